What follows belongs to an exercise in optimizing a design on an open flow for small area, a short achievable clock period and few clock cycles per item; a production flow would make more cautious choices. Function was checked by simulation only, so behaviour that the tests miss may differ from the original. Runs are listed by start time; runs that overlapped did not see each other's results, and the first one shown may already differ from the original design. Not every run is shown, and edits may drop behaviour that the tests do not exercise.

`flow/design.v`:
```
module qnt_pal_rom (
    input  wire [7:0]  addr,
    output wire [23:0] data
);
  wire r1 = addr >= 8'd37;
  wire r2 = addr >= 8'd73;
  wire r3 = addr >= 8'd109;
  wire r4 = addr >= 8'd145;
  wire r5 = addr >= 8'd181;
  wire [5:0] cj = r5 ? 6'd11 : r4 ? 6'd47 : r3 ? 6'd19 : r2 ? 6'd55 : r1 ? 6'd27 : 6'd63;
  wire [5:0] j  = addr[5:0] + cj;
  wire g1 = j >= 6'd6;
  wire g2 = j >= 6'd12;
  wire g3 = j >= 6'd18;
  wire g4 = j >= 6'd24;
  wire g5 = j >= 6'd30;
  wire [2:0] cb = g5 ? 3'd2 : g4 ? 3'd0 : g3 ? 3'd6 : g2 ? 3'd4 : g1 ? 3'd2 : 3'd0;
  wire [2:0] kb = j[2:0] + cb;
  wire [3:0] tr = {r3, (r2 & ~r3) | r4, (r1 & ~r3) | r5, (r1 & ~r2) | (r3 & ~r4) | r5};
  wire [3:0] tg = {g3, (g2 & ~g3) | g4, (g1 & ~g3) | g5, (g1 & ~g2) | (g3 & ~g4) | g5};
  wire [3:0] tb = {kb[2] | (kb[1] & kb[0]), (kb[1] & ~kb[0]) | kb[2], (~kb[2] & (kb[1] ^ kb[0])) | (kb[2] & kb[0]), kb[0]};
  reg [7:0] v;
  always @(*) begin
    case (addr[4:0])
      5'd25: v = 8'd0;   5'd26: v = 8'd11;  5'd27: v = 8'd22;  5'd28: v = 8'd33;
      5'd29: v = 8'd44;  5'd30: v = 8'd55;  5'd31: v = 8'd67;  5'd0:  v = 8'd78;
      5'd1:  v = 8'd89;  5'd2:  v = 8'd100; 5'd3:  v = 8'd111; 5'd4:  v = 8'd122;
      5'd5:  v = 8'd133; 5'd6:  v = 8'd144; 5'd7:  v = 8'd155; 5'd8:  v = 8'd166;
      5'd9:  v = 8'd177; 5'd10: v = 8'd188; 5'd11: v = 8'd200; 5'd12: v = 8'd211;
      5'd13: v = 8'd222; 5'd14: v = 8'd233; 5'd15: v = 8'd244; 5'd16: v = 8'd255;
      default: v = 8'd0;
    endcase
  end
  wire is_cube = (addr != 8'd0) && (addr <= 8'd216);
  wire is_grey = (addr >= 8'd217) && (addr <= 8'd240);
  assign data = is_cube ? {tr, tr, tg, tg, tb, tb} : is_grey ? {v, v, v} : 24'd0;
endmodule
module qnt_quantizer (
    input  wire        clk,
    input  wire        rst,
    input  wire        cmd_valid,
    output wire        cmd_ready,
    input  wire [63:0] cmd_word,
    output wire        rsp_valid,
    input  wire        rsp_ready,
    output wire [63:0] rsp_word
);
  localparam [7:0] OP_QUANT = 8'h30;
  localparam [7:0] OP_PALRD = 8'h31;
  reg go;             
  reg s1_v, s2_v, s3_v;
  reg o_v, k_v;       
  wire incoming = go & s3_v;
  wire o_en     = ~o_v | rsp_ready;
  wire k_v_nx   = o_en ? (k_v & incoming) : (k_v | incoming);
  assign cmd_ready = go;
  assign rsp_valid = o_v;
  always @(posedge clk) begin
    if (rst) begin
      go   <= 1'b1;
      s1_v <= 1'b0;
      s2_v <= 1'b0;
      s3_v <= 1'b0;
      o_v  <= 1'b0;
      k_v  <= 1'b0;
    end else begin
      go <= ~k_v_nx;
      k_v <= k_v_nx;
      if (o_en) o_v <= k_v | incoming;
      if (go) begin
        s1_v <= cmd_valid;
        s2_v <= s1_v;
        s3_v <= s2_v;
      end
    end
  end
  wire [7:0] op   = cmd_word[63:56];
  wire       qok  = (op == OP_QUANT) && (cmd_word[55:32] == 24'd0);
  wire       pok  = (op == OP_PALRD) && (cmd_word[55:8] == 48'd0);
  reg  [7:0] s1_op;
  reg        s1_ref, s1_pal, s1_qnt;
  reg  [7:0] s1_r, s1_g, s1_b;    
  always @(posedge clk) begin
    if (go) begin
      s1_op  <= op;
      s1_ref <= ~(qok | pok);
      s1_pal <= pok;
      s1_qnt <= qok & cmd_word[7];
      s1_r   <= cmd_word[31:24] | (cmd_word[7:0] & {8{op[0]}});
      s1_g   <= cmd_word[23:16];
      s1_b   <= cmd_word[15:8];
    end
  end
  wire [9:0] s = s1_r + s1_g + s1_b;
  wire t1 = (s[9] | (s[8] | (s[7] | (s[6] | (s[5] | (s[4] & (s[3] | (s[2] | (s[1] | s[0])))))))));
  wire t2 = (s[9] | (s[8] | (s[7] | (s[6] | (s[5] & (s[4] & (s[3] | (s[2] | s[1]))))))));
  wire t3 = (s[9] | (s[8] | (s[7] | (s[6] & (s[5] | (s[4] & (s[3] | (s[2] | (s[1] & s[0])))))))));
  wire t4 = (s[9] | (s[8] | (s[7] | (s[6] & (s[5] & (s[4] & (s[3] | s[2])))))));
  wire t5 = (s[9] | (s[8] | (s[7] & (s[6] | (s[5] | (s[4] & (s[3] | (s[2] & (s[1] | s[0])))))))));
  wire t6 = (s[9] | (s[8] | (s[7] & (s[6] | (s[5] & (s[4] & s[3]))))));
  wire t7 = (s[9] | (s[8] | (s[7] & (s[6] & (s[5] | (s[4] & (s[3] & (s[2] | s[1]))))))));
  wire t8 = (s[9] | (s[8] | (s[7] & (s[6] & (s[5] & (s[4] & (s[3] & (s[2] | (s[1] & s[0])))))))));
  wire t9 = (s[9] | (s[8] & (s[7] | (s[6] | (s[5] | (s[4] & (s[3] & s[2])))))));
  wire t10 = (s[9] | (s[8] & (s[7] | (s[6] | (s[5] & (s[4] & (s[3] & (s[2] & (s[1] | s[0])))))))));
  wire t11 = (s[9] | (s[8] & (s[7] | (s[6] & (s[5] | (s[4] & (s[3] & (s[2] & s[1]))))))));
  wire t12 = (s[9] | (s[8] & (s[7] | (s[6] & (s[5] & (s[4] & (s[3] & (s[2] & (s[1] & s[0])))))))));
  wire t13 = (s[9] | (s[8] & (s[7] & (s[6] | s[5]))));
  wire t14 = (s[9] | (s[8] & (s[7] & (s[6] & (s[5] | (s[4] | (s[3] | (s[2] | (s[1] | s[0])))))))));
  wire t15 = (s[9] | (s[8] & (s[7] & (s[6] & (s[5] & (s[4] | (s[3] | (s[2] | s[1]))))))));
  wire t16 = (s[9] & (s[8] | (s[7] | (s[6] | (s[5] | (s[4] | (s[3] | (s[2] | (s[1] & s[0])))))))));
  wire t17 = (s[9] & (s[8] | (s[7] | (s[6] | (s[5] & (s[4] | (s[3] | s[2])))))));
  wire t18 = (s[9] & (s[8] | (s[7] | (s[6] & (s[5] | (s[4] | (s[3] | (s[2] & (s[1] & s[0])))))))));
  wire t19 = (s[9] & (s[8] | (s[7] | (s[6] & (s[5] & (s[4] | (s[3] & (s[2] | (s[1] | s[0])))))))));
  wire t20 = (s[9] & (s[8] | (s[7] & (s[6] | (s[5] | (s[4] | (s[3] & (s[2] | s[1]))))))));
  wire t21 = (s[9] & (s[8] | (s[7] & (s[6] | (s[5] & (s[4] | (s[3] & (s[2] | (s[1] & s[0])))))))));
  wire t22 = (s[9] & (s[8] | (s[7] & (s[6] & (s[5] | (s[4] | (s[3] & s[2])))))));
  wire t23 = (s[9] & (s[8] | (s[7] & (s[6] & (s[5] & (s[4] | (s[3] & (s[2] & (s[1] | s[0])))))))));
  wire t0 = 1'b1;
  wire t24 = 1'b0;
  wire oh0 = t0 & ~t1;
  wire oh1 = t1 & ~t2;
  wire oh2 = t2 & ~t3;
  wire oh3 = t3 & ~t4;
  wire oh4 = t4 & ~t5;
  wire oh5 = t5 & ~t6;
  wire oh6 = t6 & ~t7;
  wire oh7 = t7 & ~t8;
  wire oh8 = t8 & ~t9;
  wire oh9 = t9 & ~t10;
  wire oh10 = t10 & ~t11;
  wire oh11 = t11 & ~t12;
  wire oh12 = t12 & ~t13;
  wire oh13 = t13 & ~t14;
  wire oh14 = t14 & ~t15;
  wire oh15 = t15 & ~t16;
  wire oh16 = t16 & ~t17;
  wire oh17 = t17 & ~t18;
  wire oh18 = t18 & ~t19;
  wire oh19 = t19 & ~t20;
  wire oh20 = t20 & ~t21;
  wire oh21 = t21 & ~t22;
  wire oh22 = t22 & ~t23;
  wire oh23 = t23 & ~t24;
  wire [7:0] gv = {(oh12 | oh13 | oh14 | oh15 | oh16 | oh17 | oh18 | oh19 | oh20 | oh21 | oh22 | oh23), (oh6 | oh7 | oh8 | oh9 | oh10 | oh11 | oh18 | oh19 | oh20 | oh21 | oh22 | oh23), (oh3 | oh4 | oh5 | oh9 | oh10 | oh11 | oh15 | oh16 | oh17 | oh21 | oh22 | oh23), (oh2 | oh5 | oh8 | oh11 | oh13 | oh14 | oh16 | oh17 | oh19 | oh20 | oh22 | oh23), (oh1 | oh4 | oh7 | oh8 | oh10 | oh11 | oh14 | oh17 | oh18 | oh20 | oh21 | oh23), (oh2 | oh4 | oh5 | oh7 | oh9 | oh10 | oh12 | oh15 | oh17 | oh20 | oh22 | oh23), (oh1 | oh2 | oh5 | oh6 | oh7 | oh10 | oh11 | oh14 | oh15 | oh19 | oh20 | oh23), (oh1 | oh3 | oh5 | oh6 | oh8 | oh10 | oh12 | oh14 | oh16 | oh19 | oh21 | oh23)};    
  wire [4:0] gn = {(oh16 | oh17 | oh18 | oh19 | oh20 | oh21 | oh22 | oh23), (oh8 | oh9 | oh10 | oh11 | oh12 | oh13 | oh14 | oh15), (oh4 | oh5 | oh6 | oh7 | oh12 | oh13 | oh14 | oh15 | oh20 | oh21 | oh22 | oh23), (oh2 | oh3 | oh6 | oh7 | oh10 | oh11 | oh14 | oh15 | oh18 | oh19 | oh22 | oh23), (oh1 | oh3 | oh5 | oh7 | oh9 | oh11 | oh13 | oh15 | oh17 | oh19 | oh21 | oh23)};    
  wire r_ge1 = (s1_r[7] | (s1_r[6] | (s1_r[5] | (s1_r[4] & (s1_r[3] & (s1_r[2] | s1_r[1]))))));
  wire r_ge2 = (s1_r[7] | (s1_r[6] & (s1_r[5] | (s1_r[4] | (s1_r[3] & (s1_r[2] & (s1_r[1] | s1_r[0])))))));
  wire r_ge3 = s1_r[7];
  wire r_ge4 = (s1_r[7] & (s1_r[6] | (s1_r[5] & (s1_r[4] & (s1_r[3] | (s1_r[2] | (s1_r[1] & s1_r[0])))))));
  wire r_ge5 = (s1_r[7] & (s1_r[6] & (s1_r[5] & (s1_r[4] | (s1_r[3] | (s1_r[2] & s1_r[1]))))));
  wire [2:0] kr = {r_ge4, r_ge2 & ~r_ge4, (r_ge1 & ~r_ge2) | (r_ge3 & ~r_ge4) | r_ge5};
  wire g_ge1 = (s1_g[7] | (s1_g[6] | (s1_g[5] | (s1_g[4] & (s1_g[3] & (s1_g[2] | s1_g[1]))))));
  wire g_ge2 = (s1_g[7] | (s1_g[6] & (s1_g[5] | (s1_g[4] | (s1_g[3] & (s1_g[2] & (s1_g[1] | s1_g[0])))))));
  wire g_ge3 = s1_g[7];
  wire g_ge4 = (s1_g[7] & (s1_g[6] | (s1_g[5] & (s1_g[4] & (s1_g[3] | (s1_g[2] | (s1_g[1] & s1_g[0])))))));
  wire g_ge5 = (s1_g[7] & (s1_g[6] & (s1_g[5] & (s1_g[4] | (s1_g[3] | (s1_g[2] & s1_g[1]))))));
  wire [2:0] kg = {g_ge4, g_ge2 & ~g_ge4, (g_ge1 & ~g_ge2) | (g_ge3 & ~g_ge4) | g_ge5};
  wire b_ge1 = (s1_b[7] | (s1_b[6] | (s1_b[5] | (s1_b[4] & (s1_b[3] & (s1_b[2] | s1_b[1]))))));
  wire b_ge2 = (s1_b[7] | (s1_b[6] & (s1_b[5] | (s1_b[4] | (s1_b[3] & (s1_b[2] & (s1_b[1] | s1_b[0])))))));
  wire b_ge3 = s1_b[7];
  wire b_ge4 = (s1_b[7] & (s1_b[6] | (s1_b[5] & (s1_b[4] & (s1_b[3] | (s1_b[2] | (s1_b[1] & s1_b[0])))))));
  wire b_ge5 = (s1_b[7] & (s1_b[6] & (s1_b[5] & (s1_b[4] | (s1_b[3] | (s1_b[2] & s1_b[1]))))));
  wire [2:0] kb = {b_ge4, b_ge2 & ~b_ge4, (b_ge1 & ~b_ge2) | (b_ge3 & ~b_ge4) | b_ge5};
  function [5:0] m51;    
    input [2:0] k;
    begin
      case (k)
        3'd1: m51 = 6'd51;
        3'd2: m51 = 6'd38;
        3'd3: m51 = 6'd25;
        3'd4: m51 = 6'd12;
        3'd5: m51 = 6'd63;
        default: m51 = 6'd0;
      endcase
    end
  endfunction
  wire [5:0] er = s1_r[5:0] - m51(kr);    
  wire [5:0] eg = s1_g[5:0] - m51(kg);
  wire [5:0] eb = s1_b[5:0] - m51(kb);
  wire [7:0] cube_idx = 8'd1 + 8'd36 * kr + 8'd6 * kg + kb;
  reg  [7:0] s2_op;
  reg        s2_ref, s2_pal, s2_qnt;
  reg  [7:0] s2_r, s2_g, s2_b, s2_v8, s2_cidx;
  reg  [4:0] s2_n;
  reg  [5:0] s2_er, s2_eg, s2_eb;
  always @(posedge clk) begin
    if (go) begin
      s2_op   <= s1_op;
      s2_ref  <= s1_ref;
      s2_pal  <= s1_pal;
      s2_qnt  <= s1_qnt;
      s2_r    <= s1_r;
      s2_g    <= s1_g;
      s2_b    <= s1_b;
      s2_v8   <= gv;
      s2_n    <= gn;
      s2_er   <= er;
      s2_eg   <= eg;
      s2_eb   <= eb;
      s2_cidx <= s1_pal ? s1_r : cube_idx;
    end
  end
  wire [8:0] dr = {1'b0, s2_r} - {1'b0, s2_v8};
  wire [8:0] dg = {1'b0, s2_g} - {1'b0, s2_v8};
  wire [8:0] db = {1'b0, s2_b} - {1'b0, s2_v8};
  wire near = (dr[8:6] == 3'b000 || dr[8:6] == 3'b111) &&
              (dg[8:6] == 3'b000 || dg[8:6] == 3'b111) &&
              (db[8:6] == 3'b000 || db[8:6] == 3'b111);
  wire [5:0] ur = dr[5:0] ^ {6{dr[8]}};
  wire [5:0] ug = dg[5:0] ^ {6{dg[8]}};
  wire [5:0] ub = db[5:0] ^ {6{db[8]}};
  wire [4:0] ar = s2_er[4:0] ^ {5{s2_er[5]}};
  wire [4:0] ag = s2_eg[4:0] ^ {5{s2_eg[5]}};
  wire [4:0] ab = s2_eb[4:0] ^ {5{s2_eb[5]}};
  wire fs1 = (ar[0] & ar[3]) ^ (ar[1] & ar[2]) ^ ar[2];
  wire fc2 = ((ar[0] & ar[3]) & (ar[1] & ar[2])) | ((ar[0] & ar[3]) & ar[2]) | ((ar[1] & ar[2]) & ar[2]);
  wire fs3 = (s2_er[5] & ar[3]) ^ (ag[0] & ag[3]) ^ (ag[1] & ag[2]);
  wire fc4 = ((s2_er[5] & ar[3]) & (ag[0] & ag[3])) | ((s2_er[5] & ar[3]) & (ag[1] & ag[2])) | ((ag[0] & ag[3]) & (ag[1] & ag[2]));
  wire fs5 = ag[2] ^ (s2_eg[5] & ag[3]) ^ (ab[0] & ab[3]);
  wire fc6 = (ag[2] & (s2_eg[5] & ag[3])) | (ag[2] & (ab[0] & ab[3])) | ((s2_eg[5] & ag[3]) & (ab[0] & ab[3]));
  wire fs7 = (ar[0] & ar[4]) ^ (ar[1] & ar[3]) ^ (s2_er[5] & ar[4]);
  wire fc8 = ((ar[0] & ar[4]) & (ar[1] & ar[3])) | ((ar[0] & ar[4]) & (s2_er[5] & ar[4])) | ((ar[1] & ar[3]) & (s2_er[5] & ar[4]));
  wire hs9 = (ag[0] & ag[4]) ^ (ag[1] & ag[3]);
  wire hc10 = (ag[0] & ag[4]) & (ag[1] & ag[3]);
  wire fs11 = (ar[1] & ar[4]) ^ (ar[2] & ar[3]) ^ ar[3];
  wire fc12 = ((ar[1] & ar[4]) & (ar[2] & ar[3])) | ((ar[1] & ar[4]) & ar[3]) | ((ar[2] & ar[3]) & ar[3]);
  wire fs13 = (ag[1] & ag[4]) ^ (ag[2] & ag[3]) ^ ag[3];
  wire fc14 = ((ag[1] & ag[4]) & (ag[2] & ag[3])) | ((ag[1] & ag[4]) & ag[3]) | ((ag[2] & ag[3]) & ag[3]);
  wire fs15 = (ab[1] & ab[4]) ^ (ab[2] & ab[3]) ^ ab[3];
  wire fc16 = ((ab[1] & ab[4]) & (ab[2] & ab[3])) | ((ab[1] & ab[4]) & ab[3]) | ((ab[2] & ab[3]) & ab[3]);
  wire fs17 = ~(ur[0] & ur[5]) ^ ~(ur[1] & ur[4]) ^ ~(ur[2] & ur[3]);
  wire fc18 = (~(ur[0] & ur[5]) & ~(ur[1] & ur[4])) | (~(ur[0] & ur[5]) & ~(ur[2] & ur[3])) | (~(ur[1] & ur[4]) & ~(ur[2] & ur[3]));
  wire fs19 = (ar[0] & ar[1]) ^ ar[1] ^ (s2_er[5] & ar[1]);
  wire fc20 = ((ar[0] & ar[1]) & ar[1]) | ((ar[0] & ar[1]) & (s2_er[5] & ar[1])) | (ar[1] & (s2_er[5] & ar[1]));
  wire fs21 = (ag[0] & ag[1]) ^ ag[1] ^ (s2_eg[5] & ag[1]);
  wire fc22 = ((ag[0] & ag[1]) & ag[1]) | ((ag[0] & ag[1]) & (s2_eg[5] & ag[1])) | (ag[1] & (s2_eg[5] & ag[1]));
  wire fs23 = (ab[0] & ab[1]) ^ ab[1] ^ (s2_eb[5] & ab[1]);
  wire fc24 = ((ab[0] & ab[1]) & ab[1]) | ((ab[0] & ab[1]) & (s2_eb[5] & ab[1])) | (ab[1] & (s2_eb[5] & ab[1]));
  wire fs25 = (ar[0] & ar[2]) ^ (s2_er[5] & ar[2]) ^ (ag[0] & ag[2]);
  wire fc26 = ((ar[0] & ar[2]) & (s2_er[5] & ar[2])) | ((ar[0] & ar[2]) & (ag[0] & ag[2])) | ((s2_er[5] & ar[2]) & (ag[0] & ag[2]));
  wire hs27 = (s2_eg[5] & ag[2]) ^ (ab[0] & ab[2]);
  wire hc28 = (s2_eg[5] & ag[2]) & (ab[0] & ab[2]);
  wire fs29 = (ab[1] & ab[2]) ^ ab[2] ^ (s2_eb[5] & ab[3]);
  wire fc30 = ((ab[1] & ab[2]) & ab[2]) | ((ab[1] & ab[2]) & (s2_eb[5] & ab[3])) | (ab[2] & (s2_eb[5] & ab[3]));
  wire fs31 = ~(ur[0] & ur[3]) ^ ~(ur[1] & ur[2]) ^ ~ur[2];
  wire fc32 = (~(ur[0] & ur[3]) & ~(ur[1] & ur[2])) | (~(ur[0] & ur[3]) & ~ur[2]) | (~(ur[1] & ur[2]) & ~ur[2]);
  wire fs33 = ~(dr[8] & ur[3]) ^ ~(ug[0] & ug[3]) ^ ~(ug[1] & ug[2]);
  wire fc34 = (~(dr[8] & ur[3]) & ~(ug[0] & ug[3])) | (~(dr[8] & ur[3]) & ~(ug[1] & ug[2])) | (~(ug[0] & ug[3]) & ~(ug[1] & ug[2]));
  wire fs35 = ~ug[2] ^ ~(dg[8] & ug[3]) ^ ~(ub[0] & ub[3]);
  wire fc36 = (~ug[2] & ~(dg[8] & ug[3])) | (~ug[2] & ~(ub[0] & ub[3])) | (~(dg[8] & ug[3]) & ~(ub[0] & ub[3]));
  wire fs37 = (s2_eg[5] & ag[4]) ^ (ab[0] & ab[4]) ^ (ab[1] & ab[3]);
  wire fc38 = ((s2_eg[5] & ag[4]) & (ab[0] & ab[4])) | ((s2_eg[5] & ag[4]) & (ab[1] & ab[3])) | ((ab[0] & ab[4]) & (ab[1] & ab[3]));
  wire fs39 = (s2_eb[5] & ab[4]) ^ ~(ur[0] & ur[4]) ^ ~(ur[1] & ur[3]);
  wire fc40 = ((s2_eb[5] & ab[4]) & ~(ur[0] & ur[4])) | ((s2_eb[5] & ab[4]) & ~(ur[1] & ur[3])) | (~(ur[0] & ur[4]) & ~(ur[1] & ur[3]));
  wire fs41 = ~(dr[8] & ur[4]) ^ ~(ug[0] & ug[4]) ^ ~(ug[1] & ug[3]);
  wire fc42 = (~(dr[8] & ur[4]) & ~(ug[0] & ug[4])) | (~(dr[8] & ur[4]) & ~(ug[1] & ug[3])) | (~(ug[0] & ug[4]) & ~(ug[1] & ug[3]));
  wire fs43 = ~(dg[8] & ug[4]) ^ ~(ub[0] & ub[4]) ^ ~(ub[1] & ub[3]);
  wire fc44 = (~(dg[8] & ug[4]) & ~(ub[0] & ub[4])) | (~(dg[8] & ug[4]) & ~(ub[1] & ub[3])) | (~(ub[0] & ub[4]) & ~(ub[1] & ub[3]));
  wire fs45 = ~(db[8] & ub[4]) ^ 1'b1 ^ fc2;
  wire fc46 = (~(db[8] & ub[4]) & 1'b1) | (~(db[8] & ub[4]) & fc2) | (1'b1 & fc2);
  wire fs47 = ~ur[3] ^ ~(dr[8] & ur[5]) ^ ~(ug[0] & ug[5]);
  wire fc48 = (~ur[3] & ~(dr[8] & ur[5])) | (~ur[3] & ~(ug[0] & ug[5])) | (~(dr[8] & ur[5]) & ~(ug[0] & ug[5]));
  wire fs49 = ~(ug[1] & ug[4]) ^ ~(ug[2] & ug[3]) ^ ~ug[3];
  wire fc50 = (~(ug[1] & ug[4]) & ~(ug[2] & ug[3])) | (~(ug[1] & ug[4]) & ~ug[3]) | (~(ug[2] & ug[3]) & ~ug[3]);
  wire fs51 = ~(dg[8] & ug[5]) ^ ~(ub[0] & ub[5]) ^ ~(ub[1] & ub[4]);
  wire fc52 = (~(dg[8] & ug[5]) & ~(ub[0] & ub[5])) | (~(dg[8] & ug[5]) & ~(ub[1] & ub[4])) | (~(ub[0] & ub[5]) & ~(ub[1] & ub[4]));
  wire fs53 = ~(ub[2] & ub[3]) ^ ~ub[3] ^ ~(db[8] & ub[5]);
  wire fc54 = (~(ub[2] & ub[3]) & ~ub[3]) | (~(ub[2] & ub[3]) & ~(db[8] & ub[5])) | (~ub[3] & ~(db[8] & ub[5]));
  wire fs55 = 1'b1 ^ fc8 ^ hc10;
  wire fc56 = (1'b1 & fc8) | (1'b1 & hc10) | (fc8 & hc10);
  wire hs57 = fs11 ^ fs13;
  wire hc58 = fs11 & fs13;
  wire fs59 = (ar[2] & ar[4]) ^ (ag[2] & ag[4]) ^ (ab[2] & ab[4]);
  wire fc60 = ((ar[2] & ar[4]) & (ag[2] & ag[4])) | ((ar[2] & ar[4]) & (ab[2] & ab[4])) | ((ag[2] & ag[4]) & (ab[2] & ab[4]));
  wire fs61 = ~(ur[1] & ur[5]) ^ ~(ur[2] & ur[4]) ^ ~(ug[1] & ug[5]);
  wire fc62 = (~(ur[1] & ur[5]) & ~(ur[2] & ur[4])) | (~(ur[1] & ur[5]) & ~(ug[1] & ug[5])) | (~(ur[2] & ur[4]) & ~(ug[1] & ug[5]));
  wire fs63 = ~(ug[2] & ug[4]) ^ ~(ub[1] & ub[5]) ^ ~(ub[2] & ub[4]);
  wire fc64 = (~(ug[2] & ug[4]) & ~(ub[1] & ub[5])) | (~(ug[2] & ug[4]) & ~(ub[2] & ub[4])) | (~(ub[1] & ub[5]) & ~(ub[2] & ub[4]));
  wire hs65 = 1'b1 ^ fc12;
  wire hc66 = 1'b1 & fc12;
  wire fs67 = (ar[3] & ar[4]) ^ ar[4] ^ (ag[3] & ag[4]);
  wire fc68 = ((ar[3] & ar[4]) & ar[4]) | ((ar[3] & ar[4]) & (ag[3] & ag[4])) | (ar[4] & (ag[3] & ag[4]));
  wire fs69 = ag[4] ^ (ab[3] & ab[4]) ^ ab[4];
  wire fc70 = (ag[4] & (ab[3] & ab[4])) | (ag[4] & ab[4]) | ((ab[3] & ab[4]) & ab[4]);
  wire fs71 = ~(ur[2] & ur[5]) ^ ~(ur[3] & ur[4]) ^ ~ur[4];
  wire fc72 = (~(ur[2] & ur[5]) & ~(ur[3] & ur[4])) | (~(ur[2] & ur[5]) & ~ur[4]) | (~(ur[3] & ur[4]) & ~ur[4]);
  wire hs73 = ~(ug[2] & ug[5]) ^ ~(ug[3] & ug[4]);
  wire hc74 = ~(ug[2] & ug[5]) & ~(ug[3] & ug[4]);
  wire fs75 = ar[0] ^ s2_er[5] ^ ag[0];
  wire fc76 = (ar[0] & s2_er[5]) | (ar[0] & ag[0]) | (s2_er[5] & ag[0]);
  wire fs77 = s2_eg[5] ^ ab[0] ^ s2_eb[5];
  wire fc78 = (s2_eg[5] & ab[0]) | (s2_eg[5] & s2_eb[5]) | (ab[0] & s2_eb[5]);
  wire fs79 = ~(ur[0] & ur[1]) ^ ~ur[1] ^ ~(dr[8] & ur[1]);
  wire fc80 = (~(ur[0] & ur[1]) & ~ur[1]) | (~(ur[0] & ur[1]) & ~(dr[8] & ur[1])) | (~ur[1] & ~(dr[8] & ur[1]));
  wire fs81 = ~(ug[0] & ug[1]) ^ ~ug[1] ^ ~(dg[8] & ug[1]);
  wire fc82 = (~(ug[0] & ug[1]) & ~ug[1]) | (~(ug[0] & ug[1]) & ~(dg[8] & ug[1])) | (~ug[1] & ~(dg[8] & ug[1]));
  wire fs83 = (s2_eb[5] & ab[2]) ^ ~(ur[0] & ur[2]) ^ ~(dr[8] & ur[2]);
  wire fc84 = ((s2_eb[5] & ab[2]) & ~(ur[0] & ur[2])) | ((s2_eb[5] & ab[2]) & ~(dr[8] & ur[2])) | (~(ur[0] & ur[2]) & ~(dr[8] & ur[2]));
  wire fs85 = ~(ug[0] & ug[2]) ^ ~(dg[8] & ug[2]) ^ ~(ub[0] & ub[2]);
  wire fc86 = (~(ug[0] & ug[2]) & ~(dg[8] & ug[2])) | (~(ug[0] & ug[2]) & ~(ub[0] & ub[2])) | (~(dg[8] & ug[2]) & ~(ub[0] & ub[2]));
  wire fs87 = ~(db[8] & ub[2]) ^ 1'b1 ^ fc20;
  wire fc88 = (~(db[8] & ub[2]) & 1'b1) | (~(db[8] & ub[2]) & fc20) | (1'b1 & fc20);
  wire fs89 = ~(ub[1] & ub[2]) ^ ~ub[2] ^ ~(db[8] & ub[3]);
  wire fc90 = (~(ub[1] & ub[2]) & ~ub[2]) | (~(ub[1] & ub[2]) & ~(db[8] & ub[3])) | (~ub[2] & ~(db[8] & ub[3]));
  wire fs91 = 1'b1 ^ fs1 ^ fs3;
  wire fc92 = (1'b1 & fs1) | (1'b1 & fs3) | (fs1 & fs3);
  wire fs93 = fs5 ^ fc26 ^ hc28;
  wire fc94 = (fs5 & fc26) | (fs5 & hc28) | (fc26 & hc28);
  wire hs95 = fs29 ^ fs31;
  wire hc96 = fs29 & fs31;
  wire fs97 = fc4 ^ fc6 ^ fs7;
  wire fc98 = (fc4 & fc6) | (fc4 & fs7) | (fc6 & fs7);
  wire fs99 = hs9 ^ fc30 ^ fc32;
  wire fc100 = (hs9 & fc30) | (hs9 & fc32) | (fc30 & fc32);
  wire fs101 = fc34 ^ fc36 ^ fs37;
  wire fc102 = (fc34 & fc36) | (fc34 & fs37) | (fc36 & fs37);
  wire fs103 = fs39 ^ fs41 ^ fs43;
  wire fc104 = (fs39 & fs41) | (fs39 & fs43) | (fs41 & fs43);
  wire fs105 = fs15 ^ fs17 ^ fc38;
  wire fc106 = (fs15 & fs17) | (fs15 & fc38) | (fs17 & fc38);
  wire fs107 = fc40 ^ fc42 ^ fc44;
  wire fc108 = (fc40 & fc42) | (fc40 & fc44) | (fc42 & fc44);
  wire fs109 = fc46 ^ fs47 ^ fs49;
  wire fc110 = (fc46 & fs47) | (fc46 & fs49) | (fs47 & fs49);
  wire fs111 = fs51 ^ fs53 ^ fs55;
  wire fc112 = (fs51 & fs53) | (fs51 & fs55) | (fs53 & fs55);
  wire fs113 = fc14 ^ fc16 ^ fc18;
  wire fc114 = (fc14 & fc16) | (fc14 & fc18) | (fc16 & fc18);
  wire fs115 = fc48 ^ fc50 ^ fc52;
  wire fc116 = (fc48 & fc50) | (fc48 & fc52) | (fc50 & fc52);
  wire fs117 = fc54 ^ fc56 ^ hc58;
  wire fc118 = (fc54 & fc56) | (fc54 & hc58) | (fc56 & hc58);
  wire fs119 = fs59 ^ fs61 ^ fs63;
  wire fc120 = (fs59 & fs61) | (fs59 & fs63) | (fs61 & fs63);
  wire fs121 = ~ug[4] ^ ~(ub[2] & ub[5]) ^ ~(ub[3] & ub[4]);
  wire fc122 = (~ug[4] & ~(ub[2] & ub[5])) | (~ug[4] & ~(ub[3] & ub[4])) | (~(ub[2] & ub[5]) & ~(ub[3] & ub[4]));
  wire fs123 = ~ub[4] ^ 1'b1 ^ fc60;
  wire fc124 = (~ub[4] & 1'b1) | (~ub[4] & fc60) | (1'b1 & fc60);
  wire fs125 = fc62 ^ fc64 ^ hc66;
  wire fc126 = (fc62 & fc64) | (fc62 & hc66) | (fc64 & hc66);
  wire fs127 = fs67 ^ fs69 ^ fs71;
  wire fc128 = (fs67 & fs69) | (fs67 & fs71) | (fs69 & fs71);
  wire fs129 = ~(ur[3] & ur[5]) ^ ~(ug[3] & ug[5]) ^ ~(ub[3] & ub[5]);
  wire fc130 = (~(ur[3] & ur[5]) & ~(ug[3] & ug[5])) | (~(ur[3] & ur[5]) & ~(ub[3] & ub[5])) | (~(ug[3] & ug[5]) & ~(ub[3] & ub[5]));
  wire hs131 = 1'b1 ^ fc68;
  wire hc132 = 1'b1 & fc68;
  wire fs133 = ~ur[0] ^ ~dr[8] ^ ~ug[0];
  wire fc134 = (~ur[0] & ~dr[8]) | (~ur[0] & ~ug[0]) | (~dr[8] & ~ug[0]);
  wire hs135 = ~dg[8] ^ ~ub[0];
  wire hc136 = ~dg[8] & ~ub[0];
  wire fs137 = (s2_er[5] & ar[0]) ^ (s2_eg[5] & ag[0]) ^ (s2_eb[5] & ab[0]);
  wire fc138 = ((s2_er[5] & ar[0]) & (s2_eg[5] & ag[0])) | ((s2_er[5] & ar[0]) & (s2_eb[5] & ab[0])) | ((s2_eg[5] & ag[0]) & (s2_eb[5] & ab[0]));
  wire fs139 = ~(dr[8] & ur[0]) ^ ~(dg[8] & ug[0]) ^ ~(db[8] & ub[0]);
  wire fc140 = (~(dr[8] & ur[0]) & ~(dg[8] & ug[0])) | (~(dr[8] & ur[0]) & ~(db[8] & ub[0])) | (~(dg[8] & ug[0]) & ~(db[8] & ub[0]));
  wire hs141 = 1'b1 ^ fc76;
  wire hc142 = 1'b1 & fc76;
  wire fs143 = ~(ub[0] & ub[1]) ^ ~ub[1] ^ ~(db[8] & ub[1]);
  wire fc144 = (~(ub[0] & ub[1]) & ~ub[1]) | (~(ub[0] & ub[1]) & ~(db[8] & ub[1])) | (~ub[1] & ~(db[8] & ub[1]));
  wire fs145 = 1'b1 ^ fs19 ^ fs21;
  wire fc146 = (1'b1 & fs19) | (1'b1 & fs21) | (fs19 & fs21);
  wire fs147 = fs23 ^ fs79 ^ fs81;
  wire fc148 = (fs23 & fs79) | (fs23 & fs81) | (fs79 & fs81);
  wire fs149 = fc22 ^ fc24 ^ fs25;
  wire fc150 = (fc22 & fc24) | (fc22 & fs25) | (fc24 & fs25);
  wire fs151 = hs27 ^ fc80 ^ fc82;
  wire fc152 = (hs27 & fc80) | (hs27 & fc82) | (fc80 & fc82);
  wire fs153 = fs83 ^ fs85 ^ fs87;
  wire fc154 = (fs83 & fs85) | (fs83 & fs87) | (fs85 & fs87);
  wire fs155 = fs33 ^ fs35 ^ fc84;
  wire fc156 = (fs33 & fs35) | (fs33 & fc84) | (fs35 & fc84);
  wire fs157 = fc86 ^ fc88 ^ fs89;
  wire fc158 = (fc86 & fc88) | (fc86 & fs89) | (fc88 & fs89);
  wire fs159 = fs91 ^ fs93 ^ hs95;
  wire fc160 = (fs91 & fs93) | (fs91 & hs95) | (fs93 & hs95);
  wire fs161 = fs45 ^ fc90 ^ fc92;
  wire fc162 = (fs45 & fc90) | (fs45 & fc92) | (fc90 & fc92);
  wire fs163 = fc94 ^ hc96 ^ fs97;
  wire fc164 = (fc94 & hc96) | (fc94 & fs97) | (hc96 & fs97);
  wire fs165 = fs99 ^ fs101 ^ fs103;
  wire fc166 = (fs99 & fs101) | (fs99 & fs103) | (fs101 & fs103);
  wire fs167 = hs57 ^ fc98 ^ fc100;
  wire fc168 = (hs57 & fc98) | (hs57 & fc100) | (fc98 & fc100);
  wire fs169 = fc102 ^ fc104 ^ fs105;
  wire fc170 = (fc102 & fc104) | (fc102 & fs105) | (fc104 & fs105);
  wire fs171 = fs107 ^ fs109 ^ fs111;
  wire fc172 = (fs107 & fs109) | (fs107 & fs111) | (fs109 & fs111);
  wire fs173 = hs65 ^ fc106 ^ fc108;
  wire fc174 = (hs65 & fc106) | (hs65 & fc108) | (fc106 & fc108);
  wire fs175 = fc110 ^ fc112 ^ fs113;
  wire fc176 = (fc110 & fc112) | (fc110 & fs113) | (fc112 & fs113);
  wire fs177 = fs115 ^ fs117 ^ fs119;
  wire fc178 = (fs115 & fs117) | (fs115 & fs119) | (fs117 & fs119);
  wire fs179 = hs73 ^ fc114 ^ fc116;
  wire fc180 = (hs73 & fc114) | (hs73 & fc116) | (fc114 & fc116);
  wire fs181 = fc118 ^ fc120 ^ fs121;
  wire fc182 = (fc118 & fc120) | (fc118 & fs121) | (fc120 & fs121);
  wire fs183 = fs123 ^ fs125 ^ fs127;
  wire fc184 = (fs123 & fs125) | (fs123 & fs127) | (fs125 & fs127);
  wire fs185 = fc70 ^ fc72 ^ hc74;
  wire fc186 = (fc70 & fc72) | (fc70 & hc74) | (fc72 & hc74);
  wire fs187 = fc122 ^ fc124 ^ fc126;
  wire fc188 = (fc122 & fc124) | (fc122 & fc126) | (fc124 & fc126);
  wire fs189 = fc128 ^ fs129 ^ hs131;
  wire fc190 = (fc128 & fs129) | (fc128 & hs131) | (fs129 & hs131);
  wire fs191 = ~(ur[4] & ur[5]) ^ ~ur[5] ^ ~(ug[4] & ug[5]);
  wire fc192 = (~(ur[4] & ur[5]) & ~ur[5]) | (~(ur[4] & ur[5]) & ~(ug[4] & ug[5])) | (~ur[5] & ~(ug[4] & ug[5]));
  wire fs193 = ~ug[5] ^ ~(ub[4] & ub[5]) ^ ~ub[5];
  wire fc194 = (~ug[5] & ~(ub[4] & ub[5])) | (~ug[5] & ~ub[5]) | (~(ub[4] & ub[5]) & ~ub[5]);
  wire fs195 = 1'b1 ^ fc130 ^ hc132;
  wire fc196 = (1'b1 & fc130) | (1'b1 & hc132) | (fc130 & hc132);
  wire fs197 = ~db[8] ^ 1'b1 ^ fs75;
  wire fc198 = (~db[8] & 1'b1) | (~db[8] & fs75) | (1'b1 & fs75);
  wire fs199 = fc78 ^ fc134 ^ hc136;
  wire fc200 = (fc78 & fc134) | (fc78 & hc136) | (fc134 & hc136);
  wire hs201 = fs137 ^ fs139;
  wire hc202 = fs137 & fs139;
  wire fs203 = fc138 ^ fc140 ^ hc142;
  wire fc204 = (fc138 & fc140) | (fc138 & hc142) | (fc140 & hc142);
  wire fs205 = fs143 ^ fs145 ^ fs147;
  wire fc206 = (fs143 & fs145) | (fs143 & fs147) | (fs145 & fs147);
  wire fs207 = fc144 ^ fc146 ^ fc148;
  wire fc208 = (fc144 & fc146) | (fc144 & fc148) | (fc146 & fc148);
  wire fs209 = fs149 ^ fs151 ^ fs153;
  wire fc210 = (fs149 & fs151) | (fs149 & fs153) | (fs151 & fs153);
  wire fs211 = fc150 ^ fc152 ^ fc154;
  wire fc212 = (fc150 & fc152) | (fc150 & fc154) | (fc152 & fc154);
  wire fs213 = fs155 ^ fs157 ^ fs159;
  wire fc214 = (fs155 & fs157) | (fs155 & fs159) | (fs157 & fs159);
  wire fs215 = fc156 ^ fc158 ^ fc160;
  wire fc216 = (fc156 & fc158) | (fc156 & fc160) | (fc158 & fc160);
  wire fs217 = fs161 ^ fs163 ^ fs165;
  wire fc218 = (fs161 & fs163) | (fs161 & fs165) | (fs163 & fs165);
  wire fs219 = fc162 ^ fc164 ^ fc166;
  wire fc220 = (fc162 & fc164) | (fc162 & fc166) | (fc164 & fc166);
  wire fs221 = fs167 ^ fs169 ^ fs171;
  wire fc222 = (fs167 & fs169) | (fs167 & fs171) | (fs169 & fs171);
  wire fs223 = fc168 ^ fc170 ^ fc172;
  wire fc224 = (fc168 & fc170) | (fc168 & fc172) | (fc170 & fc172);
  wire fs225 = fs173 ^ fs175 ^ fs177;
  wire fc226 = (fs173 & fs175) | (fs173 & fs177) | (fs175 & fs177);
  wire fs227 = fc174 ^ fc176 ^ fc178;
  wire fc228 = (fc174 & fc176) | (fc174 & fc178) | (fc176 & fc178);
  wire fs229 = fs179 ^ fs181 ^ fs183;
  wire fc230 = (fs179 & fs181) | (fs179 & fs183) | (fs181 & fs183);
  wire fs231 = fc180 ^ fc182 ^ fc184;
  wire fc232 = (fc180 & fc182) | (fc180 & fc184) | (fc182 & fc184);
  wire fs233 = fs185 ^ fs187 ^ fs189;
  wire fc234 = (fs185 & fs187) | (fs185 & fs189) | (fs187 & fs189);
  wire fs235 = fc186 ^ fc188 ^ fc190;
  wire fc236 = (fc186 & fc188) | (fc186 & fc190) | (fc188 & fc190);
  wire fs237 = fs191 ^ fs193 ^ fs195;
  wire fc238 = (fs191 & fs193) | (fs191 & fs195) | (fs193 & fs195);
  wire fs239 = 1'b1 ^ fc192 ^ fc194;
  wire fc240 = (1'b1 & fc192) | (1'b1 & fc194) | (fc192 & fc194);
  reg  [7:0] s3_op;
  reg        s3_ref, s3_pal, s3_qnt, s3_near;
  reg  [7:0] s3_cidx;
  reg  [4:0] s3_n;
  reg  [49:0] s3_t;
  always @(posedge clk) begin
    if (go) begin
      s3_op   <= s2_op;
      s3_ref  <= s2_ref;
      s3_pal  <= s2_pal;
      s3_qnt  <= s2_qnt;
      s3_near <= near;
      s3_cidx <= s2_cidx;
      s3_n    <= s2_n;
      s3_t[0] <= fs77;
      s3_t[1] <= fs133;
      s3_t[2] <= hs135;
      s3_t[3] <= fs197;
      s3_t[4] <= hs141;
      s3_t[5] <= fc198;
      s3_t[6] <= fs199;
      s3_t[7] <= hs201;
      s3_t[8] <= fc200;
      s3_t[9] <= hc202;
      s3_t[10] <= fs203;
      s3_t[11] <= fs205;
      s3_t[12] <= fc204;
      s3_t[13] <= fc206;
      s3_t[14] <= fs207;
      s3_t[15] <= fs209;
      s3_t[16] <= fc208;
      s3_t[17] <= fc210;
      s3_t[18] <= fs211;
      s3_t[19] <= fs213;
      s3_t[20] <= fc212;
      s3_t[21] <= fc214;
      s3_t[22] <= fs215;
      s3_t[23] <= fs217;
      s3_t[24] <= fc216;
      s3_t[25] <= fc218;
      s3_t[26] <= fs219;
      s3_t[27] <= fs221;
      s3_t[28] <= fc220;
      s3_t[29] <= fc222;
      s3_t[30] <= fs223;
      s3_t[31] <= fs225;
      s3_t[32] <= fc224;
      s3_t[33] <= fc226;
      s3_t[34] <= fs227;
      s3_t[35] <= fs229;
      s3_t[36] <= fc228;
      s3_t[37] <= fc230;
      s3_t[38] <= fs231;
      s3_t[39] <= fs233;
      s3_t[40] <= fc232;
      s3_t[41] <= fc234;
      s3_t[42] <= fs235;
      s3_t[43] <= fs237;
      s3_t[44] <= fc196;
      s3_t[45] <= fc236;
      s3_t[46] <= fc238;
      s3_t[47] <= fs239;
      s3_t[48] <= fc240;
      s3_t[49] <= 1'b1;
    end
  end
  wire hs291 = s3_t[0] ^ s3_t[1];
  wire hc292 = s3_t[0] & s3_t[1];
  wire fs293 = s3_t[4] ^ s3_t[5] ^ s3_t[6];
  wire fc294 = (s3_t[4] & s3_t[5]) | (s3_t[4] & s3_t[6]) | (s3_t[5] & s3_t[6]);
  wire fs295 = s3_t[8] ^ s3_t[9] ^ s3_t[10];
  wire fc296 = (s3_t[8] & s3_t[9]) | (s3_t[8] & s3_t[10]) | (s3_t[9] & s3_t[10]);
  wire fs297 = s3_t[12] ^ s3_t[13] ^ s3_t[14];
  wire fc298 = (s3_t[12] & s3_t[13]) | (s3_t[12] & s3_t[14]) | (s3_t[13] & s3_t[14]);
  wire fs299 = s3_t[16] ^ s3_t[17] ^ s3_t[18];
  wire fc300 = (s3_t[16] & s3_t[17]) | (s3_t[16] & s3_t[18]) | (s3_t[17] & s3_t[18]);
  wire fs301 = s3_t[20] ^ s3_t[21] ^ s3_t[22];
  wire fc302 = (s3_t[20] & s3_t[21]) | (s3_t[20] & s3_t[22]) | (s3_t[21] & s3_t[22]);
  wire fs303 = s3_t[24] ^ s3_t[25] ^ s3_t[26];
  wire fc304 = (s3_t[24] & s3_t[25]) | (s3_t[24] & s3_t[26]) | (s3_t[25] & s3_t[26]);
  wire fs305 = s3_t[28] ^ s3_t[29] ^ s3_t[30];
  wire fc306 = (s3_t[28] & s3_t[29]) | (s3_t[28] & s3_t[30]) | (s3_t[29] & s3_t[30]);
  wire fs307 = s3_t[32] ^ s3_t[33] ^ s3_t[34];
  wire fc308 = (s3_t[32] & s3_t[33]) | (s3_t[32] & s3_t[34]) | (s3_t[33] & s3_t[34]);
  wire fs309 = s3_t[36] ^ s3_t[37] ^ s3_t[38];
  wire fc310 = (s3_t[36] & s3_t[37]) | (s3_t[36] & s3_t[38]) | (s3_t[37] & s3_t[38]);
  wire fs311 = s3_t[40] ^ s3_t[41] ^ s3_t[42];
  wire fc312 = (s3_t[40] & s3_t[41]) | (s3_t[40] & s3_t[42]) | (s3_t[41] & s3_t[42]);
  wire fs313 = s3_t[44] ^ s3_t[45] ^ s3_t[46];
  wire fc314 = (s3_t[44] & s3_t[45]) | (s3_t[44] & s3_t[46]) | (s3_t[45] & s3_t[46]);
  wire hs315 = s3_t[2] ^ s3_t[3];
  wire hc316 = s3_t[2] & s3_t[3];
  wire fs317 = s3_t[7] ^ hc292 ^ fs293;
  wire fc318 = (s3_t[7] & hc292) | (s3_t[7] & fs293) | (hc292 & fs293);
  wire fs319 = s3_t[11] ^ fc294 ^ fs295;
  wire fc320 = (s3_t[11] & fc294) | (s3_t[11] & fs295) | (fc294 & fs295);
  wire fs321 = s3_t[15] ^ fc296 ^ fs297;
  wire fc322 = (s3_t[15] & fc296) | (s3_t[15] & fs297) | (fc296 & fs297);
  wire fs323 = s3_t[19] ^ fc298 ^ fs299;
  wire fc324 = (s3_t[19] & fc298) | (s3_t[19] & fs299) | (fc298 & fs299);
  wire fs325 = s3_t[23] ^ fc300 ^ fs301;
  wire fc326 = (s3_t[23] & fc300) | (s3_t[23] & fs301) | (fc300 & fs301);
  wire fs327 = s3_t[27] ^ fc302 ^ fs303;
  wire fc328 = (s3_t[27] & fc302) | (s3_t[27] & fs303) | (fc302 & fs303);
  wire fs329 = s3_t[31] ^ fc304 ^ fs305;
  wire fc330 = (s3_t[31] & fc304) | (s3_t[31] & fs305) | (fc304 & fs305);
  wire fs331 = s3_t[35] ^ fc306 ^ fs307;
  wire fc332 = (s3_t[35] & fc306) | (s3_t[35] & fs307) | (fc306 & fs307);
  wire fs333 = s3_t[39] ^ fc308 ^ fs309;
  wire fc334 = (s3_t[39] & fc308) | (s3_t[39] & fs309) | (fc308 & fs309);
  wire fs335 = s3_t[43] ^ fc310 ^ fs311;
  wire fc336 = (s3_t[43] & fc310) | (s3_t[43] & fs311) | (fc310 & fs311);
  wire fs337 = s3_t[47] ^ fc312 ^ fs313;
  wire fc338 = (s3_t[47] & fc312) | (s3_t[47] & fs313) | (fc312 & fs313);
  wire hs339 = s3_t[48] ^ fc314;
  wire hc340 = s3_t[48] & fc314;
  wire [14:0] fa = {s3_t[49], hc340, fc338, fc336, fc334, fc332, fc330, fc328, fc326, fc324, fc322, fc320, fc318, hc316, hs291};
  wire [14:0] fb = {1'b0, 1'b0, hs339, fs337, fs335, fs333, fs331, fs329, fs327, fs325, fs323, fs321, fs319, fs317, hs315};
  wire [14:0] fsum = fa + fb;    
  wire grey = s3_near & ~fsum[14];
  wire [7:0]  q_idx = grey ? (8'd217 + {3'd0, s3_n}) : s3_cidx;
  wire [23:0] pal;
  qnt_pal_rom u_rom (.addr(s3_cidx), .data(pal));
  wire [23:0] payload = s3_pal ? pal : (s3_qnt ? {16'd0, q_idx} : 24'd0);
  wire [32:0] rsp_in = {s3_op, s3_ref, payload};
  reg [32:0] o_d, k_d;
  always @(posedge clk) begin
    if (incoming) k_d <= rsp_in;
    if (o_en) o_d <= k_v ? k_d : rsp_in;
  end
  assign rsp_word = {o_d[32:25], 3'd0, o_d[24], 28'd0, o_d[23:0]};
endmodule
```
`flow/run.sh`:
```
#!/bin/bash
# synth_recipe.tcl (not shown) runs the flow's synth.tcl, then flattens the netlist and writes it again
# the make line also repeats each setting of config.mk as NAME=value (left out here)
make -C /OpenROAD-flow-scripts/flow DESIGN_CONFIG=/design/flow/config.mk WORK_HOME=/design/flow/orfs CLKGATE_MAP_FILE= SYNTH_SCRIPT=/design/flow/synth_recipe.tcl finish
```
`flow/config.mk`:
```
export PLATFORM = sky130hd
export DESIGN_NAME = qnt_quantizer
export DESIGN_NICKNAME = qnt_quantizer
export VERILOG_FILES = /design/flow/design.v
export SDC_FILE = /design/flow/constraint.sdc
export NUM_CORES = 4
export LEC_CHECK = 0
export CAP_MARGIN = 20
export CORE_MARGIN = 2
export CORE_UTILIZATION = 40
export SLEW_MARGIN = 20
export SYNTH_MEMORY_MAX_BITS = 16384
```
`flow/constraint.sdc`:
```
create_clock -name core_clock -period 12.0 [get_ports {clk}]
set_input_delay 2.4000 -clock core_clock [delete_from_list [all_inputs] [get_ports {clk}]]
set_output_delay 2.4000 -clock core_clock [all_outputs]
set_load 0.01 [all_outputs]
```
==> results of run 1 <==
-- critical path: cells and delay by family (launching register included) --
kind / cells / cell delay [ns]
AOI/OAI and AO/OA: 5 / 1.47
adders and majority gates: 7 / 2.75
buffers and inverters: 4 / 0.27
DFF: 1 / 0.36
and+or+nand+nor: 3 / 0.61
-- final timing paths --
kind                                 end  slack, ns  depth (start not counted)
worst min register to register    s3_pal       0.41                          0
worst min-delay path              s3_pal       0.41                          0
worst max-delay path            s3_t[23]       6.27                         19
worst max register to register  s3_t[23]       6.27                         19
-- placed cells by master (no fill, tap or decap), types with 12 or more instances in the layout --
master and count:
a21o_1 38, a21oi_1 73, a31oi_1 13, and2_1 12, clkbuf_16 30, clkdlybuf4s50_1 102
conb_1 32, dfxtp_1 13, edfxtp_1 249, fa_1 121, ha_1 144, inv_1 212
mux2_2 22, mux2i_1 14, nand2_1 88, nand2b_1 17, nand3_1 24, nor2_1 171
nor2b_1 20, nor3_1 21, nor4_1 16, o211ai_1 14, o21a_1 12, o21ai_0 69
o31ai_1 19, or2_2 26, xnor2_1 52, xor2_1 18
-- cells by family after synthesis --
group,count (synthesis),synth area share [%]
flip-flops,263,41.9
other,1,0.0203
AO/OA/AOI/OAI,321,11.6
XOR/XNOR,70,3.31
AND/OR/NAND/NOR,442,11.5
multiplexers,39,2.30
adder cells (fa/ha/maj),268,23.0
buffers and inverters,279,6.38
-- routing by layer --
metal / part of all wire [%] / vias to the layer above / global-route usage, %
met4: 2.5 / 0 / 5.56
li1: - / 6046 / -
met2: 50 / 249 / 33.0
met3: 3.8 / 50 / 2.08
met1: 43 / 6098 / 24.0
met5: 0 / - / 0
-- state kept, by name (all words and copies together), names as in the netlist, 8 cells and up --
name,cells
s1_op,8
s3_cidx,8
s2_b,8
o_d,33
s3_op,8
s2_op,8
s2_cidx,8
s3_t,49
s2_g,8
s1_g,8
s2_r,8
s1_r,8
k_d,33
s2_v8,8
u_rom.v,8
s1_b,8
-- metrics by stage --
stage	worst slack, ns	util, %	hold WS, ns	std cells
finish	6.27	46.3	0.412	2410
global route	5.98	46.3	0.422	2410
CTS	6.28	46.3	0.417	2410
detailed placement	6.33	44.2	0.405	2359
global placement	6.40	44.2	0.401	2359
floorplan	5.18	-	0.400	1714
-- area by class of cell --
| class | instances | area, sq um | share of cell area (%) |
|---|---|---|---|
| multi-input combinational | 1172 | 9700 | 46.1 |
| tap | 600 | 751 | 3.57 |
| inverter | 213 | 800 | 3.80 |
| clock inverter | 11 | 126 | 0.600 |
| sequential | 263 | 7760 | 36.9 |
| clock buffer | 40 | 818 | 3.89 |
| timing repair buffer | 111 | 1100 | 5.23 |
==> results.ini, run 1 <==
[worst_hold_path]
holdCritStartpoint = s2_pal
hold_path_class = register to register

[logic_synthesis]
yosys.area.top_type_share_pct = 40.4
synth_area_per_cell_sq_um = 11.0
synth_cell_type_count = 83
synthFlopType = edfxtp_1
ys_seq_elements = 263
yosysMostFrequentCell = edfxtp_1
synth_area_leaders = edfxtp_1 40%, fa_1 13%, ha_1 9.7%
netlist_area_sq_mm = 0.0185
async_reset_ff_share_pct = 0
seq_area_frac_synth_pct = 41.9
synth_edf_count = 249
synthCells = 1683
synth_common_cells = 249 x edfxtp_1, 212 x inv_1, 171 x nor2_1
yosysWarnings = 2
yosys.area.top_type = edfxtp_1

[drt]
viasPerCell = 5.16
drc_errors = 0
firstDrtPassIters = 5
wire_per_inst_microns = 18.2
num_vias = 12443
drt_wl_total_mm = 43.8
ant_nets = 0
first_iter_violations = 696

[sta]
rsz0062_at_grt = no
hold_viol_final = 0
period_minus_slack_ns = 5.73
skew_ns = 0.00873
tightest_slew_ns = 0.959
fmax_ghz = 0.174
setup_violations = 0
worst_slew_margin_rel_pct = 34.4
slew_viol_final = 0
tns_ns = 0
post-route-period-util_pct = 47.8

[job]
maxCapViolations = 0

[cts]
cts_sinks = 263
postCtsSetupBuffers = 0
holdBufCountCts = 0
cts_tree = built
post_cts_resized = 0
root_buffer = clkbuf_16
htree_levels = 1
cts_buffer_depth = 3
insertion_delay_ns = 0.58
numCtsBuffers = 29
clk_pin_slew_worst_paths_ns = 0.06

[finish]
stdcell_area_sq_mm = 0.0211
num-fill-cells = 4227
synthToLayoutAreaGrowth_pct = 13.7
layout-drive-gt1-share_pct = 6.52
diodes = 0
final_nets = 2123

[worst_setup_path]
path_class = register to register
worst_setup_path_start_kind = register
crit_path_max_fanout = 7
critPathRequiredTime_ns = 12.32
cpPeakStageDelay_ns = 0.55
crit_top_cell = fa_1
worstSetupStartpoint = s2_b[0]
cp_slowest_cell = a21oi_1
r2r-start = s2_b[0]
path_cells = inv_1 -> ha_1 -> inv_1 -> fa_1 -> a21o_1 -> a21oi_1 -> o21ai_0 -> a21oi_1 -> nand2b_1 -> nand2_1 -> a21oi_1 -> ha_1 -> or2_2 -> fa_1 -> inv_1 -> fa_1 -> fa_1 -> inv_1 -> fa_1
arrival_ns = 6.05
critPathCaptureType = register

[outcome]
status = no timing/DRC/antenna violations

[global_routing]
grt_max_degree = 160
grt_pass1_wl_mm = 69.7
antenna_found_initial = 0
gr-total-overflow = 0
grt_usage_pct = 18.6
grt_pass1_vias = 12889

[die]
die_area_sq_mm = 0.0480
pin_count = 134
dieWidth_microns = 219
die_y_microns = 219
initial_core_util_pct = 40.7
num_rows = 78
coreArea_sq_mm = 0.0455

[place]
hpwl_mm = 34.6
io_buffers = 102
place_congestion = 0.895
postPlaceCellArea_sq_mm = 0.0201

Testbench counts, summed over its fixed seeds: cycles 2,592, items 2,560.
Power of run 1 is not shown: default switching activity piles up to over one toggle a cycle in this logic, so the estimate is an artifact.
==> inputs of run 2 (changes only) <==
==> flow/design.v (replaced) <==
module qnt_quantizer (
    input  wire        clk,
    input  wire        rst,
    input  wire        cmd_valid,
    output wire        cmd_ready,
    input  wire [63:0] cmd_word,
    output wire        rsp_valid,
    input  wire        rsp_ready,
    output wire [63:0] rsp_word
);
  reg go;             
  reg s1_v, s2_v, s3_v;
  reg o_v, k_v;       
  wire incoming = go & s3_v;
  wire o_en     = ~o_v | rsp_ready;
  wire k_v_nx   = o_en ? (k_v & incoming) : (k_v | incoming);
  assign cmd_ready = go;
  assign rsp_valid = o_v;
  always @(posedge clk) begin
    if (rst) begin
      go   <= 1'b1;
      s1_v <= 1'b0;
      s2_v <= 1'b0;
      s3_v <= 1'b0;
      o_v  <= 1'b0;
      k_v  <= 1'b0;
    end else begin
      go  <= ~k_v_nx;
      k_v <= k_v_nx;
      if (o_en) o_v <= k_v | incoming;
      if (go) begin
        s1_v <= cmd_valid;
        s2_v <= s1_v;
        s3_v <= s2_v;
      end
    end
  end
  wire [7:0] op   = cmd_word[63:56];
  wire       is30 = (op == 8'h30);
  wire       is31 = (op == 8'h31);
  wire       qok  = is30 && (cmd_word[55:32] == 24'd0);
  wire       pok  = is31 && (cmd_word[55:8] == 48'd0);
  reg        s1_qnt, s1_pal, s1_ref, s1_oth, s1_31;
  reg  [7:0] s1_r, s1_g, s1_b;    
  reg  [9:0] s1_s;                
  always @(posedge clk) begin
    if (go) begin
      s1_qnt <= qok & cmd_word[7];
      s1_pal <= pok;
      s1_ref <= ~(qok | pok);
      s1_oth <= ~(is30 | is31);
      s1_31  <= is31;
      s1_r   <= cmd_word[31:24] | (cmd_word[7:0] & {8{op[0]}});
      s1_g   <= (is30 | is31) ? cmd_word[23:16] : op;
      s1_b   <= cmd_word[15:8];
      s1_s   <= cmd_word[31:24] + cmd_word[23:16] + cmd_word[15:8];
    end
  end
  wire t1 = (s1_s[9] | (s1_s[8] | (s1_s[7] | (s1_s[6] | (s1_s[5] | (s1_s[4] & (s1_s[3] | (s1_s[2] | (s1_s[1] | s1_s[0])))))))));
  wire t2 = (s1_s[9] | (s1_s[8] | (s1_s[7] | (s1_s[6] | (s1_s[5] & (s1_s[4] & (s1_s[3] | (s1_s[2] | s1_s[1]))))))));
  wire t3 = (s1_s[9] | (s1_s[8] | (s1_s[7] | (s1_s[6] & (s1_s[5] | (s1_s[4] & (s1_s[3] | (s1_s[2] | (s1_s[1] & s1_s[0])))))))));
  wire t4 = (s1_s[9] | (s1_s[8] | (s1_s[7] | (s1_s[6] & (s1_s[5] & (s1_s[4] & (s1_s[3] | s1_s[2])))))));
  wire t5 = (s1_s[9] | (s1_s[8] | (s1_s[7] & (s1_s[6] | (s1_s[5] | (s1_s[4] & (s1_s[3] | (s1_s[2] & (s1_s[1] | s1_s[0])))))))));
  wire t6 = (s1_s[9] | (s1_s[8] | (s1_s[7] & (s1_s[6] | (s1_s[5] & (s1_s[4] & s1_s[3]))))));
  wire t7 = (s1_s[9] | (s1_s[8] | (s1_s[7] & (s1_s[6] & (s1_s[5] | (s1_s[4] & (s1_s[3] & (s1_s[2] | s1_s[1]))))))));
  wire t8 = (s1_s[9] | (s1_s[8] | (s1_s[7] & (s1_s[6] & (s1_s[5] & (s1_s[4] & (s1_s[3] & (s1_s[2] | (s1_s[1] & s1_s[0])))))))));
  wire t9 = (s1_s[9] | (s1_s[8] & (s1_s[7] | (s1_s[6] | (s1_s[5] | (s1_s[4] & (s1_s[3] & s1_s[2])))))));
  wire t10 = (s1_s[9] | (s1_s[8] & (s1_s[7] | (s1_s[6] | (s1_s[5] & (s1_s[4] & (s1_s[3] & (s1_s[2] & (s1_s[1] | s1_s[0])))))))));
  wire t11 = (s1_s[9] | (s1_s[8] & (s1_s[7] | (s1_s[6] & (s1_s[5] | (s1_s[4] & (s1_s[3] & (s1_s[2] & s1_s[1]))))))));
  wire t12 = (s1_s[9] | (s1_s[8] & (s1_s[7] | (s1_s[6] & (s1_s[5] & (s1_s[4] & (s1_s[3] & (s1_s[2] & (s1_s[1] & s1_s[0])))))))));
  wire t13 = (s1_s[9] | (s1_s[8] & (s1_s[7] & (s1_s[6] | s1_s[5]))));
  wire t14 = (s1_s[9] | (s1_s[8] & (s1_s[7] & (s1_s[6] & (s1_s[5] | (s1_s[4] | (s1_s[3] | (s1_s[2] | (s1_s[1] | s1_s[0])))))))));
  wire t15 = (s1_s[9] | (s1_s[8] & (s1_s[7] & (s1_s[6] & (s1_s[5] & (s1_s[4] | (s1_s[3] | (s1_s[2] | s1_s[1]))))))));
  wire t16 = (s1_s[9] & (s1_s[8] | (s1_s[7] | (s1_s[6] | (s1_s[5] | (s1_s[4] | (s1_s[3] | (s1_s[2] | (s1_s[1] & s1_s[0])))))))));
  wire t17 = (s1_s[9] & (s1_s[8] | (s1_s[7] | (s1_s[6] | (s1_s[5] & (s1_s[4] | (s1_s[3] | s1_s[2])))))));
  wire t18 = (s1_s[9] & (s1_s[8] | (s1_s[7] | (s1_s[6] & (s1_s[5] | (s1_s[4] | (s1_s[3] | (s1_s[2] & (s1_s[1] & s1_s[0])))))))));
  wire t19 = (s1_s[9] & (s1_s[8] | (s1_s[7] | (s1_s[6] & (s1_s[5] & (s1_s[4] | (s1_s[3] & (s1_s[2] | (s1_s[1] | s1_s[0])))))))));
  wire t20 = (s1_s[9] & (s1_s[8] | (s1_s[7] & (s1_s[6] | (s1_s[5] | (s1_s[4] | (s1_s[3] & (s1_s[2] | s1_s[1]))))))));
  wire t21 = (s1_s[9] & (s1_s[8] | (s1_s[7] & (s1_s[6] | (s1_s[5] & (s1_s[4] | (s1_s[3] & (s1_s[2] | (s1_s[1] & s1_s[0])))))))));
  wire t22 = (s1_s[9] & (s1_s[8] | (s1_s[7] & (s1_s[6] & (s1_s[5] | (s1_s[4] | (s1_s[3] & s1_s[2])))))));
  wire t23 = (s1_s[9] & (s1_s[8] | (s1_s[7] & (s1_s[6] & (s1_s[5] & (s1_s[4] | (s1_s[3] & (s1_s[2] & (s1_s[1] | s1_s[0])))))))));
  wire t0 = 1'b1;
  wire t24 = 1'b0;
  wire oh0 = t0 & ~t1;
  wire oh1 = t1 & ~t2;
  wire oh2 = t2 & ~t3;
  wire oh3 = t3 & ~t4;
  wire oh4 = t4 & ~t5;
  wire oh5 = t5 & ~t6;
  wire oh6 = t6 & ~t7;
  wire oh7 = t7 & ~t8;
  wire oh8 = t8 & ~t9;
  wire oh9 = t9 & ~t10;
  wire oh10 = t10 & ~t11;
  wire oh11 = t11 & ~t12;
  wire oh12 = t12 & ~t13;
  wire oh13 = t13 & ~t14;
  wire oh14 = t14 & ~t15;
  wire oh15 = t15 & ~t16;
  wire oh16 = t16 & ~t17;
  wire oh17 = t17 & ~t18;
  wire oh18 = t18 & ~t19;
  wire oh19 = t19 & ~t20;
  wire oh20 = t20 & ~t21;
  wire oh21 = t21 & ~t22;
  wire oh22 = t22 & ~t23;
  wire oh23 = t23 & ~t24;
  wire [7:0] gv = {(oh12 | oh13 | oh14 | oh15 | oh16 | oh17 | oh18 | oh19 | oh20 | oh21 | oh22 | oh23), (oh6 | oh7 | oh8 | oh9 | oh10 | oh11 | oh18 | oh19 | oh20 | oh21 | oh22 | oh23), (oh3 | oh4 | oh5 | oh9 | oh10 | oh11 | oh15 | oh16 | oh17 | oh21 | oh22 | oh23), (oh2 | oh5 | oh8 | oh11 | oh13 | oh14 | oh16 | oh17 | oh19 | oh20 | oh22 | oh23), (oh1 | oh4 | oh7 | oh8 | oh10 | oh11 | oh14 | oh17 | oh18 | oh20 | oh21 | oh23), (oh2 | oh4 | oh5 | oh7 | oh9 | oh10 | oh12 | oh15 | oh17 | oh20 | oh22 | oh23), (oh1 | oh2 | oh5 | oh6 | oh7 | oh10 | oh11 | oh14 | oh15 | oh19 | oh20 | oh23), (oh1 | oh3 | oh5 | oh6 | oh8 | oh10 | oh12 | oh14 | oh16 | oh19 | oh21 | oh23)};    
  wire [4:0] gn = {(oh16 | oh17 | oh18 | oh19 | oh20 | oh21 | oh22 | oh23), (oh8 | oh9 | oh10 | oh11 | oh12 | oh13 | oh14 | oh15), (oh4 | oh5 | oh6 | oh7 | oh12 | oh13 | oh14 | oh15 | oh20 | oh21 | oh22 | oh23), (oh2 | oh3 | oh6 | oh7 | oh10 | oh11 | oh14 | oh15 | oh18 | oh19 | oh22 | oh23), (oh1 | oh3 | oh5 | oh7 | oh9 | oh11 | oh13 | oh15 | oh17 | oh19 | oh21 | oh23)};    
  function [7:0] offs;    
    input [7:0] c;
    input [7:0] gl;
    reg [6:0] m;
    reg [4:0] dh;
    begin
      m  = c[6:0] - gl[6:0];
      dh = {1'b0, c[7:4]} - {1'b0, gl[7:4]};
      offs = {(dh[4] ? (dh >= 5'd29) : (dh <= 5'd3)), m[6], m[5:0] ^ {6{m[6]}}};
    end
  endfunction
  wire [7:0] mr = offs(s1_r, gv);
  wire [7:0] mg = offs(s1_g, gv);
  wire [7:0] mb = offs(s1_b, gv);
  wire r_ge1 = (s1_r[7] | (s1_r[6] | (s1_r[5] | (s1_r[4] & (s1_r[3] & (s1_r[2] | s1_r[1]))))));
  wire r_ge2 = (s1_r[7] | (s1_r[6] & (s1_r[5] | (s1_r[4] | (s1_r[3] & (s1_r[2] & (s1_r[1] | s1_r[0])))))));
  wire r_ge3 = s1_r[7];
  wire r_ge4 = (s1_r[7] & (s1_r[6] | (s1_r[5] & (s1_r[4] & (s1_r[3] | (s1_r[2] | (s1_r[1] & s1_r[0])))))));
  wire r_ge5 = (s1_r[7] & (s1_r[6] & (s1_r[5] & (s1_r[4] | (s1_r[3] | (s1_r[2] & s1_r[1]))))));
  wire [2:0] kr = {r_ge4, r_ge2 & ~r_ge4, (r_ge1 & ~r_ge2) | (r_ge3 & ~r_ge4) | r_ge5};
  wire g_ge1 = (s1_g[7] | (s1_g[6] | (s1_g[5] | (s1_g[4] & (s1_g[3] & (s1_g[2] | s1_g[1]))))));
  wire g_ge2 = (s1_g[7] | (s1_g[6] & (s1_g[5] | (s1_g[4] | (s1_g[3] & (s1_g[2] & (s1_g[1] | s1_g[0])))))));
  wire g_ge3 = s1_g[7];
  wire g_ge4 = (s1_g[7] & (s1_g[6] | (s1_g[5] & (s1_g[4] & (s1_g[3] | (s1_g[2] | (s1_g[1] & s1_g[0])))))));
  wire g_ge5 = (s1_g[7] & (s1_g[6] & (s1_g[5] & (s1_g[4] | (s1_g[3] | (s1_g[2] & s1_g[1]))))));
  wire [2:0] kg = {g_ge4, g_ge2 & ~g_ge4, (g_ge1 & ~g_ge2) | (g_ge3 & ~g_ge4) | g_ge5};
  wire b_ge1 = (s1_b[7] | (s1_b[6] | (s1_b[5] | (s1_b[4] & (s1_b[3] & (s1_b[2] | s1_b[1]))))));
  wire b_ge2 = (s1_b[7] | (s1_b[6] & (s1_b[5] | (s1_b[4] | (s1_b[3] & (s1_b[2] & (s1_b[1] | s1_b[0])))))));
  wire b_ge3 = s1_b[7];
  wire b_ge4 = (s1_b[7] & (s1_b[6] | (s1_b[5] & (s1_b[4] & (s1_b[3] | (s1_b[2] | (s1_b[1] & s1_b[0])))))));
  wire b_ge5 = (s1_b[7] & (s1_b[6] & (s1_b[5] & (s1_b[4] | (s1_b[3] | (s1_b[2] & s1_b[1]))))));
  wire [2:0] kb = {b_ge4, b_ge2 & ~b_ge4, (b_ge1 & ~b_ge2) | (b_ge3 & ~b_ge4) | b_ge5};
  function [5:0] m51;    
    input [2:0] k;
    begin
      case (k)
        3'd1: m51 = 6'd51;
        3'd2: m51 = 6'd38;
        3'd3: m51 = 6'd25;
        3'd4: m51 = 6'd12;
        3'd5: m51 = 6'd63;
        default: m51 = 6'd0;
      endcase
    end
  endfunction
  wire [5:0] er = s1_r[5:0] - m51(kr);    
  wire [5:0] eg = s1_g[5:0] - m51(kg);
  wire [5:0] eb = s1_b[5:0] - m51(kb);
  wire [7:0] cube_idx = 8'd1 + 8'd36 * kr + 8'd6 * kg + kb;
  wire [7:0] pi  = s1_r;
  wire p1 = pi >= 8'd37;
  wire p2 = pi >= 8'd73;
  wire p3 = pi >= 8'd109;
  wire p4 = pi >= 8'd145;
  wire p5 = pi >= 8'd181;
  wire [5:0] pcj = p5 ? 6'd11 : p4 ? 6'd47 : p3 ? 6'd19 : p2 ? 6'd55 : p1 ? 6'd27 : 6'd63;
  wire [5:0] pj  = pi[5:0] + pcj;
  wire [3:0] ptr = {p3, (p2 & ~p3) | p4, (p1 & ~p3) | p5, (p1 & ~p2) | (p3 & ~p4) | p5};    
  wire pcube = (pi != 8'd0) && (pi <= 8'd216);
  wire pgrey = (pi >= 8'd217) && (pi <= 8'd240);
  reg        s2_qnt, s2_pal, s2_ref, s2_oth, s2_31;
  reg  [7:0] s2_mr, s2_mg, s2_mb;
  reg  [17:0] s2_e;        
  reg  [4:0] s2_n;
  reg  [7:0] s2_idx;       
  always @(posedge clk) begin
    if (go) begin
      s2_qnt <= s1_qnt;
      s2_pal <= s1_pal;
      s2_ref <= s1_ref;
      s2_oth <= s1_oth;
      s2_31  <= s1_31;
      s2_mr  <= mr;
      s2_mg  <= mg;
      s2_mb  <= mb;
      s2_e   <= s1_pal ? {6'd0, pcube, pgrey, ptr, pj} : {er, eg, eb};
      s2_n   <= gn;
      s2_idx <= s1_pal ? s1_r : s1_oth ? s1_g : cube_idx;
    end
  end
  wire [5:0] ur = s2_mr[5:0];
  wire [5:0] ug = s2_mg[5:0];
  wire [5:0] ub = s2_mb[5:0];
  wire near = s2_mr[7] & s2_mg[7] & s2_mb[7];
  wire [5:0] er2 = s2_e[17:12];
  wire [5:0] eg2 = s2_e[11:6];
  wire [5:0] eb2 = s2_e[5:0];
  wire [4:0] ar = er2[4:0] ^ {5{er2[5]}};
  wire [4:0] ag = eg2[4:0] ^ {5{eg2[5]}};
  wire [4:0] ab = eb2[4:0] ^ {5{eb2[5]}};
  reg [7:0] ptgb;    
  always @(*) begin
    case (s2_e[5:0])
      6'd0: ptgb = 8'h00;
      6'd1: ptgb = 8'h03;
      6'd2: ptgb = 8'h06;
      6'd3: ptgb = 8'h09;
      6'd4: ptgb = 8'h0c;
      6'd5: ptgb = 8'h0f;
      6'd6: ptgb = 8'h30;
      6'd7: ptgb = 8'h33;
      6'd8: ptgb = 8'h36;
      6'd9: ptgb = 8'h39;
      6'd10: ptgb = 8'h3c;
      6'd11: ptgb = 8'h3f;
      6'd12: ptgb = 8'h60;
      6'd13: ptgb = 8'h63;
      6'd14: ptgb = 8'h66;
      6'd15: ptgb = 8'h69;
      6'd16: ptgb = 8'h6c;
      6'd17: ptgb = 8'h6f;
      6'd18: ptgb = 8'h90;
      6'd19: ptgb = 8'h93;
      6'd20: ptgb = 8'h96;
      6'd21: ptgb = 8'h99;
      6'd22: ptgb = 8'h9c;
      6'd23: ptgb = 8'h9f;
      6'd24: ptgb = 8'hc0;
      6'd25: ptgb = 8'hc3;
      6'd26: ptgb = 8'hc6;
      6'd27: ptgb = 8'hc9;
      6'd28: ptgb = 8'hcc;
      6'd29: ptgb = 8'hcf;
      6'd30: ptgb = 8'hf0;
      6'd31: ptgb = 8'hf3;
      6'd32: ptgb = 8'hf6;
      6'd33: ptgb = 8'hf9;
      6'd34: ptgb = 8'hfc;
      6'd35: ptgb = 8'hff;
      default: ptgb = 8'h00;
    endcase
  end
  wire [13:0] ppal = {s2_e[11:6], ptgb};    
  wire fs1 = (ar[0] & ar[3]) ^ (ar[1] & ar[2]) ^ ar[2];
  wire fc2 = ((ar[0] & ar[3]) & (ar[1] & ar[2])) | ((ar[0] & ar[3]) & ar[2]) | ((ar[1] & ar[2]) & ar[2]);
  wire fs3 = (er2[5] & ar[3]) ^ (ag[0] & ag[3]) ^ (ag[1] & ag[2]);
  wire fc4 = ((er2[5] & ar[3]) & (ag[0] & ag[3])) | ((er2[5] & ar[3]) & (ag[1] & ag[2])) | ((ag[0] & ag[3]) & (ag[1] & ag[2]));
  wire fs5 = ag[2] ^ (eg2[5] & ag[3]) ^ (ab[0] & ab[3]);
  wire fc6 = (ag[2] & (eg2[5] & ag[3])) | (ag[2] & (ab[0] & ab[3])) | ((eg2[5] & ag[3]) & (ab[0] & ab[3]));
  wire fs7 = (ar[0] & ar[4]) ^ (ar[1] & ar[3]) ^ (er2[5] & ar[4]);
  wire fc8 = ((ar[0] & ar[4]) & (ar[1] & ar[3])) | ((ar[0] & ar[4]) & (er2[5] & ar[4])) | ((ar[1] & ar[3]) & (er2[5] & ar[4]));
  wire hs9 = (ag[0] & ag[4]) ^ (ag[1] & ag[3]);
  wire hc10 = (ag[0] & ag[4]) & (ag[1] & ag[3]);
  wire fs11 = (ar[1] & ar[4]) ^ (ar[2] & ar[3]) ^ ar[3];
  wire fc12 = ((ar[1] & ar[4]) & (ar[2] & ar[3])) | ((ar[1] & ar[4]) & ar[3]) | ((ar[2] & ar[3]) & ar[3]);
  wire fs13 = (ag[1] & ag[4]) ^ (ag[2] & ag[3]) ^ ag[3];
  wire fc14 = ((ag[1] & ag[4]) & (ag[2] & ag[3])) | ((ag[1] & ag[4]) & ag[3]) | ((ag[2] & ag[3]) & ag[3]);
  wire fs15 = (ab[1] & ab[4]) ^ (ab[2] & ab[3]) ^ ab[3];
  wire fc16 = ((ab[1] & ab[4]) & (ab[2] & ab[3])) | ((ab[1] & ab[4]) & ab[3]) | ((ab[2] & ab[3]) & ab[3]);
  wire fs17 = ~(ur[0] & ur[5]) ^ ~(ur[1] & ur[4]) ^ ~(ur[2] & ur[3]);
  wire fc18 = (~(ur[0] & ur[5]) & ~(ur[1] & ur[4])) | (~(ur[0] & ur[5]) & ~(ur[2] & ur[3])) | (~(ur[1] & ur[4]) & ~(ur[2] & ur[3]));
  wire fs19 = (ar[0] & ar[1]) ^ ar[1] ^ (er2[5] & ar[1]);
  wire fc20 = ((ar[0] & ar[1]) & ar[1]) | ((ar[0] & ar[1]) & (er2[5] & ar[1])) | (ar[1] & (er2[5] & ar[1]));
  wire fs21 = (ag[0] & ag[1]) ^ ag[1] ^ (eg2[5] & ag[1]);
  wire fc22 = ((ag[0] & ag[1]) & ag[1]) | ((ag[0] & ag[1]) & (eg2[5] & ag[1])) | (ag[1] & (eg2[5] & ag[1]));
  wire fs23 = (ab[0] & ab[1]) ^ ab[1] ^ (eb2[5] & ab[1]);
  wire fc24 = ((ab[0] & ab[1]) & ab[1]) | ((ab[0] & ab[1]) & (eb2[5] & ab[1])) | (ab[1] & (eb2[5] & ab[1]));
  wire fs25 = (ar[0] & ar[2]) ^ (er2[5] & ar[2]) ^ (ag[0] & ag[2]);
  wire fc26 = ((ar[0] & ar[2]) & (er2[5] & ar[2])) | ((ar[0] & ar[2]) & (ag[0] & ag[2])) | ((er2[5] & ar[2]) & (ag[0] & ag[2]));
  wire hs27 = (eg2[5] & ag[2]) ^ (ab[0] & ab[2]);
  wire hc28 = (eg2[5] & ag[2]) & (ab[0] & ab[2]);
  wire fs29 = (ab[1] & ab[2]) ^ ab[2] ^ (eb2[5] & ab[3]);
  wire fc30 = ((ab[1] & ab[2]) & ab[2]) | ((ab[1] & ab[2]) & (eb2[5] & ab[3])) | (ab[2] & (eb2[5] & ab[3]));
  wire fs31 = ~(ur[0] & ur[3]) ^ ~(ur[1] & ur[2]) ^ ~ur[2];
  wire fc32 = (~(ur[0] & ur[3]) & ~(ur[1] & ur[2])) | (~(ur[0] & ur[3]) & ~ur[2]) | (~(ur[1] & ur[2]) & ~ur[2]);
  wire fs33 = ~(s2_mr[6] & ur[3]) ^ ~(ug[0] & ug[3]) ^ ~(ug[1] & ug[2]);
  wire fc34 = (~(s2_mr[6] & ur[3]) & ~(ug[0] & ug[3])) | (~(s2_mr[6] & ur[3]) & ~(ug[1] & ug[2])) | (~(ug[0] & ug[3]) & ~(ug[1] & ug[2]));
  wire fs35 = ~ug[2] ^ ~(s2_mg[6] & ug[3]) ^ ~(ub[0] & ub[3]);
  wire fc36 = (~ug[2] & ~(s2_mg[6] & ug[3])) | (~ug[2] & ~(ub[0] & ub[3])) | (~(s2_mg[6] & ug[3]) & ~(ub[0] & ub[3]));
  wire fs37 = (eg2[5] & ag[4]) ^ (ab[0] & ab[4]) ^ (ab[1] & ab[3]);
  wire fc38 = ((eg2[5] & ag[4]) & (ab[0] & ab[4])) | ((eg2[5] & ag[4]) & (ab[1] & ab[3])) | ((ab[0] & ab[4]) & (ab[1] & ab[3]));
  wire fs39 = (eb2[5] & ab[4]) ^ ~(ur[0] & ur[4]) ^ ~(ur[1] & ur[3]);
  wire fc40 = ((eb2[5] & ab[4]) & ~(ur[0] & ur[4])) | ((eb2[5] & ab[4]) & ~(ur[1] & ur[3])) | (~(ur[0] & ur[4]) & ~(ur[1] & ur[3]));
  wire fs41 = ~(s2_mr[6] & ur[4]) ^ ~(ug[0] & ug[4]) ^ ~(ug[1] & ug[3]);
  wire fc42 = (~(s2_mr[6] & ur[4]) & ~(ug[0] & ug[4])) | (~(s2_mr[6] & ur[4]) & ~(ug[1] & ug[3])) | (~(ug[0] & ug[4]) & ~(ug[1] & ug[3]));
  wire fs43 = ~(s2_mg[6] & ug[4]) ^ ~(ub[0] & ub[4]) ^ ~(ub[1] & ub[3]);
  wire fc44 = (~(s2_mg[6] & ug[4]) & ~(ub[0] & ub[4])) | (~(s2_mg[6] & ug[4]) & ~(ub[1] & ub[3])) | (~(ub[0] & ub[4]) & ~(ub[1] & ub[3]));
  wire fs45 = ~(s2_mb[6] & ub[4]) ^ 1'b1 ^ fc2;
  wire fc46 = (~(s2_mb[6] & ub[4]) & 1'b1) | (~(s2_mb[6] & ub[4]) & fc2) | (1'b1 & fc2);
  wire fs47 = ~ur[3] ^ ~(s2_mr[6] & ur[5]) ^ ~(ug[0] & ug[5]);
  wire fc48 = (~ur[3] & ~(s2_mr[6] & ur[5])) | (~ur[3] & ~(ug[0] & ug[5])) | (~(s2_mr[6] & ur[5]) & ~(ug[0] & ug[5]));
  wire fs49 = ~(ug[1] & ug[4]) ^ ~(ug[2] & ug[3]) ^ ~ug[3];
  wire fc50 = (~(ug[1] & ug[4]) & ~(ug[2] & ug[3])) | (~(ug[1] & ug[4]) & ~ug[3]) | (~(ug[2] & ug[3]) & ~ug[3]);
  wire fs51 = ~(s2_mg[6] & ug[5]) ^ ~(ub[0] & ub[5]) ^ ~(ub[1] & ub[4]);
  wire fc52 = (~(s2_mg[6] & ug[5]) & ~(ub[0] & ub[5])) | (~(s2_mg[6] & ug[5]) & ~(ub[1] & ub[4])) | (~(ub[0] & ub[5]) & ~(ub[1] & ub[4]));
  wire fs53 = ~(ub[2] & ub[3]) ^ ~ub[3] ^ ~(s2_mb[6] & ub[5]);
  wire fc54 = (~(ub[2] & ub[3]) & ~ub[3]) | (~(ub[2] & ub[3]) & ~(s2_mb[6] & ub[5])) | (~ub[3] & ~(s2_mb[6] & ub[5]));
  wire fs55 = 1'b1 ^ fc8 ^ hc10;
  wire fc56 = (1'b1 & fc8) | (1'b1 & hc10) | (fc8 & hc10);
  wire hs57 = fs11 ^ fs13;
  wire hc58 = fs11 & fs13;
  wire fs59 = (ar[2] & ar[4]) ^ (ag[2] & ag[4]) ^ (ab[2] & ab[4]);
  wire fc60 = ((ar[2] & ar[4]) & (ag[2] & ag[4])) | ((ar[2] & ar[4]) & (ab[2] & ab[4])) | ((ag[2] & ag[4]) & (ab[2] & ab[4]));
  wire fs61 = ~(ur[1] & ur[5]) ^ ~(ur[2] & ur[4]) ^ ~(ug[1] & ug[5]);
  wire fc62 = (~(ur[1] & ur[5]) & ~(ur[2] & ur[4])) | (~(ur[1] & ur[5]) & ~(ug[1] & ug[5])) | (~(ur[2] & ur[4]) & ~(ug[1] & ug[5]));
  wire fs63 = ~(ug[2] & ug[4]) ^ ~(ub[1] & ub[5]) ^ ~(ub[2] & ub[4]);
  wire fc64 = (~(ug[2] & ug[4]) & ~(ub[1] & ub[5])) | (~(ug[2] & ug[4]) & ~(ub[2] & ub[4])) | (~(ub[1] & ub[5]) & ~(ub[2] & ub[4]));
  wire hs65 = 1'b1 ^ fc12;
  wire hc66 = 1'b1 & fc12;
  wire fs67 = (ar[3] & ar[4]) ^ ar[4] ^ (ag[3] & ag[4]);
  wire fc68 = ((ar[3] & ar[4]) & ar[4]) | ((ar[3] & ar[4]) & (ag[3] & ag[4])) | (ar[4] & (ag[3] & ag[4]));
  wire fs69 = ag[4] ^ (ab[3] & ab[4]) ^ ab[4];
  wire fc70 = (ag[4] & (ab[3] & ab[4])) | (ag[4] & ab[4]) | ((ab[3] & ab[4]) & ab[4]);
  wire fs71 = ~(ur[2] & ur[5]) ^ ~(ur[3] & ur[4]) ^ ~ur[4];
  wire fc72 = (~(ur[2] & ur[5]) & ~(ur[3] & ur[4])) | (~(ur[2] & ur[5]) & ~ur[4]) | (~(ur[3] & ur[4]) & ~ur[4]);
  wire hs73 = ~(ug[2] & ug[5]) ^ ~(ug[3] & ug[4]);
  wire hc74 = ~(ug[2] & ug[5]) & ~(ug[3] & ug[4]);
  wire fs75 = ar[0] ^ er2[5] ^ ag[0];
  wire fc76 = (ar[0] & er2[5]) | (ar[0] & ag[0]) | (er2[5] & ag[0]);
  wire fs77 = eg2[5] ^ ab[0] ^ eb2[5];
  wire fc78 = (eg2[5] & ab[0]) | (eg2[5] & eb2[5]) | (ab[0] & eb2[5]);
  wire fs79 = ~(ur[0] & ur[1]) ^ ~ur[1] ^ ~(s2_mr[6] & ur[1]);
  wire fc80 = (~(ur[0] & ur[1]) & ~ur[1]) | (~(ur[0] & ur[1]) & ~(s2_mr[6] & ur[1])) | (~ur[1] & ~(s2_mr[6] & ur[1]));
  wire fs81 = ~(ug[0] & ug[1]) ^ ~ug[1] ^ ~(s2_mg[6] & ug[1]);
  wire fc82 = (~(ug[0] & ug[1]) & ~ug[1]) | (~(ug[0] & ug[1]) & ~(s2_mg[6] & ug[1])) | (~ug[1] & ~(s2_mg[6] & ug[1]));
  wire fs83 = (eb2[5] & ab[2]) ^ ~(ur[0] & ur[2]) ^ ~(s2_mr[6] & ur[2]);
  wire fc84 = ((eb2[5] & ab[2]) & ~(ur[0] & ur[2])) | ((eb2[5] & ab[2]) & ~(s2_mr[6] & ur[2])) | (~(ur[0] & ur[2]) & ~(s2_mr[6] & ur[2]));
  wire fs85 = ~(ug[0] & ug[2]) ^ ~(s2_mg[6] & ug[2]) ^ ~(ub[0] & ub[2]);
  wire fc86 = (~(ug[0] & ug[2]) & ~(s2_mg[6] & ug[2])) | (~(ug[0] & ug[2]) & ~(ub[0] & ub[2])) | (~(s2_mg[6] & ug[2]) & ~(ub[0] & ub[2]));
  wire fs87 = ~(s2_mb[6] & ub[2]) ^ 1'b1 ^ fc20;
  wire fc88 = (~(s2_mb[6] & ub[2]) & 1'b1) | (~(s2_mb[6] & ub[2]) & fc20) | (1'b1 & fc20);
  wire fs89 = ~(ub[1] & ub[2]) ^ ~ub[2] ^ ~(s2_mb[6] & ub[3]);
  wire fc90 = (~(ub[1] & ub[2]) & ~ub[2]) | (~(ub[1] & ub[2]) & ~(s2_mb[6] & ub[3])) | (~ub[2] & ~(s2_mb[6] & ub[3]));
  wire fs91 = 1'b1 ^ fs1 ^ fs3;
  wire fc92 = (1'b1 & fs1) | (1'b1 & fs3) | (fs1 & fs3);
  wire fs93 = fs5 ^ fc26 ^ hc28;
  wire fc94 = (fs5 & fc26) | (fs5 & hc28) | (fc26 & hc28);
  wire hs95 = fs29 ^ fs31;
  wire hc96 = fs29 & fs31;
  wire fs97 = fc4 ^ fc6 ^ fs7;
  wire fc98 = (fc4 & fc6) | (fc4 & fs7) | (fc6 & fs7);
  wire fs99 = hs9 ^ fc30 ^ fc32;
  wire fc100 = (hs9 & fc30) | (hs9 & fc32) | (fc30 & fc32);
  wire fs101 = fc34 ^ fc36 ^ fs37;
  wire fc102 = (fc34 & fc36) | (fc34 & fs37) | (fc36 & fs37);
  wire fs103 = fs39 ^ fs41 ^ fs43;
  wire fc104 = (fs39 & fs41) | (fs39 & fs43) | (fs41 & fs43);
  wire fs105 = fs15 ^ fs17 ^ fc38;
  wire fc106 = (fs15 & fs17) | (fs15 & fc38) | (fs17 & fc38);
  wire fs107 = fc40 ^ fc42 ^ fc44;
  wire fc108 = (fc40 & fc42) | (fc40 & fc44) | (fc42 & fc44);
  wire fs109 = fc46 ^ fs47 ^ fs49;
  wire fc110 = (fc46 & fs47) | (fc46 & fs49) | (fs47 & fs49);
  wire fs111 = fs51 ^ fs53 ^ fs55;
  wire fc112 = (fs51 & fs53) | (fs51 & fs55) | (fs53 & fs55);
  wire fs113 = fc14 ^ fc16 ^ fc18;
  wire fc114 = (fc14 & fc16) | (fc14 & fc18) | (fc16 & fc18);
  wire fs115 = fc48 ^ fc50 ^ fc52;
  wire fc116 = (fc48 & fc50) | (fc48 & fc52) | (fc50 & fc52);
  wire fs117 = fc54 ^ fc56 ^ hc58;
  wire fc118 = (fc54 & fc56) | (fc54 & hc58) | (fc56 & hc58);
  wire fs119 = fs59 ^ fs61 ^ fs63;
  wire fc120 = (fs59 & fs61) | (fs59 & fs63) | (fs61 & fs63);
  wire fs121 = ~ug[4] ^ ~(ub[2] & ub[5]) ^ ~(ub[3] & ub[4]);
  wire fc122 = (~ug[4] & ~(ub[2] & ub[5])) | (~ug[4] & ~(ub[3] & ub[4])) | (~(ub[2] & ub[5]) & ~(ub[3] & ub[4]));
  wire fs123 = ~ub[4] ^ 1'b1 ^ fc60;
  wire fc124 = (~ub[4] & 1'b1) | (~ub[4] & fc60) | (1'b1 & fc60);
  wire fs125 = fc62 ^ fc64 ^ hc66;
  wire fc126 = (fc62 & fc64) | (fc62 & hc66) | (fc64 & hc66);
  wire fs127 = fs67 ^ fs69 ^ fs71;
  wire fc128 = (fs67 & fs69) | (fs67 & fs71) | (fs69 & fs71);
  wire fs129 = ~(ur[3] & ur[5]) ^ ~(ug[3] & ug[5]) ^ ~(ub[3] & ub[5]);
  wire fc130 = (~(ur[3] & ur[5]) & ~(ug[3] & ug[5])) | (~(ur[3] & ur[5]) & ~(ub[3] & ub[5])) | (~(ug[3] & ug[5]) & ~(ub[3] & ub[5]));
  wire hs131 = 1'b1 ^ fc68;
  wire hc132 = 1'b1 & fc68;
  wire fs133 = ~ur[0] ^ ~s2_mr[6] ^ ~ug[0];
  wire fc134 = (~ur[0] & ~s2_mr[6]) | (~ur[0] & ~ug[0]) | (~s2_mr[6] & ~ug[0]);
  wire hs135 = ~s2_mg[6] ^ ~ub[0];
  wire hc136 = ~s2_mg[6] & ~ub[0];
  wire fs137 = (er2[5] & ar[0]) ^ (eg2[5] & ag[0]) ^ (eb2[5] & ab[0]);
  wire fc138 = ((er2[5] & ar[0]) & (eg2[5] & ag[0])) | ((er2[5] & ar[0]) & (eb2[5] & ab[0])) | ((eg2[5] & ag[0]) & (eb2[5] & ab[0]));
  wire fs139 = ~(s2_mr[6] & ur[0]) ^ ~(s2_mg[6] & ug[0]) ^ ~(s2_mb[6] & ub[0]);
  wire fc140 = (~(s2_mr[6] & ur[0]) & ~(s2_mg[6] & ug[0])) | (~(s2_mr[6] & ur[0]) & ~(s2_mb[6] & ub[0])) | (~(s2_mg[6] & ug[0]) & ~(s2_mb[6] & ub[0]));
  wire hs141 = 1'b1 ^ fc76;
  wire hc142 = 1'b1 & fc76;
  wire fs143 = ~(ub[0] & ub[1]) ^ ~ub[1] ^ ~(s2_mb[6] & ub[1]);
  wire fc144 = (~(ub[0] & ub[1]) & ~ub[1]) | (~(ub[0] & ub[1]) & ~(s2_mb[6] & ub[1])) | (~ub[1] & ~(s2_mb[6] & ub[1]));
  wire fs145 = 1'b1 ^ fs19 ^ fs21;
  wire fc146 = (1'b1 & fs19) | (1'b1 & fs21) | (fs19 & fs21);
  wire fs147 = fs23 ^ fs79 ^ fs81;
  wire fc148 = (fs23 & fs79) | (fs23 & fs81) | (fs79 & fs81);
  wire fs149 = fc22 ^ fc24 ^ fs25;
  wire fc150 = (fc22 & fc24) | (fc22 & fs25) | (fc24 & fs25);
  wire fs151 = hs27 ^ fc80 ^ fc82;
  wire fc152 = (hs27 & fc80) | (hs27 & fc82) | (fc80 & fc82);
  wire fs153 = fs83 ^ fs85 ^ fs87;
  wire fc154 = (fs83 & fs85) | (fs83 & fs87) | (fs85 & fs87);
  wire fs155 = fs33 ^ fs35 ^ fc84;
  wire fc156 = (fs33 & fs35) | (fs33 & fc84) | (fs35 & fc84);
  wire fs157 = fc86 ^ fc88 ^ fs89;
  wire fc158 = (fc86 & fc88) | (fc86 & fs89) | (fc88 & fs89);
  wire fs159 = fs91 ^ fs93 ^ hs95;
  wire fc160 = (fs91 & fs93) | (fs91 & hs95) | (fs93 & hs95);
  wire fs161 = fs45 ^ fc90 ^ fc92;
  wire fc162 = (fs45 & fc90) | (fs45 & fc92) | (fc90 & fc92);
  wire fs163 = fc94 ^ hc96 ^ fs97;
  wire fc164 = (fc94 & hc96) | (fc94 & fs97) | (hc96 & fs97);
  wire fs165 = fs99 ^ fs101 ^ fs103;
  wire fc166 = (fs99 & fs101) | (fs99 & fs103) | (fs101 & fs103);
  wire fs167 = hs57 ^ fc98 ^ fc100;
  wire fc168 = (hs57 & fc98) | (hs57 & fc100) | (fc98 & fc100);
  wire fs169 = fc102 ^ fc104 ^ fs105;
  wire fc170 = (fc102 & fc104) | (fc102 & fs105) | (fc104 & fs105);
  wire fs171 = fs107 ^ fs109 ^ fs111;
  wire fc172 = (fs107 & fs109) | (fs107 & fs111) | (fs109 & fs111);
  wire fs173 = hs65 ^ fc106 ^ fc108;
  wire fc174 = (hs65 & fc106) | (hs65 & fc108) | (fc106 & fc108);
  wire fs175 = fc110 ^ fc112 ^ fs113;
  wire fc176 = (fc110 & fc112) | (fc110 & fs113) | (fc112 & fs113);
  wire fs177 = fs115 ^ fs117 ^ fs119;
  wire fc178 = (fs115 & fs117) | (fs115 & fs119) | (fs117 & fs119);
  wire fs179 = hs73 ^ fc114 ^ fc116;
  wire fc180 = (hs73 & fc114) | (hs73 & fc116) | (fc114 & fc116);
  wire fs181 = fc118 ^ fc120 ^ fs121;
  wire fc182 = (fc118 & fc120) | (fc118 & fs121) | (fc120 & fs121);
  wire fs183 = fs123 ^ fs125 ^ fs127;
  wire fc184 = (fs123 & fs125) | (fs123 & fs127) | (fs125 & fs127);
  wire fs185 = fc70 ^ fc72 ^ hc74;
  wire fc186 = (fc70 & fc72) | (fc70 & hc74) | (fc72 & hc74);
  wire fs187 = fc122 ^ fc124 ^ fc126;
  wire fc188 = (fc122 & fc124) | (fc122 & fc126) | (fc124 & fc126);
  wire fs189 = fc128 ^ fs129 ^ hs131;
  wire fc190 = (fc128 & fs129) | (fc128 & hs131) | (fs129 & hs131);
  wire fs191 = ~(ur[4] & ur[5]) ^ ~ur[5] ^ ~(ug[4] & ug[5]);
  wire fc192 = (~(ur[4] & ur[5]) & ~ur[5]) | (~(ur[4] & ur[5]) & ~(ug[4] & ug[5])) | (~ur[5] & ~(ug[4] & ug[5]));
  wire fs193 = ~ug[5] ^ ~(ub[4] & ub[5]) ^ ~ub[5];
  wire fc194 = (~ug[5] & ~(ub[4] & ub[5])) | (~ug[5] & ~ub[5]) | (~(ub[4] & ub[5]) & ~ub[5]);
  wire fs195 = 1'b1 ^ fc130 ^ hc132;
  wire fc196 = (1'b1 & fc130) | (1'b1 & hc132) | (fc130 & hc132);
  wire fs197 = ~s2_mb[6] ^ 1'b1 ^ fs75;
  wire fc198 = (~s2_mb[6] & 1'b1) | (~s2_mb[6] & fs75) | (1'b1 & fs75);
  wire fs199 = fc78 ^ fc134 ^ hc136;
  wire fc200 = (fc78 & fc134) | (fc78 & hc136) | (fc134 & hc136);
  wire hs201 = fs137 ^ fs139;
  wire hc202 = fs137 & fs139;
  wire fs203 = fc138 ^ fc140 ^ hc142;
  wire fc204 = (fc138 & fc140) | (fc138 & hc142) | (fc140 & hc142);
  wire fs205 = fs143 ^ fs145 ^ fs147;
  wire fc206 = (fs143 & fs145) | (fs143 & fs147) | (fs145 & fs147);
  wire fs207 = fc144 ^ fc146 ^ fc148;
  wire fc208 = (fc144 & fc146) | (fc144 & fc148) | (fc146 & fc148);
  wire fs209 = fs149 ^ fs151 ^ fs153;
  wire fc210 = (fs149 & fs151) | (fs149 & fs153) | (fs151 & fs153);
  wire fs211 = fc150 ^ fc152 ^ fc154;
  wire fc212 = (fc150 & fc152) | (fc150 & fc154) | (fc152 & fc154);
  wire fs213 = fs155 ^ fs157 ^ fs159;
  wire fc214 = (fs155 & fs157) | (fs155 & fs159) | (fs157 & fs159);
  wire fs215 = fc156 ^ fc158 ^ fc160;
  wire fc216 = (fc156 & fc158) | (fc156 & fc160) | (fc158 & fc160);
  wire fs217 = fs161 ^ fs163 ^ fs165;
  wire fc218 = (fs161 & fs163) | (fs161 & fs165) | (fs163 & fs165);
  wire fs219 = fc162 ^ fc164 ^ fc166;
  wire fc220 = (fc162 & fc164) | (fc162 & fc166) | (fc164 & fc166);
  wire fs221 = fs167 ^ fs169 ^ fs171;
  wire fc222 = (fs167 & fs169) | (fs167 & fs171) | (fs169 & fs171);
  wire fs223 = fc168 ^ fc170 ^ fc172;
  wire fc224 = (fc168 & fc170) | (fc168 & fc172) | (fc170 & fc172);
  wire fs225 = fs173 ^ fs175 ^ fs177;
  wire fc226 = (fs173 & fs175) | (fs173 & fs177) | (fs175 & fs177);
  wire fs227 = fc174 ^ fc176 ^ fc178;
  wire fc228 = (fc174 & fc176) | (fc174 & fc178) | (fc176 & fc178);
  wire fs229 = fs179 ^ fs181 ^ fs183;
  wire fc230 = (fs179 & fs181) | (fs179 & fs183) | (fs181 & fs183);
  wire fs231 = fc180 ^ fc182 ^ fc184;
  wire fc232 = (fc180 & fc182) | (fc180 & fc184) | (fc182 & fc184);
  wire fs233 = fs185 ^ fs187 ^ fs189;
  wire fc234 = (fs185 & fs187) | (fs185 & fs189) | (fs187 & fs189);
  wire fs235 = fc186 ^ fc188 ^ fc190;
  wire fc236 = (fc186 & fc188) | (fc186 & fc190) | (fc188 & fc190);
  wire fs237 = fs191 ^ fs193 ^ fs195;
  wire fc238 = (fs191 & fs193) | (fs191 & fs195) | (fs193 & fs195);
  wire fs239 = 1'b1 ^ fc192 ^ fc194;
  wire fc240 = (1'b1 & fc192) | (1'b1 & fc194) | (fc192 & fc194);
  wire hs241 = fs77 ^ fs133;
  wire hc242 = fs77 & fs133;
  wire fs243 = hs141 ^ fc198 ^ fs199;
  wire fc244 = (hs141 & fc198) | (hs141 & fs199) | (fc198 & fs199);
  wire fs245 = fc200 ^ hc202 ^ fs203;
  wire fc246 = (fc200 & hc202) | (fc200 & fs203) | (hc202 & fs203);
  wire fs247 = fc204 ^ fc206 ^ fs207;
  wire fc248 = (fc204 & fc206) | (fc204 & fs207) | (fc206 & fs207);
  wire fs249 = fc208 ^ fc210 ^ fs211;
  wire fc250 = (fc208 & fc210) | (fc208 & fs211) | (fc210 & fs211);
  wire fs251 = fc212 ^ fc214 ^ fs215;
  wire fc252 = (fc212 & fc214) | (fc212 & fs215) | (fc214 & fs215);
  wire fs253 = fc216 ^ fc218 ^ fs219;
  wire fc254 = (fc216 & fc218) | (fc216 & fs219) | (fc218 & fs219);
  wire fs255 = fc220 ^ fc222 ^ fs223;
  wire fc256 = (fc220 & fc222) | (fc220 & fs223) | (fc222 & fs223);
  wire fs257 = fc224 ^ fc226 ^ fs227;
  wire fc258 = (fc224 & fc226) | (fc224 & fs227) | (fc226 & fs227);
  wire fs259 = fc228 ^ fc230 ^ fs231;
  wire fc260 = (fc228 & fc230) | (fc228 & fs231) | (fc230 & fs231);
  wire fs261 = fc232 ^ fc234 ^ fs235;
  wire fc262 = (fc232 & fc234) | (fc232 & fs235) | (fc234 & fs235);
  wire fs263 = fc196 ^ fc236 ^ fc238;
  wire fc264 = (fc196 & fc236) | (fc196 & fc238) | (fc236 & fc238);
  wire hs265 = hs135 ^ fs197;
  wire hc266 = hs135 & fs197;
  wire fs267 = hs201 ^ hc242 ^ fs243;
  wire fc268 = (hs201 & hc242) | (hs201 & fs243) | (hc242 & fs243);
  wire fs269 = fs205 ^ fc244 ^ fs245;
  wire fc270 = (fs205 & fc244) | (fs205 & fs245) | (fc244 & fs245);
  wire fs271 = fs209 ^ fc246 ^ fs247;
  wire fc272 = (fs209 & fc246) | (fs209 & fs247) | (fc246 & fs247);
  wire fs273 = fs213 ^ fc248 ^ fs249;
  wire fc274 = (fs213 & fc248) | (fs213 & fs249) | (fc248 & fs249);
  wire fs275 = fs217 ^ fc250 ^ fs251;
  wire fc276 = (fs217 & fc250) | (fs217 & fs251) | (fc250 & fs251);
  wire fs277 = fs221 ^ fc252 ^ fs253;
  wire fc278 = (fs221 & fc252) | (fs221 & fs253) | (fc252 & fs253);
  wire fs279 = fs225 ^ fc254 ^ fs255;
  wire fc280 = (fs225 & fc254) | (fs225 & fs255) | (fc254 & fs255);
  wire fs281 = fs229 ^ fc256 ^ fs257;
  wire fc282 = (fs229 & fc256) | (fs229 & fs257) | (fc256 & fs257);
  wire fs283 = fs233 ^ fc258 ^ fs259;
  wire fc284 = (fs233 & fc258) | (fs233 & fs259) | (fc258 & fs259);
  wire fs285 = fs237 ^ fc260 ^ fs261;
  wire fc286 = (fs237 & fc260) | (fs237 & fs261) | (fc260 & fs261);
  wire fs287 = fs239 ^ fc262 ^ fs263;
  wire fc288 = (fs239 & fc262) | (fs239 & fs263) | (fc262 & fs263);
  wire hs289 = fc240 ^ fc264;
  wire hc290 = fc240 & fc264;
  wire [27:0] tb = {1'b1, hc290, hs289, fc288, fs287, fc286, fs285, fc284, fs283, fc282, fs281, fc280, fs279, fc278, fs277, fc276, fs275, fc274, fs273, fc272, fs271, fc270, fs269, fc268, fs267, hc266, hs265, hs241};
  reg        s3_qnt, s3_pal, s3_ref, s3_oth, s3_31, s3_near;
  reg  [27:0] s3_t;        
  reg  [4:0] s3_n;
  reg  [7:0] s3_idx;
  always @(posedge clk) begin
    if (go) begin
      s3_qnt  <= s2_qnt;
      s3_pal  <= s2_pal;
      s3_ref  <= s2_ref;
      s3_oth  <= s2_oth;
      s3_31   <= s2_31;
      s3_near <= near;
      s3_n    <= s2_n;
      s3_idx  <= s2_idx;
      s3_t    <= s2_pal ? {14'd0, ppal} : tb;
    end
  end
  wire [14:0] fa = {s3_t[27], s3_t[26], s3_t[24], s3_t[22], s3_t[20], s3_t[18], s3_t[16], s3_t[14], s3_t[12], s3_t[10], s3_t[8], s3_t[6], s3_t[4], s3_t[2], s3_t[0]};
  wire [14:0] fb = {1'b0, 1'b0, s3_t[25], s3_t[23], s3_t[21], s3_t[19], s3_t[17], s3_t[15], s3_t[13], s3_t[11], s3_t[9], s3_t[7], s3_t[5], s3_t[3], s3_t[1]};
  wire [14:0] fsum = fa + fb;    
  wire grey = s3_near & ~fsum[14];
  wire [7:0] q_idx = grey ? (8'd217 + {3'd0, s3_n}) : s3_idx;
  reg  [7:0] pv;    
  always @(*) begin
    case (s3_idx[4:0])
      5'd25: pv = 8'd0;
      5'd26: pv = 8'd11;
      5'd27: pv = 8'd22;
      5'd28: pv = 8'd33;
      5'd29: pv = 8'd44;
      5'd30: pv = 8'd55;
      5'd31: pv = 8'd67;
      5'd0: pv = 8'd78;
      5'd1: pv = 8'd89;
      5'd2: pv = 8'd100;
      5'd3: pv = 8'd111;
      5'd4: pv = 8'd122;
      5'd5: pv = 8'd133;
      5'd6: pv = 8'd144;
      5'd7: pv = 8'd155;
      5'd8: pv = 8'd166;
      5'd9: pv = 8'd177;
      5'd10: pv = 8'd188;
      5'd11: pv = 8'd200;
      5'd12: pv = 8'd211;
      5'd13: pv = 8'd222;
      5'd14: pv = 8'd233;
      5'd15: pv = 8'd244;
      5'd16: pv = 8'd255;
      default: pv = 8'd0;
    endcase
  end
  wire [1:0]  c_mode = s3_pal ? (s3_t[13] ? 2'd3 : s3_t[12] ? 2'd2 : 2'd0) : (s3_qnt ? 2'd1 : 2'd0);
  wire [11:0] c_x    = s3_pal ? (s3_t[13] ? s3_t[11:0] : {4'd0, pv}) : {4'd0, s3_qnt ? q_idx : s3_idx};
  wire [16:0] c_rsp  = {c_mode, c_x, s3_ref, s3_oth, s3_31};
  reg  [16:0] k_d;
  reg  [7:0]  o_op;
  reg         o_ref;
  reg  [23:0] o_pay;
  wire [16:0] n_rsp = k_v ? k_d : c_rsp;
  wire [1:0]  n_mode = n_rsp[16:15];
  wire [11:0] n_x    = n_rsp[14:3];
  always @(posedge clk) begin
    if (incoming) k_d <= c_rsp;
    if (o_en) begin
      o_op  <= n_rsp[1] ? n_x[7:0] : {7'h18, n_rsp[0]};
      o_ref <= n_rsp[2];
      o_pay <= (n_mode == 2'd3) ? {n_x[11:8], n_x[11:8], n_x[7:4], n_x[7:4], n_x[3:0], n_x[3:0]} :
               (n_mode == 2'd2) ? {n_x[7:0], n_x[7:0], n_x[7:0]} :
               (n_mode == 2'd1) ? {16'd0, n_x[7:0]} : 24'd0;
    end
  end
  assign rsp_word = {o_op, 3'd0, o_ref, 28'd0, o_pay};
endmodule
==> results.ini, run 2 <==
[logic_synthesis]
async_reset_ff_share_pct = 0
synthFlopType = edfxtp_1
netlist_area_sq_mm = 0.0176
synthCells = 1713
synth_comb_area_leader = adder cells
yosysWarnings = 1
synth_edf_count = 196
muxShareOfSynthArea_pct = 3.55
synth_common_cells = 217 x inv_1, 196 x edfxtp_1, 129 x ha_1
synth-simple-area-share_pct = 12.5
synth_xor_area_share_pct = 4.47
yosysMostFrequentCell = inv_1
synth_fa_ha_area_share_pct = 23.6
yosys.area.top_type = edfxtp_1
synth_compound_area_share_pct = 13.0
seq_area_frac_synth_pct = 35.9
ys_seq_elements = 218
synth_area_leaders = edfxtp_1 33%, fa_1 14%, ha_1 9.1%
yosys.area.top_type_share_pct = 33.4
synth_area_per_cell_sq_um = 10.3
synth_cell_type_count = 86

[sta]
period_minus_slack_ns = 4.83
post-route-period-util_pct = 40.3
hold_viol_final = 0
fmax_ghz = 0.207
worst_slew_margin_rel_pct = 29.5
tns_ns = 0
setup_violations = 0
tightest_slew_ns = 1.03
skew_ns = 0.0116
rsz0062_at_grt = no
slew_viol_final = 0

[place]
io_buffers = 102
place_congestion = 0.894
hpwl_mm = 34.5

[finish]
final_common_cell = inv_1
synthToLayoutAreaGrowth_pct = 13.5
seq_area_sq_mm = 0.00633
reg_top3 = s3_t x28, o_pay x24, s2_e x18
largest_register_ffs = 28
diodes = 0
fin_util_pct = 46.3
num-fill-cells = 4052
largest-register = s3_t
layout-drive-gt1-share_pct = 5.66
final_cell_mix = 217 x inv_1, 196 x edfxtp_1, 129 x ha_1, 125 x fa_1, 115 x nor2_1
multi_input_area_sq_mm = 0.0102
final_nets = 2125

[cts]
numCtsBuffers = 25
postCtsSetupBuffers = 0
cts_tree = built
post_cts_resized = 0
clk_pin_slew_worst_paths_ns = 0.06
htree_levels = 1
insertion_delay_ns = 0.54
cts_sinks = 218
holdBufCountCts = 0
cts_buffer_depth = 3
root_buffer = clkbuf_16

[die]
coreArea_sq_mm = 0.0433
dieWidth_microns = 214
initial_core_util_pct = 40.8
die_area_sq_mm = 0.0458
die_y_microns = 214
num_rows = 76
pin_count = 134

[drt]
num_vias = 12478
viasPerCell = 5.19
drt_wl_total_mm = 42.9
drc_errors = 0
first_iter_violations = 859
wire_per_inst_microns = 17.8
firstDrtPassIters = 5
ant_nets = 0

[worst_setup_path]
arrival_ns = 5.12
crit_path_max_fanout = 8
critPathRequiredTime_ns = 12.29
worst_setup_path_start_kind = register
path_class = register to register
critPathCaptureType = register

[worst_hold_path]
hold_path_class = register to register

[global_routing]
antenna_found_initial = 0
gr-total-overflow = 0
grt_pass1_wl_mm = 68.3
grt_pass1_vias = 12458
grt_usage_pct = 18.7
grt_max_degree = 60

[outcome]
status = no timing/DRC/antenna violations

[job]
maxCapViolations = 0

## run 2: path summary, 6_finish.rpt
| kind | startpoint | endpoint | slack, ns | cells after the start |
|---|---|---|---|---|
| setup / recovery | s2_e[5] | s3_t[11] | 7.17 | 12 |
| hold reg to reg | s2_idx[7] | s3_idx[7] | 0.42 | 0 |
| hold / removal | s2_idx[7] | s3_idx[7] | 0.42 | 0 |
| setup reg to reg | s2_e[5] | s3_t[11] | 7.17 | 12 |
## run 2: cell type report
class	count	share of cell area [%]
Tap cell	585	3.65
Inverter	218	4.09
Clock buffer	32	3.40
Clock inverter	13	0.850
Sequential cell	218	31.6
Timing Repair Buffer	112	5.55
Multi-Input combinational cell	1228	50.9
## run 2: logic make-up after synthesis
| group | after synthesis |
|---|---|
| buffers and inverters | 298 |
| XOR/XNOR | 90 |
| AO/OA/AOI/OAI | 351 |
| multiplexers | 58 |
| adder cells (fa/ha/maj) | 258 |
| flip-flops | 218 |
| AND/OR/NAND/NOR | 439 |
| other | 1 |
## run 2: through the flow
stage | cells | setup slack [ns] | area (sq um) | hold WS (ns)
5_1_grt | 2406 | 6.85 | 20000 | 0.426
4_1_cts | 2406 | 7.16 | 20000 | 0.417
3_3_place_gp | 2359 | 6.88 | 19100 | 0.405
6_report | 2406 | 7.17 | 20000 | 0.422
3_5_place_dp | 2361 | 6.87 | 19200 | 0.408
2_1_floorplan | 1744 | 6.05 | 17800 | 0.400
## run 2: worst max-delay path, cell delays in order, from the launching register on
cell and delay, ns:
edfxtp_1 0.55, ha_1 0.44, or2_2 0.35, fa_1 0.49, inv_1 0.05, fa_1 0.52, inv_1 0.05, fa_1 0.50
inv_1 0.05, fa_1 0.39, fa_1 0.53, fa_1 0.41, mux2_2 0.26
## run 2: metal layers
metal / wire length [microns] / global-route usage, %
met5: 0 / 0
met4: 1620 / 6.81
met3: 2190 / 2.95
met2: 20000 / 30.6
met1: 19100 / 25.1
Testbench counts for the RTL of run 2, summed over its fixed seeds: cycles 2,592, items 2,560.
Power of run 2 is left out for the same reason.
==> inputs of run 3 (changes only) <==
--- a/flow/design.v
+++ b/flow/design.v
@@ -504,35 +504,9 @@
   wire fc262 = (fc232 & fc234) | (fc232 & fs235) | (fc234 & fs235);
   wire fs263 = fc196 ^ fc236 ^ fc238;
   wire fc264 = (fc196 & fc236) | (fc196 & fc238) | (fc236 & fc238);
-  wire hs265 = hs135 ^ fs197;
-  wire hc266 = hs135 & fs197;
-  wire fs267 = hs201 ^ hc242 ^ fs243;
-  wire fc268 = (hs201 & hc242) | (hs201 & fs243) | (hc242 & fs243);
-  wire fs269 = fs205 ^ fc244 ^ fs245;
-  wire fc270 = (fs205 & fc244) | (fs205 & fs245) | (fc244 & fs245);
-  wire fs271 = fs209 ^ fc246 ^ fs247;
-  wire fc272 = (fs209 & fc246) | (fs209 & fs247) | (fc246 & fs247);
-  wire fs273 = fs213 ^ fc248 ^ fs249;
-  wire fc274 = (fs213 & fc248) | (fs213 & fs249) | (fc248 & fs249);
-  wire fs275 = fs217 ^ fc250 ^ fs251;
-  wire fc276 = (fs217 & fc250) | (fs217 & fs251) | (fc250 & fs251);
-  wire fs277 = fs221 ^ fc252 ^ fs253;
-  wire fc278 = (fs221 & fc252) | (fs221 & fs253) | (fc252 & fs253);
-  wire fs279 = fs225 ^ fc254 ^ fs255;
-  wire fc280 = (fs225 & fc254) | (fs225 & fs255) | (fc254 & fs255);
-  wire fs281 = fs229 ^ fc256 ^ fs257;
-  wire fc282 = (fs229 & fc256) | (fs229 & fs257) | (fc256 & fs257);
-  wire fs283 = fs233 ^ fc258 ^ fs259;
-  wire fc284 = (fs233 & fc258) | (fs233 & fs259) | (fc258 & fs259);
-  wire fs285 = fs237 ^ fc260 ^ fs261;
-  wire fc286 = (fs237 & fc260) | (fs237 & fs261) | (fc260 & fs261);
-  wire fs287 = fs239 ^ fc262 ^ fs263;
-  wire fc288 = (fs239 & fc262) | (fs239 & fs263) | (fc262 & fs263);
-  wire hs289 = fc240 ^ fc264;
-  wire hc290 = fc240 & fc264;
-  wire [27:0] tb = {1'b1, hc290, hs289, fc288, fs287, fc286, fs285, fc284, fs283, fc282, fs281, fc280, fs279, fc278, fs277, fc276, fs275, fc274, fs273, fc272, fs271, fc270, fs269, fc268, fs267, hc266, hs265, hs241};
+  wire [38:0] tb = {1'b1, fc264, fc240, fs263, fc262, fs239, fs261, fc260, fs237, fs259, fc258, fs233, fs257, fc256, fs229, fs255, fc254, fs225, fs253, fc252, fs221, fs251, fc250, fs217, fs249, fc248, fs213, fs247, fc246, fs209, fs245, fc244, fs205, fs243, hc242, hs201, hs241, fs197, hs135};
   reg        s3_qnt, s3_pal, s3_ref, s3_oth, s3_31, s3_near;
-  reg  [27:0] s3_t;        
+  reg  [38:0] s3_t;        
   reg  [4:0] s3_n;
   reg  [7:0] s3_idx;
   always @(posedge clk) begin
@@ -545,11 +519,37 @@
       s3_near <= near;
       s3_n    <= s2_n;
       s3_idx  <= s2_idx;
-      s3_t    <= s2_pal ? {14'd0, ppal} : tb;
+      s3_t    <= s2_pal ? {25'd0, ppal} : tb;
     end
   end
-  wire [14:0] fa = {s3_t[27], s3_t[26], s3_t[24], s3_t[22], s3_t[20], s3_t[18], s3_t[16], s3_t[14], s3_t[12], s3_t[10], s3_t[8], s3_t[6], s3_t[4], s3_t[2], s3_t[0]};
-  wire [14:0] fb = {1'b0, 1'b0, s3_t[25], s3_t[23], s3_t[21], s3_t[19], s3_t[17], s3_t[15], s3_t[13], s3_t[11], s3_t[9], s3_t[7], s3_t[5], s3_t[3], s3_t[1]};
+  wire hs265 = s3_t[0] ^ s3_t[1];
+  wire hc266 = s3_t[0] & s3_t[1];
+  wire fs267 = s3_t[3] ^ s3_t[4] ^ s3_t[5];
+  wire fc268 = (s3_t[3] & s3_t[4]) | (s3_t[3] & s3_t[5]) | (s3_t[4] & s3_t[5]);
+  wire fs269 = s3_t[6] ^ s3_t[7] ^ s3_t[8];
+  wire fc270 = (s3_t[6] & s3_t[7]) | (s3_t[6] & s3_t[8]) | (s3_t[7] & s3_t[8]);
+  wire fs271 = s3_t[9] ^ s3_t[10] ^ s3_t[11];
+  wire fc272 = (s3_t[9] & s3_t[10]) | (s3_t[9] & s3_t[11]) | (s3_t[10] & s3_t[11]);
+  wire fs273 = s3_t[12] ^ s3_t[13] ^ s3_t[14];
+  wire fc274 = (s3_t[12] & s3_t[13]) | (s3_t[12] & s3_t[14]) | (s3_t[13] & s3_t[14]);
+  wire fs275 = s3_t[15] ^ s3_t[16] ^ s3_t[17];
+  wire fc276 = (s3_t[15] & s3_t[16]) | (s3_t[15] & s3_t[17]) | (s3_t[16] & s3_t[17]);
+  wire fs277 = s3_t[18] ^ s3_t[19] ^ s3_t[20];
+  wire fc278 = (s3_t[18] & s3_t[19]) | (s3_t[18] & s3_t[20]) | (s3_t[19] & s3_t[20]);
+  wire fs279 = s3_t[21] ^ s3_t[22] ^ s3_t[23];
+  wire fc280 = (s3_t[21] & s3_t[22]) | (s3_t[21] & s3_t[23]) | (s3_t[22] & s3_t[23]);
+  wire fs281 = s3_t[24] ^ s3_t[25] ^ s3_t[26];
+  wire fc282 = (s3_t[24] & s3_t[25]) | (s3_t[24] & s3_t[26]) | (s3_t[25] & s3_t[26]);
+  wire fs283 = s3_t[27] ^ s3_t[28] ^ s3_t[29];
+  wire fc284 = (s3_t[27] & s3_t[28]) | (s3_t[27] & s3_t[29]) | (s3_t[28] & s3_t[29]);
+  wire fs285 = s3_t[30] ^ s3_t[31] ^ s3_t[32];
+  wire fc286 = (s3_t[30] & s3_t[31]) | (s3_t[30] & s3_t[32]) | (s3_t[31] & s3_t[32]);
+  wire fs287 = s3_t[33] ^ s3_t[34] ^ s3_t[35];
+  wire fc288 = (s3_t[33] & s3_t[34]) | (s3_t[33] & s3_t[35]) | (s3_t[34] & s3_t[35]);
+  wire hs289 = s3_t[36] ^ s3_t[37];
+  wire hc290 = s3_t[36] & s3_t[37];
+  wire [14:0] fa = {s3_t[38], hc290, fc288, fc286, fc284, fc282, fc280, fc278, fc276, fc274, fc272, fc270, fc268, hc266, s3_t[2]};
+  wire [14:0] fb = {1'b0, 1'b0, hs289, fs287, fs285, fs283, fs281, fs279, fs277, fs275, fs273, fs271, fs269, fs267, hs265};
   wire [14:0] fsum = fa + fb;    
   wire grey = s3_near & ~fsum[14];
   wire [7:0] q_idx = grey ? (8'd217 + {3'd0, s3_n}) : s3_idx;
==> results.ini, run 3 <==
[outcome]
status = no timing/DRC/antenna violations

[logic_synthesis]
synth_area_leaders = edfxtp_1 34%, fa_1 14%, ha_1 9.0%
synthFlopType = edfxtp_1
synth_edf_count = 207
synth_cell_type_count = 86
synthCells = 1739
yosysMostFrequentCell = edfxtp_1
yosys.area.top_type_share_pct = 34.3
synth_common_cells = 207 x edfxtp_1, 203 x inv_1, 131 x ha_1
yosys.area.top_type = edfxtp_1
yosysWarnings = 1
netlist_area_sq_mm = 0.0181
ys_seq_elements = 229
seq_area_frac_synth_pct = 36.7
async_reset_ff_share_pct = 0
synth_area_per_cell_sq_um = 10.4

[drt]
first_iter_violations = 816
viasPerCell = 5.16
num_vias = 12656
ant_nets = 0
firstDrtPassIters = 5
wire_per_inst_microns = 17.7
drt_wl_total_mm = 43.5
drc_errors = 0

[worst_hold_path]
hold_path_class = register to register
holdCritStartpoint = s1_qnt

[worst_setup_path]
critPathCaptureType = register
critPathCapture = ptgb[1]
r2r-start = s1_r[1]
crit_path_max_fanout = 10
arrival_ns = 5.10
worstSetupStartpoint = s1_r[1]
path_class = register to register
reg2reg_to = ptgb[1]
rrSetupSlack_ns = 7.33
ff2ff_path_depth = 14
critPathRequiredTime_ns = 12.44
worst_setup_path_start_kind = register

[sta]
period_minus_slack_ns = 4.67
skew_ns = 0.0231
hold_viol_final = 0
rsz0062_at_grt = no
slew_viol_final = 0
holdWs_ns = 0.417
tightest_slew_ns = 1.05
layout_setup_ws_ns = 7.33
tns_ns = 0
fmax_ghz = 0.214
setup_violations = 0
worst_slew_margin_rel_pct = 27.8
post-route-period-util_pct = 38.9

[finish]
largest-register = s3_t
largest_register_ffs = 39
num-fill-cells = 4243
final_cell_mix = 207 x edfxtp_1, 202 x inv_1, 131 x ha_1, 129 x nor2_1, 125 x fa_1
final_nets = 2154
multi_input_area_sq_mm = 0.0104
layout-drive-gt1-share_pct = 6.37
stdcell_area_sq_mm = 0.0205
diodes = 0
seq_area_sq_mm = 0.00666
reg_top3 = s3_t x39, o_pay x24, s2_e x18
final_common_cell = edfxtp_1
synthToLayoutAreaGrowth_pct = 13.3

[cts]
insertion_delay_ns = 0.56
cts_buffer_depth = 3
holdBufCountCts = 0
cts_sinks = 229
postCtsSetupBuffers = 0
root_buffer = clkbuf_16
numCtsBuffers = 27
clk_pin_slew_worst_paths_ns = 0.06
post_cts_resized = 0
htree_levels = 1
cts_tree = built

[die]
num_rows = 78
coreArea_sq_mm = 0.0451
die_area_sq_mm = 0.0471
pin_count = 134
dieWidth_microns = 217
die_y_microns = 217
initial_core_util_pct = 40.2

[place]
hpwl_mm = 34.9
pre_cts_ws_ns = 6.80
postPlaceCellArea_sq_mm = 0.0197
io_buffers = 102
place_congestion = 0.886

[global_routing]
gr-total-overflow = 0
grt_pass1_wl_mm = 68.9
grt_usage_pct = 18.7
grt_pass1_vias = 12699
antenna_found_initial = 0
grt_max_degree = 77

[job]
maxCapViolations = 0

==> run 3: cell count changes after synthesis, sizes merged, moves of 8 or more <==
cell,before,now
nand2,101,115
nand4,7,16
a21oi,104,96
inv,217,204
clkbuf,39,31
mux2i,25,38
edfxtp,196,207
nor2,115,130
o21bai,4,12
==> run 3: how the worst min path moves through the flow <==
stage	end	slack, ns	cells after the start
after floorplan	s2_31	0.40	0
after global placement	s3_n[4]	0.40	0
after detailed placement	s2_qnt	0.40	0
after CTS	s2_qnt	0.42	0
after global routing	s3_n[1]	0.43	0
final	s2_qnt	0.42	0
==> run 3: cells by family (layout without fill, tap and decap cells) <==
group / count (synthesis) / in the layout / share of synthesized area, %
AND/OR/NAND/NOR: 475 / 475 / 13.3
buffers and inverters: 282 / 363 / 6.58
flip-flops: 229 / 229 / 36.7
other: 1 / 32 / 0.0207
AO/OA/AOI/OAI: 332 / 332 / 11.8
multiplexers: 71 / 71 / 4.21
XOR/XNOR: 91 / 91 / 4.40
adder cells (fa/ha/maj): 258 / 258 / 22.9
==> run 3: critical path: stages (launching register included) <==
cell,delay [ns]
edfxtp_1,0.65
inv_1,0.26
ha_1,0.35
nor3b_4,0.22
a221oi_2,0.36
nor2_1,0.12
a211oi_4,0.33
ha_1,0.33
o21a_1,0.14
o21ai_1,0.17
a21oi_1,0.12
or4_1,0.72
nor3_1,0.34
a2111oi_0,0.12
o32ai_1,0.33
==> run 3: cell type report <==
cell class / instances / area share [%]
multi-input cells: 1259 / 50.7
flip-flops and latches: 229 / 32.4
repair buffers: 109 / 5.23
inverters: 204 / 3.73
well taps: 600 / 3.66
clock buffers: 36 / 3.50
clock inverters: 14 / 0.786
==> run 3: metal layers <==
layer  track usage [%]  vias up  share of wire, %
li1                  -     6147                 -
met1              25.2     6114                45
met2              30.8      328                47
met3              2.75       67               4.7
met4              6.32        0               3.3
met5                 0        -                 0
==> run 3: metrics by stage <==
step                cells  utilization, %
detailed placement   2401            43.6
global route         2451            45.6
floorplan            1770               -
finish               2451            45.6
global placement     2401            43.6
CTS                  2451            45.5
Testbench counts for the RTL of run 3, summed over its fixed seeds: cycles 2,592, items 2,560.
Power of run 3 is not shown: the default activity estimate is doubtful for this run.
==> inputs of run 4 (changes only) <==
--- a/flow/design.v
+++ b/flow/design.v
@@ -115,7 +115,7 @@
     begin
       m  = c[6:0] - gl[6:0];
       dh = {1'b0, c[7:4]} - {1'b0, gl[7:4]};
-      offs = {(dh[4] ? (dh >= 5'd29) : (dh <= 5'd3)), m[6], m[5:0] ^ {6{m[6]}}};
+      offs = {(dh[4] ? (dh >= 5'd29) : (dh <= 5'd3)), m};
     end
   endfunction
   wire [7:0] mr = offs(s1_r, gv);
@@ -168,7 +168,8 @@
   wire pcube = (pi != 8'd0) && (pi <= 8'd216);
   wire pgrey = (pi >= 8'd217) && (pi <= 8'd240);
   reg        s2_qnt, s2_pal, s2_ref, s2_oth, s2_31;
-  reg  [7:0] s2_mr, s2_mg, s2_mb;
+  reg  [6:0] s2_mr, s2_mg, s2_mb;    
+  reg        s2_near;
   reg  [17:0] s2_e;        
   reg  [4:0] s2_n;
   reg  [7:0] s2_idx;       
@@ -179,18 +180,19 @@
       s2_ref <= s1_ref;
       s2_oth <= s1_oth;
       s2_31  <= s1_31;
-      s2_mr  <= mr;
-      s2_mg  <= mg;
-      s2_mb  <= mb;
+      s2_mr  <= mr[6:0];
+      s2_mg  <= mg[6:0];
+      s2_mb  <= mb[6:0];
+      s2_near <= mr[7] & mg[7] & mb[7];
       s2_e   <= s1_pal ? {6'd0, pcube, pgrey, ptr, pj} : {er, eg, eb};
       s2_n   <= gn;
       s2_idx <= s1_pal ? s1_r : s1_oth ? s1_g : cube_idx;
     end
   end
-  wire [5:0] ur = s2_mr[5:0];
-  wire [5:0] ug = s2_mg[5:0];
-  wire [5:0] ub = s2_mb[5:0];
-  wire near = s2_mr[7] & s2_mg[7] & s2_mb[7];
+  wire [5:0] ur = s2_mr[5:0] ^ {6{s2_mr[6]}};
+  wire [5:0] ug = s2_mg[5:0] ^ {6{s2_mg[6]}};
+  wire [5:0] ub = s2_mb[5:0] ^ {6{s2_mb[6]}};
+  wire near = s2_near;
   wire [5:0] er2 = s2_e[17:12];
   wire [5:0] eg2 = s2_e[11:6];
   wire [5:0] eb2 = s2_e[5:0];
@@ -480,33 +482,9 @@
   wire fc238 = (fs191 & fs193) | (fs191 & fs195) | (fs193 & fs195);
   wire fs239 = 1'b1 ^ fc192 ^ fc194;
   wire fc240 = (1'b1 & fc192) | (1'b1 & fc194) | (fc192 & fc194);
-  wire hs241 = fs77 ^ fs133;
-  wire hc242 = fs77 & fs133;
-  wire fs243 = hs141 ^ fc198 ^ fs199;
-  wire fc244 = (hs141 & fc198) | (hs141 & fs199) | (fc198 & fs199);
-  wire fs245 = fc200 ^ hc202 ^ fs203;
-  wire fc246 = (fc200 & hc202) | (fc200 & fs203) | (hc202 & fs203);
-  wire fs247 = fc204 ^ fc206 ^ fs207;
-  wire fc248 = (fc204 & fc206) | (fc204 & fs207) | (fc206 & fs207);
-  wire fs249 = fc208 ^ fc210 ^ fs211;
-  wire fc250 = (fc208 & fc210) | (fc208 & fs211) | (fc210 & fs211);
-  wire fs251 = fc212 ^ fc214 ^ fs215;
-  wire fc252 = (fc212 & fc214) | (fc212 & fs215) | (fc214 & fs215);
-  wire fs253 = fc216 ^ fc218 ^ fs219;
-  wire fc254 = (fc216 & fc218) | (fc216 & fs219) | (fc218 & fs219);
-  wire fs255 = fc220 ^ fc222 ^ fs223;
-  wire fc256 = (fc220 & fc222) | (fc220 & fs223) | (fc222 & fs223);
-  wire fs257 = fc224 ^ fc226 ^ fs227;
-  wire fc258 = (fc224 & fc226) | (fc224 & fs227) | (fc226 & fs227);
-  wire fs259 = fc228 ^ fc230 ^ fs231;
-  wire fc260 = (fc228 & fc230) | (fc228 & fs231) | (fc230 & fs231);
-  wire fs261 = fc232 ^ fc234 ^ fs235;
-  wire fc262 = (fc232 & fc234) | (fc232 & fs235) | (fc234 & fs235);
-  wire fs263 = fc196 ^ fc236 ^ fc238;
-  wire fc264 = (fc196 & fc236) | (fc196 & fc238) | (fc236 & fc238);
-  wire [38:0] tb = {1'b1, fc264, fc240, fs263, fc262, fs239, fs261, fc260, fs237, fs259, fc258, fs233, fs257, fc256, fs229, fs255, fc254, fs225, fs253, fc252, fs221, fs251, fc250, fs217, fs249, fc248, fs213, fs247, fc246, fs209, fs245, fc244, fs205, fs243, hc242, hs201, hs241, fs197, hs135};
+  wire [49:0] tb = {1'b1, fc240, fs239, fc238, fc236, fc196, fs237, fs235, fc234, fc232, fs233, fs231, fc230, fc228, fs229, fs227, fc226, fc224, fs225, fs223, fc222, fc220, fs221, fs219, fc218, fc216, fs217, fs215, fc214, fc212, fs213, fs211, fc210, fc208, fs209, fs207, fc206, fc204, fs205, fs203, hc202, fc200, hs201, fs199, fc198, hs141, fs197, hs135, fs133, fs77};
   reg        s3_qnt, s3_pal, s3_ref, s3_oth, s3_31, s3_near;
-  reg  [38:0] s3_t;        
+  reg  [49:0] s3_t;        
   reg  [4:0] s3_n;
   reg  [7:0] s3_idx;
   always @(posedge clk) begin
@@ -519,36 +497,60 @@
       s3_near <= near;
       s3_n    <= s2_n;
       s3_idx  <= s2_idx;
-      s3_t    <= s2_pal ? {25'd0, ppal} : tb;
+      s3_t    <= s2_pal ? {36'd0, ppal} : tb;
     end
   end
-  wire hs265 = s3_t[0] ^ s3_t[1];
-  wire hc266 = s3_t[0] & s3_t[1];
-  wire fs267 = s3_t[3] ^ s3_t[4] ^ s3_t[5];
-  wire fc268 = (s3_t[3] & s3_t[4]) | (s3_t[3] & s3_t[5]) | (s3_t[4] & s3_t[5]);
-  wire fs269 = s3_t[6] ^ s3_t[7] ^ s3_t[8];
-  wire fc270 = (s3_t[6] & s3_t[7]) | (s3_t[6] & s3_t[8]) | (s3_t[7] & s3_t[8]);
-  wire fs271 = s3_t[9] ^ s3_t[10] ^ s3_t[11];
-  wire fc272 = (s3_t[9] & s3_t[10]) | (s3_t[9] & s3_t[11]) | (s3_t[10] & s3_t[11]);
-  wire fs273 = s3_t[12] ^ s3_t[13] ^ s3_t[14];
-  wire fc274 = (s3_t[12] & s3_t[13]) | (s3_t[12] & s3_t[14]) | (s3_t[13] & s3_t[14]);
-  wire fs275 = s3_t[15] ^ s3_t[16] ^ s3_t[17];
-  wire fc276 = (s3_t[15] & s3_t[16]) | (s3_t[15] & s3_t[17]) | (s3_t[16] & s3_t[17]);
-  wire fs277 = s3_t[18] ^ s3_t[19] ^ s3_t[20];
-  wire fc278 = (s3_t[18] & s3_t[19]) | (s3_t[18] & s3_t[20]) | (s3_t[19] & s3_t[20]);
-  wire fs279 = s3_t[21] ^ s3_t[22] ^ s3_t[23];
-  wire fc280 = (s3_t[21] & s3_t[22]) | (s3_t[21] & s3_t[23]) | (s3_t[22] & s3_t[23]);
-  wire fs281 = s3_t[24] ^ s3_t[25] ^ s3_t[26];
-  wire fc282 = (s3_t[24] & s3_t[25]) | (s3_t[24] & s3_t[26]) | (s3_t[25] & s3_t[26]);
-  wire fs283 = s3_t[27] ^ s3_t[28] ^ s3_t[29];
-  wire fc284 = (s3_t[27] & s3_t[28]) | (s3_t[27] & s3_t[29]) | (s3_t[28] & s3_t[29]);
-  wire fs285 = s3_t[30] ^ s3_t[31] ^ s3_t[32];
-  wire fc286 = (s3_t[30] & s3_t[31]) | (s3_t[30] & s3_t[32]) | (s3_t[31] & s3_t[32]);
-  wire fs287 = s3_t[33] ^ s3_t[34] ^ s3_t[35];
-  wire fc288 = (s3_t[33] & s3_t[34]) | (s3_t[33] & s3_t[35]) | (s3_t[34] & s3_t[35]);
-  wire hs289 = s3_t[36] ^ s3_t[37];
-  wire hc290 = s3_t[36] & s3_t[37];
-  wire [14:0] fa = {s3_t[38], hc290, fc288, fc286, fc284, fc282, fc280, fc278, fc276, fc274, fc272, fc270, fc268, hc266, s3_t[2]};
+  wire hs241 = s3_t[0] ^ s3_t[1];
+  wire hc242 = s3_t[0] & s3_t[1];
+  wire fs243 = s3_t[4] ^ s3_t[5] ^ s3_t[6];
+  wire fc244 = (s3_t[4] & s3_t[5]) | (s3_t[4] & s3_t[6]) | (s3_t[5] & s3_t[6]);
+  wire fs245 = s3_t[8] ^ s3_t[9] ^ s3_t[10];
+  wire fc246 = (s3_t[8] & s3_t[9]) | (s3_t[8] & s3_t[10]) | (s3_t[9] & s3_t[10]);
+  wire fs247 = s3_t[12] ^ s3_t[13] ^ s3_t[14];
+  wire fc248 = (s3_t[12] & s3_t[13]) | (s3_t[12] & s3_t[14]) | (s3_t[13] & s3_t[14]);
+  wire fs249 = s3_t[16] ^ s3_t[17] ^ s3_t[18];
+  wire fc250 = (s3_t[16] & s3_t[17]) | (s3_t[16] & s3_t[18]) | (s3_t[17] & s3_t[18]);
+  wire fs251 = s3_t[20] ^ s3_t[21] ^ s3_t[22];
+  wire fc252 = (s3_t[20] & s3_t[21]) | (s3_t[20] & s3_t[22]) | (s3_t[21] & s3_t[22]);
+  wire fs253 = s3_t[24] ^ s3_t[25] ^ s3_t[26];
+  wire fc254 = (s3_t[24] & s3_t[25]) | (s3_t[24] & s3_t[26]) | (s3_t[25] & s3_t[26]);
+  wire fs255 = s3_t[28] ^ s3_t[29] ^ s3_t[30];
+  wire fc256 = (s3_t[28] & s3_t[29]) | (s3_t[28] & s3_t[30]) | (s3_t[29] & s3_t[30]);
+  wire fs257 = s3_t[32] ^ s3_t[33] ^ s3_t[34];
+  wire fc258 = (s3_t[32] & s3_t[33]) | (s3_t[32] & s3_t[34]) | (s3_t[33] & s3_t[34]);
+  wire fs259 = s3_t[36] ^ s3_t[37] ^ s3_t[38];
+  wire fc260 = (s3_t[36] & s3_t[37]) | (s3_t[36] & s3_t[38]) | (s3_t[37] & s3_t[38]);
+  wire fs261 = s3_t[40] ^ s3_t[41] ^ s3_t[42];
+  wire fc262 = (s3_t[40] & s3_t[41]) | (s3_t[40] & s3_t[42]) | (s3_t[41] & s3_t[42]);
+  wire fs263 = s3_t[44] ^ s3_t[45] ^ s3_t[46];
+  wire fc264 = (s3_t[44] & s3_t[45]) | (s3_t[44] & s3_t[46]) | (s3_t[45] & s3_t[46]);
+  wire hs265 = s3_t[2] ^ s3_t[3];
+  wire hc266 = s3_t[2] & s3_t[3];
+  wire fs267 = s3_t[7] ^ hc242 ^ fs243;
+  wire fc268 = (s3_t[7] & hc242) | (s3_t[7] & fs243) | (hc242 & fs243);
+  wire fs269 = s3_t[11] ^ fc244 ^ fs245;
+  wire fc270 = (s3_t[11] & fc244) | (s3_t[11] & fs245) | (fc244 & fs245);
+  wire fs271 = s3_t[15] ^ fc246 ^ fs247;
+  wire fc272 = (s3_t[15] & fc246) | (s3_t[15] & fs247) | (fc246 & fs247);
+  wire fs273 = s3_t[19] ^ fc248 ^ fs249;
+  wire fc274 = (s3_t[19] & fc248) | (s3_t[19] & fs249) | (fc248 & fs249);
+  wire fs275 = s3_t[23] ^ fc250 ^ fs251;
+  wire fc276 = (s3_t[23] & fc250) | (s3_t[23] & fs251) | (fc250 & fs251);
+  wire fs277 = s3_t[27] ^ fc252 ^ fs253;
+  wire fc278 = (s3_t[27] & fc252) | (s3_t[27] & fs253) | (fc252 & fs253);
+  wire fs279 = s3_t[31] ^ fc254 ^ fs255;
+  wire fc280 = (s3_t[31] & fc254) | (s3_t[31] & fs255) | (fc254 & fs255);
+  wire fs281 = s3_t[35] ^ fc256 ^ fs257;
+  wire fc282 = (s3_t[35] & fc256) | (s3_t[35] & fs257) | (fc256 & fs257);
+  wire fs283 = s3_t[39] ^ fc258 ^ fs259;
+  wire fc284 = (s3_t[39] & fc258) | (s3_t[39] & fs259) | (fc258 & fs259);
+  wire fs285 = s3_t[43] ^ fc260 ^ fs261;
+  wire fc286 = (s3_t[43] & fc260) | (s3_t[43] & fs261) | (fc260 & fs261);
+  wire fs287 = s3_t[47] ^ fc262 ^ fs263;
+  wire fc288 = (s3_t[47] & fc262) | (s3_t[47] & fs263) | (fc262 & fs263);
+  wire hs289 = s3_t[48] ^ fc264;
+  wire hc290 = s3_t[48] & fc264;
+  wire [14:0] fa = {s3_t[49], hc290, fc288, fc286, fc284, fc282, fc280, fc278, fc276, fc274, fc272, fc270, fc268, hc266, hs241};
   wire [14:0] fb = {1'b0, 1'b0, hs289, fs287, fs285, fs283, fs281, fs279, fs277, fs275, fs273, fs271, fs269, fs267, hs265};
   wire [14:0] fsum = fa + fb;    
   wire grey = s3_near & ~fsum[14];
==> flow/flow/run.sh (new file) <==
#!/bin/bash
# The standard layout (standard.sh), with setup repair aiming for 8.5 ns
# of slack at the design's 12 ns clock (SETUP_SLACK_MARGIN), so that
# repair_timing sizes the pipeline's paths well below the clock period.
# Synthesis, constraints, floorplan, power grid, placement, clock tree and
# routing are otherwise the standard flow's.
set -euo pipefail
bash standard.sh SETUP_SLACK_MARGIN=8.5 finish > standard.log 2>&1
==> flow/standard.sh (new file) <==
#!/bin/bash
# synth_recipe.tcl (not shown) runs the flow's synth.tcl, then flattens the netlist and writes it again
# the make line also repeats each setting of config.mk as NAME=value (left out here)
make -C /OpenROAD-flow-scripts/flow DESIGN_CONFIG=/design/flow/config.mk WORK_HOME=/design/flow/orfs CLKGATE_MAP_FILE= SYNTH_SCRIPT=/design/flow/synth_recipe.tcl "${@:-finish}"
removed: flow/run.sh
==> results.ini, run 4 <==
[cts]
cts_tree = built
cts_sinks = 238
numCtsBuffers = 27
insertion_delay_ns = 0.58
clk_pin_slew_worst_paths_ns = 0.06
holdBufCountCts = 0
htree_levels = 1
cts_buffer_depth = 3
root_buffer = clkbuf_16

[logic_synthesis]
yosysWarnings = 1
synth_cell_type_count = 90
ys_seq_elements = 238
synth_edf_count = 216
synth_common_cells = 220 x inv_1, 216 x edfxtp_1, 147 x ha_1
yosysMostFrequentCell = inv_1
synth_area_leaders = edfxtp_1 35%, fa_1 13%, ha_1 9.9%
seq_area_frac_synth_pct = 37.2
synth_area_per_cell_sq_um = 10.5
async_reset_ff_share_pct = 0
netlist_area_sq_mm = 0.0186
yosys.area.top_type = edfxtp_1
synthCells = 1769
yosys.area.top_type_share_pct = 34.9
synthFlopType = edfxtp_1

[sta]
hold_viol_final = 0
rsz0062_at_grt = yes
fmax_ghz = 0.251
skew_ns = 0.0167
worst_slew_margin_rel_pct = 42.7
tightest_slew_ns = 0.859
tns_ns = 0
slew_viol_final = 0
setup_violations = 0
period_minus_slack_ns = 3.98
post-route-period-util_pct = 33.2

[drt]
wire_per_inst_microns = 18.2
drt_wl_total_mm = 48.9
drc_errors = 0
ant_nets = 0
first_iter_violations = 723
viasPerCell = 5.19
firstDrtPassIters = 6
num_vias = 13907

[die]
pin_count = 134
coreArea_sq_mm = 0.0463
die_area_sq_mm = 0.0483
num_rows = 79
die_y_microns = 220
dieWidth_microns = 220
initial_core_util_pct = 40.2

[worst_hold_path]
holdCritStartpoint = s2_31
hold_path_depth = 0
holdPathEnd = s3_31
hold_path_class = register to register

[global_routing]
grt_pass1_wl_mm = 75.0
use_met2_pct = 34.7
grt_usage_pct = 19.7
antenna_found_initial = 0
grt_pass1_vias = 13614
gr-total-overflow = 0
grt_max_degree = 66
met3_usage_pct = 2.28
top_usage_layer = met2
gr-usage-met1_pct = 25.9

[finish]
reg_top3 = s3_t x50, o_pay x24, s2_e x18
seq_area_sq_mm = 0.00693
final_nets = 2394
num-fill-cells = 4025
largest-register = s3_t
multi_input_area_sq_mm = 0.0122
layout-drive-gt1-share_pct = 30.9
synthToLayoutAreaGrowth_pct = 30.2
final_cell_mix = 216 x edfxtp_1, 195 x inv_1, 170 x buf_4, 132 x nor2_1, 101 x fa_1
final_common_cell = edfxtp_1
largest_register_ffs = 50

[worst_setup_path]
path_class = register to register
cp_num_buf_inv = 3
crit_family = simple AND/OR/NAND/NOR gates
critPathRequiredTime_ns = 12.37
reg2reg_to = s2_near
cp_slowest_cell = or4_4
crit_path_max_fanout = 6
worst_setup_path_start_kind = register
path_cells = or3_4 -> buf_4 -> o2111ai_4 -> or3_4 -> inv_1 -> nor2_2 -> nand2_1 -> or4_4 -> ha_2 -> inv_2 -> fa_2 -> a21o_1 -> a21oi_1 -> or3_1 -> a221oi_4
arrival_ns = 4.35
cpPeakStageDelay_ns = 0.60
critPathCaptureType = register
rrSetupSlack_ns = 8.02
crit_top_cell = or3_4
r2r-start = s1_s[2]
ff2ff_path_depth = 15

[outcome]
status = no timing/DRC/antenna violations

[place]
place_congestion = 0.886
hpwl_mm = 35.1
io_buffers = 102

[job]
maxCapViolations = 0

## run 4: how the worst max path moves through the flow
stage | startpoint | endpoint | slack (ns) | depth (start not counted)
final | s1_s[2] | s2_near | 8.02 | 15
after global routing | s1_s[2] | s2_near | 7.90 | 15
after CTS | s1_s[2] | s2_near | 7.99 | 14
after detailed placement | cmd_word[8] | s1_s[9] | 6.98 | 14
after global placement | cmd_word[8] | s1_s[7] | 6.98 | 13
after floorplan | cmd_word[9] | s1_s[7] | 7.64 | 10
## run 4: layout make-up
type	count	area share, %
multi-input cells	1254	50.5
flip-flops and latches	238	28.6
repair buffers	312	10.3
inverters	222	3.46
well taps	607	3.14
clock buffers	30	2.84
clock inverters	18	1.11
diodes	1	0.0103
## run 4: repair_timing
action | CTS | global route
setup buffers | 128 | 73
gates resized for setup | 427 | 213
setup endpoints to repair | 150 | 136
pin swaps | 124 | 146
gates cloned | 1 | 1
## run 4: kinds of logic after synthesis
kind of cell / synth area share [%]
AO/OA/AOI/OAI: 12.7
buffers and inverters: 7.06
other: 0.0201
flip-flops: 37.2
adder cells (fa/ha/maj): 23.3
XOR/XNOR: 3.53
multiplexers: 3.66
AND/OR/NAND/NOR: 12.5
## run 4: stage by stage
stage / utilization [%] / hold slack [ns] / setup WS, ns / cells / instance area, sq um
global placement: 44.0 / 0.401 / 6.98 / 2430 / 20400
finish: 52.4 / 0.425 / 8.02 / 2682 / 24200
floorplan: - / 0.400 / 7.64 / 1800 / 19000
global route: 52.4 / 0.428 / 7.90 / 2681 / 24200
CTS: 49.5 / 0.425 / 7.99 / 2607 / 22900
detailed placement: 44.0 / 0.411 / 6.98 / 2430 / 20400
## run 4: metal layers
layer	vias to the layer above	part of all wire, %
li1	6675	-
met1	6771	44
met2	383	50
met3	78	4.5
met4	0	2.4
met5	-	0
Testbench counts for the RTL of run 4, summed over its fixed seeds: cycles 2,592, items 2,560.
Power of run 4 is not shown: the default activity estimate is doubtful for this run.
==> inputs of run 5 (changes only) <==
--- a/flow/design.v
+++ b/flow/design.v
@@ -9,16 +9,18 @@
     output wire [63:0] rsp_word
 );
   reg go;             
+  reg rdy;            
   reg s1_v, s2_v, s3_v;
   reg o_v, k_v;       
   wire incoming = go & s3_v;
   wire o_en     = ~o_v | rsp_ready;
   wire k_v_nx   = o_en ? (k_v & incoming) : (k_v | incoming);
-  assign cmd_ready = go;
+  assign cmd_ready = rdy;
   assign rsp_valid = o_v;
   always @(posedge clk) begin
     if (rst) begin
       go   <= 1'b1;
+      rdy  <= 1'b1;
       s1_v <= 1'b0;
       s2_v <= 1'b0;
       s3_v <= 1'b0;
@@ -26,6 +28,7 @@
       k_v  <= 1'b0;
     end else begin
       go  <= ~k_v_nx;
+      rdy <= o_en ? ~(k_v & incoming) : ~(k_v | incoming);
       k_v <= k_v_nx;
       if (o_en) o_v <= k_v | incoming;
       if (go) begin
@@ -40,6 +43,9 @@
   wire       is31 = (op == 8'h31);
   wire       qok  = is30 && (cmd_word[55:32] == 24'd0);
   wire       pok  = is31 && (cmd_word[55:8] == 48'd0);
+  wire [7:0] s_x = cmd_word[31:24] ^ cmd_word[23:16] ^ cmd_word[15:8];
+  wire [7:0] s_y = (cmd_word[31:24] & cmd_word[23:16]) | (cmd_word[31:24] & cmd_word[15:8]) |
+                   (cmd_word[23:16] & cmd_word[15:8]);
   reg        s1_qnt, s1_pal, s1_ref, s1_oth, s1_31;
   reg  [7:0] s1_r, s1_g, s1_b;    
   reg  [9:0] s1_s;                
@@ -53,7 +59,7 @@
       s1_r   <= cmd_word[31:24] | (cmd_word[7:0] & {8{op[0]}});
       s1_g   <= (is30 | is31) ? cmd_word[23:16] : op;
       s1_b   <= cmd_word[15:8];
-      s1_s   <= cmd_word[31:24] + cmd_word[23:16] + cmd_word[15:8];
+      s1_s   <= {2'd0, s_x} + {1'b0, s_y, 1'b0};
     end
   end
   wire t1 = (s1_s[9] | (s1_s[8] | (s1_s[7] | (s1_s[6] | (s1_s[5] | (s1_s[4] & (s1_s[3] | (s1_s[2] | (s1_s[1] | s1_s[0])))))))));
@@ -482,9 +488,33 @@
   wire fc238 = (fs191 & fs193) | (fs191 & fs195) | (fs193 & fs195);
   wire fs239 = 1'b1 ^ fc192 ^ fc194;
   wire fc240 = (1'b1 & fc192) | (1'b1 & fc194) | (fc192 & fc194);
-  wire [49:0] tb = {1'b1, fc240, fs239, fc238, fc236, fc196, fs237, fs235, fc234, fc232, fs233, fs231, fc230, fc228, fs229, fs227, fc226, fc224, fs225, fs223, fc222, fc220, fs221, fs219, fc218, fc216, fs217, fs215, fc214, fc212, fs213, fs211, fc210, fc208, fs209, fs207, fc206, fc204, fs205, fs203, hc202, fc200, hs201, fs199, fc198, hs141, fs197, hs135, fs133, fs77};
+  wire hs241 = fs77 ^ fs133;
+  wire hc242 = fs77 & fs133;
+  wire fs243 = hs141 ^ fc198 ^ fs199;
+  wire fc244 = (hs141 & fc198) | (hs141 & fs199) | (fc198 & fs199);
+  wire fs245 = fc200 ^ hc202 ^ fs203;
+  wire fc246 = (fc200 & hc202) | (fc200 & fs203) | (hc202 & fs203);
+  wire fs247 = fc204 ^ fc206 ^ fs207;
+  wire fc248 = (fc204 & fc206) | (fc204 & fs207) | (fc206 & fs207);
+  wire fs249 = fc208 ^ fc210 ^ fs211;
+  wire fc250 = (fc208 & fc210) | (fc208 & fs211) | (fc210 & fs211);
+  wire fs251 = fc212 ^ fc214 ^ fs215;
+  wire fc252 = (fc212 & fc214) | (fc212 & fs215) | (fc214 & fs215);
+  wire fs253 = fc216 ^ fc218 ^ fs219;
+  wire fc254 = (fc216 & fc218) | (fc216 & fs219) | (fc218 & fs219);
+  wire fs255 = fc220 ^ fc222 ^ fs223;
+  wire fc256 = (fc220 & fc222) | (fc220 & fs223) | (fc222 & fs223);
+  wire fs257 = fc224 ^ fc226 ^ fs227;
+  wire fc258 = (fc224 & fc226) | (fc224 & fs227) | (fc226 & fs227);
+  wire fs259 = fc228 ^ fc230 ^ fs231;
+  wire fc260 = (fc228 & fc230) | (fc228 & fs231) | (fc230 & fs231);
+  wire fs261 = fc232 ^ fc234 ^ fs235;
+  wire fc262 = (fc232 & fc234) | (fc232 & fs235) | (fc234 & fs235);
+  wire fs263 = fc196 ^ fc236 ^ fc238;
+  wire fc264 = (fc196 & fc236) | (fc196 & fc238) | (fc236 & fc238);
+  wire [38:0] tb = {1'b1, fc264, fc240, fs263, fc262, fs239, fs261, fc260, fs237, fs259, fc258, fs233, fs257, fc256, fs229, fs255, fc254, fs225, fs253, fc252, fs221, fs251, fc250, fs217, fs249, fc248, fs213, fs247, fc246, fs209, fs245, fc244, fs205, fs243, hc242, hs201, hs241, fs197, hs135};
   reg        s3_qnt, s3_pal, s3_ref, s3_oth, s3_31, s3_near;
-  reg  [49:0] s3_t;        
+  reg  [38:0] s3_t;        
   reg  [4:0] s3_n;
   reg  [7:0] s3_idx;
   always @(posedge clk) begin
@@ -497,60 +527,36 @@
       s3_near <= near;
       s3_n    <= s2_n;
       s3_idx  <= s2_idx;
-      s3_t    <= s2_pal ? {36'd0, ppal} : tb;
+      s3_t    <= s2_pal ? {25'd0, ppal} : tb;
     end
   end
-  wire hs241 = s3_t[0] ^ s3_t[1];
-  wire hc242 = s3_t[0] & s3_t[1];
-  wire fs243 = s3_t[4] ^ s3_t[5] ^ s3_t[6];
-  wire fc244 = (s3_t[4] & s3_t[5]) | (s3_t[4] & s3_t[6]) | (s3_t[5] & s3_t[6]);
-  wire fs245 = s3_t[8] ^ s3_t[9] ^ s3_t[10];
-  wire fc246 = (s3_t[8] & s3_t[9]) | (s3_t[8] & s3_t[10]) | (s3_t[9] & s3_t[10]);
-  wire fs247 = s3_t[12] ^ s3_t[13] ^ s3_t[14];
-  wire fc248 = (s3_t[12] & s3_t[13]) | (s3_t[12] & s3_t[14]) | (s3_t[13] & s3_t[14]);
-  wire fs249 = s3_t[16] ^ s3_t[17] ^ s3_t[18];
-  wire fc250 = (s3_t[16] & s3_t[17]) | (s3_t[16] & s3_t[18]) | (s3_t[17] & s3_t[18]);
-  wire fs251 = s3_t[20] ^ s3_t[21] ^ s3_t[22];
-  wire fc252 = (s3_t[20] & s3_t[21]) | (s3_t[20] & s3_t[22]) | (s3_t[21] & s3_t[22]);
-  wire fs253 = s3_t[24] ^ s3_t[25] ^ s3_t[26];
-  wire fc254 = (s3_t[24] & s3_t[25]) | (s3_t[24] & s3_t[26]) | (s3_t[25] & s3_t[26]);
-  wire fs255 = s3_t[28] ^ s3_t[29] ^ s3_t[30];
-  wire fc256 = (s3_t[28] & s3_t[29]) | (s3_t[28] & s3_t[30]) | (s3_t[29] & s3_t[30]);
-  wire fs257 = s3_t[32] ^ s3_t[33] ^ s3_t[34];
-  wire fc258 = (s3_t[32] & s3_t[33]) | (s3_t[32] & s3_t[34]) | (s3_t[33] & s3_t[34]);
-  wire fs259 = s3_t[36] ^ s3_t[37] ^ s3_t[38];
-  wire fc260 = (s3_t[36] & s3_t[37]) | (s3_t[36] & s3_t[38]) | (s3_t[37] & s3_t[38]);
-  wire fs261 = s3_t[40] ^ s3_t[41] ^ s3_t[42];
-  wire fc262 = (s3_t[40] & s3_t[41]) | (s3_t[40] & s3_t[42]) | (s3_t[41] & s3_t[42]);
-  wire fs263 = s3_t[44] ^ s3_t[45] ^ s3_t[46];
-  wire fc264 = (s3_t[44] & s3_t[45]) | (s3_t[44] & s3_t[46]) | (s3_t[45] & s3_t[46]);
-  wire hs265 = s3_t[2] ^ s3_t[3];
-  wire hc266 = s3_t[2] & s3_t[3];
-  wire fs267 = s3_t[7] ^ hc242 ^ fs243;
-  wire fc268 = (s3_t[7] & hc242) | (s3_t[7] & fs243) | (hc242 & fs243);
-  wire fs269 = s3_t[11] ^ fc244 ^ fs245;
-  wire fc270 = (s3_t[11] & fc244) | (s3_t[11] & fs245) | (fc244 & fs245);
-  wire fs271 = s3_t[15] ^ fc246 ^ fs247;
-  wire fc272 = (s3_t[15] & fc246) | (s3_t[15] & fs247) | (fc246 & fs247);
-  wire fs273 = s3_t[19] ^ fc248 ^ fs249;
-  wire fc274 = (s3_t[19] & fc248) | (s3_t[19] & fs249) | (fc248 & fs249);
-  wire fs275 = s3_t[23] ^ fc250 ^ fs251;
-  wire fc276 = (s3_t[23] & fc250) | (s3_t[23] & fs251) | (fc250 & fs251);
-  wire fs277 = s3_t[27] ^ fc252 ^ fs253;
-  wire fc278 = (s3_t[27] & fc252) | (s3_t[27] & fs253) | (fc252 & fs253);
-  wire fs279 = s3_t[31] ^ fc254 ^ fs255;
-  wire fc280 = (s3_t[31] & fc254) | (s3_t[31] & fs255) | (fc254 & fs255);
-  wire fs281 = s3_t[35] ^ fc256 ^ fs257;
-  wire fc282 = (s3_t[35] & fc256) | (s3_t[35] & fs257) | (fc256 & fs257);
-  wire fs283 = s3_t[39] ^ fc258 ^ fs259;
-  wire fc284 = (s3_t[39] & fc258) | (s3_t[39] & fs259) | (fc258 & fs259);
-  wire fs285 = s3_t[43] ^ fc260 ^ fs261;
-  wire fc286 = (s3_t[43] & fc260) | (s3_t[43] & fs261) | (fc260 & fs261);
-  wire fs287 = s3_t[47] ^ fc262 ^ fs263;
-  wire fc288 = (s3_t[47] & fc262) | (s3_t[47] & fs263) | (fc262 & fs263);
-  wire hs289 = s3_t[48] ^ fc264;
-  wire hc290 = s3_t[48] & fc264;
-  wire [14:0] fa = {s3_t[49], hc290, fc288, fc286, fc284, fc282, fc280, fc278, fc276, fc274, fc272, fc270, fc268, hc266, hs241};
+  wire hs265 = s3_t[0] ^ s3_t[1];
+  wire hc266 = s3_t[0] & s3_t[1];
+  wire fs267 = s3_t[3] ^ s3_t[4] ^ s3_t[5];
+  wire fc268 = (s3_t[3] & s3_t[4]) | (s3_t[3] & s3_t[5]) | (s3_t[4] & s3_t[5]);
+  wire fs269 = s3_t[6] ^ s3_t[7] ^ s3_t[8];
+  wire fc270 = (s3_t[6] & s3_t[7]) | (s3_t[6] & s3_t[8]) | (s3_t[7] & s3_t[8]);
+  wire fs271 = s3_t[9] ^ s3_t[10] ^ s3_t[11];
+  wire fc272 = (s3_t[9] & s3_t[10]) | (s3_t[9] & s3_t[11]) | (s3_t[10] & s3_t[11]);
+  wire fs273 = s3_t[12] ^ s3_t[13] ^ s3_t[14];
+  wire fc274 = (s3_t[12] & s3_t[13]) | (s3_t[12] & s3_t[14]) | (s3_t[13] & s3_t[14]);
+  wire fs275 = s3_t[15] ^ s3_t[16] ^ s3_t[17];
+  wire fc276 = (s3_t[15] & s3_t[16]) | (s3_t[15] & s3_t[17]) | (s3_t[16] & s3_t[17]);
+  wire fs277 = s3_t[18] ^ s3_t[19] ^ s3_t[20];
+  wire fc278 = (s3_t[18] & s3_t[19]) | (s3_t[18] & s3_t[20]) | (s3_t[19] & s3_t[20]);
+  wire fs279 = s3_t[21] ^ s3_t[22] ^ s3_t[23];
+  wire fc280 = (s3_t[21] & s3_t[22]) | (s3_t[21] & s3_t[23]) | (s3_t[22] & s3_t[23]);
+  wire fs281 = s3_t[24] ^ s3_t[25] ^ s3_t[26];
+  wire fc282 = (s3_t[24] & s3_t[25]) | (s3_t[24] & s3_t[26]) | (s3_t[25] & s3_t[26]);
+  wire fs283 = s3_t[27] ^ s3_t[28] ^ s3_t[29];
+  wire fc284 = (s3_t[27] & s3_t[28]) | (s3_t[27] & s3_t[29]) | (s3_t[28] & s3_t[29]);
+  wire fs285 = s3_t[30] ^ s3_t[31] ^ s3_t[32];
+  wire fc286 = (s3_t[30] & s3_t[31]) | (s3_t[30] & s3_t[32]) | (s3_t[31] & s3_t[32]);
+  wire fs287 = s3_t[33] ^ s3_t[34] ^ s3_t[35];
+  wire fc288 = (s3_t[33] & s3_t[34]) | (s3_t[33] & s3_t[35]) | (s3_t[34] & s3_t[35]);
+  wire hs289 = s3_t[36] ^ s3_t[37];
+  wire hc290 = s3_t[36] & s3_t[37];
+  wire [14:0] fa = {s3_t[38], hc290, fc288, fc286, fc284, fc282, fc280, fc278, fc276, fc274, fc272, fc270, fc268, hc266, s3_t[2]};
   wire [14:0] fb = {1'b0, 1'b0, hs289, fs287, fs285, fs283, fs281, fs279, fs277, fs275, fs273, fs271, fs269, fs267, hs265};
   wire [14:0] fsum = fa + fb;    
   wire grey = s3_near & ~fsum[14];
@@ -592,7 +598,10 @@
   reg  [7:0]  o_op;
   reg         o_ref;
   reg  [23:0] o_pay;
-  wire [16:0] n_rsp = k_v ? k_d : c_rsp;
+  wire [11:0] c_x0   = s3_pal ? (s3_t[13] ? s3_t[11:0] : {4'd0, pv}) : {4'd0, s3_idx};
+  wire [16:0] n_rsp = k_v ? k_d : {c_mode, c_x0, s3_ref, s3_oth, s3_31};
+  wire        use_g = ~k_v & s3_qnt & grey;
+  wire [7:0]  g_idx = 8'd217 + {3'd0, s3_n};
   wire [1:0]  n_mode = n_rsp[16:15];
   wire [11:0] n_x    = n_rsp[14:3];
   always @(posedge clk) begin
@@ -600,9 +609,11 @@
     if (o_en) begin
       o_op  <= n_rsp[1] ? n_x[7:0] : {7'h18, n_rsp[0]};
       o_ref <= n_rsp[2];
-      o_pay <= (n_mode == 2'd3) ? {n_x[11:8], n_x[11:8], n_x[7:4], n_x[7:4], n_x[3:0], n_x[3:0]} :
-               (n_mode == 2'd2) ? {n_x[7:0], n_x[7:0], n_x[7:0]} :
-               (n_mode == 2'd1) ? {16'd0, n_x[7:0]} : 24'd0;
+      o_pay[23:8] <= (n_mode == 2'd3) ? {n_x[11:8], n_x[11:8], n_x[7:4], n_x[7:4]} :
+                     (n_mode == 2'd2) ? {n_x[7:0], n_x[7:0]} : 16'd0;
+      o_pay[7:0]  <= use_g ? g_idx :
+                     (n_mode == 2'd3) ? {n_x[3:0], n_x[3:0]} :
+                     (n_mode[1] | n_mode[0]) ? n_x[7:0] : 8'd0;
     end
   end
   assign rsp_word = {o_op, 3'd0, o_ref, 28'd0, o_pay};
==> flow/run.sh (new file) <==
#!/bin/bash
# synth_recipe.tcl (not shown) runs the flow's synth.tcl, then flattens the netlist and writes it again
# the make line also repeats each setting of config.mk as NAME=value (left out here)
make -C /OpenROAD-flow-scripts/flow DESIGN_CONFIG=/design/flow/config.mk WORK_HOME=/design/flow/orfs CLKGATE_MAP_FILE= SYNTH_SCRIPT=/design/flow/synth_recipe.tcl finish
removed: flow/flow/run.sh
removed: flow/standard.sh
==> results.ini, run 5 <==
[drt]
firstDrtPassIters = 6
drc_errors = 0
first_iter_violations = 907
wire_per_inst_microns = 18.0
drt_wl_total_mm = 44.2
num_vias = 12757
viasPerCell = 5.20
ant_nets = 0

[sta]
worst_slew_margin_rel_pct = 30.3
skew_ns = 0.0220
slew_viol_final = 0
period_minus_slack_ns = 4.63
tightest_slew_ns = 1.04
tns_ns = 0
fmax_ghz = 0.216
setup_violations = 0
hold_viol_final = 0
post-route-period-util_pct = 38.6
rsz0062_at_grt = no

[die]
initial_core_util_pct = 40.7
die_area_sq_mm = 0.0469
coreArea_sq_mm = 0.0444
num_rows = 77
dieWidth_microns = 217
pin_count = 134
die_y_microns = 217

[cts]
numCtsBuffers = 27
clk_pin_slew_worst_paths_ns = 0.05
cts_sinks = 227
htree_levels = 1
cts_buffer_depth = 3
post_cts_resized = 0
postCtsSetupBuffers = 0
root_buffer = clkbuf_16
cts_tree = built
holdBufCountCts = 0
insertion_delay_ns = 0.57

[finish]
largest-register = s3_t
final_common_cell = inv_1
reg_top3 = s3_t x39, o_pay x24, s2_e x18
synthToLayoutAreaGrowth_pct = 12.9
final_cell_mix = 232 x inv_1, 205 x edfxtp_1, 149 x nor2_1, 147 x ha_1, 124 x fa_1
final_nets = 2177
multi_input_area_sq_mm = 0.0103
largest_register_ffs = 39
num-fill-cells = 4191
instances_no_fill = 2451
seq_area_sq_mm = 0.00660
fin_util_pct = 46.0
layout-drive-gt1-share_pct = 6.40
stdcell_area_sq_mm = 0.0204
diodes = 0

[global_routing]
antenna_found_initial = 0
grt_max_degree = 51
grt_usage_pct = 19.0
grt_pass1_wl_mm = 70.7
grt_pass1_vias = 12800
gr-total-overflow = 0

[logic_synthesis]
synth_area_leaders = edfxtp_1 34%, fa_1 14%, ha_1 10%
yosysMostFrequentCell = inv_1
synth_cell_type_count = 88
synth_common_cells = 233 x inv_1, 205 x edfxtp_1, 149 x nor2_1
netlist_area_sq_mm = 0.0181
synth_edf_count = 205
synthCells = 1751
ys_seq_elements = 227
yosys.area.top_type_share_pct = 34.0
async_reset_ff_share_pct = 0
yosysWarnings = 1
yosys.area.top_type = edfxtp_1
synth_area_per_cell_sq_um = 10.3
synthFlopType = edfxtp_1
seq_area_frac_synth_pct = 36.5

[worst_setup_path]
arrival_ns = 5.09
critPathCaptureType = register
critPathRequiredTime_ns = 12.46
crit_path_max_fanout = 9
worst_setup_path_start_kind = register
path_class = register to register

[outcome]
status = no timing/DRC/antenna violations

[place]
dp.cells = 2401
hpwl_mm = 35.2
place_congestion = 0.912
postPlaceCellArea_sq_mm = 0.0196
io_buffers = 102

[worst_hold_path]
hold_path_class = register to register

[job]
maxCapViolations = 0

==> run 5: layer usage <==
metal / global-route usage, % / wire length, microns
met5: 0 / 0
met4: 5.37 / 1130
met3: 1.94 / 2030
met2: 31.5 / 20500
met1: 26.5 / 20600
==> run 5: kinds of logic (layout without fill, tap and decap cells) <==
logic type,count (synthesis),in the layout,synth area share (%)
and+or+nand+nor,454,454,12.3
AOI/OAI and AO/OA,340,340,12.4
buffers and inverters,319,396,7.42
adders and majority gates,273,273,24.0
DFF,227,227,36.5
xor gates and xnor gates,76,76,3.72
muxes,61,61,3.71
other,1,32,0.0207
==> run 5: area by class of cell <==
cell class	instances	share of cell area, %
clock buffers	34	3.44
clock inverters	16	0.692
inverters	234	4.30
multi-input cells	1236	50.3
flip-flops and latches	227	32.3
well taps	592	3.63
repair buffers	112	5.37
==> run 5: critical path: stages, from the launching register on <==
cell	delay [ns]
edfxtp_1	0.56
inv_1	0.25
ha_1	0.34
or3b_1	0.44
a2111oi_2	0.40
a211o_2	0.20
nand2_4	0.06
ha_1	0.33
nand2b_1	0.10
a21oi_1	0.18
o2111a_1	0.40
mux2i_4	0.16
nor2_1	0.33
mux2_2	0.40
a22o_1	0.24
o2bb2ai_2	0.12
==> run 5: through the flow <==
stage | hold WS [ns] | setup WS (ns)
6_report | 0.416 | 7.37
5_1_grt | 0.425 | 7.14
4_1_cts | 0.418 | 7.44
3_5_place_dp | 0.405 | 6.93
3_3_place_gp | 0.401 | 6.96
2_1_floorplan | 0.400 | 5.85
==> run 5: final timing paths <==
kind,from,end,slack [ns],depth (start not counted)
max,s1_r[1],ptgb[3],7.37,15
min,s2_n[4],s3_n[4],0.42,0
max reg2reg,s1_r[1],ptgb[3],7.37,15
min reg2reg,s2_n[4],s3_n[4],0.42,0
Testbench counts for the RTL of run 5, summed over its fixed seeds: cycles 2,592, items 2,560.
Power of run 5 is not shown: default switching activity piles up to over one toggle a cycle in this logic, so the estimate is an artifact.
==> inputs of run 6 (changes only) <==
==> flow/flow/run.sh (new file) <==
#!/bin/bash
# The standard layout (standard.sh), with setup repair aiming for 8 ns of
# slack at the design's 12 ns clock (SETUP_SLACK_MARGIN) on the worst 30% of
# the endpoints (TNS_END_PERCENT), so that repair_timing sizes the
# pipeline's slowest paths well below the clock period. Synthesis,
# constraints, floorplan, power grid, placement, clock tree and routing are
# otherwise the standard flow's.
set -euo pipefail
bash standard.sh SETUP_SLACK_MARGIN=8.0 TNS_END_PERCENT=30 finish > standard.log 2>&1
==> flow/standard.sh (new file) <==
#!/bin/bash
# synth_recipe.tcl (not shown) runs the flow's synth.tcl, then flattens the netlist and writes it again
# the make line also repeats each setting of config.mk as NAME=value (left out here)
make -C /OpenROAD-flow-scripts/flow DESIGN_CONFIG=/design/flow/config.mk WORK_HOME=/design/flow/orfs CLKGATE_MAP_FILE= SYNTH_SCRIPT=/design/flow/synth_recipe.tcl "${@:-finish}"
removed: flow/run.sh
==> results.ini, run 6 <==
[worst_setup_path]
ff2ff_path_depth = 12
reg2reg_to = s3_t[29]
rrSetupSlack_ns = 8.01
critPathCaptureType = register
path_class = primary input to register
critPathRequiredTime_ns = 12.31
arrival_ns = 4.31
worst_setup_path_start_kind = primary input
crit_path_max_fanout = 3
r2r-start = s2_mr[6]

[logic_synthesis]
seq_area_frac_synth_pct = 36.5
synth_area_leaders = edfxtp_1 34%, fa_1 14%, ha_1 10%
yosys.area.top_type = edfxtp_1
yosysWarnings = 1
ys_seq_elements = 227
synthFlopType = edfxtp_1
yosys.area.top_type_share_pct = 34.0
netlist_area_sq_mm = 0.0181
synth_area_per_cell_sq_um = 10.3
async_reset_ff_share_pct = 0
synth_cell_type_count = 88
synth_edf_count = 205
synthCells = 1751
yosysMostFrequentCell = inv_1
synth_common_cells = 233 x inv_1, 205 x edfxtp_1, 149 x nor2_1

[cts]
insertion_delay_ns = 0.59
htree_levels = 1
root_buffer = clkbuf_16
cts_buffer_depth = 3
holdBufCountCts = 0
numCtsBuffers = 28
clk_pin_slew_worst_paths_ns = 0.06
cts_sinks = 227
cts_tree = built

[die]
die_y_microns = 217
die_area_sq_mm = 0.0469
num_rows = 77
initial_core_util_pct = 40.7
pin_count = 134
dieWidth_microns = 217
coreArea_sq_mm = 0.0444

[sta]
hold_viol_final = 0
period_minus_slack_ns = 4.00
setup_violations = 0
tightest_slew_ns = 1.04
tns_ns = 0
slew_viol_final = 0
skew_ns = 0.0416
post-route-period-util_pct = 33.3
rsz0062_at_grt = yes
fmax_ghz = 0.250
worst_slew_margin_rel_pct = 30.8

[finish]
reg_top3 = s3_t x39, o_pay x24, s2_e x18
synthToLayoutAreaGrowth_pct = 20.9
largest_register_ffs = 39
largest-register = s3_t
num-fill-cells = 4026
final_nets = 2271
final_cell_mix = 220 x inv_1, 205 x edfxtp_1, 145 x nor2_1, 112 x ha_1, 109 x fa_1
final_common_cell = inv_1
layout-drive-gt1-share_pct = 16.9
diodes = 0

[worst_hold_path]
hold_path_depth = 0
holdPathEnd = s3_n[4]
holdCritStartpoint = s2_n[4]
hold_path_class = register to register

[global_routing]
grt_max_degree = 138
grt_pass1_wl_mm = 71.8
gr-total-overflow = 0
grt_pass1_vias = 13367
grt_usage_pct = 19.3
antenna_found_initial = 0

[drt]
num_vias = 13170
first_iter_violations = 810
viasPerCell = 5.17
ant_nets = 0
firstDrtPassIters = 5
drt_wl_total_mm = 45.4
drc_errors = 0
wire_per_inst_microns = 17.8

[outcome]
status = no timing/DRC/antenna violations

[job]
maxCapViolations = 0

[place]
hpwl_mm = 34.2
io_buffers = 102
place_congestion = 0.896

-- run 6: what timing repair did --
action | CTS | global route
setup endpoints to repair | 36 | 41
setup buffers | 60 | 35
gates resized for setup | 87 | 93
pin swaps | 29 | 48
-- run 6: kinds of logic (layout without fill, tap and decap cells) --
kind of cell | Yosys count | after routing | share of synthesized area [%]
AOI/OAI and AO/OA | 340 | 340 | 12.4
xor gates and xnor gates | 76 | 76 | 3.72
adders and majority gates | 273 | 273 | 24.0
buffers and inverters | 319 | 491 | 7.42
DFF | 227 | 227 | 36.5
muxes | 61 | 61 | 3.71
other | 1 | 32 | 0.0207
and+or+nand+nor | 454 | 454 | 12.3
-- run 6: worst max path at each step --
stage | start | end | slack, ns | depth (start not counted)
4_1_cts | s2_mr[6] | s3_t[29] | 7.93 | 12
3_5_place_dp | cmd_word[10] | s1_s[8] | 6.98 | 10
6_report | cmd_word[9] | s1_s[8] | 8.00 | 11
3_3_place_gp | cmd_word[18] | s1_s[8] | 7.02 | 10
5_1_grt | s2_mr[6] | s3_t[29] | 7.92 | 12
2_1_floorplan | cmd_word[9] | s1_s[7] | 7.66 | 10
-- run 6: layout make-up --
type                       count  area, sq um  share of cell area [%]
multi-input combinational   1236        10900                    49.8
sequential                   227         6600                    30.2
timing repair buffer         205         1800                    8.22
inverter                     234          878                    4.02
tap                          592          741                    3.39
clock buffer                  31          712                    3.26
clock inverter                21          254                    1.16
-- run 6: metrics by stage --
| step | util, % | setup WS (ns) | instances | cell area (sq um) | hold WS (ns) |
|---|---|---|---|---|---|
| 2_1_floorplan | - | 7.66 | 1782 | 18200 | 0.400 |
| 3_3_place_gp | 44.1 | 7.02 | 2399 | 19600 | 0.404 |
| 3_5_place_dp | 44.1 | 6.98 | 2399 | 19600 | 0.405 |
| 4_1_cts | 47.9 | 7.93 | 2511 | 21300 | 0.416 |
| 5_1_grt | 49.2 | 7.92 | 2546 | 21900 | 0.423 |
| 6_report | 49.2 | 8.00 | 2546 | 21900 | 0.415 |
-- run 6: worst max-delay path, cell delays in order --
cell and delay (ns):
buf_4 0.12, fa_1 0.49, ha_2 0.22, buf_4 0.13
a21o_1 0.18, a21oi_2 0.15, o21bai_1 0.10, a21oi_2 0.15
o21bai_1 0.09, a21oi_1 0.18, xnor2_1 0.10
-- run 6: metal layers --
metal	routed length, microns	track usage, %	share of wire [%]
met5	0	0	0
met4	926	4.75	2.0
met3	2150	2.41	4.7
met2	21700	32.8	48
met1	20600	26.1	45
Power of run 6 is left out for the same reason.
==> inputs of run 7 (changes only) <==
--- a/flow/design.v
+++ b/flow/design.v
@@ -8,10 +8,10 @@
     input  wire        rsp_ready,
     output wire [63:0] rsp_word
 );
-  reg go;             
   reg rdy;            
   reg s1_v, s2_v, s3_v;
   reg o_v, k_v;       
+  wire go = ~k_v;     
   wire incoming = go & s3_v;
   wire o_en     = ~o_v | rsp_ready;
   wire k_v_nx   = o_en ? (k_v & incoming) : (k_v | incoming);
@@ -19,7 +19,6 @@
   assign rsp_valid = o_v;
   always @(posedge clk) begin
     if (rst) begin
-      go   <= 1'b1;
       rdy  <= 1'b1;
       s1_v <= 1'b0;
       s2_v <= 1'b0;
@@ -27,8 +26,7 @@
       o_v  <= 1'b0;
       k_v  <= 1'b0;
     end else begin
-      go  <= ~k_v_nx;
-      rdy <= o_en ? ~(k_v & incoming) : ~(k_v | incoming);
+      rdy <= ~k_v_nx;
       k_v <= k_v_nx;
       if (o_en) o_v <= k_v | incoming;
       if (go) begin
@@ -46,16 +44,14 @@
   wire [7:0] s_x = cmd_word[31:24] ^ cmd_word[23:16] ^ cmd_word[15:8];
   wire [7:0] s_y = (cmd_word[31:24] & cmd_word[23:16]) | (cmd_word[31:24] & cmd_word[15:8]) |
                    (cmd_word[23:16] & cmd_word[15:8]);
-  reg        s1_qnt, s1_pal, s1_ref, s1_oth, s1_31;
+  reg  [1:0] s1_t;
+  reg        s1_ref;
   reg  [7:0] s1_r, s1_g, s1_b;    
   reg  [9:0] s1_s;                
   always @(posedge clk) begin
     if (go) begin
-      s1_qnt <= qok & cmd_word[7];
-      s1_pal <= pok;
+      s1_t   <= {~(is30 | is31) | (qok & ~cmd_word[7]), is31 | (qok & ~cmd_word[7])};
       s1_ref <= ~(qok | pok);
-      s1_oth <= ~(is30 | is31);
-      s1_31  <= is31;
       s1_r   <= cmd_word[31:24] | (cmd_word[7:0] & {8{op[0]}});
       s1_g   <= (is30 | is31) ? cmd_word[23:16] : op;
       s1_b   <= cmd_word[15:8];
@@ -173,7 +169,10 @@
   wire [3:0] ptr = {p3, (p2 & ~p3) | p4, (p1 & ~p3) | p5, (p1 & ~p2) | (p3 & ~p4) | p5};    
   wire pcube = (pi != 8'd0) && (pi <= 8'd216);
   wire pgrey = (pi >= 8'd217) && (pi <= 8'd240);
-  reg        s2_qnt, s2_pal, s2_ref, s2_oth, s2_31;
+  wire       s1_pal = (s1_t == 2'b01) & ~s1_ref;
+  wire       s1_oth = (s1_t == 2'b10);
+  reg  [1:0] s2_t;
+  reg        s2_ref;
   reg  [6:0] s2_mr, s2_mg, s2_mb;    
   reg        s2_near;
   reg  [17:0] s2_e;        
@@ -181,11 +180,8 @@
   reg  [7:0] s2_idx;       
   always @(posedge clk) begin
     if (go) begin
-      s2_qnt <= s1_qnt;
-      s2_pal <= s1_pal;
+      s2_t   <= s1_t;
       s2_ref <= s1_ref;
-      s2_oth <= s1_oth;
-      s2_31  <= s1_31;
       s2_mr  <= mr[6:0];
       s2_mg  <= mg[6:0];
       s2_mb  <= mb[6:0];
@@ -513,17 +509,16 @@
   wire fs263 = fc196 ^ fc236 ^ fc238;
   wire fc264 = (fc196 & fc236) | (fc196 & fc238) | (fc236 & fc238);
   wire [38:0] tb = {1'b1, fc264, fc240, fs263, fc262, fs239, fs261, fc260, fs237, fs259, fc258, fs233, fs257, fc256, fs229, fs255, fc254, fs225, fs253, fc252, fs221, fs251, fc250, fs217, fs249, fc248, fs213, fs247, fc246, fs209, fs245, fc244, fs205, fs243, hc242, hs201, hs241, fs197, hs135};
-  reg        s3_qnt, s3_pal, s3_ref, s3_oth, s3_31, s3_near;
+  wire       s2_pal = (s2_t == 2'b01) & ~s2_ref;
+  reg  [1:0] s3_t2;
+  reg        s3_ref, s3_near;
   reg  [38:0] s3_t;        
   reg  [4:0] s3_n;
   reg  [7:0] s3_idx;
   always @(posedge clk) begin
     if (go) begin
-      s3_qnt  <= s2_qnt;
-      s3_pal  <= s2_pal;
+      s3_t2   <= s2_t;
       s3_ref  <= s2_ref;
-      s3_oth  <= s2_oth;
-      s3_31   <= s2_31;
       s3_near <= near;
       s3_n    <= s2_n;
       s3_idx  <= s2_idx;
@@ -561,6 +556,10 @@
   wire [14:0] fsum = fa + fb;    
   wire grey = s3_near & ~fsum[14];
   wire [7:0] q_idx = grey ? (8'd217 + {3'd0, s3_n}) : s3_idx;
+  wire s3_qnt = (s3_t2 == 2'b00) & ~s3_ref;
+  wire s3_pal = (s3_t2 == 2'b01) & ~s3_ref;
+  wire s3_oth = (s3_t2 == 2'b10);
+  wire s3_31  = (s3_t2 == 2'b01);
   reg  [7:0] pv;    
   always @(*) begin
     case (s3_idx[4:0])
==> flow/flow/run.sh (replaced) <==
#!/bin/bash
# The standard layout (standard.sh) with two changes to how it is made:
#  - every port is buffered, as in the standard flow, but with buf_2 cells
#    (BUFFER_PORTS_ARGS) instead of the delay buffer buffer_ports picks;
#  - setup repair aims for 8 ns of slack at the design's 12 ns clock
#    (SETUP_SLACK_MARGIN) on the worst 30% of the endpoints
#    (TNS_END_PERCENT), so that repair_timing sizes the pipeline's slowest
#    paths well below the clock period.
# Synthesis, constraints, floorplan, power grid, placement, clock tree and
# routing are otherwise the standard flow's.
set -euo pipefail
bash standard.sh SETUP_SLACK_MARGIN=8.0 TNS_END_PERCENT=30 \
  "BUFFER_PORTS_ARGS=-buffer_cell sky130_fd_sc_hd__buf_2" finish > standard.log 2>&1
==> results.ini, run 7 <==
[sta]
fmax_ghz = 0.244
hold_viol_final = 0
worst_slew_margin_rel_pct = 36.1
tightest_slew_ns = 0.931
slew_viol_final = 0
period_minus_slack_ns = 4.10
setup_violations = 0
post-route-period-util_pct = 34.1
rsz0062_at_grt = yes
tns_ns = 0
skew_ns = 0.0199

[logic_synthesis]
synthFlopType = edfxtp_1
synth_cell_type_count = 84
seq_area_frac_synth_pct = 35.9
ys_seq_elements = 221
synth_common_cells = 223 x inv_1, 199 x edfxtp_1, 179 x nor2_1
synthCells = 1767
async_reset_ff_share_pct = 0
yosysMostFrequentCell = inv_1
synth_area_per_cell_sq_um = 10.1
netlist_area_sq_mm = 0.0179
synth_area_leaders = edfxtp_1 33%, fa_1 14%, ha_1 10%
yosysWarnings = 1
yosys.area.top_type_share_pct = 33.4
synth_edf_count = 199
yosys.area.top_type = edfxtp_1

[worst_setup_path]
crit_path_max_fanout = 8
arrival_ns = 4.41
critPathCaptureType = register
r2r-start = s2_e[5]
ff2ff_path_depth = 10
reg2reg_to = s3_t[17]
worst_setup_path_start_kind = register
critPathRequiredTime_ns = 12.31
rrSetupSlack_ns = 7.90
path_class = register to register

[drt]
firstDrtPassIters = 6
drc_errors = 0
first_iter_violations = 821
viasPerCell = 5.16
wire_per_inst_microns = 16.9
drt_wl_total_mm = 42.8
ant_nets = 0
num_vias = 13065

[cts]
htree_levels = 1
root_buffer = clkbuf_16
cts_buffer_depth = 3
numCtsBuffers = 26
holdBufCountCts = 0
clk_pin_slew_worst_paths_ns = 0.06
cts_tree = built
insertion_delay_ns = 0.57
cts_sinks = 221

[die]
die_area_sq_mm = 0.0464
num_rows = 77
dieWidth_microns = 215
die_y_microns = 215
initial_core_util_pct = 40.5
pin_count = 134
coreArea_sq_mm = 0.0441

[finish]
final_nets = 2262
final_common_cell = inv_1
synthToLayoutAreaGrowth_pct = 16.1
diodes = 0
final_cell_mix = 220 x inv_1, 199 x edfxtp_1, 178 x nor2_1, 125 x ha_1, 119 x fa_1
instances_no_fill = 2534
layout-drive-gt1-share_pct = 16.6
reg_top3 = s3_t x39, o_pay x24, s2_e x18
largest_register_ffs = 39
stdcell_area_sq_mm = 0.0208
largest-register = s3_t

[place]
io_buffers = 102
postPlaceCellArea_sq_mm = 0.0189
dp.cells = 2415
place_congestion = 0.903
hpwl_mm = 33.0

[global_routing]
met3_usage_pct = 2.23
top_usage_layer = met2
grt_max_degree = 81
grt_pass1_vias = 12800
gr-usage-met1_pct = 24.2
antenna_found_initial = 0
gr-total-overflow = 0
grt_usage_pct = 18.2
use_met2_pct = 31.9
grt_pass1_wl_mm = 67.8

[worst_hold_path]
holdCritStartpoint = s2_n[4]
hold_path_depth = 0
holdPathEnd = s3_n[4]
hold_path_class = register to register

[job]
maxCapViolations = 0

[outcome]
status = no timing/DRC/antenna violations

-- run 7: cell count changes in the layout (fill, tap and decap cells not counted), sizes merged, moves of 16 or more --
cell and change:
mux2 -22, nor2 +28, and2 +16, clkdlybuf4s50 -84
nor2b -19, buf +79
-- run 7: cell type report --
type / count / area [sq um]
fillers: 4161 / 23400
well taps: 592 / 741
flip-flops and latches: 221 / 6420
inverters: 225 / 850
clock inverters: 18 / 313
clock buffers: 29 / 662
multi-input cells: 1263 / 10600
repair buffers: 186 / 1170
-- run 7: worst max path at each step --
stage	start	endpoint	slack, ns	cells past startpoint
2_1_floorplan	cmd_word[9]	s1_s[7]	7.65	10
3_3_place_gp	s1_s[6]	s2_near	7.40	15
3_5_place_dp	s1_s[6]	s2_near	7.22	15
4_1_cts	s2_e[17]	s3_t[26]	7.90	13
5_1_grt	s2_e[17]	s3_t[23]	7.81	11
6_report	s2_e[5]	s3_t[17]	7.90	10
-- run 7: timing repair --
item | CTS | global route
pin swaps | 2 | 9
setup buffers | 46 | 25
resized for setup | 39 | 29
cloned | 0 | 0
setup endpoints to repair | 42 | 42
-- run 7: kinds of logic after synthesis --
group,count (synthesis),synth area share (%)
flops,221,35.9
mux,36,2.13
simple gates,491,13.4
buf+inv,314,7.38
other cells,1,0.0210
compound gates,356,13.2
fa+ha+maj,272,24.2
xor+xnor,76,3.72
-- run 7: worst max-delay path, cell delays in order (launching register included) --
cell and delay [ns]:
edfxtp_1 0.56, ha_1 0.46, nor2_1 0.22, fa_1 0.48, fa_1 0.55, inv_1 0.05
fa_1 0.50, inv_1 0.05, fa_1 0.39, fa_1 0.45, and2_1 0.14
-- run 7: per-layer routing --
metal / wire length, microns / vias up
met5: 0 / -
met4: 677 / 0
met3: 2020 / 45
met2: 20900 / 355
met1: 19200 / 6280
li1: - / 6385
-- run 7: stage by stage --
stage / util (%) / hold slack, ns / worst slack, ns
finish: 47.0 / 0.422 / 7.90
global route: 47.0 / 0.437 / 7.81
CTS: 46.3 / 0.423 / 7.90
detailed placement: 42.8 / 0.405 / 7.22
global placement: 42.8 / 0.404 / 7.40
floorplan: - / 0.400 / 7.65
Testbench counts for the RTL of run 7, summed over its fixed seeds: cycles 2,592, items 2,560.
Power of run 7 is left out for the same reason.
==> inputs of run 8 (changes only) <==
--- a/flow/design.v
+++ b/flow/design.v
@@ -117,7 +117,7 @@
     begin
       m  = c[6:0] - gl[6:0];
       dh = {1'b0, c[7:4]} - {1'b0, gl[7:4]};
-      offs = {(dh[4] ? (dh >= 5'd29) : (dh <= 5'd3)), m};
+      offs = {(dh[4] ? (dh >= 5'd29) : (dh <= 5'd3)), m[6], m[5:0] ^ {6{m[6]}}};
     end
   endfunction
   wire [7:0] mr = offs(s1_r, gv);
@@ -157,7 +157,9 @@
   wire [5:0] er = s1_r[5:0] - m51(kr);    
   wire [5:0] eg = s1_g[5:0] - m51(kg);
   wire [5:0] eb = s1_b[5:0] - m51(kb);
-  wire [7:0] cube_idx = 8'd1 + 8'd36 * kr + 8'd6 * kg + kb;
+  wire [5:0] cube_lo  = {kg, 2'b0} + {kg, 1'b0} + kb + 6'd1;
+  wire [5:0] cube_hi  = {kr, 3'b0} + kr;
+  wire [7:0] cube_idx = {cube_hi + {2'd0, cube_lo[5:2]}, cube_lo[1:0]};
   wire [7:0] pi  = s1_r;
   wire p1 = pi >= 8'd37;
   wire p2 = pi >= 8'd73;
@@ -186,21 +188,22 @@
       s2_mg  <= mg[6:0];
       s2_mb  <= mb[6:0];
       s2_near <= mr[7] & mg[7] & mb[7];
-      s2_e   <= s1_pal ? {6'd0, pcube, pgrey, ptr, pj} : {er, eg, eb};
+      s2_e   <= s1_pal ? {6'd0, pcube, pgrey, ptr, pj} :
+                {er[5], er[4:0] ^ {5{er[5]}}, eg[5], eg[4:0] ^ {5{eg[5]}}, eb[5], eb[4:0] ^ {5{eb[5]}}};
       s2_n   <= gn;
       s2_idx <= s1_pal ? s1_r : s1_oth ? s1_g : cube_idx;
     end
   end
-  wire [5:0] ur = s2_mr[5:0] ^ {6{s2_mr[6]}};
-  wire [5:0] ug = s2_mg[5:0] ^ {6{s2_mg[6]}};
-  wire [5:0] ub = s2_mb[5:0] ^ {6{s2_mb[6]}};
+  wire [5:0] ur = s2_mr[5:0];
+  wire [5:0] ug = s2_mg[5:0];
+  wire [5:0] ub = s2_mb[5:0];
   wire near = s2_near;
   wire [5:0] er2 = s2_e[17:12];
   wire [5:0] eg2 = s2_e[11:6];
   wire [5:0] eb2 = s2_e[5:0];
-  wire [4:0] ar = er2[4:0] ^ {5{er2[5]}};
-  wire [4:0] ag = eg2[4:0] ^ {5{eg2[5]}};
-  wire [4:0] ab = eb2[4:0] ^ {5{eb2[5]}};
+  wire [4:0] ar = er2[4:0];
+  wire [4:0] ag = eg2[4:0];
+  wire [4:0] ab = eb2[4:0];
   reg [7:0] ptgb;    
   always @(*) begin
     case (s2_e[5:0])
@@ -484,35 +487,11 @@
   wire fc238 = (fs191 & fs193) | (fs191 & fs195) | (fs193 & fs195);
   wire fs239 = 1'b1 ^ fc192 ^ fc194;
   wire fc240 = (1'b1 & fc192) | (1'b1 & fc194) | (fc192 & fc194);
-  wire hs241 = fs77 ^ fs133;
-  wire hc242 = fs77 & fs133;
-  wire fs243 = hs141 ^ fc198 ^ fs199;
-  wire fc244 = (hs141 & fc198) | (hs141 & fs199) | (fc198 & fs199);
-  wire fs245 = fc200 ^ hc202 ^ fs203;
-  wire fc246 = (fc200 & hc202) | (fc200 & fs203) | (hc202 & fs203);
-  wire fs247 = fc204 ^ fc206 ^ fs207;
-  wire fc248 = (fc204 & fc206) | (fc204 & fs207) | (fc206 & fs207);
-  wire fs249 = fc208 ^ fc210 ^ fs211;
-  wire fc250 = (fc208 & fc210) | (fc208 & fs211) | (fc210 & fs211);
-  wire fs251 = fc212 ^ fc214 ^ fs215;
-  wire fc252 = (fc212 & fc214) | (fc212 & fs215) | (fc214 & fs215);
-  wire fs253 = fc216 ^ fc218 ^ fs219;
-  wire fc254 = (fc216 & fc218) | (fc216 & fs219) | (fc218 & fs219);
-  wire fs255 = fc220 ^ fc222 ^ fs223;
-  wire fc256 = (fc220 & fc222) | (fc220 & fs223) | (fc222 & fs223);
-  wire fs257 = fc224 ^ fc226 ^ fs227;
-  wire fc258 = (fc224 & fc226) | (fc224 & fs227) | (fc226 & fs227);
-  wire fs259 = fc228 ^ fc230 ^ fs231;
-  wire fc260 = (fc228 & fc230) | (fc228 & fs231) | (fc230 & fs231);
-  wire fs261 = fc232 ^ fc234 ^ fs235;
-  wire fc262 = (fc232 & fc234) | (fc232 & fs235) | (fc234 & fs235);
-  wire fs263 = fc196 ^ fc236 ^ fc238;
-  wire fc264 = (fc196 & fc236) | (fc196 & fc238) | (fc236 & fc238);
-  wire [38:0] tb = {1'b1, fc264, fc240, fs263, fc262, fs239, fs261, fc260, fs237, fs259, fc258, fs233, fs257, fc256, fs229, fs255, fc254, fs225, fs253, fc252, fs221, fs251, fc250, fs217, fs249, fc248, fs213, fs247, fc246, fs209, fs245, fc244, fs205, fs243, hc242, hs201, hs241, fs197, hs135};
+  wire [49:0] tb = {1'b1, fc240, fs239, fc238, fc236, fc196, fs237, fs235, fc234, fc232, fs233, fs231, fc230, fc228, fs229, fs227, fc226, fc224, fs225, fs223, fc222, fc220, fs221, fs219, fc218, fc216, fs217, fs215, fc214, fc212, fs213, fs211, fc210, fc208, fs209, fs207, fc206, fc204, fs205, fs203, hc202, fc200, hs201, fs199, fc198, hs141, fs197, hs135, fs133, fs77};
   wire       s2_pal = (s2_t == 2'b01) & ~s2_ref;
   reg  [1:0] s3_t2;
   reg        s3_ref, s3_near;
-  reg  [38:0] s3_t;        
+  reg  [49:0] s3_t;        
   reg  [4:0] s3_n;
   reg  [7:0] s3_idx;
   always @(posedge clk) begin
@@ -522,36 +501,60 @@
       s3_near <= near;
       s3_n    <= s2_n;
       s3_idx  <= s2_idx;
-      s3_t    <= s2_pal ? {25'd0, ppal} : tb;
+      s3_t    <= s2_pal ? {36'd0, ppal} : tb;
     end
   end
-  wire hs265 = s3_t[0] ^ s3_t[1];
-  wire hc266 = s3_t[0] & s3_t[1];
-  wire fs267 = s3_t[3] ^ s3_t[4] ^ s3_t[5];
-  wire fc268 = (s3_t[3] & s3_t[4]) | (s3_t[3] & s3_t[5]) | (s3_t[4] & s3_t[5]);
-  wire fs269 = s3_t[6] ^ s3_t[7] ^ s3_t[8];
-  wire fc270 = (s3_t[6] & s3_t[7]) | (s3_t[6] & s3_t[8]) | (s3_t[7] & s3_t[8]);
-  wire fs271 = s3_t[9] ^ s3_t[10] ^ s3_t[11];
-  wire fc272 = (s3_t[9] & s3_t[10]) | (s3_t[9] & s3_t[11]) | (s3_t[10] & s3_t[11]);
-  wire fs273 = s3_t[12] ^ s3_t[13] ^ s3_t[14];
-  wire fc274 = (s3_t[12] & s3_t[13]) | (s3_t[12] & s3_t[14]) | (s3_t[13] & s3_t[14]);
-  wire fs275 = s3_t[15] ^ s3_t[16] ^ s3_t[17];
-  wire fc276 = (s3_t[15] & s3_t[16]) | (s3_t[15] & s3_t[17]) | (s3_t[16] & s3_t[17]);
-  wire fs277 = s3_t[18] ^ s3_t[19] ^ s3_t[20];
-  wire fc278 = (s3_t[18] & s3_t[19]) | (s3_t[18] & s3_t[20]) | (s3_t[19] & s3_t[20]);
-  wire fs279 = s3_t[21] ^ s3_t[22] ^ s3_t[23];
-  wire fc280 = (s3_t[21] & s3_t[22]) | (s3_t[21] & s3_t[23]) | (s3_t[22] & s3_t[23]);
-  wire fs281 = s3_t[24] ^ s3_t[25] ^ s3_t[26];
-  wire fc282 = (s3_t[24] & s3_t[25]) | (s3_t[24] & s3_t[26]) | (s3_t[25] & s3_t[26]);
-  wire fs283 = s3_t[27] ^ s3_t[28] ^ s3_t[29];
-  wire fc284 = (s3_t[27] & s3_t[28]) | (s3_t[27] & s3_t[29]) | (s3_t[28] & s3_t[29]);
-  wire fs285 = s3_t[30] ^ s3_t[31] ^ s3_t[32];
-  wire fc286 = (s3_t[30] & s3_t[31]) | (s3_t[30] & s3_t[32]) | (s3_t[31] & s3_t[32]);
-  wire fs287 = s3_t[33] ^ s3_t[34] ^ s3_t[35];
-  wire fc288 = (s3_t[33] & s3_t[34]) | (s3_t[33] & s3_t[35]) | (s3_t[34] & s3_t[35]);
-  wire hs289 = s3_t[36] ^ s3_t[37];
-  wire hc290 = s3_t[36] & s3_t[37];
-  wire [14:0] fa = {s3_t[38], hc290, fc288, fc286, fc284, fc282, fc280, fc278, fc276, fc274, fc272, fc270, fc268, hc266, s3_t[2]};
+  wire hs241 = s3_t[0] ^ s3_t[1];
+  wire hc242 = s3_t[0] & s3_t[1];
+  wire fs243 = s3_t[4] ^ s3_t[5] ^ s3_t[6];
+  wire fc244 = (s3_t[4] & s3_t[5]) | (s3_t[4] & s3_t[6]) | (s3_t[5] & s3_t[6]);
+  wire fs245 = s3_t[8] ^ s3_t[9] ^ s3_t[10];
+  wire fc246 = (s3_t[8] & s3_t[9]) | (s3_t[8] & s3_t[10]) | (s3_t[9] & s3_t[10]);
+  wire fs247 = s3_t[12] ^ s3_t[13] ^ s3_t[14];
+  wire fc248 = (s3_t[12] & s3_t[13]) | (s3_t[12] & s3_t[14]) | (s3_t[13] & s3_t[14]);
+  wire fs249 = s3_t[16] ^ s3_t[17] ^ s3_t[18];
+  wire fc250 = (s3_t[16] & s3_t[17]) | (s3_t[16] & s3_t[18]) | (s3_t[17] & s3_t[18]);
+  wire fs251 = s3_t[20] ^ s3_t[21] ^ s3_t[22];
+  wire fc252 = (s3_t[20] & s3_t[21]) | (s3_t[20] & s3_t[22]) | (s3_t[21] & s3_t[22]);
+  wire fs253 = s3_t[24] ^ s3_t[25] ^ s3_t[26];
+  wire fc254 = (s3_t[24] & s3_t[25]) | (s3_t[24] & s3_t[26]) | (s3_t[25] & s3_t[26]);
+  wire fs255 = s3_t[28] ^ s3_t[29] ^ s3_t[30];
+  wire fc256 = (s3_t[28] & s3_t[29]) | (s3_t[28] & s3_t[30]) | (s3_t[29] & s3_t[30]);
+  wire fs257 = s3_t[32] ^ s3_t[33] ^ s3_t[34];
+  wire fc258 = (s3_t[32] & s3_t[33]) | (s3_t[32] & s3_t[34]) | (s3_t[33] & s3_t[34]);
+  wire fs259 = s3_t[36] ^ s3_t[37] ^ s3_t[38];
+  wire fc260 = (s3_t[36] & s3_t[37]) | (s3_t[36] & s3_t[38]) | (s3_t[37] & s3_t[38]);
+  wire fs261 = s3_t[40] ^ s3_t[41] ^ s3_t[42];
+  wire fc262 = (s3_t[40] & s3_t[41]) | (s3_t[40] & s3_t[42]) | (s3_t[41] & s3_t[42]);
+  wire fs263 = s3_t[44] ^ s3_t[45] ^ s3_t[46];
+  wire fc264 = (s3_t[44] & s3_t[45]) | (s3_t[44] & s3_t[46]) | (s3_t[45] & s3_t[46]);
+  wire hs265 = s3_t[2] ^ s3_t[3];
+  wire hc266 = s3_t[2] & s3_t[3];
+  wire fs267 = s3_t[7] ^ hc242 ^ fs243;
+  wire fc268 = (s3_t[7] & hc242) | (s3_t[7] & fs243) | (hc242 & fs243);
+  wire fs269 = s3_t[11] ^ fc244 ^ fs245;
+  wire fc270 = (s3_t[11] & fc244) | (s3_t[11] & fs245) | (fc244 & fs245);
+  wire fs271 = s3_t[15] ^ fc246 ^ fs247;
+  wire fc272 = (s3_t[15] & fc246) | (s3_t[15] & fs247) | (fc246 & fs247);
+  wire fs273 = s3_t[19] ^ fc248 ^ fs249;
+  wire fc274 = (s3_t[19] & fc248) | (s3_t[19] & fs249) | (fc248 & fs249);
+  wire fs275 = s3_t[23] ^ fc250 ^ fs251;
+  wire fc276 = (s3_t[23] & fc250) | (s3_t[23] & fs251) | (fc250 & fs251);
+  wire fs277 = s3_t[27] ^ fc252 ^ fs253;
+  wire fc278 = (s3_t[27] & fc252) | (s3_t[27] & fs253) | (fc252 & fs253);
+  wire fs279 = s3_t[31] ^ fc254 ^ fs255;
+  wire fc280 = (s3_t[31] & fc254) | (s3_t[31] & fs255) | (fc254 & fs255);
+  wire fs281 = s3_t[35] ^ fc256 ^ fs257;
+  wire fc282 = (s3_t[35] & fc256) | (s3_t[35] & fs257) | (fc256 & fs257);
+  wire fs283 = s3_t[39] ^ fc258 ^ fs259;
+  wire fc284 = (s3_t[39] & fc258) | (s3_t[39] & fs259) | (fc258 & fs259);
+  wire fs285 = s3_t[43] ^ fc260 ^ fs261;
+  wire fc286 = (s3_t[43] & fc260) | (s3_t[43] & fs261) | (fc260 & fs261);
+  wire fs287 = s3_t[47] ^ fc262 ^ fs263;
+  wire fc288 = (s3_t[47] & fc262) | (s3_t[47] & fs263) | (fc262 & fs263);
+  wire hs289 = s3_t[48] ^ fc264;
+  wire hc290 = s3_t[48] & fc264;
+  wire [14:0] fa = {s3_t[49], hc290, fc288, fc286, fc284, fc282, fc280, fc278, fc276, fc274, fc272, fc270, fc268, hc266, hs241};
   wire [14:0] fb = {1'b0, 1'b0, hs289, fs287, fs285, fs283, fs281, fs279, fs277, fs275, fs273, fs271, fs269, fs267, hs265};
   wire [14:0] fsum = fa + fb;    
   wire grey = s3_near & ~fsum[14];
==> flow/flow/run.sh (replaced) <==
#!/bin/bash
set -euo pipefail
bash standard.sh SETUP_SLACK_MARGIN=8.2 \
  "BUFFER_PORTS_ARGS=-buffer_cell sky130_fd_sc_hd__buf_2" finish > standard.log 2>&1
--- a/flow/config.mk
+++ b/flow/config.mk
@@ -8,5 +8,7 @@
 export CAP_MARGIN = 20
 export CORE_MARGIN = 2
 export CORE_UTILIZATION = 40
+export CTS_BUF_LIST = sky130_fd_sc_hd__clkbuf_8
 export SLEW_MARGIN = 20
 export SYNTH_MEMORY_MAX_BITS = 16384
+export TNS_END_PERCENT = 10
==> results.ini, run 8 <==
[logic_synthesis]
async_reset_ff_share_pct = 0
yosysWarnings = 1
ys_seq_elements = 232
yosys.area.top_type_share_pct = 34.7
synth_area_leaders = edfxtp_1 35%, fa_1 14%, ha_1 7.9%
synth_common_cells = 210 x edfxtp_1, 171 x nand2_1, 170 x inv_1
synthFlopType = edfxtp_1
netlist_area_sq_mm = 0.0182
synth_cell_type_count = 89
yosys.area.top_type = edfxtp_1
yosysMostFrequentCell = edfxtp_1
seq_area_frac_synth_pct = 37.1
synth_edf_count = 210
synth_area_per_cell_sq_um = 10.4
synthCells = 1758

[finish]
largest_register_ffs = 50
synthToLayoutAreaGrowth_pct = 18.1
instances_no_fill = 2597
diodes = 0
num-fill-cells = 4193
seq_area_sq_mm = 0.00675
multi_input_area_sq_mm = 0.0111
final_common_cell = edfxtp_1
largest-register = s3_t
final_cell_mix = 210 x edfxtp_1, 167 x inv_1, 167 x nand2_1, 122 x fa_1, 106 x ha_1
reg_top3 = s3_t x50, o_pay x24, s2_e x18
final_nets = 2274
layout-drive-gt1-share_pct = 21.2

[worst_hold_path]
holdPathEnd = s3_n[3]
hold_path_depth = 0
holdCritStartpoint = s2_n[3]
hold_path_class = register to register

[cts]
numCtsBuffers = 43
root_buffer = clkbuf_8
holdBufCountCts = 0
clk_pin_slew_worst_paths_ns = 0.06
htree_levels = 2
cts_tree = built
cts_buffer_depth = 3
cts_sinks = 232
insertion_delay_ns = 0.63

[worst_setup_path]
arrival_ns = 4.36
critPathRequiredTime_ns = 12.36
worst_setup_path_start_kind = register
critPathCaptureType = register
reg2reg_to = s2_idx[6]
ff2ff_path_depth = 21
rrSetupSlack_ns = 8.00
path_class = register to register
crit_path_max_fanout = 2
r2r-start = s1_g[1]

[global_routing]
grt_pass1_wl_mm = 72.4
grt_pass1_vias = 13533
grt_usage_pct = 19.6
antenna_found_initial = 0
gr-total-overflow = 0
grt_max_degree = 93

[outcome]
status = no timing/DRC/antenna violations

[place]
dp.cells = 2421
io_buffers = 102
place_congestion = 0.915
hpwl_mm = 34.1

[die]
pin_count = 134
initial_core_util_pct = 40.3
coreArea_sq_mm = 0.0452
die_area_sq_mm = 0.0472
die_y_microns = 217
num_rows = 78
dieWidth_microns = 217

[drt]
wire_per_inst_microns = 17.8
ant_nets = 0
drt_wl_total_mm = 46.1
num_vias = 13535
drc_errors = 0
firstDrtPassIters = 5
viasPerCell = 5.21
first_iter_violations = 965

[sta]
tightest_slew_ns = 1.04
skew_ns = 0.0494
period_minus_slack_ns = 4.00
slew_viol_final = 0
rsz0062_at_grt = yes
fmax_ghz = 0.250
hold_viol_final = 0
setup_violations = 0
post-route-period-util_pct = 33.3
worst_slew_margin_rel_pct = 30.4
tns_ns = 0

[job]
maxCapViolations = 0

==> run 8: cell families (layout without fill, tap and decap cells) <==
kind of cell | Yosys count | count (layout) | synth area share [%]
multiplexers | 39 | 39 | 2.25
flip-flops | 232 | 232 | 37.1
adder cells (fa/ha/maj) | 243 | 243 | 21.9
other | 1 | 31 | 0.0206
AO/OA/AOI/OAI | 347 | 347 | 12.5
buffers and inverters | 249 | 458 | 5.92
XOR/XNOR | 101 | 101 | 5.24
AND/OR/NAND/NOR | 546 | 546 | 15.1
==> run 8: how the worst max path moves through the flow <==
| stage | slack, ns | depth (start not counted) | startpoint | end |
|---|---|---|---|---|
| finish | 8.00 | 21 | s1_g[1] | s2_idx[6] |
| global route | 7.83 | 21 | s1_g[1] | s2_idx[7] |
| CTS | 8.08 | 15 | s3_t[5] | o_pay[4] |
| detailed placement | 7.26 | 16 | s1_s[4] | s2_mb[5] |
| global placement | 7.35 | 17 | s1_r[1] | s2_e[12] |
| floorplan | 7.64 | 10 | cmd_word[9] | s1_s[7] |
==> run 8: cell type report <==
type                       instances  share of cell area [%]
inverter                         170                    3.00
clock buffer                      43                    2.75
clock inverter                    35                    1.37
sequential                       232                    31.4
timing repair buffer             210                    6.30
tap                              600                    3.49
multi-input combinational       1307                    51.7
==> run 8: timing repair <==
action | 4_1_cts | 5_1_grt
setup buffers | 70 | 28
pin swaps | 41 | 38
hold endpoints to repair | 0 | 0
setup endpoints to repair | 71 | 73
gates resized for setup | 95 | 58
==> run 8: metrics by stage <==
| step | worst slack [ns] | cell area (sq um) | util [%] | hold slack (ns) |
|---|---|---|---|---|
| after floorplan | 7.64 | 18300 | - | 0.400 |
| after global placement | 7.35 | 19200 | 42.6 | 0.404 |
| after detailed placement | 7.26 | 19200 | 42.6 | 0.405 |
| after CTS | 8.08 | 21000 | 46.6 | 0.414 |
| after global routing | 7.83 | 21500 | 47.6 | 0.428 |
| final | 8.00 | 21500 | 47.6 | 0.416 |
==> run 8: routing by layer <==
metal | up-vias | GRT usage [%] | routed length [microns]
li1 | 6454 | - | -
met1 | 6571 | 25.1 | 19700
met4 | 0 | 6.51 | 1400
met3 | 100 | 3.45 | 2430
met5 | - | 0 | 0
met2 | 410 | 33.4 | 22600
==> run 8: worst max-delay path: stages, from the launching register on <==
cell and delay, ns:
edfxtp_1 0.44, a211o_1 0.35, a31oi_4 0.19, nand2b_4 0.16, and2_4 0.15, inv_2 0.04, ha_4 0.26, inv_4 0.03
ha_4 0.27, inv_2 0.04, fa_2 0.52, inv_2 0.04, ha_4 0.15, inv_2 0.05, fa_2 0.20, inv_1 0.04
a21o_1 0.19, a21oi_2 0.14, xnor2_1 0.12, nor2_1 0.06, a211oi_2 0.24, a21oi_1 0.06
Testbench counts for the RTL of run 8, summed over its fixed seeds: cycles 2,592, items 2,560.
Power of run 8 is not shown: the default activity estimate is doubtful for this run.
==> inputs of run 9 (changes only) <==
--- a/flow/design.v
+++ b/flow/design.v
@@ -487,11 +487,35 @@
   wire fc238 = (fs191 & fs193) | (fs191 & fs195) | (fs193 & fs195);
   wire fs239 = 1'b1 ^ fc192 ^ fc194;
   wire fc240 = (1'b1 & fc192) | (1'b1 & fc194) | (fc192 & fc194);
-  wire [49:0] tb = {1'b1, fc240, fs239, fc238, fc236, fc196, fs237, fs235, fc234, fc232, fs233, fs231, fc230, fc228, fs229, fs227, fc226, fc224, fs225, fs223, fc222, fc220, fs221, fs219, fc218, fc216, fs217, fs215, fc214, fc212, fs213, fs211, fc210, fc208, fs209, fs207, fc206, fc204, fs205, fs203, hc202, fc200, hs201, fs199, fc198, hs141, fs197, hs135, fs133, fs77};
+  wire hs241 = fs77 ^ fs133;
+  wire hc242 = fs77 & fs133;
+  wire fs243 = hs141 ^ fc198 ^ fs199;
+  wire fc244 = (hs141 & fc198) | (hs141 & fs199) | (fc198 & fs199);
+  wire fs245 = fc200 ^ hc202 ^ fs203;
+  wire fc246 = (fc200 & hc202) | (fc200 & fs203) | (hc202 & fs203);
+  wire fs247 = fc204 ^ fc206 ^ fs207;
+  wire fc248 = (fc204 & fc206) | (fc204 & fs207) | (fc206 & fs207);
+  wire fs249 = fc208 ^ fc210 ^ fs211;
+  wire fc250 = (fc208 & fc210) | (fc208 & fs211) | (fc210 & fs211);
+  wire fs251 = fc212 ^ fc214 ^ fs215;
+  wire fc252 = (fc212 & fc214) | (fc212 & fs215) | (fc214 & fs215);
+  wire fs253 = fc216 ^ fc218 ^ fs219;
+  wire fc254 = (fc216 & fc218) | (fc216 & fs219) | (fc218 & fs219);
+  wire fs255 = fc220 ^ fc222 ^ fs223;
+  wire fc256 = (fc220 & fc222) | (fc220 & fs223) | (fc222 & fs223);
+  wire fs257 = fc224 ^ fc226 ^ fs227;
+  wire fc258 = (fc224 & fc226) | (fc224 & fs227) | (fc226 & fs227);
+  wire fs259 = fc228 ^ fc230 ^ fs231;
+  wire fc260 = (fc228 & fc230) | (fc228 & fs231) | (fc230 & fs231);
+  wire fs261 = fc232 ^ fc234 ^ fs235;
+  wire fc262 = (fc232 & fc234) | (fc232 & fs235) | (fc234 & fs235);
+  wire fs263 = fc196 ^ fc236 ^ fc238;
+  wire fc264 = (fc196 & fc236) | (fc196 & fc238) | (fc236 & fc238);
+  wire [38:0] tb = {1'b1, fc264, fc240, fs263, fc262, fs239, fs261, fc260, fs237, fs259, fc258, fs233, fs257, fc256, fs229, fs255, fc254, fs225, fs253, fc252, fs221, fs251, fc250, fs217, fs249, fc248, fs213, fs247, fc246, fs209, fs245, fc244, fs205, fs243, hc242, hs201, hs241, fs197, hs135};
   wire       s2_pal = (s2_t == 2'b01) & ~s2_ref;
   reg  [1:0] s3_t2;
   reg        s3_ref, s3_near;
-  reg  [49:0] s3_t;        
+  reg  [38:0] s3_t;        
   reg  [4:0] s3_n;
   reg  [7:0] s3_idx;
   always @(posedge clk) begin
@@ -501,60 +525,36 @@
       s3_near <= near;
       s3_n    <= s2_n;
       s3_idx  <= s2_idx;
-      s3_t    <= s2_pal ? {36'd0, ppal} : tb;
+      s3_t    <= s2_pal ? {25'd0, ppal} : tb;
     end
   end
-  wire hs241 = s3_t[0] ^ s3_t[1];
-  wire hc242 = s3_t[0] & s3_t[1];
-  wire fs243 = s3_t[4] ^ s3_t[5] ^ s3_t[6];
-  wire fc244 = (s3_t[4] & s3_t[5]) | (s3_t[4] & s3_t[6]) | (s3_t[5] & s3_t[6]);
-  wire fs245 = s3_t[8] ^ s3_t[9] ^ s3_t[10];
-  wire fc246 = (s3_t[8] & s3_t[9]) | (s3_t[8] & s3_t[10]) | (s3_t[9] & s3_t[10]);
-  wire fs247 = s3_t[12] ^ s3_t[13] ^ s3_t[14];
-  wire fc248 = (s3_t[12] & s3_t[13]) | (s3_t[12] & s3_t[14]) | (s3_t[13] & s3_t[14]);
-  wire fs249 = s3_t[16] ^ s3_t[17] ^ s3_t[18];
-  wire fc250 = (s3_t[16] & s3_t[17]) | (s3_t[16] & s3_t[18]) | (s3_t[17] & s3_t[18]);
-  wire fs251 = s3_t[20] ^ s3_t[21] ^ s3_t[22];
-  wire fc252 = (s3_t[20] & s3_t[21]) | (s3_t[20] & s3_t[22]) | (s3_t[21] & s3_t[22]);
-  wire fs253 = s3_t[24] ^ s3_t[25] ^ s3_t[26];
-  wire fc254 = (s3_t[24] & s3_t[25]) | (s3_t[24] & s3_t[26]) | (s3_t[25] & s3_t[26]);
-  wire fs255 = s3_t[28] ^ s3_t[29] ^ s3_t[30];
-  wire fc256 = (s3_t[28] & s3_t[29]) | (s3_t[28] & s3_t[30]) | (s3_t[29] & s3_t[30]);
-  wire fs257 = s3_t[32] ^ s3_t[33] ^ s3_t[34];
-  wire fc258 = (s3_t[32] & s3_t[33]) | (s3_t[32] & s3_t[34]) | (s3_t[33] & s3_t[34]);
-  wire fs259 = s3_t[36] ^ s3_t[37] ^ s3_t[38];
-  wire fc260 = (s3_t[36] & s3_t[37]) | (s3_t[36] & s3_t[38]) | (s3_t[37] & s3_t[38]);
-  wire fs261 = s3_t[40] ^ s3_t[41] ^ s3_t[42];
-  wire fc262 = (s3_t[40] & s3_t[41]) | (s3_t[40] & s3_t[42]) | (s3_t[41] & s3_t[42]);
-  wire fs263 = s3_t[44] ^ s3_t[45] ^ s3_t[46];
-  wire fc264 = (s3_t[44] & s3_t[45]) | (s3_t[44] & s3_t[46]) | (s3_t[45] & s3_t[46]);
-  wire hs265 = s3_t[2] ^ s3_t[3];
-  wire hc266 = s3_t[2] & s3_t[3];
-  wire fs267 = s3_t[7] ^ hc242 ^ fs243;
-  wire fc268 = (s3_t[7] & hc242) | (s3_t[7] & fs243) | (hc242 & fs243);
-  wire fs269 = s3_t[11] ^ fc244 ^ fs245;
-  wire fc270 = (s3_t[11] & fc244) | (s3_t[11] & fs245) | (fc244 & fs245);
-  wire fs271 = s3_t[15] ^ fc246 ^ fs247;
-  wire fc272 = (s3_t[15] & fc246) | (s3_t[15] & fs247) | (fc246 & fs247);
-  wire fs273 = s3_t[19] ^ fc248 ^ fs249;
-  wire fc274 = (s3_t[19] & fc248) | (s3_t[19] & fs249) | (fc248 & fs249);
-  wire fs275 = s3_t[23] ^ fc250 ^ fs251;
-  wire fc276 = (s3_t[23] & fc250) | (s3_t[23] & fs251) | (fc250 & fs251);
-  wire fs277 = s3_t[27] ^ fc252 ^ fs253;
-  wire fc278 = (s3_t[27] & fc252) | (s3_t[27] & fs253) | (fc252 & fs253);
-  wire fs279 = s3_t[31] ^ fc254 ^ fs255;
-  wire fc280 = (s3_t[31] & fc254) | (s3_t[31] & fs255) | (fc254 & fs255);
-  wire fs281 = s3_t[35] ^ fc256 ^ fs257;
-  wire fc282 = (s3_t[35] & fc256) | (s3_t[35] & fs257) | (fc256 & fs257);
-  wire fs283 = s3_t[39] ^ fc258 ^ fs259;
-  wire fc284 = (s3_t[39] & fc258) | (s3_t[39] & fs259) | (fc258 & fs259);
-  wire fs285 = s3_t[43] ^ fc260 ^ fs261;
-  wire fc286 = (s3_t[43] & fc260) | (s3_t[43] & fs261) | (fc260 & fs261);
-  wire fs287 = s3_t[47] ^ fc262 ^ fs263;
-  wire fc288 = (s3_t[47] & fc262) | (s3_t[47] & fs263) | (fc262 & fs263);
-  wire hs289 = s3_t[48] ^ fc264;
-  wire hc290 = s3_t[48] & fc264;
-  wire [14:0] fa = {s3_t[49], hc290, fc288, fc286, fc284, fc282, fc280, fc278, fc276, fc274, fc272, fc270, fc268, hc266, hs241};
+  wire hs265 = s3_t[0] ^ s3_t[1];
+  wire hc266 = s3_t[0] & s3_t[1];
+  wire fs267 = s3_t[3] ^ s3_t[4] ^ s3_t[5];
+  wire fc268 = (s3_t[3] & s3_t[4]) | (s3_t[3] & s3_t[5]) | (s3_t[4] & s3_t[5]);
+  wire fs269 = s3_t[6] ^ s3_t[7] ^ s3_t[8];
+  wire fc270 = (s3_t[6] & s3_t[7]) | (s3_t[6] & s3_t[8]) | (s3_t[7] & s3_t[8]);
+  wire fs271 = s3_t[9] ^ s3_t[10] ^ s3_t[11];
+  wire fc272 = (s3_t[9] & s3_t[10]) | (s3_t[9] & s3_t[11]) | (s3_t[10] & s3_t[11]);
+  wire fs273 = s3_t[12] ^ s3_t[13] ^ s3_t[14];
+  wire fc274 = (s3_t[12] & s3_t[13]) | (s3_t[12] & s3_t[14]) | (s3_t[13] & s3_t[14]);
+  wire fs275 = s3_t[15] ^ s3_t[16] ^ s3_t[17];
+  wire fc276 = (s3_t[15] & s3_t[16]) | (s3_t[15] & s3_t[17]) | (s3_t[16] & s3_t[17]);
+  wire fs277 = s3_t[18] ^ s3_t[19] ^ s3_t[20];
+  wire fc278 = (s3_t[18] & s3_t[19]) | (s3_t[18] & s3_t[20]) | (s3_t[19] & s3_t[20]);
+  wire fs279 = s3_t[21] ^ s3_t[22] ^ s3_t[23];
+  wire fc280 = (s3_t[21] & s3_t[22]) | (s3_t[21] & s3_t[23]) | (s3_t[22] & s3_t[23]);
+  wire fs281 = s3_t[24] ^ s3_t[25] ^ s3_t[26];
+  wire fc282 = (s3_t[24] & s3_t[25]) | (s3_t[24] & s3_t[26]) | (s3_t[25] & s3_t[26]);
+  wire fs283 = s3_t[27] ^ s3_t[28] ^ s3_t[29];
+  wire fc284 = (s3_t[27] & s3_t[28]) | (s3_t[27] & s3_t[29]) | (s3_t[28] & s3_t[29]);
+  wire fs285 = s3_t[30] ^ s3_t[31] ^ s3_t[32];
+  wire fc286 = (s3_t[30] & s3_t[31]) | (s3_t[30] & s3_t[32]) | (s3_t[31] & s3_t[32]);
+  wire fs287 = s3_t[33] ^ s3_t[34] ^ s3_t[35];
+  wire fc288 = (s3_t[33] & s3_t[34]) | (s3_t[33] & s3_t[35]) | (s3_t[34] & s3_t[35]);
+  wire hs289 = s3_t[36] ^ s3_t[37];
+  wire hc290 = s3_t[36] & s3_t[37];
+  wire [14:0] fa = {s3_t[38], hc290, fc288, fc286, fc284, fc282, fc280, fc278, fc276, fc274, fc272, fc270, fc268, hc266, s3_t[2]};
   wire [14:0] fb = {1'b0, 1'b0, hs289, fs287, fs285, fs283, fs281, fs279, fs277, fs275, fs273, fs271, fs269, fs267, hs265};
   wire [14:0] fsum = fa + fb;    
   wire grey = s3_near & ~fsum[14];
==> flow/flow/run.sh (replaced) <==
#!/bin/bash
set -euo pipefail
bash standard.sh SETUP_SLACK_MARGIN=8.0 \
  "BUFFER_PORTS_ARGS=-buffer_cell sky130_fd_sc_hd__buf_2" finish > standard.log 2>&1
==> results.ini, run 9 <==
[outcome]
status = no timing/DRC/antenna violations

[logic_synthesis]
seq_area_frac_synth_pct = 35.8
ys_seq_elements = 221
synth_area_leaders = edfxtp_1 33%, fa_1 14%, ha_1 8.0%
yosysWarnings = 1
yosysMostFrequentCell = edfxtp_1
netlist_area_sq_mm = 0.0179
synth_common_cells = 199 x edfxtp_1, 185 x inv_1, 169 x nand2_1
async_reset_ff_share_pct = 0
synthFlopType = edfxtp_1
synthCells = 1773
synth_cell_type_count = 79
synth_edf_count = 199
yosys.area.top_type_share_pct = 33.4
yosys.area.top_type = edfxtp_1
synth_area_per_cell_sq_um = 10.1

[finish]
final_common_cell = edfxtp_1
largest-register = s3_t
final_cell_mix = 199 x edfxtp_1, 188 x inv_1, 168 x nand2_1, 121 x fa_1, 118 x nor2_1
reg_top3 = s3_t x39, o_pay x24, s2_e x18
diodes = 0
final_nets = 2299
num-fill-cells = 4121
synthToLayoutAreaGrowth_pct = 18.4
largest_register_ffs = 39
layout-drive-gt1-share_pct = 19.9

[sta]
skew_ns = 0.0631
post-route-period-util_pct = 35.2
hold_viol_final = 0
fmax_ghz = 0.237
tns_ns = 0
worst_slew_margin_rel_pct = 36.9
tightest_slew_ns = 0.941
setup_violations = 0
rsz0062_at_grt = yes
slew_viol_final = 0
period_minus_slack_ns = 4.23

[die]
coreArea_sq_mm = 0.0442
pin_count = 134
dieWidth_microns = 216
initial_core_util_pct = 40.5
num_rows = 77
die_y_microns = 216
die_area_sq_mm = 0.0465

[cts]
cts_buffer_depth = 3
numCtsBuffers = 42
clk_pin_slew_worst_paths_ns = 0.06
holdBufCountCts = 0
cts_tree = built
root_buffer = clkbuf_8
insertion_delay_ns = 0.62
cts_sinks = 221
htree_levels = 2

[global_routing]
antenna_found_initial = 0
gr-total-overflow = 0
grt_usage_pct = 19.7
grt_max_degree = 68
grt_pass1_wl_mm = 72.5
grt_pass1_vias = 13523

[job]
maxCapViolations = 0

[worst_setup_path]
crit_family = compound AO/OA/AOI/OAI gates
path_class = register to register
cpPeakStageDelay_ns = 0.46
arrival_ns = 4.77
cp_slowest_cell = xnor3_2
path_cells = buf_6 -> nor2_4 -> o21ai_1 -> nand3_1 -> nand2_2 -> o22ai_4 -> o22ai_2 -> ha_1 -> o21a_1 -> o31a_1 -> o22ai_4 -> buf_6 -> xnor3_2 -> a222oi_1 -> buf_4 -> nand2_4 -> or3_4 -> buf_4 -> buf_4 -> o2bb2ai_1
crit_path_max_fanout = 5
worst_setup_path_start_kind = register
cp_num_buf_inv = 5
critPathCaptureType = register
crit_top_cell = buf_4
critPathRequiredTime_ns = 12.55

[drt]
first_iter_violations = 808
firstDrtPassIters = 5
drt_wl_total_mm = 46.0
ant_nets = 0
viasPerCell = 5.21
num_vias = 13618
wire_per_inst_microns = 17.6
drc_errors = 0

[worst_hold_path]
hold_path_class = register to register

[place]
io_buffers = 102
hpwl_mm = 34.9
place_congestion = 0.905

## run 9: changes by cell type in the layout (fill, tap and decap cells not counted), sizes merged, moves of 9 or more
cell    before  now
o211ai      15    6
and2        96   82
edfxtp     210  199
inv        179  197
nor2       105  122
buf        210  230
## run 9: per-stage QoR
stage	setup WS (ns)	hold slack (ns)	instances	util, %	cell area (sq um)
2_1_floorplan	7.64	0.400	1803	-	18000
3_3_place_gp	7.00	0.402	2419	42.8	18900
3_5_place_dp	6.96	0.421	2419	42.8	18900
4_1_cts	7.84	0.404	2564	46.4	20500
5_1_grt	7.62	0.411	2613	47.9	21200
6_report	7.77	0.415	2613	47.9	21200
## run 9: worst register-to-register path, stage by stage, from the launching register on
cell and delay [ns]:
edfxtp_1 0.43, buf_6 0.16, nor2_4 0.07, o21ai_1 0.07
nand3_1 0.13, nand2_2 0.13, o22ai_4 0.20, o22ai_2 0.10
ha_1 0.33, o21a_1 0.20, o31a_1 0.14, o22ai_4 0.24
buf_6 0.14, xnor3_2 0.46, a222oi_1 0.35, buf_4 0.21
nand2_4 0.05, or3_4 0.38, buf_4 0.14, buf_4 0.12
o2bb2ai_1 0.15
## run 9: final timing paths
kind                            slack [ns]       from   endpoint  cells after the start
worst max register to register        7.77    s1_b[2]    ptgb[1]                     20
worst min register to register        0.41  s2_idx[5]  s3_idx[5]                      0
worst min-delay path                  0.41  s2_idx[5]  s3_idx[5]                      0
worst max-delay path                  7.77    s1_b[2]    ptgb[1]                     20
## run 9: layout make-up
type                            instances  area (sq um)  share of cell area, %
Clock buffer                           42           578                   2.73
Tap cell                              592           741                   3.49
Timing Repair Buffer                  230          1530                   7.23
Multi-Input combinational cell       1308         10900                   51.6
Clock inverter                         34           280                   1.32
Sequential cell                       221          6420                   30.3
Inverter                              186           704                   3.32
## run 9: what timing repair did
action | in CTS | in global routing
endpoints found under the setup margin | 49 | 57
pin swaps | 23 | 34
resized for setup | 61 | 60
setup buffers | 69 | 49
## run 9: cell families (layout without fill, tap and decap cells)
kind of cell,count (synthesis),count (layout),share of synthesized area [%]
muxes,42,42,2.43
adders and majority gates,242,242,22.2
buffers and inverters,274,492,6.53
xor gates and xnor gates,103,103,5.42
and+or+nand+nor,542,542,14.9
AOI/OAI and AO/OA,348,348,12.7
DFF,221,221,35.8
other,1,31,0.0209
## run 9: routing by layer
layer / track usage, % / wire length (microns) / vias up
li1: - / - / 6485
met1: 24.5 / 19200 / 6619
met2: 34.9 / 22900 / 416
met3: 2.54 / 2110 / 98
met4: 7.29 / 1730 / 0
met5: 0 / 0 / -
Testbench counts for the RTL of run 9, summed over its fixed seeds: cycles 2,592, items 2,560.
Power of run 9 is not shown: the default activity estimate is doubtful for this run.

## what the ideal ports hide
How much do the figures lean on ideal ports? The routed layouts below were timed once more, with nothing changed but the port constraints.
Step 1, drivers: a clkbuf_16 drives clk and a buf_2 each remaining input, both assumed.
Step 2 times the ports against the registers' clock, not the clock port: input delays grow and output delays shrink by t, the midpoint of the rising clock arrivals with the driver on.
a / b / c = no drivers / after step 1 / after step 2; a / b = the first two.
run | shift t [ns] | setup slack, ns | clock arrival spread, ns
run 1 | 0.619 | 6.267 / 6.267 / 6.267 | 0.010 / 0.011
run 2 | 0.587 | 7.166 / 7.166 / 6.881 | 0.014 / 0.013
run 3 | 0.605 | 7.335 / 7.335 / 6.795 | 0.024 / 0.024
run 4 | 0.619 | 8.019 / 8.019 / 7.415 | 0.017 / 0.018
run 5 | 0.613 | 7.372 / 7.372 / 6.911 | 0.023 / 0.023
run 6 | 0.631 | 7.999 / 8.005 / 7.400 | 0.042 / 0.041
run 7 | 0.612 | 7.903 / 7.903 / 7.349 | 0.020 / 0.020
run 8 | 0.655 | 8.002 / 8.002 / 7.396 | 0.050 / 0.050
run 9 | 0.640 | 7.775 / 7.775 / 7.283 | 0.064 / 0.064
After both steps every run listed still meets setup and hold. For run 8, which loses most, drivers alone change the setup slack by 0.000 ns; drivers and shift together by -0.606 ns.
